This is an optimization exercise on Yosys and OpenROAD, whose aim is small area, a short achievable clock period and few clock cycles per item, not a production implementation.
At most, simulation tests tie the RTL to the original design; equivalence was not proved.
Runs are listed by start time; runs that overlapped did not see each other's results, and the first one shown may already differ from the original design.
Some runs may be left out. An edit can pass the tests and still lose a function that they never use.
The RTL of runs 1, 3, 5, 6, 8, 12 and 17 was laid out without a check of its function.

==> flow/config.mk <==
export PLATFORM = sky130hd
export DESIGN_NAME = bmp_hv
export DESIGN_NICKNAME = bmp_hv
export VERILOG_FILES = /design/flow/design.v
export SDC_FILE = /design/flow/constraint.sdc
export NUM_CORES = 4
export LEC_CHECK = 0
export CAP_MARGIN = 20
export CORE_MARGIN = 2
export CORE_UTILIZATION = 35
export PLACE_DENSITY = 0.6
export SLEW_MARGIN = 20
==> flow/constraint.sdc <==
create_clock -name core_clock -period 16.0 [get_ports {clk}]
set_input_delay 3.2000 -clock core_clock [delete_from_list [all_inputs] [get_ports {clk}]]
set_output_delay 3.2000 -clock core_clock [all_outputs]
set_load 0.01 [all_outputs]
==> flow/design.v <==
module bmp_hv #(
    parameter LINEBUF_CAP = 4096
) (
    input  wire         clk,
    input  wire         rst,           
    input  wire         in_valid,
    output wire         in_ready,
    input  wire         mode,          
    input  wire [431:0] hdr,           
    input  wire [63:0]  file_size,
    input  wire [15:0]  payload_len,
    output reg          done,
    output reg  [31:0]  v_width,       
    output reg  [31:0]  v_height,      
    output reg  [33:0]  v_stride,      
    output reg  [1:0]   v_pad,
    output reg  [64:0]  v_datalen,     
    output reg  [4:0]   pass_count,
    output reg  [15:0]  chk_mask,
    output reg  [1:0]   v_valid,       
    output reg  [15:0]  paylen
);
    assign in_ready = 1'b1;
    reg         r_valid;
    reg         r_mode;
    reg [431:0] r_hdr;
    reg [63:0]  r_file_size;
    reg [15:0]  r_payload_len;
    always @(posedge clk) begin
        if (rst) begin
            r_valid <= 1'b0;
        end else begin
            r_valid <= in_valid;
        end
        if (in_valid) begin
            r_mode        <= mode;
            r_hdr         <= hdr;
            r_file_size   <= file_size;
            r_payload_len <= payload_len;
        end
    end
    wire [7:0]  sig0   = r_hdr[0*8 +: 8];
    wire [7:0]  sig1   = r_hdr[1*8 +: 8];
    wire [15:0] res1   = r_hdr[6*8 +: 16];
    wire [31:0] off    = r_hdr[10*8 +: 32];
    wire [31:0] isize  = r_hdr[14*8 +: 32];
    wire [31:0] w_raw  = r_hdr[18*8 +: 32];
    wire [31:0] h_raw  = r_hdr[22*8 +: 32];
    wire [15:0] planes = r_hdr[26*8 +: 16];
    wire [15:0] bpp    = r_hdr[28*8 +: 16];
    wire [31:0] comp   = r_hdr[30*8 +: 32];
    wire [31:0] simg   = r_hdr[34*8 +: 32];
    wire [31:0] used   = r_hdr[46*8 +: 32];
    wire [31:0] imp    = r_hdr[50*8 +: 32];
    wire signed [31:0] w_s = w_raw;
    wire signed [31:0] h_s = h_raw;
    wire [31:0] h_abs = h_s[31] ? (~h_raw + 32'd1) : h_raw;
    wire signed [39:0] w24     = $signed({{8{w_s[31]}}, w_s}) * 40'sd24;
    wire signed [39:0] w24r    = w24 + 40'sd31;
    wire signed [39:0] w24m    = {w24r[39:5], 5'b00000};
    wire signed [39:0] stride40 = w24m >>> 3;
    wire signed [33:0] stride  = stride40[33:0];
    wire signed [35:0] w3      = $signed({{4{w_s[31]}}, w_s}) * 36'sd3;
    wire signed [35:0] pad36   = $signed({{2{stride[33]}}, stride}) - w3;
    wire signed [64:0] h65     = $signed({33'd0, h_abs});
    wire signed [64:0] s65     = $signed({{31{stride[33]}}, stride});
    wire signed [64:0] datalen = h65 * s65;
    wire signed [64:0] w65     = $signed({{33{w_s[31]}}, w_s});
    wire signed [64:0] area_px = w65 * h65;
    wire signed [64:0] meas    = $signed({1'b0, r_file_size}) - 65'sd54;
    wire c1  = (sig0 == 8'h42);
    wire c2  = (sig1 == 8'h4D);
    wire c3  = (res1 == 16'd0);
    wire c4  = (off == 32'd54);
    wire c5  = (isize == 32'd40);
    wire c6e = (w_s > 32'sd0) && (h_abs != 32'd0);
    wire c6d = (area_px > 65'sd2);
    wire c7  = (planes == 16'd1);
    wire c8  = (bpp == 16'd24);
    wire c9  = (comp == 32'd0);
    wire c10 = (simg == 32'd0) || ($signed({33'd0, simg}) == meas);
    wire c11 = (used == 32'd0);
    wire c12 = (imp == 32'd0);
    wire c13 = (stride[1:0] == 2'b00) && (stride <= LINEBUF_CAP);
    wire c14 = (pad36 >= 36'sd0);
    wire c15 = (datalen == meas);
    wire c16 = (area_px - 65'sd2) >= $signed({49'd0, r_payload_len});
    wire [15:0] mask = r_mode
        ? {1'b0, c15, c14, c13, c12, c11, c10, c9, c8, c7, c6d, c5, c4, c3, c2, c1}
        : {c16,  c15, c14, c13, c12, c11, c10, c9, c8, c7, c6e, c5, c4, c3, c2, c1};
    reg [4:0] count;
    integer k;
    always @(*) begin
        count = 5'd0;
        for (k = 0; k < 16; k = k + 1)
            count = count + {4'd0, mask[k]};
    end
    wire       valid_enc = !r_mode && (count == 5'd16);
    wire       valid_dec =  r_mode && (count == 5'd15);
    always @(posedge clk) begin
        if (rst) begin
            done <= 1'b0;
        end else begin
            done <= r_valid;
        end
        if (r_valid) begin
            v_width    <= w_raw;
            v_height   <= h_abs;
            v_stride   <= stride;
            v_pad      <= pad36[1:0];
            v_datalen  <= datalen;
            pass_count <= count;
            chk_mask   <= mask;
            v_valid    <= valid_enc ? 2'd1 : (valid_dec ? 2'd2 : 2'd0);
            paylen     <= r_mode ? 16'd0 : r_payload_len;
        end
    end
endmodule
==> flow/run.sh <==
#!/bin/bash
# synth_recipe.tcl (not shown) runs the flow's synth.tcl, then flattens the netlist and writes it again
# the make line also repeats each setting of config.mk as NAME=value (left out here)
make -C /OpenROAD-flow-scripts/flow DESIGN_CONFIG=/design/flow/config.mk WORK_HOME=/design/flow/orfs CLKGATE_MAP_FILE= SYNTH_SCRIPT=/design/flow/synth_recipe.tcl finish
==> results of run 1 <==
routing by layer:
layer / share of wire [%] / vias to the layer above / track usage, %
met2: 47 / 2987 / 39.96
met5: 0.041 / - / 0
met1: 40 / 39383 / 30.96
met3: 8.3 / 654 / 5.034
met4: 4.7 / 20 / 9.598
li1: - / 33677 / -
repair_timing:
action                                  CTS  global route
endpoints found under the setup margin    6             7
setup buffers                             5            40
pin swaps                                 5            69
gates cloned                              0             1
resized for setup                        28           178
layout make-up:
cell class,instances,area share [%]
sequential,603,15.48
tap,3589,3.843
clock inverter,41,0.3512
timing repair buffer,1577,11.86
clock buffer,91,1.694
antenna,7,0.01499
multi-input combinational,6909,59.99
inverter,2105,6.764
sequential cells by signal, summed over array words and instances (netlist names), 2 cells and up:
name	cells
r_hdr	320
r_file_size	64
v_datalen	63
v_height	32
v_stride	32
v_width	32
chk_mask	16
paylen	16
r_payload_len	16
pass_count	5
v_pad	2
v_valid	2
kinds of logic after synthesis:
group,Yosys count
xor+xnor,348
flops,603
mux,14
simple gates,3168
other cells,2
fa+ha+maj,2574
buf+inv,2605
compound gates,800
synth_stat cells, types with 35 or more instances:
library cell / count
a21o_1: 110
a21oi_1: 192
and3_1: 45
buf_1: 44
clkbuf_1: 445
edfxtp_1: 601
fa_1: 1834
ha_1: 739
inv_1: 2084
nand2_1: 868
nand3_1: 90
nand4_1: 108
nor2_1: 1582
nor3_1: 96
nor4_1: 113
o211ai_1: 35
o21a_1: 36
o21ai_0: 139
xnor2_1: 197
xor2_1: 139
worst max-delay path by stage:
stage	to	slack, ns	depth (start not counted)
CTS	v_valid[1]	0.01	55
global placement	v_valid[1]	-0.48	55
global route	v_valid[0]	-0.05	62
floorplan	v_valid[1]	0.32	52
detailed placement	v_valid[1]	-0.44	55
finish	v_valid[0]	0.59	52
metrics by stage:
stage | instances | hold WS [ns] | setup TNS [ns] | area (µm²) | utilization [%]
floorplan | 10117 | 0.4822 | 0 | 96410 | -
global placement | 14736 | 0.5449 | -2.148 | 113100 | 41.30
detailed placement | 14736 | 0.5416 | -1.777 | 113100 | 41.30
CTS | 14873 | 0.5571 | 0 | 115700 | 42.23
global route | 14916 | 0.5910 | -0.05469 | 116800 | 42.66
finish | 14922 | 0.5466 | 0 | 116800 | 42.67
worst register-to-register path: cells and delay by family (launching register included):
kind	cells	cell delay [ns]
compound gates	7	1.40
xor+xnor	2	0.57
fa+ha+maj	15	6.82
buf+inv	12	1.63
flops	1	0.40
simple gates	16	4.40
==> metrics.cfg, run 1 <==
[critical_path]
reg2reg_to=v_valid[0]
endpoint_kind=register
cp.buffers_inverters=12
crit_slowest_cell=or4b_2
ff2ff_setup_slack_ns=0.59
required_ns=16.57
worst-setup-path-type=register to register
max_stage_delay_ns=0.61
worstPathMaxFanout=8
critPathArrivalTime_ns=15.98
reg2reg_depth=52
crit_start=r_hdr[184]
start_kind=register
r2r-start=r_hdr[184]
path_delay_family=adder cells
cpMostUsedCell=fa_1

[logic_synthesis]
postSynthCellCount=10114
ys_seq_area_share_pct=18.76
synth_top_area_share_pct=38.09
synthFlopType=edfxtp_1
syn_area_per_cell_um2=9.531
synth_comb_area_leader=adder cells
synthTopCellsByArea=fa_1 38%, edfxtp_1 19%, ha_1 9.6%
synth_compound_area_share_pct=5.604
synthMuxAreaShare_pct=0.1493
synth_xor_area_share_pct=3.335
synth_seq_cells=603
synthArstFlopShare_pct=0
synth_simple_gate_area_share_pct=14.27
synth_area_leader_cell=fa_1
synth-adder-area-share_pct=47.69
synth_edf_count=601
yosysUniqueCellTypes=97
synthesis.area_um2=96390
yosys_warnings=1

[clock_tree]
clockBufferDepth=4
clk_latency_ns=0.82
postCtsHoldBufs=0
cts_buffers=76
cts_sinks=603
cts_tree=built
htreeDepth=3
cts.clk_slew.worst_paths_ns=0.06
cts-root-buf=clkbuf_16

[timing]
hold_viol_final=0
setup_viol=0
finalCritPeriodShare_pct=96.31
worst_slew_pin_slew_ns=1.039
max_slew_margin_pct=30.08
fmax_mhz=64.89
finalMaxSlewViolations=0
finClkSkew_ns=0.08367
fin_crit_ns=15.41
setup_slack_ns=0.5899

[grt]
antenna_found_initial=23
grt_pass1_wl_mm=507.5
overflow=0
track_usage_pct=24.21
grt_max_degree=88
grt_pass1_vias=82114

[detailed_routing]
wl_per_cell_um=22.51
via_per_inst=5.141
via_count=76721
drt_iter0_drc=5785
drt_wl_total_mm=335.9
drc=0
first_pass_iters=6
ant_nets=0

[cells_and_area]
layout_commonest_cell=inv_1
register_area_um2=18090
drive_gt1_share_pct=11.79
mostFrequentLayoutCells=2074 x inv_1, 1825 x fa_1, 1576 x nor2_1, 924 x buf_4, 867 x nand2_1
synthToLayoutAreaGrowth_pct=21.22
fill_cells=26265
multi_input_area_um2=70090
final_nets=14361

[floorplan]
die_w_um=528.8
core.rowCount=192
dieArea_um2=279600
initial_core_util_pct=35.20
core_area_um2=273900
io_pins=722
die_height_um=528.8

[worst_hold_path]
holdCritStartpoint=r_payload_len[10]
holdCritPathClass=register to register
min_path_cells=2
hold_end=paylen[10]

[placement]
numPortBuffers=604
pre_cts_ws_ns=-0.4391
place_congestion=0.9813
dpl.hpwl_mm=282.0

[status]
status=complete, no violations

[run]
cap_viol_max_count=0

Power of run 1 is left out: the tool's default activity adds up to more than one toggle a clock period on the data nets, which glitch-free logic cannot reach.
--- run 2: outline of the changes from run 1 ---
flow/design.v: 118 -> 1849 lines; modules unchanged: 0
  bmp_hv: edited, 118 -> 1849 lines, shown in part
==> module bmp_hv, changes in run 2, first 49 of 1906 lines <==
@@ -23,69 +23,1807 @@
     assign in_ready = 1'b1;
-    reg         r_valid;
-    reg         r_mode;
-    reg [431:0] r_hdr;
-    reg [63:0]  r_file_size;
-    reg [15:0]  r_payload_len;
+    wire [7:0]  sig0   = hdr[0*8 +: 8];
+    wire [7:0]  sig1   = hdr[1*8 +: 8];
+    wire [15:0] res1   = hdr[6*8 +: 16];
+    wire [31:0] off    = hdr[10*8 +: 32];
+    wire [31:0] isize  = hdr[14*8 +: 32];
+    wire [31:0] w_raw  = hdr[18*8 +: 32];
+    wire [31:0] h_raw  = hdr[22*8 +: 32];
+    wire [15:0] planes = hdr[26*8 +: 16];
+    wire [15:0] bpp    = hdr[28*8 +: 16];
+    wire [31:0] comp   = hdr[30*8 +: 32];
+    wire [31:0] simg   = hdr[34*8 +: 32];
+    wire [31:0] used   = hdr[46*8 +: 32];
+    wire [31:0] imp    = hdr[50*8 +: 32];
+    wire [32:0] e_a = {1'b0, simg};
+    wire [32:0] e_b = 33'd54;
+    wire [32:0] e_c = ~file_size[32:0];
+    wire [32:0] e_s = e_a ^ e_b ^ e_c;
+    wire [32:0] e_k = (e_a & e_b) | (e_a & e_c) | (e_b & e_c);
+    wire        simg_eq = (&(e_s ^ {e_k[31:0], 1'b0})) && (file_size[63:33] == 31'd0);
+    reg         s1_valid;
+    reg         s1_mode;
+    reg  [31:0] s1_w;
+    reg  [31:0] s1_h;        
+    reg  [31:0] s1_t;        
+    reg  [63:0] s1_fs;
+    reg  [15:0] s1_pl;       
+    reg  [9:0]  s1_chk;      
+    reg         s1_c10;
+    wire [33:0] w3p3 = {{2{w_raw[31]}}, w_raw} + {w_raw[31], w_raw, 1'b0} + 34'd3;
     always @(posedge clk) begin
-        if (rst) begin
-            r_valid <= 1'b0;
-        end else begin
-            r_valid <= in_valid;
-        end
-        if (in_valid) begin
-            r_mode        <= mode;
-            r_hdr         <= hdr;
-            r_file_size   <= file_size;
-            r_payload_len <= payload_len;
-        end
+        if (rst) s1_valid <= 1'b0;
==> run 2 against run 1 <==
Against the previous run: synthesized cell count fell by 32%; first-iteration DRC count rose by 6.6%; die area fell by 41%; critical path depth fell by 23; critical path type unchanged; highest routed layer unchanged.
==> metrics.cfg, run 2 <==
[cells_and_area]
drive_gt1_share_pct=5.085
mostFrequentLayoutCells=823 x nand2_1, 767 x inv_1, 684 x dfxtp_1, 603 x clkdlybuf4s50_1, 534 x a21oi_1
multi_input_area_um2=36780
fill_cells=15874
layout_commonest_cell=nand2_1
register_area_um2=14550
reg_top3=s1_fs (64), s2_ps (64)
fin_util_pct=41.59
final_nets=8390
synthToLayoutAreaGrowth_pct=18.36

[grt]
antenna_found_initial=27
overflow=0
grt_pass1_vias=49641
track_usage_pct=26.21
grt_max_degree=77
grt_pass1_wl_mm=322.6

[logic_synthesis]
yosysUniqueCellTypes=76
synth_area_leader_cell=dfxtp_1
synthArstFlopShare_pct=0
yosys_warnings=1
yosysMostFrequentCell=nand2_1
synthesis.area_um2=56300
synth_seq_cells=724
synthTopCellsByArea=dfxtp_1 26%, fa_1 19%, ha_1 6.1%
postSynthCellCount=6872
syn_area_per_cell_um2=8.193
synth_top_area_share_pct=25.74
synth_common_cells=833 x nand2_1, 768 x inv_1, 724 x dfxtp_1
ys_seq_area_share_pct=25.74
synth_edf_count=0
synthFlopType=dfxtp_1

[critical_path]
worst-setup-path-type=register to register
start_kind=register
max_stage_delay_ns=0.85
critPathArrivalTime_ns=9.12
path_delay_family=compound AO/OA/AOI/OAI gates
reg2reg_to=pass_count[4]
cp.buffers_inverters=4
cpMostUsedCell=fa_1
required_ns=16.64
ff2ff_setup_slack_ns=7.52
crit_slowest_cell=o41ai_2
r2r-start=s2_ps[3]
endpoint_kind=register
worstPathMaxFanout=5
reg2reg_depth=29

[detailed_routing]
first_pass_iters=9
via_count=51749
ant_nets=0
via_per_inst=5.561
wl_met2_mm=91.47
drt_iter0_drc=6168
route.layer.met1.wl_mm=91.08
drc=0
wl_per_cell_um=23.84
drt_wl_total_mm=221.9
highest_layer=met5
dr_wl_met3_mm=27.59

[placement]
numPortBuffers=603
place_congestion=0.9775
dpl.hpwl_mm=157.4

[timing]
rsz0062_at_grt=no
max_slew_margin_pct=17.29
fmax_mhz=117.9
finClkSkew_ns=0.03705
finalCritPeriodShare_pct=52.99
finalMaxSlewViolations=0
hold_viol_final=0
finalSetupTns_ns=0
setup_viol=0
worst_slew_pin_slew_ns=1.236
fin_crit_ns=8.478

[worst_hold_path]
hold_end=v_height[30]
min_path_cells=0
holdCritStartpoint=s2_h[30]
holdCritPathClass=register to register

[clock_tree]
postCtsSetupRepairBufs=0
postCtsHoldBufs=0
cts.clk_slew.worst_paths_ns=0.07
post_cts_resized=0
cts_buffers=78
cts_tree=built
cts_sinks=724
clockBufferDepth=3
htreeDepth=3
clk_latency_ns=0.70
cts-root-buf=clkbuf_16

[floorplan]
initial_core_util_pct=35.14
core_area_um2=160200
core.rowCount=147
die_height_um=405.1
die_w_um=405.1
dieArea_um2=164100
io_pins=722

[run]
cap_viol_max_count=0

[status]
status=complete, no violations

[run 2: changes by cell type after synthesis, moves of 342 or more]
| cell | delta |
|---|---|
| a21oi_1 | +342 |
| dfxtp_1 | +722 |
| edfxtp_1 | -601 |
| fa_1 | -1308 |
| ha_1 | -464 |
| inv_1 | -1316 |
| nor2_1 | -1118 |
[run 2: worst max-delay path by stage]
stage                         end      from  cells after the start  slack [ns]
detailed placement  pass_count[4]  s2_ps[3]                     29        7.41
global placement    pass_count[4]  s2_ps[3]                     29        7.45
global route        pass_count[4]  s2_ps[3]                     29        6.98
floorplan           pass_count[4]  s2_ps[3]                     29        8.92
finish              pass_count[4]  s2_ps[3]                     29        7.52
CTS                 pass_count[4]  s2_ps[3]                     29        7.37
[run 2: final cells by class]
cell class,instances,area share [%]
multi-input cells,4774,55.19
flip-flops and latches,724,21.84
repair buffers,726,10.44
inverters,769,4.332
well taps,2160,4.056
clock buffers,99,3.258
clock inverters,46,0.8525
diodes,8,0.03004
[run 2: through the flow]
stage,setup WS [ns],std cells,hold slack (ns),instance area [µm²]
2_1_floorplan,8.918,6876,0.3096,56310
3_3_place_gp,7.454,9153,0.3104,63880
3_5_place_dp,7.414,9153,0.3121,63880
4_1_cts,7.366,9298,0.3149,66610
5_1_grt,6.982,9299,0.3147,66620
6_report,7.522,9306,0.3122,66630
[run 2: worst reg2reg max path, delay by kind of cell, from the launching register on]
family / cells / cell delay [ns]
compound gates: 11 / 3.17
xor+xnor: 1 / 0.18
fa+ha+maj: 8 / 3.02
buf+inv: 4 / 0.27
flops: 1 / 0.33
simple gates: 5 / 1.47
[run 2: layer usage]
layer  track usage (%)  up-vias
met5                 0        -
met4             11.85       24
met1             34.92    24478
met2             38.49     3130
met3             8.392      672
li1                  -    23445
[run 2: kinds of logic (layout without fill, tap and decap cells)]
group | count (synthesis) | count (layout) | synth area share (%)
AOI/OAI and AO/OA | 1802 | 1802 | 20.05
xor gates and xnor gates | 337 | 337 | 5.243
adders and majority gates | 849 | 849 | 25.67
buffers and inverters | 1378 | 1640 | 9.243
DFF | 724 | 724 | 25.74
muxes | 5 | 5 | 0.09334
other | 2 | 14 | 0.01334
and+or+nand+nor | 1775 | 1775 | 13.95
Testbench counts for the RTL of run 2, summed over its fixed seeds: cycles 3,216, items 3,200.
Power of run 2 is left out for the same reason.
--- run 3: outline of the changes from run 2 ---
flow/design.v: 1849 -> 3157 lines; modules unchanged: 0
  bmp_hv: edited, 1849 -> 3157 lines, shown in part
==> module bmp_hv, changes in run 3, first 30 of 4828 lines <==
@@ -42,2 +42,418 @@
     wire        simg_eq = (&(e_s ^ {e_k[31:0], 1'b0})) && (file_size[63:33] == 31'd0);
+    wire [15:0] bd_neg, bd_one, bd_two;
+    wire [31:0] t_val;
+    assign bd_neg[0] = h_raw[1] ^ h_raw[31];
+    assign bd_one[0] = h_raw[0] ^ 1'b0;
+    assign bd_two[0] = (h_raw[1] & ~h_raw[0] & ~1'b0) | (~h_raw[1] & h_raw[0] & 1'b0);
+    assign bd_neg[1] = h_raw[3] ^ h_raw[31];
+    assign bd_one[1] = h_raw[2] ^ h_raw[1];
+    assign bd_two[1] = (h_raw[3] & ~h_raw[2] & ~h_raw[1]) | (~h_raw[3] & h_raw[2] & h_raw[1]);
+    assign bd_neg[2] = h_raw[5] ^ h_raw[31];
+    assign bd_one[2] = h_raw[4] ^ h_raw[3];
+    assign bd_two[2] = (h_raw[5] & ~h_raw[4] & ~h_raw[3]) | (~h_raw[5] & h_raw[4] & h_raw[3]);
+    assign bd_neg[3] = h_raw[7] ^ h_raw[31];
+    assign bd_one[3] = h_raw[6] ^ h_raw[5];
+    assign bd_two[3] = (h_raw[7] & ~h_raw[6] & ~h_raw[5]) | (~h_raw[7] & h_raw[6] & h_raw[5]);
+    assign bd_neg[4] = h_raw[9] ^ h_raw[31];
+    assign bd_one[4] = h_raw[8] ^ h_raw[7];
+    assign bd_two[4] = (h_raw[9] & ~h_raw[8] & ~h_raw[7]) | (~h_raw[9] & h_raw[8] & h_raw[7]);
+    assign bd_neg[5] = h_raw[11] ^ h_raw[31];
+    assign bd_one[5] = h_raw[10] ^ h_raw[9];
+    assign bd_two[5] = (h_raw[11] & ~h_raw[10] & ~h_raw[9]) | (~h_raw[11] & h_raw[10] & h_raw[9]);
+    assign bd_neg[6] = h_raw[13] ^ h_raw[31];
+    assign bd_one[6] = h_raw[12] ^ h_raw[11];
+    assign bd_two[6] = (h_raw[13] & ~h_raw[12] & ~h_raw[11]) | (~h_raw[13] & h_raw[12] & h_raw[11]);
+    assign bd_neg[7] = h_raw[15] ^ h_raw[31];
+    assign bd_one[7] = h_raw[14] ^ h_raw[13];
+    assign bd_two[7] = (h_raw[15] & ~h_raw[14] & ~h_raw[13]) | (~h_raw[15] & h_raw[14] & h_raw[13]);
+    assign bd_neg[8] = h_raw[17] ^ h_raw[31];
+    assign bd_one[8] = h_raw[16] ^ h_raw[15];
removed: flow/run.sh
==> flow/flow/run.sh (new file) <==
#!/bin/bash
# The standard ORFS layout (standard.sh, unchanged synthesis), with
#  - the timing repair steps asked to leave a setup margin, so that they
#    optimise the paths towards a shorter period than the 16 ns constraint;
#  - the port buffers made of plain buffers (buf_1, resizable within the buf
#    footprint) instead of the delay buffer the default picks.
set -euo pipefail
bash standard.sh "SETUP_SLACK_MARGIN=${MARGIN:-11.5}" \
  "BUFFER_PORTS_ARGS=-buffer_cell sky130_fd_sc_hd__buf_1" finish > standard.log 2>&1
==> flow/standard.sh (new file) <==
#!/bin/bash
# synth_recipe.tcl (not shown) runs the flow's synth.tcl, then flattens the netlist and writes it again
# the make line also repeats each setting of config.mk as NAME=value (left out here)
make -C /OpenROAD-flow-scripts/flow DESIGN_CONFIG=/design/flow/config.mk WORK_HOME=/design/flow/orfs CLKGATE_MAP_FILE= SYNTH_SCRIPT=/design/flow/synth_recipe.tcl "${@:-finish}"
--- a/flow/config.mk
+++ b/flow/config.mk
@@ -9,4 +9,4 @@
 export CORE_MARGIN = 2
-export CORE_UTILIZATION = 35
-export PLACE_DENSITY = 0.6
+export CORE_UTILIZATION = 50
+export PLACE_DENSITY = 0.65
 export SLEW_MARGIN = 20
==> run 3 against run 2 <==
Against the previous run: via count shrank 29%; cell count shrank 29%; clock skew shrank 0.012 ns; clock-buffer cell count grew 10; synthesized cell count shrank 32%.
==> metrics.cfg, run 3 <==
[status]
status=complete, no violations

[placement]
pre_cts_ws_ns=9.997
numPortBuffers=603
dpl.hpwl_mm=110.4
place_congestion=0.9537

[timing]
rsz0062_at_grt=yes
setup_viol=0
finClkSkew_ns=0.02528
setup_slack_ns=10.49
hold_viol_final=0
max_slew_margin_pct=13.85
fin_crit_ns=5.508
worst_slew_pin_slew_ns=1.280
finalSetupTns_ns=0
finalCritPeriodShare_pct=34.43
finalMaxSlewViolations=0
fmax_mhz=181.6

[detailed_routing]
wl_per_cell_um=24.29
ant_nets=0
drt_iter0_drc=2997
drt_wl_total_mm=160.1
drc=0
first_pass_iters=6
via_count=36697
via_per_inst=5.569

[critical_path]
critPathArrivalTime_ns=6.07
worstPathMaxFanout=3
worst-setup-path-type=register to register
endpoint_kind=register
start_kind=register
required_ns=16.56

[grt]
grt_pass1_vias=37495
grt_max_degree=35
antenna_found_initial=15
overflow=0
track_usage_pct=31.42
grt_pass1_wl_mm=232.6

[clock_tree]
clk_latency_ns=0.67
cts_tree=built
cts.clk_slew.worst_paths_ns=0.06
cts-root-buf=clkbuf_16
clockBufferDepth=3
cts_buffers=82
cts_sinks=775
postCtsHoldBufs=0
htreeDepth=3

[floorplan]
core_area_um2=96990
io_pins=722
die_w_um=317.2
initial_core_util_pct=50.58
die_height_um=317.2
dieArea_um2=100600
core.rowCount=114

[cells_and_area]
drive_gt1_share_pct=11.12
synthToLayoutAreaGrowth_pct=18.29
layout_commonest_cell=inv_1
reg_top3=s1_fs (64), s2_ps (64), v_datalen (63)
final_nets=6633
mostFrequentLayoutCells=736 x inv_1, 711 x dfxtp_1, 578 x buf_1, 523 x fa_1, 486 x a22oi_1

[logic_synthesis]
synthArstFlopShare_pct=0
synthFlopType=dfxtp_1
yosys_warnings=1
synthTopCellsByArea=dfxtp_1 32%, fa_1 22%, ha_1 8.7%
yosysUniqueCellTypes=72
synth_edf_count=0
synth_compound_area_share_pct=10.99
synth_seq_cells=775
synthMuxAreaShare_pct=0.1964
synth_comb_area_leader=adder cells
synth_area_leader_cell=dfxtp_1
synth_simple_gate_area_share_pct=5.410
syn_area_per_cell_um2=10.48
postSynthCellCount=4680
yosysMostFrequentCell=dfxtp_1
synth-adder-area-share_pct=30.45
synth_common_cells=775 x dfxtp_1, 742 x inv_1, 531 x fa_1
ys_seq_area_share_pct=31.63
synth_xor_area_share_pct=13.37
synth_top_area_share_pct=31.63
synthesis.area_um2=49060

[run]
cap_viol_max_count=0

[worst_hold_path]
holdCritPathClass=register to register

[run 3: cell types whose count changed in the layout (fill, tap and decap cells not counted), moves of 243 or more]
| cell | delta |
|---|---|
| nand2_1 | -733 |
| clkdlybuf4s50_1 | -603 |
| buf_1 | +578 |
| a21oi_1 | -489 |
| nor2_1 | -388 |
| o21ai_0 | -373 |
| a22oi_1 | +243 |
[run 3: layer usage]
layer  track usage [%]  share of wire [%]
met1             41.42                 40
met4             12.25                3.7
met3             9.274                 11
met2             48.70                 45
met5                 0             0.0094
[run 3: cell families after synthesis]
logic type,count (synthesis)
adders and majority gates,876
muxes,9
and+or+nand+nor,482
xor gates and xnor gates,749
buffers and inverters,1029
other,2
AOI/OAI and AO/OA,758
DFF,775
[run 3: cell type report]
class,count,area (µm²)
fill,8176,38960
multi-input combinational,2880,31170
sequential,775,15610
timing repair buffer,762,3931
inverter,743,2794
clock buffer,109,2377
tap,1276,1597
clock inverter,38,530.5
antenna,7,17.52
[run 3: path summary, 6_finish.rpt]
kind	startpoint	end	slack [ns]	cells past startpoint
min reg2reg	s2_t[0]	v_stride[2]	0.32	0
min	s2_t[0]	v_stride[2]	0.32	0
max	s1_h[7]	s2_cnt[1]	10.49	19
max reg2reg	s1_h[7]	s2_cnt[1]	10.49	19
[run 3: repair_timing]
action | in CTS | in global routing
endpoints found under the hold margin | 0 | 0
gates cloned | 1 | 2
setup buffers | 44 | 33
resized for setup | 168 | 173
endpoints found under the setup margin | 80 | 79
pin swaps | 91 | 81
[run 3: through the flow]
stage          hold slack [ns]  instance area, µm²  utilization, %  std cells
6_report                0.3215               58030           59.83       6590
2_1_floorplan           0.3096               49430               -       4684
5_1_grt                 0.3238               58020           59.82       6587
4_1_cts                 0.3194               56920           58.68       6547
3_3_place_gp            0.3104               52850           54.49       6355
3_5_place_dp            0.3121               52850           54.49       6355
[run 3: critical path, cell delays in order, from the launching register on]
cell and delay [ns]:
dfxtp_2 0.33, or4_4 0.52, or4_4 0.51, or4_4 0.49, nand2b_4 0.17, or3_4 0.34, or3_4 0.37, a31oi_1 0.17
or3_4 0.18, o21ai_4 0.07, xor2_1 0.17, ha_2 0.32, inv_2 0.03, fa_1 0.48, fa_1 0.42, inv_2 0.08
ha_4 0.13, inv_2 0.04, fa_2 0.54, inv_1 0.03
Power of run 3 is left out for the same reason.
## Run 4: large edit since run 3, in outline
flow/design.v: 3157 -> 3254 lines; modules unchanged: 0
  bmp_hv: edited, 3157 -> 3254 lines, shown in part
==> module bmp_hv as of run 4, first 48 of 3254 lines <==
module bmp_hv #(
    parameter LINEBUF_CAP = 4096
) (
    input  wire         clk,
    input  wire         rst,           
    input  wire         in_valid,
    output wire         in_ready,
    input  wire         mode,          
    input  wire [431:0] hdr,           
    input  wire [63:0]  file_size,
    input  wire [15:0]  payload_len,
    output reg          done,
    output reg  [31:0]  v_width,       
    output reg  [31:0]  v_height,      
    output reg  [33:0]  v_stride,      
    output reg  [1:0]   v_pad,
    output reg  [64:0]  v_datalen,     
    output reg  [4:0]   pass_count,
    output reg  [15:0]  chk_mask,
    output reg  [1:0]   v_valid,       
    output reg  [15:0]  paylen
);
    assign in_ready = 1'b1;
    wire [7:0]  sig0   = hdr[0*8 +: 8];
    wire [7:0]  sig1   = hdr[1*8 +: 8];
    wire [15:0] res1   = hdr[6*8 +: 16];
    wire [31:0] off    = hdr[10*8 +: 32];
    wire [31:0] isize  = hdr[14*8 +: 32];
    wire [31:0] w_raw  = hdr[18*8 +: 32];
    wire [31:0] h_raw  = hdr[22*8 +: 32];
    wire [15:0] planes = hdr[26*8 +: 16];
    wire [15:0] bpp    = hdr[28*8 +: 16];
    wire [31:0] comp   = hdr[30*8 +: 32];
    wire [31:0] simg   = hdr[34*8 +: 32];
    wire [31:0] used   = hdr[46*8 +: 32];
    wire [31:0] imp    = hdr[50*8 +: 32];
    wire [32:0] e_a = {1'b0, simg};
    wire [32:0] e_b = 33'd54;
    wire [32:0] e_c = ~file_size[32:0];
    wire [32:0] e_s = e_a ^ e_b ^ e_c;
    wire [32:0] e_k = (e_a & e_b) | (e_a & e_c) | (e_b & e_c);
    wire        simg_eq = (&(e_s ^ {e_k[31:0], 1'b0})) && (file_size[63:33] == 31'd0);
    wire [31:0] h_abs;
    wire [16:0] bd_neg, bd_one, bd_two;
    wire [31:0] t_val;
    wire ho_1 = h_raw[1] | h_raw[0];
    wire ho_2 = h_raw[3] | h_raw[2];
    wire ho_3 = h_raw[5] | h_raw[4];
==> flow/flow/run.sh (replaced) <==
#!/bin/bash
# The standard ORFS layout (standard.sh, unchanged synthesis), with the
# timing repair steps asked to leave a setup margin, so that they optimise the
# paths towards a shorter period than the 16 ns constraint requires.
set -euo pipefail
bash standard.sh SETUP_SLACK_MARGIN=${MARGIN:-11} finish > standard.log 2>&1
==> run 4 against run 3 <==
Against the previous run: still clean on timing, DRC and antenna; clock skew grew 0.019 ns; non-clock buffer count shrank 27; critical path depth shrank 8; critical path type is now primary input to register; critical endpoint is now s1_btwo[12]; largest cell class unchanged; highest routed layer unchanged.
==> metrics.cfg, run 4 <==
[status]
status=complete, no violations

[cells_and_area]
multi_input_area_um2=31890
reg_top3=s1_fs (64), s2_ps (64), v_datalen (63)
register_area_um2=15290
layout_commonest_cell=inv_1
final_cells=6763
fill_cells=8301
drive_gt1_share_pct=8.928
synthToLayoutAreaGrowth_pct=22.79
mostFrequentLayoutCells=784 x inv_1, 698 x dfxtp_1, 574 x clkdlybuf4s50_1, 560 x fa_1, 497 x a22oi_1
final_nets=6808

[detailed_routing]
drc=0
ant_nets=0
wl_per_cell_um=24.58
via_per_inst=5.629
drt_iter0_drc=3450
first_pass_iters=7
drt_wl_total_mm=166.3
via_count=38072

[logic_synthesis]
synth_seq_cells=759
ys_seq_area_share_pct=30.20
yosysMostFrequentCell=inv_1
synth_edf_count=0
synth_common_cells=786 x inv_1, 759 x dfxtp_1, 563 x fa_1
synth_top_area_share_pct=30.20
yosys_warnings=1
synthArstFlopShare_pct=0
syn_area_per_cell_um2=10.29
postSynthCellCount=4889
synthTopCellsByArea=dfxtp_1 30%, fa_1 22%, ha_1 8.5%
yosysUniqueCellTypes=77
synth_area_leader_cell=dfxtp_1
synthFlopType=dfxtp_1
synthesis.area_um2=50310

[grt]
grt_pass1_vias=39641
grt_max_degree=41
use_met2_pct=48.02
overflow=0
track_usage_pct=32.10
use_met3_pct=12.45
top_usage_layer=met2
met1_usage_pct=41.74
grt_pass1_wl_mm=246.9
antenna_found_initial=13

[floorplan]
io_pins=722
die_w_um=321.2
die_height_um=321.2
core.rowCount=116
core_area_um2=99860
initial_core_util_pct=50.38
dieArea_um2=103200

[timing]
fin_crit_ns=5.483
finalSetupTns_ns=0
rsz0062_at_grt=yes
setup_viol=0
fmax_mhz=182.4
finalCritPeriodShare_pct=34.27
max_slew_margin_pct=29.88
finClkSkew_ns=0.04426
worst_slew_pin_slew_ns=1.052
hold_viol_final=0
finalMaxSlewViolations=0

[placement]
numPortBuffers=603
place_congestion=0.9612
dpl.hpwl_mm=113.3
dp.cells=6553

[clock_tree]
cts_buffers=82
cts.clk_slew.worst_paths_ns=0.06
htreeDepth=3
clk_latency_ns=0.69
cts_sinks=759
cts_tree=built
cts-root-buf=clkbuf_16
clockBufferDepth=3

[critical_path]
worst-setup-path-type=primary input to register
start_kind=primary input
reg2reg_depth=11
critPathArrivalTime_ns=6.03
endpoint_kind=register
worstPathMaxFanout=5
required_ns=16.55

[run]
cap_viol_max_count=0

[worst_hold_path]
min_path_cells=0
holdCritPathClass=register to register

==> run 4: layer usage <==
metal  routed length [µm]  share of wire (%)
met4                 7167                4.3
met3                22350                 13
met5                   79              0.048
met2                70130                 42
met1                66540                 40
==> run 4: metrics by stage <==
stage	area [µm²]	setup slack, ns	hold slack, ns	utilization [%]
after floorplan	50650	10.24	0.3096	-
after global routing	61760	10.45	0.3208	61.85
after detailed placement	57750	9.204	0.3121	57.84
after global placement	57750	9.256	0.3102	57.84
after CTS	61270	10.35	0.3162	61.36
final	61780	10.52	0.3161	61.86
==> run 4: final timing paths <==
| kind | to | slack [ns] | startpoint |
|---|---|---|---|
| max | s1_btwo[12] | 10.52 | hdr[177] |
| min | v_width[28] | 0.32 | s2_w[28] |
| max reg2reg | s2_pc[41] | 11.03 | s1_btwo[7] |
| min reg2reg | v_width[28] | 0.32 | s2_w[28] |
==> run 4: layout make-up <==
| class | instances | share of cell area [%] |
|---|---|---|
| Sequential cell | 759 | 24.75 |
| Tap cell | 1298 | 2.629 |
| Inverter | 787 | 4.782 |
| Antenna cell | 10 | 0.04051 |
| Multi-Input combinational cell | 3023 | 51.62 |
| Clock buffer | 113 | 3.771 |
| Clock inverter | 38 | 0.9297 |
| Timing Repair Buffer | 735 | 11.48 |
==> run 4: cell families after synthesis <==
group           synth area share [%]
fa+ha+maj                      30.94
simple gates                   6.038
flops                          30.20
compound gates                 11.20
buf+inv                        8.351
mux                           0.2114
other cells                  0.01493
xor+xnor                       13.04
==> run 4: critical path, stage by stage <==
cell     delay, ns
buf_8         0.10
or4_4         0.56
nor4_4        0.26
nand3_2       0.15
or3_4         0.35
buf_6         0.14
or4_4         0.52
nor3_4        0.22
nand2_2       0.11
and4b_1       0.21
a31o_2        0.21
==> run 4: what timing repair did <==
action / CTS / global route
hold buffers: 0 / 0
endpoints found under the setup margin: 74 / 60
gates resized for setup: 170 / 96
setup buffers: 30 / 19
cloned: 0 / 0
pin swaps: 53 / 66
Testbench counts for the RTL of run 4, summed over its fixed seeds: cycles 3,216, items 3,200.
Power of run 4 is left out for the same reason.
## Run 5: large edit since run 4, in outline
flow/design.v: 3254 -> 3163 lines; modules unchanged: 0
  bmp_hv: edited, 3254 -> 3163 lines, shown in part
==> module bmp_hv as of run 5, first 46 of 3163 lines <==
module bmp_hv #(
    parameter LINEBUF_CAP = 4096
) (
    input  wire         clk,
    input  wire         rst,           
    input  wire         in_valid,
    output wire         in_ready,
    input  wire         mode,          
    input  wire [431:0] hdr,           
    input  wire [63:0]  file_size,
    input  wire [15:0]  payload_len,
    output reg          done,
    output reg  [31:0]  v_width,       
    output reg  [31:0]  v_height,      
    output reg  [33:0]  v_stride,      
    output reg  [1:0]   v_pad,
    output reg  [64:0]  v_datalen,     
    output reg  [4:0]   pass_count,
    output reg  [15:0]  chk_mask,
    output reg  [1:0]   v_valid,       
    output reg  [15:0]  paylen
);
    assign in_ready = 1'b1;
    wire [7:0]  sig0   = hdr[0*8 +: 8];
    wire [7:0]  sig1   = hdr[1*8 +: 8];
    wire [15:0] res1   = hdr[6*8 +: 16];
    wire [31:0] off    = hdr[10*8 +: 32];
    wire [31:0] isize  = hdr[14*8 +: 32];
    wire [31:0] w_raw  = hdr[18*8 +: 32];
    wire [31:0] h_raw  = hdr[22*8 +: 32];
    wire [15:0] planes = hdr[26*8 +: 16];
    wire [15:0] bpp    = hdr[28*8 +: 16];
    wire [31:0] comp   = hdr[30*8 +: 32];
    wire [31:0] simg   = hdr[34*8 +: 32];
    wire [31:0] used   = hdr[46*8 +: 32];
    wire [31:0] imp    = hdr[50*8 +: 32];
    wire [32:0] e_a = {1'b0, simg};
    wire [32:0] e_b = 33'd54;
    wire [32:0] e_c = ~file_size[32:0];
    wire [32:0] e_s = e_a ^ e_b ^ e_c;
    wire [32:0] e_k = (e_a & e_b) | (e_a & e_c) | (e_b & e_c);
    wire        simg_eq = (&(e_s ^ {e_k[31:0], 1'b0})) && (file_size[63:33] == 31'd0);
    wire [15:0] bd_neg, bd_one, bd_two;
    wire [31:0] t_val;
    assign bd_neg[0] = h_raw[1] ^ h_raw[31];
    assign bd_one[0] = h_raw[0] ^ 1'b0;
==> flow/flow/run.sh (replaced) <==
#!/bin/bash
# The standard ORFS layout (standard.sh, unchanged synthesis), with
#  - the timing repair steps asked to leave a setup margin, so that they
#    optimise the paths towards a shorter period than the 16 ns constraint;
#  - the port buffers made of plain buffers (buf_1, resizable within the buf
#    footprint) instead of the delay buffer the default picks.
set -euo pipefail
bash standard.sh "SETUP_SLACK_MARGIN=${MARGIN:-11.5}" \
  "BUFFER_PORTS_ARGS=-buffer_cell sky130_fd_sc_hd__buf_1" finish > standard.log 2>&1
==> run 5 against run 4 <==
Against the previous run: fmax down 2.2%; worst setup slack worse by 0.13 ns; die area down 1.4%; clock-buffer cell count is 4 lower; synthesized cell count decreased by 3.9%; clock skew up 0.016 ns; global-route usage shrank 1.7 points; first-iteration DRC count is 7.4% lower; worst hold slack got worse by 0.028 ns; cell area shrank 5.5%; flip-flop and latch count grew 16; via count fell by 2.7%; critical endpoint is now s1_t[31]; highest routed layer unchanged.
==> metrics.cfg, run 5 <==
[timing]
finClkSkew_ns=0.05993
finalSetupTns_ns=0
setup_viol=0
max_slew_margin_pct=13.79
fin_crit_ns=5.609
hold_viol_final=0
fmax_mhz=178.3
finalMaxSlewViolations=0
worst_slew_pin_slew_ns=1.290
finalCritPeriodShare_pct=35.05
setup_slack_ns=10.39
rsz0062_at_grt=yes

[detailed_routing]
via_count=37044
drt_wl_total_mm=157.9
first_pass_iters=6
drc=0
drt_iter0_drc=3194
via_per_inst=5.573
ant_nets=0
wl_per_cell_um=23.76

[logic_synthesis]
synthArstFlopShare_pct=0
yosysMostFrequentCell=dfxtp_1
syn_area_per_cell_um2=10.56
yosysUniqueCellTypes=83
yosys_warnings=1
synthFlopType=dfxtp_1
synth_top_area_share_pct=31.27
synth_seq_cells=775
synth_area_leader_cell=dfxtp_1
synthTopCellsByArea=dfxtp_1 31%, fa_1 22%, ha_1 8.6%
postSynthCellCount=4699
synth_edf_count=0
synth_common_cells=775 x dfxtp_1, 675 x inv_1, 533 x fa_1
ys_seq_area_share_pct=31.27
synthesis.area_um2=49620

[clock_tree]
htreeDepth=3
cts_sinks=775
clk_latency_ns=0.70
cts.clk_slew.worst_paths_ns=0.06
cts_buffers=84
cts_tree=built
cts-root-buf=clkbuf_16
clockBufferDepth=3

[placement]
pre_cts_ws_ns=9.142
place_congestion=0.9065
dp.cells=6369
numPortBuffers=603
dpl.hpwl_mm=108.0

[floorplan]
die_height_um=319.0
die_w_um=319.0
core.rowCount=115
io_pins=722
dieArea_um2=101800
core_area_um2=98420
initial_core_util_pct=50.41

[status]
status=complete, no violations

[worst_hold_path]
holdCritStartpoint=s2_t[12]
hold_end=v_stride[14]
holdCritPathClass=register to register
min_path_cells=0

[cells_and_area]
final_cells=6647
drive_gt1_share_pct=11.41
synthToLayoutAreaGrowth_pct=17.69
fin_util_pct=59.33
mostFrequentLayoutCells=708 x dfxtp_1, 667 x inv_1, 587 x buf_1, 520 x fa_1, 481 x a22oi_1
fill_cells=8342
final_nets=6675
reg_top3=s1_fs (64), s2_ps (64), v_datalen (63)
layout_commonest_cell=dfxtp_1

[critical_path]
r2r-start=s2_pc[0]
max_stage_delay_ns=0.28
cpMostUsedCell=a21o_1
endpoint_kind=register
path_cells=buf_2 -> ha_4 -> ha_4 -> a21o_1 -> a21oi_1 -> nor2b_1 -> a2111oi_4 -> buf_4 -> o21ai_4 -> a31o_4 -> a21o_1 -> o21ai_2 -> nand2b_1 -> a21oi_2 -> o21bai_1 -> a21o_1 -> ha_2 -> xor2_1
critPathArrivalTime_ns=6.16
reg2reg_depth=24
worst-setup-path-type=primary input to register
reg2reg_to=pass_count[1]
start_kind=primary input
crit_slowest_cell=ha_4
worstPathMaxFanout=3
required_ns=16.55
ff2ff_setup_slack_ns=11.15

[grt]
overflow=0
antenna_found_initial=11
track_usage_pct=30.43
grt_pass1_wl_mm=232.8
grt_max_degree=39
grt_pass1_vias=38249

[run]
cap_viol_max_count=0

==> run 5: layer usage <==
layer	global-route usage [%]	up-vias	share of wire, %
met5	0	-	0.038
met4	11.50	8	3.9
met3	8.884	425	11
met2	47.49	2072	45
met1	39.99	17988	41
li1	-	16551	-
==> run 5: worst max-delay path, delay by kind of cell <==
| family | cells | cell delay, ns |
|---|---|---|
| compound gates | 10 | 1.69 |
| fa+ha+maj | 3 | 0.64 |
| xor+xnor | 1 | 0.13 |
| simple gates | 2 | 0.17 |
| buf+inv | 2 | 0.33 |
==> run 5: what timing repair did <==
item,4_1_cts,5_1_grt
setup endpoints to repair,81,80
cloned,0,5
gates resized for setup,113,225
setup buffers,71,39
pin swaps,85,96
endpoints found under the hold margin,0,0
hold buffers,0,0
==> run 5: how the worst max path moves through the flow <==
stage / startpoint / endpoint / slack (ns) / cells after the start
detailed placement: hdr[146] / s1_t[31] / 9.14 / 17
floorplan: hdr[144] / s1_t[31] / 9.82 / 16
CTS: hdr[146] / s1_t[31] / 10.43 / 18
global route: hdr[152] / s1_t[31] / 10.25 / 18
finish: hdr[152] / s1_t[31] / 10.39 / 18
global placement: hdr[146] / s1_t[31] / 9.17 / 17
==> run 5: layout make-up <==
type | count | area (µm²) | share of cell area [%]
multi-input combinational | 2953 | 31390 | 53.75
inverter | 677 | 2554 | 4.373
clock buffer | 109 | 2337 | 4.003
sequential | 775 | 15640 | 26.78
tap | 1287 | 1610 | 2.758
clock inverter | 47 | 594.3 | 1.018
antenna | 7 | 17.52 | 0.03000
timing repair buffer | 792 | 4254 | 7.286
==> run 5: logic make-up (layout without fill, tap and decap cells) <==
group           Yosys count  after routing  share of synthesized area, %
fa+ha+maj               882            882                         30.28
compound gates          766            766                         11.24
xor+xnor                767            767                         13.54
buf+inv                 975           1625                         7.447
flops                   775            775                         31.27
mux                      12             12                        0.2597
simple gates            520            520                         5.944
other cells               2             13                       0.01514
==> run 5: metrics by stage <==
step                      hold WS (ns)  instance area, µm²
after floorplan                 0.3096               49860
after global placement          0.3100               53150
after detailed placement        0.3121               53150
after CTS                       0.2802               57060
after global routing            0.2808               58380
final                           0.2882               58390
Power of run 5 is left out for the same reason.
==> run 6, diff against run 5 <==
--- a/flow/design.v
+++ b/flow/design.v
@@ -28,4 +28,4 @@
     wire [31:0] isize  = hdr[14*8 +: 32];
-    wire [31:0] w_raw  = hdr[18*8 +: 32];
-    wire [31:0] h_raw  = hdr[22*8 +: 32];
+    wire [31:0] w_in   = hdr[18*8 +: 32];
+    wire [31:0] h_in   = hdr[22*8 +: 32];
     wire [15:0] planes = hdr[26*8 +: 16];
@@ -42,2 +42,25 @@
     wire        simg_eq = (&(e_s ^ {e_k[31:0], 1'b0})) && (file_size[63:33] == 31'd0);
+    reg         s0_valid;
+    reg         s0_mode;
+    reg  [31:0] s0_w;
+    reg  [31:0] s0_h;
+    reg  [63:0] s0_fs;
+    reg  [15:0] s0_pl;       
+    reg  [9:0]  s0_chk;      
+    reg         s0_c10;
+    always @(posedge clk) begin
+        if (rst) s0_valid <= 1'b0;
+        else     s0_valid <= in_valid;
+        s0_mode <= mode;
+        s0_w    <= w_in;
+        s0_h    <= h_in;
+        s0_fs   <= file_size;
+        s0_pl   <= mode ? 16'd0 : payload_len;
+        s0_chk  <= {imp == 32'd0, used == 32'd0, comp == 32'd0, bpp == 16'd24,
+                    planes == 16'd1, isize == 32'd40, off == 32'd54, res1 == 16'd0,
+                    sig1 == 8'h4D, sig0 == 8'h42};
+        s0_c10  <= (simg == 32'd0) || simg_eq;
+    end
+    wire [31:0] w_raw = s0_w;
+    wire [31:0] h_raw = s0_h;
     wire [15:0] bd_neg, bd_one, bd_two;
@@ -470,4 +493,4 @@
         if (rst) s1_valid <= 1'b0;
-        else     s1_valid <= in_valid;
-        s1_mode <= mode;
+        else     s1_valid <= s0_valid;
+        s1_mode <= s0_mode;
         s1_w    <= w_raw;
@@ -478,8 +501,6 @@
         s1_t    <= t_val;
-        s1_fs   <= file_size;
-        s1_pl   <= mode ? 16'd0 : payload_len;
-        s1_chk  <= {imp == 32'd0, used == 32'd0, comp == 32'd0, bpp == 16'd24,
-                    planes == 16'd1, isize == 32'd40, off == 32'd54, res1 == 16'd0,
-                    sig1 == 8'h4D, sig0 == 8'h42};
-        s1_c10  <= (simg == 32'd0) || simg_eq;
+        s1_fs   <= s0_fs;
+        s1_pl   <= s0_pl;
+        s1_chk  <= s0_chk;
+        s1_c10  <= s0_c10;
     end
==> run 6 against run 5 <==
Against the previous run: worst setup slack better by 0.13 ns; non-clock buffer count down 70; fmax up 2.4%; critical path depth unchanged; flip-flop and latch count up 157; clock-buffer cell count up 17; critical endpoint is now s2_cnt[2].
==> metrics.cfg, run 6 <==
[logic_synthesis]
synth_common_cells=932 x dfxtp_1, 679 x inv_1, 533 x fa_1
synth_xor_area_share_pct=12.55
ys_seq_area_share_pct=35.26
synth_area_leader_cell=dfxtp_1
yosysUniqueCellTypes=79
synth-adder-area-share_pct=28.37
synthFlopType=dfxtp_1
yosysMostFrequentCell=dfxtp_1
synth_compound_area_share_pct=10.57
yosys_warnings=1
postSynthCellCount=4900
synth_seq_cells=932
synth_comb_area_leader=adder cells
synth_simple_gate_area_share_pct=6.023
synthesis.area_um2=52910
synth_top_area_share_pct=35.26
syn_area_per_cell_um2=10.80
synthTopCellsByArea=dfxtp_1 35%, fa_1 20%, ha_1 8.1%
synthMuxAreaShare_pct=0.2010
synth_edf_count=0
synthArstFlopShare_pct=0

[timing]
hold_viol_final=0
finalSetupTns_ns=0
fmax_mhz=182.5
setup_viol=0
finalMaxSlewViolations=0
finClkSkew_ns=0.03617
fin_crit_ns=5.479
worst_slew_pin_slew_ns=1.122
max_slew_margin_pct=24.49
finalCritPeriodShare_pct=34.24
rsz0062_at_grt=yes
setup_slack_ns=10.52

[clock_tree]
htreeDepth=3
cts-root-buf=clkbuf_16
cts_buffers=95
cts_sinks=932
cts.clk_slew.worst_paths_ns=0.06
cts_tree=built
clockBufferDepth=3
clk_latency_ns=0.69

[placement]
numPortBuffers=603
dpl_cell_area_um2=56370
place_congestion=0.9493
dpl.hpwl_mm=118.8
pre_cts_ws_ns=10.22

[run]
cap_viol_max_count=0

[grt]
overflow=0
grt_max_degree=35
grt_pass1_wl_mm=251.0
antenna_found_initial=12
track_usage_pct=31.29
grt_pass1_vias=40261

[detailed_routing]
first_pass_iters=6
via_count=38742
drt_wl_total_mm=171.4
drc=0
wl_per_cell_um=24.83
ant_nets=0
via_per_inst=5.611
drt_iter0_drc=3607

[critical_path]
ff2ff_setup_slack_ns=10.52
r2r-start=s1_h[10]
reg2reg_depth=18
crit_start=s1_h[10]
reg2reg_to=s2_cnt[2]
start_kind=register
worstPathMaxFanout=3
endpoint_kind=register
required_ns=16.58
critPathArrivalTime_ns=6.05
worst-setup-path-type=register to register

[worst_hold_path]
hold_end=s1_fs[30]
min_path_cells=0
holdCritStartpoint=s0_fs[30]
holdCritPathClass=register to register

[cells_and_area]
layout_commonest_cell=dfxtp_1
mostFrequentLayoutCells=864 x dfxtp_1, 670 x inv_1, 588 x buf_1, 527 x fa_1, 484 x a22oi_1
reg_top3=s0_fs (64), s1_fs (64), s2_ps (64)
drive_gt1_share_pct=9.022
fin_util_pct=58.32
final_cell_area_um2=61310
synthToLayoutAreaGrowth_pct=15.86
final_nets=6818

[floorplan]
io_pins=722
dieArea_um2=108400
core.rowCount=119
initial_core_util_pct=50.34
die_height_um=329.3
core_area_um2=105100
die_w_um=329.3

[status]
status=complete, no violations

## run 6: cell types whose count changed after synthesis, sizes merged, moves of 5 or more
cell    before  now
nand2       68   74
xnor2      390  399
dfxtp      775  932
xor2       377  359
nand3       22   29
and3         7   14
a21oi       61   66
nand2b      27   22
or3          5   12
## run 6: worst max path at each step
stage,slack (ns),endpoint,depth (start not counted)
2_1_floorplan,10.58,s2_cnt[2],19
3_3_place_gp,10.25,s2_cnt[2],18
3_5_place_dp,10.22,s2_cnt[2],18
4_1_cts,10.51,s2_cnt[2],18
5_1_grt,10.39,s2_cnt[2],18
6_report,10.52,s2_cnt[2],18
## run 6: routing by layer
| layer | vias to the layer above | wire length [µm] | global-route usage (%) |
|---|---|---|---|
| met5 | - | 65 | 0 |
| met4 | 10 | 9011 | 14.52 |
| met3 | 503 | 17850 | 8.051 |
| met2 | 2251 | 76200 | 49.38 |
| met1 | 18823 | 68300 | 40.34 |
| li1 | 17155 | - | - |
## run 6: worst max-delay path, stage by stage (launching register included)
cell	delay [ns]
dfxtp_4	0.34
or4_4	0.55
nor2_4	0.16
nand3_4	0.12
nand2b_4	0.18
or2_4	0.25
or4_4	0.42
or4_4	0.43
or3_4	0.36
o31ai_4	0.27
nor2_4	0.09
fa_1	0.54
inv_2	0.04
fa_2	0.43
fa_1	0.50
inv_2	0.04
ha_4	0.15
fa_2	0.33
xor2_1	0.16
## run 6: through the flow
| step | hold WS [ns] | cells |
|---|---|---|
| finish | 0.3187 | 6905 |
| global route | 0.3259 | 6902 |
| CTS | 0.3126 | 6873 |
| detailed placement | 0.3121 | 6666 |
| global placement | 0.3103 | 6666 |
| floorplan | 0.3096 | 4904 |
## run 6: logic make-up (layout without fill, tap and decap cells)
| group | Yosys count | count (layout) |
|---|---|---|
| buf+inv | 978 | 1582 |
| flops | 932 | 932 |
| fa+ha+maj | 881 | 881 |
| compound gates | 782 | 782 |
| xor+xnor | 758 | 758 |
| simple gates | 557 | 558 |
| mux | 10 | 10 |
| other cells | 2 | 11 |
## run 6: layout make-up
class	count	area, µm²
multi-input cells	2995	31110
clock buffers	126	2696
inverters	680	2566
fillers	9062	43810
well taps	1391	1740
diodes	5	12.51
clock inverters	54	670.6
repair buffers	722	3729
flip-flops and latches	932	18780
## run 6: what timing repair did
item,CTS,global route
setup endpoints to repair,70,57
hold buffers,0,0
gates cloned,3,3
pin swaps,25,51
gates resized for setup,103,154
setup buffers,24,24
hold endpoints to repair,0,0
Power of run 6 is left out for the same reason.
==> run 7, diff against run 6 <==
--- a/flow/design.v
+++ b/flow/design.v
@@ -481,2 +481,18 @@
     assign t_val[31] = ta_334;
+    wire s0_wpos   = !w_raw[31] && (w_raw != 32'd0);
+    wire s0_hnz    = (h_raw != 32'd0);
+    wire s0_h1     = (h_raw == 32'd1) || (h_raw == 32'hFFFFFFFF);
+    wire s0_h2     = (h_raw == 32'd2) || (h_raw == 32'hFFFFFFFE);
+    wire s0_wh_le2 = ((w_raw == 32'd1) && (s0_h1 || s0_h2)) || ((w_raw == 32'd2) && s0_h1);
+    wire s0_c6     = s0_mode ? (s0_wpos && s0_hnz && !s0_wh_le2) : (s0_wpos && s0_hnz);
+    wire s0_c13    = ($signed(w_raw) <= 32'sd1365);
+    wire s0_wbig   = ($signed(w_raw) >= 32'sd65538);
+    wire s0_hbig   = ($signed(h_raw) >= 32'sd65538) || ($signed(h_raw) <= -32'sd65538);
+    wire [18:0] s0_hx = h_raw[18:0] ^ {19{h_raw[31]}};
+    wire [18:0] s0_q  = {s0_pl, 1'b0} + {3'd0, s0_pl} + 19'd6
+                      + (w_raw[0] ? s0_hx : 19'd0) + (w_raw[1] ? {s0_hx[17:0], 1'b0} : 19'd0)
+                      + {17'd0, w_raw[1] & h_raw[31], w_raw[0] & h_raw[31]};
+    wire [3:0]  s0_cnt = s0_chk[0] + s0_chk[1] + s0_chk[2] + s0_chk[3] + s0_chk[4]
+                       + s0_chk[5] + s0_chk[6] + s0_chk[7] + s0_chk[8] + s0_chk[9]
+                       + s0_c10 + s0_c6 + s0_c13 + 4'd1;
     reg         s1_valid;
@@ -487,6 +503,11 @@
     reg  [31:0] s1_t;        
-    reg  [63:0] s1_fs;
+    reg  [61:0] s1_f;        
+    reg         s1_f_ok;     
     reg  [15:0] s1_pl;       
     reg  [9:0]  s1_chk;      
-    reg         s1_c10;
+    reg         s1_c10, s1_c6, s1_c13;
+    reg  [3:0]  s1_cnt;      
+    reg         s1_all;      
+    reg         s1_c16_yes, s1_c16_cmp;
+    reg  [18:0] s1_q;
     always @(posedge clk) begin
@@ -494,13 +515,21 @@
         else     s1_valid <= s0_valid;
-        s1_mode <= s0_mode;
-        s1_w    <= w_raw;
-        s1_h    <= h_raw;
-        s1_bneg <= bd_neg;
-        s1_bone <= bd_one;
-        s1_btwo <= bd_two;
-        s1_t    <= t_val;
-        s1_fs   <= s0_fs;
-        s1_pl   <= s0_pl;
-        s1_chk  <= s0_chk;
-        s1_c10  <= s0_c10;
+        s1_mode    <= s0_mode;
+        s1_w       <= w_raw;
+        s1_h       <= h_raw;
+        s1_bneg    <= bd_neg;
+        s1_bone    <= bd_one;
+        s1_btwo    <= bd_two;
+        s1_t       <= t_val;
+        s1_f       <= s0_fs[63:2];
+        s1_f_ok    <= (s0_fs[1:0] == 2'b10);
+        s1_pl      <= s0_pl;
+        s1_chk     <= s0_chk;
+        s1_c10     <= s0_c10;
+        s1_c6      <= s0_c6;
+        s1_c13     <= s0_c13;
+        s1_cnt     <= s0_cnt;
+        s1_all     <= (&s0_chk) && s0_c10 && s0_c6 && s0_c13;
+        s1_c16_yes <= !s0_mode && s0_wpos && s0_hnz && (s0_wbig || s0_hbig);
+        s1_c16_cmp <= !s0_mode && s0_wpos && s0_hnz && !s0_wbig && !s0_hbig;
+        s1_q       <= s0_q;
     end
@@ -2293,18 +2322,2 @@
     assign tree_c[63] = pp_969;
-    wire s1_wpos  = !s1_w[31] && (s1_w != 32'd0);
-    wire s1_hnz    = (s1_h != 32'd0);
-    wire s1_h1     = (s1_h == 32'd1) || (s1_h == 32'hFFFFFFFF);
-    wire s1_h2     = (s1_h == 32'd2) || (s1_h == 32'hFFFFFFFE);
-    wire s1_wh_le2 = ((s1_w == 32'd1) && (s1_h1 || s1_h2)) || ((s1_w == 32'd2) && s1_h1);
-    wire s1_c6    = s1_mode ? (s1_wpos && s1_hnz && !s1_wh_le2) : (s1_wpos && s1_hnz);
-    wire s1_c13   = ($signed(s1_w) <= 32'sd1365);
-    wire s1_wbig  = ($signed(s1_w) >= 32'sd65538);
-    wire s1_hbig  = ($signed(s1_h) >= 32'sd65538) || ($signed(s1_h) <= -32'sd65538);
-    wire [18:0] s1_hx = s1_h[18:0] ^ {19{s1_h[31]}};
-    wire [18:0] s1_q  = {s1_pl, 1'b0} + {3'd0, s1_pl} + 19'd6
-                      + (s1_w[0] ? s1_hx : 19'd0) + (s1_w[1] ? {s1_hx[17:0], 1'b0} : 19'd0)
-                      + {17'd0, s1_w[1] & s1_h[31], s1_w[0] & s1_h[31]};
-    wire [3:0]  s1_cnt = s1_chk[0] + s1_chk[1] + s1_chk[2] + s1_chk[3] + s1_chk[4]
-                       + s1_chk[5] + s1_chk[6] + s1_chk[7] + s1_chk[8] + s1_chk[9]
-                       + s1_c10 + s1_c6 + s1_c13 + 4'd1;
     reg         s2_valid;
@@ -2315,4 +2328,4 @@
     reg  [63:0] s2_ps, s2_pc;
-    reg  [61:0] s2_f;        
-    reg         s2_f_ok;     
+    reg  [61:0] s2_f;
+    reg         s2_f_ok;
     reg  [15:0] s2_pl;
@@ -2321,3 +2334,3 @@
     reg  [3:0]  s2_cnt;
-    reg         s2_all;      
+    reg         s2_all;
     reg         s2_c16_yes, s2_c16_cmp;
@@ -2333,4 +2346,4 @@
         s2_pc      <= tree_c;
-        s2_f       <= s1_fs[63:2];
-        s2_f_ok    <= (s1_fs[1:0] == 2'b10);
+        s2_f       <= s1_f;
+        s2_f_ok    <= s1_f_ok;
         s2_pl      <= s1_pl;
@@ -2341,5 +2354,5 @@
         s2_cnt     <= s1_cnt;
-        s2_all     <= (&s1_chk) && s1_c10 && s1_c6 && s1_c13;
-        s2_c16_yes <= !s1_mode && s1_wpos && s1_hnz && (s1_wbig || s1_hbig);
-        s2_c16_cmp <= !s1_mode && s1_wpos && s1_hnz && !s1_wbig && !s1_hbig;
+        s2_all     <= s1_all;
+        s2_c16_yes <= s1_c16_yes;
+        s2_c16_cmp <= s1_c16_cmp;
         s2_q       <= s1_q;
@@ -3165,3 +3178,4 @@
     wire        c15 = s2_f_ok && (f_mis == 64'd0);
-    wire        c16 = s2_c16_yes || (s2_c16_cmp && ((ht[31:17] != 15'd0) || ({ht[16:0], 2'b00} >= s2_q)));
+    wire [35:0] c16_d = {s2_ps[33:0], 2'b00} + {s2_pc[33:0], 2'b00} + {17'h1FFFF, ~s2_q} + 36'd1;
+    wire        c16 = s2_c16_yes || (s2_c16_cmp && !c16_d[35]);
     wire [4:0]  cnt1 = {1'b0, s2_cnt} + 5'd1;
--- a/flow/config.mk
+++ b/flow/config.mk
@@ -10,2 +10,3 @@
 export CORE_UTILIZATION = 50
+export CTS_BUF_LIST = sky130_fd_sc_hd__clkbuf_4 sky130_fd_sc_hd__clkbuf_8
 export PLACE_DENSITY = 0.65
==> run 7 against run 6 <==
Against the previous run: non-clock buffer count decreased by 19; utilization increased by 0.88 points; critical path type is now register to output port; worst setup slack improved by 0.92 ns; area after synthesis increased by 4.1%; first-iteration DRC count decreased by 5.2%; still clean; register-to-register slack improved by 1.0 ns; sequential share of layout area decreased by 0.38 points; highest routed layer unchanged; die area increased by 4.0%; cell count increased by 4.8%; routed wire length decreased by 0.49%; synthesized cell count increased by 4.6%.
==> metrics.cfg, run 7 <==
[grt]
overflow=0
grt_max_degree=35
grt_pass1_wl_mm=250.7
track_usage_pct=29.77
grt_pass1_vias=41172
antenna_found_initial=9

[floorplan]
io_pins=722
initial_core_util_pct=50.51
core.rowCount=121
core_area_um2=109000
dieArea_um2=112800
die_w_um=335.8
die_height_um=335.8

[timing]
finalCritPeriodShare_pct=28.47
finalMaxSlewViolations=0
finClkSkew_ns=0.06428
setup_slack_ns=11.45
hold_viol_final=0
finalSetupTns_ns=0
fmax_mhz=219.6
fin_crit_ns=4.555
worst_slew_pin_slew_ns=1.046
rsz0062_at_grt=yes
max_slew_margin_pct=30.27
setup_viol=0

[placement]
dpl_cell_area_um2=58560
dpl.hpwl_mm=119.4
place_congestion=0.9419
dp.cells=6917
pre_cts_ws_ns=10.63
numPortBuffers=603

[clock_tree]
clk_latency_ns=0.88
cts-root-buf=clkbuf_8
clockBufferDepth=3
htreeDepth=4
cts.clk_slew.worst_paths_ns=0.06
cts_tree=built
cts_sinks=959
cts_buffers=155

[cells_and_area]
final_cell_area_um2=64530
drive_gt1_share_pct=14.87
final_nets=7174
reg_top3=s0_fs (64), s2_ps (64), v_datalen (63)
final_cells=7236
synthToLayoutAreaGrowth_pct=17.20
layout_commonest_cell=inv_1
mostFrequentLayoutCells=758 x inv_1, 746 x dfxtp_1, 543 x fa_1, 484 x a22oi_1

[detailed_routing]
ant_nets=0
drt_iter0_drc=3418
via_per_inst=5.503
first_pass_iters=8
via_count=39820
drc=0
drt_wl_total_mm=170.6
wl_per_cell_um=23.58

[run]
cap_viol_max_count=0

[critical_path]
path_delay_family=flip-flops
cp.buffers_inverters=1
crit_slowest_cell=dfxtp_4
required_ns=12.80
path_cells=buf_6
endpoint_kind=output port
max_stage_delay_ns=0.36
start_kind=register
worst-setup-path-type=register to output port
critPathArrivalTime_ns=1.35
worstPathMaxFanout=1

[logic_synthesis]
ys_seq_area_share_pct=34.87
synthFlopType=dfxtp_1
synth_seq_cells=959
synthesis.area_um2=55060
synthArstFlopShare_pct=0
synth_area_leader_cell=dfxtp_1
synth_common_cells=959 x dfxtp_1, 761 x inv_1, 549 x fa_1
yosysUniqueCellTypes=81
yosys_warnings=1
yosysMostFrequentCell=dfxtp_1
syn_area_per_cell_um2=10.75
synth_edf_count=0
postSynthCellCount=5124
synthTopCellsByArea=dfxtp_1 35%, fa_1 20%, ha_1 9.5%
synth_top_area_share_pct=34.87

[worst_hold_path]
holdCritPathClass=register to register

[status]
status=complete, no violations

## run 7: changes by cell type in the layout (fill, tap and decap cells not counted), moves of 50 or more
cell	before	now
dfxtp_1	864	746
buf_2	7	57
dfxtp_2	53	189
clkbuf_16	101	4
buf_6	28	175
buf_1	588	403
clkbuf_8	18	189
ha_1	331	413
inv_1	670	758
## run 7: layout make-up
class	instances	area, µm²
fill	9150	44480
multi-input combinational	3113	32060
sequential	959	19530
timing repair buffer	703	4612
inverter	761	2861
clock buffer	220	2821
tap	1414	1769
clock inverter	60	858.3
antenna	6	15.01
## run 7: metrics by stage
step | hold slack, ns | util [%]
finish | 0.2976 | 59.20
global route | 0.3008 | 59.19
floorplan | 0.3096 | -
CTS | 0.2929 | 58.38
detailed placement | 0.3121 | 53.72
global placement | 0.3105 | 53.72
## run 7: kinds of logic (layout without fill, tap and decap cells)
| logic type | after synthesis | in the layout | share of synthesized area [%] |
|---|---|---|---|
| multiplexers | 14 | 14 | 0.2659 |
| flip-flops | 959 | 959 | 34.87 |
| XOR/XNOR | 743 | 743 | 11.82 |
| AO/OA/AOI/OAI | 794 | 794 | 10.30 |
| AND/OR/NAND/NOR | 588 | 588 | 5.990 |
| buffers and inverters | 1056 | 1744 | 7.270 |
| adder cells (fa/ha/maj) | 968 | 968 | 29.47 |
| other | 2 | 12 | 0.01364 |
## run 7: repair_timing
| item | in CTS | in global routing |
|---|---|---|
| pin swaps | 11 | 16 |
| resized for setup | 521 | 166 |
| hold buffers | 0 | 0 |
| setup endpoints to repair | 242 | 234 |
| setup buffers | 7 | 22 |
| gates cloned | 0 | 4 |
## run 7: worst paths after layout
path / startpoint / to / slack, ns / cells after the start
worst max-delay path: v_width[28] / v_width[28] / 11.45 / 1
worst min-delay path: s2_h[0] / v_height[0] / 0.30 / 0
worst max register to register: s1_bneg[4] / s2_pc[39] / 11.54 / 12
worst min register to register: s2_h[0] / v_height[0] / 0.30 / 0
## run 7: layer usage
layer	up-vias	share of wire (%)	GRT usage, %
met5	-	0.014	0
met4	4	4.4	12.73
met3	491	11	9.279
met2	2236	45	47.08
met1	19152	40	37.63
li1	17937	-	-
Testbench counts for the RTL of run 7, summed over its fixed seeds: cycles 3,224, items 3,200.
Power of run 7 is left out for the same reason.
## Run 8: large edit since run 7, in outline
flow/design.v: 3198 -> 3187 lines; modules unchanged: 0
  bmp_hv: edited, 3198 -> 3187 lines, shown in part
==> module bmp_hv as of run 8, first 50 of 3187 lines <==
module bmp_hv #(
    parameter LINEBUF_CAP = 4096
) (
    input  wire         clk,
    input  wire         rst,           
    input  wire         in_valid,
    output wire         in_ready,
    input  wire         mode,          
    input  wire [431:0] hdr,           
    input  wire [63:0]  file_size,
    input  wire [15:0]  payload_len,
    output reg          done,
    output reg  [31:0]  v_width,       
    output reg  [31:0]  v_height,      
    output reg  [33:0]  v_stride,      
    output reg  [1:0]   v_pad,
    output reg  [64:0]  v_datalen,     
    output reg  [4:0]   pass_count,
    output reg  [15:0]  chk_mask,
    output reg  [1:0]   v_valid,       
    output reg  [15:0]  paylen
);
    assign in_ready = 1'b1;
    wire [7:0]  sig0   = hdr[0*8 +: 8];
    wire [7:0]  sig1   = hdr[1*8 +: 8];
    wire [15:0] res1   = hdr[6*8 +: 16];
    wire [31:0] off    = hdr[10*8 +: 32];
    wire [31:0] isize  = hdr[14*8 +: 32];
    wire [31:0] w_in   = hdr[18*8 +: 32];
    wire [31:0] h_in   = hdr[22*8 +: 32];
    wire [15:0] planes = hdr[26*8 +: 16];
    wire [15:0] bpp    = hdr[28*8 +: 16];
    wire [31:0] comp   = hdr[30*8 +: 32];
    wire [31:0] simg   = hdr[34*8 +: 32];
    wire [31:0] used   = hdr[46*8 +: 32];
    wire [31:0] imp    = hdr[50*8 +: 32];
    wire [32:0] e_a = {1'b0, simg};
    wire [32:0] e_b = 33'd54;
    wire [32:0] e_c = ~file_size[32:0];
    wire [32:0] e_s = e_a ^ e_b ^ e_c;
    wire [32:0] e_k = (e_a & e_b) | (e_a & e_c) | (e_b & e_c);
    wire        simg_eq = (&(e_s ^ {e_k[31:0], 1'b0})) && (file_size[63:33] == 31'd0);
    reg         s0_valid;
    reg         s0_mode;
    reg  [31:0] s0_w;
    reg  [31:0] s0_h;
    reg  [63:0] s0_fs;
    reg  [15:0] s0_pl;       
    reg  [9:0]  s0_chk;      
    reg         s0_c10;
--- a/flow/config.mk
+++ b/flow/config.mk
@@ -10,3 +10,2 @@
 export CORE_UTILIZATION = 50
-export CTS_BUF_LIST = sky130_fd_sc_hd__clkbuf_4 sky130_fd_sc_hd__clkbuf_8
 export PLACE_DENSITY = 0.65
==> run 8 against run 7 <==
Against the previous run: flip-flop and latch count rose by 40; area after synthesis rose by 0.63%; first-iteration DRC count rose by 44%; routed wire length rose by 5.4%; still clean on timing, DRC and antenna; fmax rose by 0.99%; worst hold slack improved by 0.0096 ns; cell count barely moved; highest routed layer unchanged; worst setup slack improved by 0.045 ns; via count rose by 6.2%; cell area fell by 2.1%; utilization fell by 1.9 points.
==> metrics.cfg, run 8 <==
[timing]
setup_slack_ns=11.49
rsz0062_at_grt=yes
fmax_mhz=221.7
finClkSkew_ns=0.03914
fin_crit_ns=4.510
timing.hold.ws_ns=0.3072
finalMaxSlewViolations=0
finalCritPeriodShare_pct=28.19
max_slew_margin_pct=24.27
finalSetupTns_ns=0
hold_viol_final=0
setup_viol=0
worst_slew_pin_slew_ns=1.136

[clock_tree]
htreeDepth=3
clk_latency_ns=0.71
cts-root-buf=clkbuf_16
cts_buffers=101
clockBufferDepth=3
cts.clk_slew.worst_paths_ns=0.06
cts_sinks=999
cts_tree=built

[detailed_routing]
via_count=42295
drc=0
wl_per_cell_um=24.83
first_pass_iters=9
via_per_inst=5.839
drt_wl_total_mm=179.8
ant_nets=0
drt_iter0_drc=4928

[critical_path]
crit_start=s0_h[31]
worst-setup-path-type=register to register
start_kind=register
critPathArrivalTime_ns=5.15
endpoint_kind=register
required_ns=16.64
worstPathMaxFanout=3
r2r-start=s0_h[31]

[floorplan]
die_height_um=336.9
dieArea_um2=113500
core.rowCount=122
initial_core_util_pct=50.20
io_pins=722
die_w_um=336.9
core_area_um2=110400

[cells_and_area]
final_nets=7085
mostFrequentLayoutCells=918 x dfxtp_1, 616 x inv_1, 599 x buf_1, 496 x ha_1, 397 x fa_1
synthToLayoutAreaGrowth_pct=14.06
reg_top3=s0_fs (64), s2_ps (64), v_datalen (63)
fill_cells=9560
drive_gt1_share_pct=7.633
layout_commonest_cell=dfxtp_1

[grt]
grt_pass1_wl_mm=265.2
grt_max_degree=36
overflow=0
track_usage_pct=31.27
antenna_found_initial=5
grt_pass1_vias=42373

[logic_synthesis]
synth_common_cells=999 x dfxtp_1, 625 x inv_1, 501 x ha_1
postSynthCellCount=5208
yosysMostFrequentCell=dfxtp_1
synthesis.area_um2=55410
synth_seq_cells=999
synth_top_area_share_pct=36.10
yosys_warnings=1
synthTopCellsByArea=dfxtp_1 36%, fa_1 14%, ha_1 11%
synth_area_leader_cell=dfxtp_1
synthFlopType=dfxtp_1
syn_area_per_cell_um2=10.64
ys_seq_area_share_pct=36.10
yosysUniqueCellTypes=77
synthArstFlopShare_pct=0
synth_edf_count=0

[placement]
pre_cts_ws_ns=10.55
numPortBuffers=603
dpl.hpwl_mm=124.0
place_congestion=0.9207

[worst_hold_path]
holdCritPathClass=register to register
holdCritStartpoint=s0_fs[48]

[run]
cap_viol_max_count=0

[status]
status=complete, no violations

==> run 8: cell count changes in the layout (fill, tap and decap cells not counted), moves of 83 or more <==
cell,delta
a22oi_1,-437
a221oi_1,+298
a22o_1,+292
buf_1,+196
dfxtp_1,+172
clkbuf_8,-170
buf_6,-162
fa_1,-146
inv_1,-142
dfxtp_2,-115
clkbuf_16,+98
xnor2_1,-89
ha_1,+83
==> run 8: worst paths after layout <==
check | endpoint | slack, ns | cells after the start
worst max-delay path | s1_q[17] | 11.49 | 20
worst max register to register | s1_q[17] | 11.49 | 20
worst min register to register | s1_f[46] | 0.31 | 0
worst min-delay path | s1_f[46] | 0.31 | 0
==> run 8: cell families (layout without fill, tap and decap cells) <==
group                      count (synthesis)  count (layout)  synth area share [%]
buffers and inverters                    980            1519                 6.707
AOI/OAI and AO/OA                       1036            1036                 14.89
and+or+nand+nor                          651             651                 6.373
other                                      2              10               0.01355
adders and majority gates                904             904                 25.84
muxes                                     11              11                0.2032
xor gates and xnor gates                 625             625                 9.880
DFF                                      999             999                 36.10
==> run 8: area by class of cell <==
class / count / area (µm²) / area share [%]
sequential: 999 / 20120 / 31.83
timing repair buffer: 706 / 3208 / 5.076
clock inverter: 50 / 820.8 / 1.299
antenna: 4 / 10.01 / 0.01584
clock buffer: 137 / 2853 / 4.514
multi-input combinational: 3233 / 31960 / 50.57
tap: 1488 / 1862 / 2.946
inverter: 626 / 2365 / 3.742
==> run 8: layer usage <==
layer	part of all wire (%)	up-vias	global-route usage [%]
li1	-	18907	-
met1	41	20175	40.70
met2	42	2609	46.44
met3	12	598	11.25
met4	4.9	6	13.90
met5	0.078	-	1.021
==> run 8: what timing repair did <==
item | in CTS | in global routing
hold buffers | 0 | 0
gates cloned | 2 | 1
setup buffers | 41 | 6
gates resized for setup | 51 | 67
pin swaps | 20 | 30
setup endpoints to repair | 26 | 46
==> run 8: per-stage QoR <==
stage                     util [%]  std cells  area [µm²]
after floorplan                  -       5212       55440
after global placement       53.18       7002       58690
after detailed placement     53.18       7002       58690
after CTS                    57.00       7232       62900
after global routing         57.26       7241       63190
final                        57.26       7243       63200
==> run 8: worst max-delay path, cell delays in order (launching register included) <==
cell	delay [ns]
dfxtp_4	0.35
buf_12	0.13
ha_4	0.28
nand2b_4	0.12
fa_2	0.19
inv_2	0.04
fa_1	0.49
inv_1	0.05
fa_1	0.49
inv_2	0.05
ha_4	0.15
fa_2	0.35
a21o_1	0.19
a21oi_2	0.18
o21bai_2	0.11
a211oi_2	0.30
o311a_1	0.24
nor2_2	0.06
a2111o_1	0.39
a21oi_2	0.16
xnor2_1	0.12
Power of run 8 is not shown: the default activity estimate is doubtful for this run.
==> run 9, diff against run 8 <==
==> flow/design.v: back to that of run 7 <==
==> run 9 against run 8 <==
Against the previous run: utilization increased by 0.42 points; worst setup slack improved by 0.0045 ns; first-iteration DRC count decreased by 27%; die area decreased by 0.62%; non-clock buffer count decreased by 5; via count decreased by 7.1%; cell area decreased by 0.51%; clock skew increased by 0.035 ns; critical path depth decreased by 8; area after synthesis decreased by 0.63%; critical endpoint is now s2_pc[37]; highest routed layer unchanged.
==> metrics.cfg, run 9 <==
[critical_path]
max_stage_delay_ns=0.64
crit_slowest_cell=fa_2
cpMostUsedCell=fa_1
path_cells=clkbuf_8 -> xnor2_2 -> fa_1 -> inv_1 -> fa_1 -> inv_1 -> fa_1 -> inv_1 -> fa_1 -> fa_1 -> inv_1 -> fa_2
worst-setup-path-type=register to register
worstPathMaxFanout=33
endpoint_kind=register
start_kind=register
required_ns=16.57
critPathArrivalTime_ns=5.08

[detailed_routing]
drc=0
via_per_inst=5.514
drt_iter0_drc=3614
wl_per_cell_um=23.62
first_pass_iters=6
drt_wl_total_mm=168.4
ant_nets=0
via_count=39312

[logic_synthesis]
yosysUniqueCellTypes=81
yosys_warnings=1
synth_seq_cells=959
synthTopCellsByArea=dfxtp_1 35%, fa_1 20%, ha_1 9.5%
synthFlopType=dfxtp_1
synthesis.area_um2=55060
yosysMostFrequentCell=dfxtp_1
synth_edf_count=0
synth_top_area_share_pct=34.87
synthArstFlopShare_pct=0
postSynthCellCount=5124
syn_area_per_cell_um2=10.75
synth_area_leader_cell=dfxtp_1
ys_seq_area_share_pct=34.87
synth_common_cells=959 x dfxtp_1, 761 x inv_1, 549 x fa_1

[clock_tree]
clockBufferDepth=3
cts-root-buf=clkbuf_16
clk_latency_ns=0.73
postCtsHoldBufs=0
cts_buffers=95
htreeDepth=3
cts.clk_slew.worst_paths_ns=0.07
cts_tree=built
cts_sinks=959

[timing]
timing.hold.ws_ns=0.2985
finalCritPeriodShare_pct=28.16
setup_slack_ns=11.49
fin_crit_ns=4.505
hold_viol_final=0
finClkSkew_ns=0.07388
finalMaxSlewViolations=0
finalSetupTns_ns=0
setup_viol=0
worst_slew_pin_slew_ns=1.061
fmax_mhz=222.0
max_slew_margin_pct=29.28
rsz0062_at_grt=yes

[floorplan]
io_pins=722
die_w_um=335.8
initial_core_util_pct=50.51
dieArea_um2=112800
core_area_um2=109000
core.rowCount=121
die_height_um=335.8

[cells_and_area]
reg_top3=s0_fs (64), s2_ps (64), v_datalen (63)
mostFrequentLayoutCells=876 x dfxtp_1, 757 x inv_1, 588 x buf_1, 543 x fa_1, 482 x a22oi_1
layout_commonest_cell=dfxtp_1
drive_gt1_share_pct=7.649
final_nets=7112
fill_cells=9349
synthToLayoutAreaGrowth_pct=14.19

[grt]
grt_pass1_wl_mm=248.7
grt_max_degree=35
grt_pass1_vias=40552
overflow=0
antenna_found_initial=10
track_usage_pct=29.44

[placement]
dpl.hpwl_mm=119.4
place_congestion=0.9419
pre_cts_ws_ns=10.63
numPortBuffers=603

[status]
status=complete, no violations

[run]
cap_viol_max_count=0

[worst_hold_path]
holdCritPathClass=register to register

[run 9: cell types whose count changed in the layout (fill, tap and decap cells not counted), sizes merged, moves of 25 or more]
cell	change
a22o	-292
a22oi	+439
xnor2	+91
inv	+130
nand2	-25
xor2	+27
dfxtp	-40
fa	+148
ha	-85
a221oi	-298
[run 9: area by class of cell]
cell class                 instances  area (µm²)  area share (%)
clock buffer                     120        2591           4.121
tap                             1414        1769           2.814
antenna                            3       7.507         0.01194
timing repair buffer             701        3440           5.471
inverter                         761        2861           4.551
clock inverter                    59       743.2           1.182
multi-input combinational       3113       32100           51.06
sequential                       959       19360           30.79
[run 9: path summary, 6_finish.rpt]
kind              start        end  slack (ns)  cells after the start
min            s0_fs[7]    s1_f[5]        0.30                      0
min reg2reg    s0_fs[7]    s1_f[5]        0.30                      0
max reg2reg  s1_bneg[2]  s2_pc[37]       11.49                     12
max          s1_bneg[2]  s2_pc[37]       11.49                     12
[run 9: critical path, delay by kind of cell, from the launching register on]
| family | cells | cell delay (ns) |
|---|---|---|
| buffers and inverters | 5 | 0.60 |
| flip-flops | 1 | 0.32 |
| XOR/XNOR | 1 | 0.21 |
| adder cells (fa/ha/maj) | 6 | 3.16 |
[run 9: through the flow]
step           std cells  util (%)  instance area (µm²)
4_1_cts             7102     57.13                62270
5_1_grt             7127     57.67                62870
2_1_floorplan       5128         -                55080
3_5_place_dp        6917     53.72                58560
3_3_place_gp        6917     53.72                58550
6_report            7130     57.68                62870
[run 9: cells by family after synthesis]
logic type      synth area share [%]
compound gates                 10.30
other cells                  0.01364
flops                          34.87
fa+ha+maj                      29.47
xor+xnor                       11.82
buf+inv                        7.270
mux                           0.2659
simple gates                   5.990
[run 9: what timing repair did]
action | in CTS | in global routing
setup buffers | 6 | 23
endpoints found under the hold margin | 0 | 0
cloned | 0 | 2
endpoints found under the setup margin | 51 | 42
pin swaps | 12 | 23
gates resized for setup | 101 | 106
[run 9: metal layers]
| layer | wire, µm | track usage (%) |
|---|---|---|
| met2 | 75660 | 46.64 |
| met3 | 18000 | 8.408 |
| met1 | 67390 | 37.68 |
| met4 | 7293 | 12.48 |
| met5 | 39 | 0 |
Testbench counts for the RTL of run 9, summed over its fixed seeds: cycles 3,224, items 3,200.
Power of run 9 is left out: the tool's default activity adds up to more than one toggle a clock period on the data nets, which glitch-free logic cannot reach.
==> run 10, diff against run 9 <==
--- a/flow/config.mk
+++ b/flow/config.mk
@@ -9,4 +9,4 @@
 export CORE_MARGIN = 2
-export CORE_UTILIZATION = 50
-export PLACE_DENSITY = 0.65
+export CORE_UTILIZATION = 65
+export PLACE_DENSITY = 0.75
 export SLEW_MARGIN = 20
==> run 10 against run 9 <==
Against the previous run: cell count shrank 4.3%; flip-flop and latch count is the same; non-clock buffer count shrank 13; largest cell class unchanged; worst hold slack is essentially flat; critical path depth is the same; clock skew grew 0.0037 ns; utilization grew 17 points.
==> metrics.cfg, run 10 <==
[critical_path]
worst-setup-path-type=register to register
endpoint_kind=register
required_ns=16.53
critPathArrivalTime_ns=5.08
start_kind=register
worstPathMaxFanout=33

[clock_tree]
cts.clk_slew.worst_paths_ns=0.06
clockBufferDepth=3
cts_tree=built
cts-root-buf=clkbuf_16
cts_buffers=92
clk_latency_ns=0.71
htreeDepth=3
cts_sinks=959

[floorplan]
core.rowCount=106
dieArea_um2=87050
initial_core_util_pct=65.69
die_height_um=295.0
core_area_um2=83820
die_w_um=295.0
io_pins=722

[logic_synthesis]
synth_top_area_share_pct=34.87
postSynthCellCount=5124
synthFlopType=dfxtp_1
synth_common_cells=959 x dfxtp_1, 761 x inv_1, 549 x fa_1
synth_edf_count=0
syn_area_per_cell_um2=10.75
synthTopCellsByArea=dfxtp_1 35%, fa_1 20%, ha_1 9.5%
synth_area_leader_cell=dfxtp_1
yosysMostFrequentCell=dfxtp_1
synth_seq_cells=959
yosysUniqueCellTypes=81
yosys_warnings=1
ys_seq_area_share_pct=34.87
synthesis.area_um2=55060
synthArstFlopShare_pct=0

[placement]
dpl.hpwl_mm=113.8
place_congestion=0.9721
numPortBuffers=603

[timing]
finalCritPeriodShare_pct=28.42
finalMaxSlewViolations=0
fmax_mhz=219.9
finalSetupTns_ns=0
max_slew_margin_pct=22.41
finClkSkew_ns=0.07760
hold_viol_final=0
setup_viol=0
rsz0062_at_grt=yes
fin_crit_ns=4.548
worst_slew_pin_slew_ns=1.155

[grt]
track_usage_pct=37.00
overflow=0
grt_pass1_vias=40808
grt_pass1_wl_mm=240.6
antenna_found_initial=9
grt_max_degree=35

[detailed_routing]
ant_nets=0
drc=0
via_per_inst=5.867
via_count=40050
first_pass_iters=8
drt_iter0_drc=3996
drt_wl_total_mm=164.8
wl_per_cell_um=24.15

[cells_and_area]
final_nets=7096
drive_gt1_share_pct=6.560
synthToLayoutAreaGrowth_pct=12.94
reg_top3=s0_fs (64), s2_ps (64), v_datalen (63)
mostFrequentLayoutCells=883 x dfxtp_1, 760 x inv_1, 598 x buf_1, 545 x fa_1, 484 x a22oi_1
layout_commonest_cell=dfxtp_1

[status]
status=complete, no violations

[run]
cap_viol_max_count=0

[worst_hold_path]
holdCritPathClass=register to register

[run 10: changes by cell type in the layout (fill, tap and decap cells not counted), moves of 5 or more]
cell / change
buf_4: -13
buf_1: +10
clkinv_4: -8
dfxtp_1: +7
buf_2: -6
clkbuf_1: +5
inv_6: -5
[run 10: final cells by class]
| class | count | area, µm² |
|---|---|---|
| tap | 1134 | 1419 |
| clock buffer | 127 | 2604 |
| fill | 5985 | 21640 |
| sequential | 959 | 19340 |
| inverter | 761 | 2856 |
| antenna | 6 | 15.01 |
| timing repair buffer | 688 | 3374 |
| multi-input combinational | 3113 | 32040 |
| clock inverter | 38 | 538.0 |
[run 10: path summary, 6_finish.rpt]
| kind | start | end | slack (ns) | depth (start not counted) |
|---|---|---|---|---|
| setup / recovery | s1_bone[6] | s2_pc[39] | 11.45 | 12 |
| setup reg to reg | s1_bone[6] | s2_pc[39] | 11.45 | 12 |
| hold reg to reg | s0_fs[4] | s1_f[2] | 0.30 | 0 |
| hold / removal | s0_fs[4] | s1_f[2] | 0.30 | 0 |
[run 10: repair_timing]
item,4_1_cts,5_1_grt
setup buffers,4,17
setup endpoints to repair,61,39
resized for setup,58,104
pin swaps,6,16
cloned,0,1
hold buffers,0,0
[run 10: per-stage QoR]
stage | setup WS, ns | hold slack, ns | instance area, µm² | util [%] | cells
4_1_cts | 11.45 | 0.2957 | 61530 | 73.40 | 6802
3_5_place_dp | 10.66 | 0.3121 | 58160 | 69.39 | 6633
2_1_floorplan | 11.52 | 0.3096 | 55080 | - | 5128
3_3_place_gp | 10.69 | 0.3099 | 58160 | 69.38 | 6633
6_report | 11.45 | 0.2990 | 62180 | 74.19 | 6826
5_1_grt | 11.43 | 0.2985 | 62180 | 74.19 | 6825
[run 10: per-layer routing]
metal	share of wire, %	vias up	track usage (%)
li1	-	17727	-
met1	38	19182	46.56
met2	44	2526	57.22
met3	11	611	10.95
met4	6.7	4	20.81
met5	0.018	-	0
[run 10: kinds of logic (layout without fill, tap and decap cells)]
family          count (synthesis)  after routing  share of synthesized area (%)
buf+inv                      1056           1614                          7.270
fa+ha+maj                     968            968                          29.47
other cells                     2             12                        0.01364
xor+xnor                      743            743                          11.82
mux                            14             14                         0.2659
simple gates                  588            588                          5.990
flops                         959            959                          34.87
compound gates                794            794                          10.30
[run 10: critical path, stage by stage, from the launching register on]
cell	delay [ns]
dfxtp_2	0.32
buf_6	0.36
a22oi_1	0.19
xor2_1	0.19
fa_1	0.46
fa_1	0.52
inv_1	0.06
fa_1	0.50
inv_1	0.05
fa_1	0.42
fa_1	0.52
inv_1	0.05
fa_1	0.68
Power of run 10 is left out for the same reason.
==> run 11, diff against run 10 <==
--- a/flow/config.mk
+++ b/flow/config.mk
@@ -9,4 +9,6 @@
 export CORE_MARGIN = 2
-export CORE_UTILIZATION = 65
-export PLACE_DENSITY = 0.75
+export CORE_UTILIZATION = 50
+export CTS_CLUSTER_DIAMETER = 250
+export CTS_CLUSTER_SIZE = 30
+export PLACE_DENSITY = 0.65
 export SLEW_MARGIN = 20
==> run 11 against run 10 <==
Against the previous run: cell area shrank 2.8%; cell count grew 2.3%; first-iteration DRC count shrank 9.1%; highest routed layer unchanged.
==> metrics.cfg, run 11 <==
[timing]
finClkSkew_ns=0.04029
worst_slew_pin_slew_ns=1.014
finalMaxSlewViolations=0
finalCritPeriodShare_pct=27.89
setup_viol=0
fin_crit_ns=4.462
rsz0062_at_grt=no
max_slew_margin_pct=32.41
finalSetupTns_ns=0
hold_viol_final=0
fmax_mhz=224.1

[detailed_routing]
first_pass_iters=7
drt_wl_total_mm=166.3
drt_iter0_drc=3633
ant_nets=0
via_count=38637
drc=0
via_per_inst=5.535
wl_per_cell_um=23.82

[cells_and_area]
final_nets=7042
mostFrequentLayoutCells=886 x dfxtp_1, 758 x inv_1, 597 x buf_1, 543 x fa_1, 482 x a22oi_1
drive_gt1_share_pct=5.069
synthToLayoutAreaGrowth_pct=9.753
layout_commonest_cell=dfxtp_1
reg_top3=s0_fs (64), s2_ps (64), v_datalen (63)

[logic_synthesis]
synthFlopType=dfxtp_1
synth_common_cells=959 x dfxtp_1, 761 x inv_1, 549 x fa_1
synthTopCellsByArea=dfxtp_1 35%, fa_1 20%, ha_1 9.5%
ys_seq_area_share_pct=34.87
yosys_warnings=1
synthesis.area_um2=55060
synthArstFlopShare_pct=0
synth_edf_count=0
synth_seq_cells=959
postSynthCellCount=5124
synth_top_area_share_pct=34.87
syn_area_per_cell_um2=10.75
yosysUniqueCellTypes=81
yosysMostFrequentCell=dfxtp_1
synth_area_leader_cell=dfxtp_1

[critical_path]
worst-setup-path-type=register to output port
path_delay_family=flip-flops
max_stage_delay_ns=0.42
crit_slowest_cell=dfxtp_1
path_cells=buf_1
start_kind=register
endpoint_kind=output port
critPathArrivalTime_ns=1.26
worstPathMaxFanout=1
cp.buffers_inverters=1
required_ns=12.80

[clock_tree]
cts_buffers=37
clk_latency_ns=0.67
clockBufferDepth=3
cts_sinks=959
cts_tree=built
cts.clk_slew.worst_paths_ns=0.11
htreeDepth=2
cts-root-buf=clkbuf_16

[floorplan]
die_height_um=335.8
die_w_um=335.8
core.rowCount=121
io_pins=722
initial_core_util_pct=50.51
core_area_um2=109000
dieArea_um2=112800

[grt]
grt_pass1_vias=39857
antenna_found_initial=9
grt_max_degree=35
track_usage_pct=28.99
grt_pass1_wl_mm=245.2
overflow=0

[status]
status=complete, no violations

[worst_hold_path]
holdCritPathClass=register to register

[placement]
dpl.hpwl_mm=119.4
numPortBuffers=603
place_congestion=0.9419

[run]
cap_viol_max_count=0

==> run 11: cell counts after synthesis <==
No cell type changed its count.
==> run 11: area by class of cell <==
| class | count | area [µm²] |
|---|---|---|
| tap | 1414 | 1769 |
| multi-input combinational | 3113 | 32110 |
| fill | 9561 | 48580 |
| clock inverter | 3 | 66.31 |
| inverter | 761 | 2861 |
| timing repair buffer | 689 | 3339 |
| sequential | 959 | 19340 |
| antenna | 4 | 10.01 |
| clock buffer | 38 | 929.6 |
==> run 11: what timing repair did <==
item	CTS	global route
setup endpoints to repair	44	42
pin swaps	12	16
gates resized for setup	76	113
hold buffers	0	0
setup buffers	6	10
cloned	0	3
==> run 11: stage by stage <==
step	utilization, %	cell area [µm²]	setup slack, ns	std cells	hold slack (ns)
final	55.44	60430	11.54	6981	0.3269
after global routing	55.43	60420	11.50	6978	0.3294
after CTS	54.93	59880	11.47	6964	0.3220
after detailed placement	53.72	58560	10.63	6917	0.3121
after global placement	53.72	58550	10.63	6917	0.3105
after floorplan	-	55080	11.52	5128	0.3096
==> run 11: layer usage <==
layer  wire length, µm  vias to the layer above  part of all wire (%)  track usage (%)
met4              6285                        6                   3.8            10.28
li1                  -                    17537                     -                -
met5                39                        -                 0.023                0
met1             67750                    18708                    41            37.63
met3             17140                      372                    10            7.872
met2             75060                     2014                    45            46.53
==> run 11: cells by family (layout without fill, tap and decap cells) <==
kind of cell	count (synthesis)	in the layout	share of synthesized area, %
buffers and inverters	1056	1491	7.270
other	2	10	0.01364
adder cells (fa/ha/maj)	968	968	29.47
flip-flops	959	959	34.87
multiplexers	14	14	0.2659
XOR/XNOR	743	743	11.82
AO/OA/AOI/OAI	794	794	10.30
AND/OR/NAND/NOR	588	588	5.990
==> run 11: worst paths after layout <==
kind	startpoint	end	slack [ns]	depth (start not counted)
worst max-delay path	v_valid[0]	v_valid[0]	11.54	1
worst min register to register	s1_pl[7]	s2_pl[7]	0.33	0
worst max register to register	s1_btwo[7]	s2_pc[36]	11.58	10
worst min-delay path	s1_pl[7]	s2_pl[7]	0.33	0
==> run 11: worst reg2reg max path: stages, from the launching register on <==
cell	delay (ns)
dfxtp_2	0.34
buf_6	0.36
a22oi_1	0.21
xor2_1	0.19
fa_1	0.55
fa_1	0.56
fa_1	0.52
fa_1	0.40
fa_1	0.52
inv_1	0.06
fa_2	0.61
Power of run 11 is left out for the same reason.
## Run 12: large edit since run 11, in outline
flow/design.v: 3198 -> 3710 lines; modules unchanged: 0
  bmp_hv: edited, 3198 -> 3710 lines, shown in part
==> module bmp_hv as of run 12, first 50 of 3710 lines <==
module bmp_hv #(
    parameter LINEBUF_CAP = 4096
) (
    input  wire         clk,
    input  wire         rst,           
    input  wire         in_valid,
    output wire         in_ready,
    input  wire         mode,          
    input  wire [431:0] hdr,           
    input  wire [63:0]  file_size,
    input  wire [15:0]  payload_len,
    output reg          done,
    output reg  [31:0]  v_width,       
    output reg  [31:0]  v_height,      
    output reg  [33:0]  v_stride,      
    output reg  [1:0]   v_pad,
    output reg  [64:0]  v_datalen,     
    output reg  [4:0]   pass_count,
    output reg  [15:0]  chk_mask,
    output reg  [1:0]   v_valid,       
    output reg  [15:0]  paylen
);
    assign in_ready = 1'b1;
    wire [7:0]  sig0   = hdr[0*8 +: 8];
    wire [7:0]  sig1   = hdr[1*8 +: 8];
    wire [15:0] res1   = hdr[6*8 +: 16];
    wire [31:0] off    = hdr[10*8 +: 32];
    wire [31:0] isize  = hdr[14*8 +: 32];
    wire [31:0] w_in   = hdr[18*8 +: 32];
    wire [31:0] h_in   = hdr[22*8 +: 32];
    wire [15:0] planes = hdr[26*8 +: 16];
    wire [15:0] bpp    = hdr[28*8 +: 16];
    wire [31:0] comp   = hdr[30*8 +: 32];
    wire [31:0] simg   = hdr[34*8 +: 32];
    wire [31:0] used   = hdr[46*8 +: 32];
    wire [31:0] imp    = hdr[50*8 +: 32];
    wire [32:0] e_a = {1'b0, simg};
    wire [32:0] e_b = 33'd54;
    wire [32:0] e_c = ~file_size[32:0];
    wire [32:0] e_s = e_a ^ e_b ^ e_c;
    wire [32:0] e_k = (e_a & e_b) | (e_a & e_c) | (e_b & e_c);
    wire        simg_eq = (&(e_s ^ {e_k[31:0], 1'b0})) && (file_size[63:33] == 31'd0);
    reg         s0_valid;
    reg         s0_mode;
    reg  [31:0] s0_w;
    reg  [31:0] s0_h;
    reg  [63:0] s0_fs;
    reg  [15:0] s0_pl;       
    reg  [9:0]  s0_chk;      
    reg         s0_c10;
--- a/flow/config.mk
+++ b/flow/config.mk
@@ -10,4 +10,4 @@
 export CORE_UTILIZATION = 50
-export CTS_CLUSTER_DIAMETER = 250
-export CTS_CLUSTER_SIZE = 30
+export CTS_CLUSTER_DIAMETER = 200
+export CTS_CLUSTER_SIZE = 24
 export PLACE_DENSITY = 0.65
==> run 12 against run 11 <==
Against the previous run: cell count shrank 0.19%; fmax fell by 0.36%; global-route usage is 1.7 points higher; clock-buffer cell count increased by 8; largest cell class unchanged.
==> metrics.cfg, run 12 <==
[logic_synthesis]
synth_top_area_share_pct=34.87
syn_area_per_cell_um2=10.82
yosysUniqueCellTypes=77
synth_area_leader_cell=dfxtp_1
synthArstFlopShare_pct=0
yosysMostFrequentCell=dfxtp_1
synthesis.area_um2=55050
postSynthCellCount=5087
synth_seq_cells=959
ys_seq_area_share_pct=34.87
synth_common_cells=959 x dfxtp_1, 641 x inv_1, 534 x fa_1
synth_edf_count=0
yosys_warnings=1
synthTopCellsByArea=dfxtp_1 35%, fa_1 19%, ha_1 10%
synthFlopType=dfxtp_1

[timing]
max_slew_margin_pct=22.43
finalSetupTns_ns=0
hold_viol_final=0
finalMaxSlewViolations=0
fin_crit_ns=4.478
timing.hold.ws_ns=0.2904
finClkSkew_ns=0.07768
finalCritPeriodShare_pct=27.99
setup_viol=0
worst_slew_pin_slew_ns=1.164
fmax_mhz=223.3
rsz0062_at_grt=no

[cells_and_area]
multi_input_area_um2=32570
drive_gt1_share_pct=5.681
fill_cells=9513
layout_commonest_cell=dfxtp_1
final_nets=7046
synthToLayoutAreaGrowth_pct=10.28
reg_top3=s0_fs (64), s2_ps (64), v_datalen (63)
register_area_um2=19400
final_cells=6968
mostFrequentLayoutCells=876 x dfxtp_1, 632 x inv_1, 592 x buf_1, 532 x fa_1, 492 x a22oi_1

[floorplan]
initial_core_util_pct=50.50
core.rowCount=121
dieArea_um2=112800
core_area_um2=109000
io_pins=722
die_w_um=335.8
die_height_um=335.8

[critical_path]
crit_slowest_cell=fa_1
worstPathMaxFanout=33
worst-setup-path-type=register to register
path_cells=clkbuf_8 -> a22oi_1 -> xor2_1 -> fa_1 -> fa_1 -> fa_1 -> fa_1 -> inv_1 -> fa_1 -> inv_1 -> fa_1 -> inv_1
required_ns=16.61
max_stage_delay_ns=0.59
endpoint_kind=register
cpMostUsedCell=fa_1
critPathArrivalTime_ns=5.09
start_kind=register

[detailed_routing]
wl_per_cell_um=25.23
via_count=39715
drc=0
ant_nets=0
drt_wl_total_mm=175.8
drt_iter0_drc=3941
via_per_inst=5.700
first_pass_iters=6

[clock_tree]
cts_tree=built
htreeDepth=2
clk_latency_ns=0.73
clockBufferDepth=3
cts-root-buf=clkbuf_16
cts_sinks=959
cts_buffers=45
cts.clk_slew.worst_paths_ns=0.10

[placement]
place_congestion=0.9403
dp.cells=6870
dpl.hpwl_mm=122.9
numPortBuffers=603

[grt]
track_usage_pct=30.66
grt_max_degree=35
antenna_found_initial=3
overflow=0
grt_pass1_vias=41078
grt_pass1_wl_mm=256.4

[worst_hold_path]
holdCritPathClass=register to register

[status]
status=complete, no violations

[run]
cap_viol_max_count=0

run 12: repair_timing:
item	in CTS	in global routing
cloned	0	2
pin swaps	15	20
hold buffers	0	0
setup endpoints to repair	49	34
setup buffers	17	21
gates resized for setup	118	67
run 12: final cells by class:
type,instances,share of cell area [%]
multi-input combinational,3195,53.66
antenna,9,0.03710
clock buffer,46,1.861
timing repair buffer,700,5.464
clock inverter,3,0.1319
tap,1414,2.914
inverter,642,3.986
sequential,959,31.95
run 12: final timing paths:
check                           slack, ns          to     start  depth (start not counted)
worst max-delay path                11.52   s2_pc[29]  s1_t[17]                         12
worst min-delay path                 0.29  v_width[3]   s2_w[3]                          0
worst max register to register      11.52   s2_pc[29]  s1_t[17]                         12
worst min register to register       0.29  v_width[3]   s2_w[3]                          0
run 12: stage by stage:
| step | setup WS (ns) | utilization [%] | instance area (µm²) |
|---|---|---|---|
| after floorplan | 11.56 | - | 55070 |
| after global placement | 10.58 | 53.65 | 58480 |
| after detailed placement | 10.61 | 53.65 | 58480 |
| after CTS | 11.46 | 55.18 | 60150 |
| after global routing | 11.43 | 55.69 | 60700 |
| final | 11.52 | 55.69 | 60710 |
run 12: routing by layer:
metal | wire, µm | GRT usage, % | vias to the layer above | share of wire (%)
met5 | 174 | 0.8511 | - | 0.099
met4 | 9524 | 14.98 | 6 | 5.4
met3 | 19720 | 9.221 | 491 | 11
met2 | 79580 | 48.93 | 2382 | 45
met1 | 66780 | 37.80 | 19161 | 38
li1 | - | - | 17675 | -
run 12: cells by family after synthesis:
family                   synth area share, %
buffers and inverters                  6.471
adder cells (fa/ha/maj)                29.73
multiplexers                          0.2227
other                                0.01364
AO/OA/AOI/OAI                          10.60
flip-flops                             34.87
AND/OR/NAND/NOR                        6.189
XOR/XNOR                               11.90
run 12: critical path: cells and delay by family, from the launching register on:
| family | cells | cell delay [ns] |
|---|---|---|
| AO/OA/AOI/OAI | 1 | 0.32 |
| adder cells (fa/ha/maj) | 6 | 3.03 |
| flip-flops | 1 | 0.32 |
| XOR/XNOR | 1 | 0.23 |
| buffers and inverters | 4 | 0.47 |
Power of run 12 is left out for the same reason.
==> run 13, diff against run 12 <==
==> flow/design.v: back to that of run 7 <==
--- a/flow/flow/run.sh
+++ b/flow/flow/run.sh
@@ -7,3 +7,3 @@
 set -euo pipefail
-bash standard.sh "SETUP_SLACK_MARGIN=${MARGIN:-11.5}" \
+bash standard.sh "SETUP_SLACK_MARGIN=${MARGIN:-12.5}" \
   "BUFFER_PORTS_ARGS=-buffer_cell sky130_fd_sc_hd__buf_1" finish > standard.log 2>&1
==> run 13 against run 12 <==
Against the previous run: worst setup slack better by 0.088 ns; non-clock buffer count up 283; die area about the same; critical path depth down 11; first-iteration DRC count is 16% higher; still clean on timing, DRC and antenna; critical endpoint is now v_height[26]; synthesized cell count rose by 0.73%.
==> metrics.cfg, run 13 <==
[timing]
max_slew_margin_pct=27.94
fmax_mhz=227.8
fin_crit_ns=4.390
setup_slack_ns=11.61
rsz0062_at_grt=yes
finalSetupTns_ns=0
finalMaxSlewViolations=0
finalCritPeriodShare_pct=27.44
worst_slew_pin_slew_ns=1.081
hold_viol_final=0
finClkSkew_ns=0.06234
setup_viol=0

[clock_tree]
cts.clk_slew.worst_paths_ns=0.10
clk_latency_ns=0.72
cts_sinks=959
cts_buffers=45
cts_tree=built
cts-root-buf=clkbuf_16
clockBufferDepth=3
postCtsHoldBufs=0
htreeDepth=2

[logic_synthesis]
yosysUniqueCellTypes=81
synth_top_area_share_pct=34.87
synthesis.area_um2=55060
synth_edf_count=0
yosysMostFrequentCell=dfxtp_1
synth_seq_cells=959
synth_area_leader_cell=dfxtp_1
syn_area_per_cell_um2=10.75
synthFlopType=dfxtp_1
synthTopCellsByArea=dfxtp_1 35%, fa_1 20%, ha_1 9.5%
synth_common_cells=959 x dfxtp_1, 761 x inv_1, 549 x fa_1
postSynthCellCount=5124
ys_seq_area_share_pct=34.87
yosys_warnings=1
synthArstFlopShare_pct=0

[floorplan]
die_height_um=335.8
io_pins=722
core_area_um2=109000
die_w_um=335.8
initial_core_util_pct=50.51
dieArea_um2=112800
core.rowCount=121

[placement]
dpl.hpwl_mm=119.1
dpl_cell_area_um2=59950
pre_cts_ws_ns=10.44
place_congestion=1.074
dp.cells=6916
numPortBuffers=603

[cells_and_area]
final_cells=7289
drive_gt1_share_pct=28.38
final_nets=7344
synthToLayoutAreaGrowth_pct=26.06
mostFrequentLayoutCells=634 x dfxtp_1, 600 x inv_1, 401 x buf_1, 384 x xnor2_1, 377 x fa_1
layout_commonest_cell=dfxtp_1
final_cell_area_um2=69410
reg_top3=s0_fs (64), s2_ps (64), v_datalen (63)

[detailed_routing]
drt_iter0_drc=4590
first_pass_iters=11
via_per_inst=5.816
drc=0
ant_nets=0
via_count=42393
wl_per_cell_um=27.00
drt_wl_total_mm=196.8

[grt]
track_usage_pct=34.49
grt_pass1_vias=43717
met1_usage_pct=42.22
use_met3_pct=15.87
grt_pass1_wl_mm=284.6
grt_max_degree=35
use_met2_pct=50.17
antenna_found_initial=12
top_usage_layer=met2
overflow=0

[critical_path]
endpoint_kind=output port
start_kind=register
path_delay_family=flip-flops
cp.buffers_inverters=1
crit_slowest_cell=dfxtp_4
required_ns=12.80
max_stage_delay_ns=0.37
worstPathMaxFanout=1
path_cells=buf_6
critPathArrivalTime_ns=1.19
worst-setup-path-type=register to output port

[run]
cap_viol_max_count=0

[status]
status=complete, no violations

[worst_hold_path]
holdCritPathClass=register to register

[run 13: cell type report]
| cell class | count | area [µm²] |
|---|---|---|
| Tap cell | 1414 | 1769 |
| Clock buffer | 48 | 1137 |
| Inverter | 761 | 2904 |
| Timing Repair Buffer | 983 | 9031 |
| Antenna cell | 8 | 20.02 |
| Multi-Input combinational cell | 3113 | 34710 |
| Sequential cell | 959 | 19770 |
| Clock inverter | 3 | 68.82 |
| Fill cell | 8524 | 39600 |
[run 13: cell families (layout without fill, tap and decap cells)]
kind of cell | count (synthesis) | in the layout | share of synthesized area [%]
AOI/OAI and AO/OA | 794 | 794 | 10.30
xor gates and xnor gates | 743 | 743 | 11.82
adders and majority gates | 968 | 968 | 29.47
buffers and inverters | 1056 | 1795 | 7.270
DFF | 959 | 959 | 34.87
muxes | 14 | 14 | 0.2659
other | 2 | 14 | 0.01364
and+or+nand+nor | 588 | 588 | 5.990
[run 13: what timing repair did]
action                                  4_1_cts  5_1_grt
endpoints found under the setup margin      363      329
cloned                                       43        0
setup buffers                               225       46
pin swaps                                   272      183
hold endpoints to repair                      0        0
gates resized for setup                    1098      238
[run 13: final timing paths]
kind,start,end,slack (ns),depth (start not counted)
hold / removal,s2_t[9],v_stride[11],0.29,0
setup reg to reg,s1_btwo[4],s2_pc[28],11.75,14
hold reg to reg,s2_t[9],v_stride[11],0.29,0
setup / recovery,v_height[26],v_height[26],11.61,1
[run 13: metal layers]
metal / vias up / part of all wire [%]
met5: - / 0.27
met4: 33 / 6.8
met3: 912 / 14
met2: 2869 / 42
met1: 20385 / 38
li1: 18194 / -
[run 13: worst reg2reg max path: stages, from the launching register on]
cell and delay [ns]:
dfxtp_4 0.37, buf_12 0.14, buf_16 0.14, buf_8 0.14, buf_6 0.13, a22oi_2 0.16, xnor2_1 0.15, ha_1 0.29
fa_1 0.47, inv_2 0.10, fa_1 0.45, fa_2 0.41, fa_1 0.59, inv_1 0.08, fa_2 0.51
[run 13: through the flow]
stage               hold WS [ns]  util, %
floorplan                 0.3095        -
CTS                       0.3091    62.67
global route              0.3044    63.66
finish                    0.2946    63.67
detailed placement        0.3120    54.99
global placement          0.3096    54.99
Testbench counts for the RTL of run 13, summed over its fixed seeds: cycles 3,224, items 3,200.
Power of run 13 is left out for the same reason.
## Run 14: large edit since run 13, in outline
flow/design.v: 3198 -> 3186 lines; modules unchanged: 0
  bmp_hv: edited, 3198 -> 3186 lines, shown in part
==> module bmp_hv as of run 14, first 50 of 3186 lines <==
module bmp_hv #(
    parameter LINEBUF_CAP = 4096
) (
    input  wire         clk,
    input  wire         rst,           
    input  wire         in_valid,
    output wire         in_ready,
    input  wire         mode,          
    input  wire [431:0] hdr,           
    input  wire [63:0]  file_size,
    input  wire [15:0]  payload_len,
    output reg          done,
    output reg  [31:0]  v_width,       
    output reg  [31:0]  v_height,      
    output reg  [33:0]  v_stride,      
    output reg  [1:0]   v_pad,
    output reg  [64:0]  v_datalen,     
    output reg  [4:0]   pass_count,
    output reg  [15:0]  chk_mask,
    output reg  [1:0]   v_valid,       
    output reg  [15:0]  paylen
);
    assign in_ready = 1'b1;
    wire [7:0]  sig0   = hdr[0*8 +: 8];
    wire [7:0]  sig1   = hdr[1*8 +: 8];
    wire [15:0] res1   = hdr[6*8 +: 16];
    wire [31:0] off    = hdr[10*8 +: 32];
    wire [31:0] isize  = hdr[14*8 +: 32];
    wire [31:0] w_in   = hdr[18*8 +: 32];
    wire [31:0] h_in   = hdr[22*8 +: 32];
    wire [15:0] planes = hdr[26*8 +: 16];
    wire [15:0] bpp    = hdr[28*8 +: 16];
    wire [31:0] comp   = hdr[30*8 +: 32];
    wire [31:0] simg   = hdr[34*8 +: 32];
    wire [31:0] used   = hdr[46*8 +: 32];
    wire [31:0] imp    = hdr[50*8 +: 32];
    wire [32:0] e_a = {1'b0, simg};
    wire [32:0] e_b = 33'd54;
    wire [32:0] e_c = ~file_size[32:0];
    wire [32:0] e_s = e_a ^ e_b ^ e_c;
    wire [32:0] e_k = (e_a & e_b) | (e_a & e_c) | (e_b & e_c);
    wire        simg_eq = (&(e_s ^ {e_k[31:0], 1'b0})) && (file_size[63:33] == 31'd0);
    reg         s0_valid;
    reg         s0_mode;
    reg  [31:0] s0_w;
    reg  [31:0] s0_h;
    reg  [63:0] s0_fs;
    reg  [15:0] s0_pl;       
    reg  [9:0]  s0_chk;      
    reg         s0_c10;
--- a/flow/flow/run.sh
+++ b/flow/flow/run.sh
@@ -7,3 +7,3 @@
 set -euo pipefail
-bash standard.sh "SETUP_SLACK_MARGIN=${MARGIN:-12.5}" \
+bash standard.sh "SETUP_SLACK_MARGIN=${MARGIN:-11.5}" \
   "BUFFER_PORTS_ARGS=-buffer_cell sky130_fd_sc_hd__buf_1" finish > standard.log 2>&1
==> run 14 against run 13 <==
Against the previous run: via count shrank 2.6%; cell count decreased by 2.5%; critical endpoint is now pass_count[1]; fmax is 1.8% lower; highest routed layer unchanged; still clean; die area is 0.93% higher.
==> metrics.cfg, run 14 <==
[logic_synthesis]
synth_area_leader_cell=dfxtp_1
synthFlopType=dfxtp_1
yosys_warnings=1
synth_edf_count=0
synth_common_cells=999 x dfxtp_1, 633 x inv_1, 544 x ha_1
yosysUniqueCellTypes=80
syn_area_per_cell_um2=10.61
yosysMostFrequentCell=dfxtp_1
ys_seq_area_share_pct=35.98
synth_seq_cells=999
synthesis.area_um2=55580
postSynthCellCount=5237
synthArstFlopShare_pct=0
synthTopCellsByArea=dfxtp_1 36%, fa_1 14%, ha_1 12%
synth_top_area_share_pct=35.98

[critical_path]
crit_cells=1
max_stage_delay_ns=0.41
path_cells=buf_1
crit_start=pass_count[1]
critPathArrivalTime_ns=1.27
worstPathMaxFanout=1
endpoint=pass_count[1]
required_ns=12.80
cp.buffers_inverters=1
reg2reg_to=s2_pc[35]
crit_slowest_cell=dfxtp_1
ff2ff_setup_slack_ns=11.57
path_delay_family=flip-flops
endpoint_kind=output port
reg2reg_depth=14
start_kind=register
worst-setup-path-type=register to output port
r2r-start=s1_m1[0]

[detailed_routing]
drt_iter0_drc=4893
via_per_inst=5.810
route.layer.met1.wl_mm=71.90
drt_wl_total_mm=174.1
wl_per_cell_um=24.49
via_count=41295
first_pass_iters=12
ant_nets=0
dr_wl_met3_mm=21.18
drc=0
highest_layer=met5
wl_met2_mm=72.50

[floorplan]
io_pins=722
die_height_um=337.4
initial_core_util_pct=50.29
die_w_um=337.4
core.rowCount=122
core_area_um2=110500
dieArea_um2=113800

[run]
cap_viol_max_count=0

[timing]
finClkSkew_ns=0.04461
finalSetupTns_ns=0
max_slew_margin_pct=21.87
fin_crit_ns=4.473
rsz0062_at_grt=yes
worst_slew_pin_slew_ns=1.172
fmax_mhz=223.6
finalCritPeriodShare_pct=27.95
hold_viol_final=0
setup_viol=0
finalMaxSlewViolations=0

[grt]
antenna_found_initial=5
track_usage_pct=30.01
grt_pass1_wl_mm=255.7
overflow=0
grt_pass1_vias=41143
grt_max_degree=36

[clock_tree]
postCtsHoldBufs=0
cts_tree=built
cts.clk_slew.worst_paths_ns=0.10
cts-root-buf=clkbuf_16
cts_buffers=47
cts_sinks=999
clk_latency_ns=0.69
htreeDepth=2
clockBufferDepth=3

[cells_and_area]
final_nets=7060
drive_gt1_share_pct=4.753
synthToLayoutAreaGrowth_pct=8.816
register_area_um2=20110
reg_top3=s0_fs (64), s2_ps (64), v_datalen (63)
multi_input_area_um2=31990
layout_commonest_cell=dfxtp_1
fill_cells=9760
mostFrequentLayoutCells=920 x dfxtp_1, 629 x inv_1, 601 x buf_1, 541 x ha_1, 384 x fa_1

[placement]
place_congestion=0.9375
numPortBuffers=603
dpl.hpwl_mm=120.8

[worst_hold_path]
holdCritPathClass=register to register

[status]
status=complete, no violations

[run 14: cell types whose count changed in the layout (fill, tap and decap cells not counted), sizes merged, moves of 18 or more]
cell	previous run	this run
fa	549	385
inv	762	635
xnor2	416	352
buf	969	674
a221oi	3	299
a21oi	67	112
nand3	29	48
ha	416	544
a22o	11	304
dfxtp	959	999
a22oi	486	48
xor2	327	293
nor2	87	105
[run 14: worst min path at each step]
| stage | depth (start not counted) | slack [ns] | start | endpoint |
|---|---|---|---|---|
| global route | 0 | 0.32 | s2_w[14] | v_width[14] |
| detailed placement | 0 | 0.31 | s1_f[32] | s2_f[32] |
| floorplan | 0 | 0.31 | s2_chk[0] | chk_mask[0] |
| CTS | 0 | 0.32 | s2_w[14] | v_width[14] |
| global placement | 0 | 0.31 | s1_chk[7] | s2_chk[7] |
| finish | 0 | 0.32 | s2_h[26] | v_height[26] |
[run 14: layer usage]
| layer | global-route usage [%] | up-vias |
|---|---|---|
| li1 | - | 18648 |
| met1 | 39.60 | 19512 |
| met2 | 45.03 | 2574 |
| met3 | 10.12 | 559 |
| met4 | 12.30 | 2 |
| met5 | 0.2553 | - |
[run 14: through the flow]
stage	std cells	hold slack, ns	setup WS (ns)	instance area, µm²	utilization, %
3_5_place_dp	7042	0.3121	10.67	58940	53.33
2_1_floorplan	5241	0.3096	11.67	55590	-
5_1_grt	7107	0.3234	11.42	60480	54.72
3_3_place_gp	7042	0.3102	10.68	58940	53.33
4_1_cts	7098	0.3197	11.50	60320	54.58
6_report	7107	0.3188	11.53	60480	54.72
[run 14: final cells by class]
| class | count | share of cell area [%] |
|---|---|---|
| sequential | 999 | 33.26 |
| inverter | 635 | 3.954 |
| tap | 1488 | 3.079 |
| clock buffer | 48 | 1.986 |
| antenna | 2 | 0.008276 |
| multi-input combinational | 3254 | 52.89 |
| clock inverter | 3 | 0.06000 |
| timing repair buffer | 678 | 4.763 |
[run 14: kinds of logic (layout without fill, tap and decap cells)]
| kind of cell | count (synthesis) | in the layout | synth area share [%] |
|---|---|---|---|
| adders and majority gates | 932 | 932 | 26.17 |
| xor gates and xnor gates | 645 | 645 | 10.16 |
| and+or+nand+nor | 644 | 644 | 6.328 |
| other | 2 | 8 | 0.01351 |
| AOI/OAI and AO/OA | 1019 | 1019 | 14.46 |
| DFF | 999 | 999 | 35.98 |
| muxes | 8 | 8 | 0.1508 |
| buffers and inverters | 988 | 1364 | 6.727 |
[run 14: repair_timing]
item / CTS / global route
setup endpoints to repair: 6 / 25
resized for setup: 19 / 33
setup buffers: 4 / 7
pin swaps: 2 / 7
gates cloned: 1 / 0
Testbench counts for the RTL of run 14, summed over its fixed seeds: cycles 3,224, items 3,200.
Power of run 14 is not shown: the default activity estimate is doubtful for this run.
==> run 15: too many edits to list; what changed since run 14 <==
flow/design.v: 3186 -> 3194 lines; modules unchanged: 0
  bmp_hv: edited, 3186 -> 3194 lines, shown in part
==> module bmp_hv, changes in run 15, first 45 of 6097 lines <==
@@ -46,3 +46,4 @@
     reg  [31:0] s0_h;
-    reg  [63:0] s0_fs;
+    reg  [61:0] s0_f;        
+    reg         s0_f_ok;     
     reg  [15:0] s0_pl;       
@@ -56,3 +57,4 @@
         s0_h    <= h_in;
-        s0_fs   <= file_size;
+        s0_f    <= file_size[63:2];
+        s0_f_ok <= (file_size[1:0] == 2'b10);
         s0_pl   <= mode ? 16'd0 : payload_len;
@@ -65,851 +67,418 @@
     wire [31:0] h_raw = s0_h;
-    wire [10:0] bd_neg, bd_m1, bd_m2, bd_m3, bd_m4;
+    wire [15:0] bd_neg, bd_one, bd_two;
     wire [31:0] t_val;
-    wire [33:0] t3_val;
-    wire bd_1 = h_raw[1] ^ h_raw[2];
-    wire bd_2 = h_raw[0] ^ h_raw[2];
-    wire bd_3 = 1'b0 ^ h_raw[2];
-    assign bd_neg[0] = h_raw[2] ^ h_raw[31];
-    assign bd_m1[0] = ~bd_1 & (bd_2 ^ bd_3);
-    assign bd_m2[0] = (~bd_1 & bd_2 & bd_3) | (bd_1 & ~bd_2 & ~bd_3);
-    assign bd_m3[0] = bd_1 & (bd_2 ^ bd_3);
-    assign bd_m4[0] = bd_1 & bd_2 & bd_3;
-    wire bd_4 = h_raw[4] ^ h_raw[5];
-    wire bd_5 = h_raw[3] ^ h_raw[5];
-    wire bd_6 = h_raw[2] ^ h_raw[5];
-    assign bd_neg[1] = h_raw[5] ^ h_raw[31];
-    assign bd_m1[1] = ~bd_4 & (bd_5 ^ bd_6);
-    assign bd_m2[1] = (~bd_4 & bd_5 & bd_6) | (bd_4 & ~bd_5 & ~bd_6);
-    assign bd_m3[1] = bd_4 & (bd_5 ^ bd_6);
-    assign bd_m4[1] = bd_4 & bd_5 & bd_6;
-    wire bd_7 = h_raw[7] ^ h_raw[8];
-    wire bd_8 = h_raw[6] ^ h_raw[8];
-    wire bd_9 = h_raw[5] ^ h_raw[8];
-    assign bd_neg[2] = h_raw[8] ^ h_raw[31];
-    assign bd_m1[2] = ~bd_7 & (bd_8 ^ bd_9);
-    assign bd_m2[2] = (~bd_7 & bd_8 & bd_9) | (bd_7 & ~bd_8 & ~bd_9);
-    assign bd_m3[2] = bd_7 & (bd_8 ^ bd_9);
-    assign bd_m4[2] = bd_7 & bd_8 & bd_9;
-    wire bd_10 = h_raw[10] ^ h_raw[11];
-    wire bd_11 = h_raw[9] ^ h_raw[11];
-    wire bd_12 = h_raw[8] ^ h_raw[11];
==> run 15 against run 14 <==
Against the previous run: worst hold slack got worse by 0.0020 ns; largest cell class unchanged; worst setup slack improved by 0.034 ns; critical path depth unchanged; global-route usage is 1.3 points lower; clock skew increased by 0.0026 ns; still clean on timing, DRC and antenna; flip-flop and latch count down 65; cell count is 3.2% lower; sequential share of layout area down 1.7 points; non-clock buffer count up 14.
==> metrics.cfg, run 15 <==
[grt]
grt_max_degree=35
grt_pass1_wl_mm=241.5
track_usage_pct=28.76
antenna_found_initial=9
overflow=0
grt_pass1_vias=39429

[detailed_routing]
ant_nets=0
drt_iter0_drc=3675
via_count=38403
wl_per_cell_um=23.84
first_pass_iters=7
drc=0
via_per_inst=5.579
drt_wl_total_mm=164.1

[floorplan]
dieArea_um2=110700
io_pins=722
core_area_um2=107200
die_w_um=332.8
core.rowCount=120
initial_core_util_pct=50.42
die_height_um=332.8

[cells_and_area]
synthToLayoutAreaGrowth_pct=10.53
largest_reg_flops=64
reg_top3=s2_ps (64), v_datalen (63)
layout_commonest_cell=dfxtp_1
top_register=s2_ps
mostFrequentLayoutCells=867 x dfxtp_1, 731 x inv_1, 599 x buf_1, 536 x fa_1, 487 x a22oi_1
fin_util_pct=55.72
drive_gt1_share_pct=4.657
final_nets=6946

[placement]
dpl.hpwl_mm=112.6
numPortBuffers=603
place_congestion=0.9427

[logic_synthesis]
yosysMostFrequentCell=dfxtp_1
synthArstFlopShare_pct=0
yosys_warnings=1
synthesis.area_um2=54050
synthTopCellsByArea=dfxtp_1 35%, fa_1 20%, ha_1 9.6%
synth_common_cells=934 x dfxtp_1, 731 x inv_1, 541 x fa_1
synth_simple_gate_area_share_pct=5.459
yosysUniqueCellTypes=68
synth_seq_cells=934
synthFlopType=dfxtp_1
synth_xor_area_share_pct=12.56
synth_compound_area_share_pct=10.09
synth_area_leader_cell=dfxtp_1
synthMuxAreaShare_pct=0.2130
synth_comb_area_leader=adder cells
syn_area_per_cell_um2=10.75
ys_seq_area_share_pct=34.59
synth_top_area_share_pct=34.59
synth-adder-area-share_pct=29.87
synth_edf_count=0
postSynthCellCount=5027

[clock_tree]
cts_buffers=44
cts_sinks=934
clk_latency_ns=0.67
cts_tree=built
cts.clk_slew.worst_paths_ns=0.11
postCtsHoldBufs=0
clockBufferDepth=3
htreeDepth=2
cts-root-buf=clkbuf_16

[timing]
finalCritPeriodShare_pct=27.74
fin_crit_ns=4.438
finalSetupTns_ns=0
worst_slew_pin_slew_ns=1.093
finClkSkew_ns=0.04725
setup_viol=0
fmax_mhz=225.3
finalMaxSlewViolations=0
hold_viol_final=0
max_slew_margin_pct=26.45
rsz0062_at_grt=yes

[worst_hold_path]
holdCritPathClass=register to register

[critical_path]
required_ns=12.80
critPathArrivalTime_ns=1.24
ff2ff_setup_slack_ns=11.56
max_stage_delay_ns=0.32
path_delay_family=flip-flops
worstPathMaxFanout=1
crit_slowest_cell=dfxtp_1
worst-setup-path-type=register to output port
endpoint_kind=output port
start_kind=register
path_cells=buf_1
cp.buffers_inverters=1

[run]
cap_viol_max_count=0

[status]
status=complete, no violations

## run 15: cell types whose count changed after synthesis, sizes merged, moves of 70 or more
| cell | previous run | this run |
|---|---|---|
| a221oi | 299 | 3 |
| a22o | 304 | 7 |
| a22oi | 48 | 493 |
| fa | 385 | 541 |
| ha | 544 | 415 |
| inv | 635 | 732 |
| xor2 | 293 | 363 |
## run 15: metal layers
metal  vias up  wire length, µm  track usage [%]
li1      17230                -                -
met1     18679            68500            38.96
met2      2077            71220            44.59
met3       407            17710            7.737
met4        10             6599            9.599
met5         -               82                0
## run 15: logic make-up after synthesis
family	Yosys count
AOI/OAI and AO/OA	769
xor gates and xnor gates	775
adders and majority gates	968
buffers and inverters	1027
DFF	934
muxes	11
other	2
and+or+nand+nor	541
## run 15: final timing paths
path | to | startpoint | depth (start not counted)
worst max-delay path | v_height[22] | v_height[22] | 1
worst min-delay path | chk_mask[1] | s2_chk[1] | 0
worst max register to register | s2_pc[35] | s1_btwo[11] | 11
worst min register to register | chk_mask[1] | s2_chk[1] | 0
## run 15: final cells by class
class / instances / area [µm²]
clock buffer: 46 / 1140
fill: 9383 / 47470
inverter: 732 / 2753
sequential: 934 / 18850
timing repair buffer: 692 / 3575
antenna: 4 / 10.01
multi-input combinational: 3070 / 31620
tap: 1403 / 1755
clock inverter: 2 / 40.04
## run 15: per-stage QoR
| stage | hold slack [ns] | worst slack (ns) | cells | cell area [µm²] |
|---|---|---|---|---|
| 6_report | 0.3168 | 11.56 | 6883 | 59740 |
| 5_1_grt | 0.3234 | 11.39 | 6880 | 59730 |
| 4_1_cts | 0.3237 | 11.51 | 6849 | 58960 |
| 3_5_place_dp | 0.3121 | 10.64 | 6797 | 57440 |
| 3_3_place_gp | 0.3105 | 10.67 | 6797 | 57440 |
| 2_1_floorplan | 0.3096 | 11.50 | 5031 | 54080 |
## run 15: timing repair
item / 4_1_cts / 5_1_grt
setup buffers: 1 / 30
gates cloned: 3 / 0
endpoints found under the hold margin: 0 / 0
setup endpoints to repair: 38 / 37
gates resized for setup: 62 / 74
pin swaps: 7 / 11
Testbench counts for the RTL of run 15, summed over its fixed seeds: cycles 3,224, items 3,200.
Power of run 15 is not shown: default switching activity piles up to over one toggle a cycle in this logic, so the estimate is an artifact.
## Run 16: large edit since run 15, in outline
flow/design.v: 3194 -> 3149 lines; modules unchanged: 0
  bmp_hv: edited, 3194 -> 3149 lines, shown in part
==> module bmp_hv as of run 16, first 50 of 3149 lines <==
module bmp_hv #(
    parameter LINEBUF_CAP = 4096
) (
    input  wire         clk,
    input  wire         rst,           
    input  wire         in_valid,
    output wire         in_ready,
    input  wire         mode,          
    input  wire [431:0] hdr,           
    input  wire [63:0]  file_size,
    input  wire [15:0]  payload_len,
    output reg          done,
    output reg  [31:0]  v_width,       
    output reg  [31:0]  v_height,      
    output reg  [33:0]  v_stride,      
    output reg  [1:0]   v_pad,
    output reg  [64:0]  v_datalen,     
    output reg  [4:0]   pass_count,
    output reg  [15:0]  chk_mask,
    output reg  [1:0]   v_valid,       
    output reg  [15:0]  paylen
);
    assign in_ready = 1'b1;
    wire [7:0]  sig0   = hdr[0*8 +: 8];
    wire [7:0]  sig1   = hdr[1*8 +: 8];
    wire [15:0] res1   = hdr[6*8 +: 16];
    wire [31:0] off    = hdr[10*8 +: 32];
    wire [31:0] isize  = hdr[14*8 +: 32];
    wire [31:0] w_in   = hdr[18*8 +: 32];
    wire [31:0] h_in   = hdr[22*8 +: 32];
    wire [15:0] planes = hdr[26*8 +: 16];
    wire [15:0] bpp    = hdr[28*8 +: 16];
    wire [31:0] comp   = hdr[30*8 +: 32];
    wire [31:0] simg   = hdr[34*8 +: 32];
    wire [31:0] used   = hdr[46*8 +: 32];
    wire [31:0] imp    = hdr[50*8 +: 32];
    wire [32:0] e_a = {1'b0, simg};
    wire [32:0] e_b = 33'd54;
    wire [32:0] e_c = ~file_size[32:0];
    wire [32:0] e_s = e_a ^ e_b ^ e_c;
    wire [32:0] e_k = (e_a & e_b) | (e_a & e_c) | (e_b & e_c);
    wire        simg_eq = (&(e_s ^ {e_k[31:0], 1'b0})) && (file_size[63:33] == 31'd0);
    reg         s0_valid;
    reg         s0_mode;
    reg  [31:0] s0_w;
    reg  [31:0] s0_h;
    reg  [61:0] s0_f;        
    reg         s0_f_ok;     
    reg  [15:0] s0_pl;       
    reg  [9:0]  s0_chk;      
==> run 16 against run 15 <==
Against the previous run: clock-buffer cell count decreased by 1; synthesized cell count is 1.5% lower; first-iteration DRC count decreased by 4.7%; flip-flop and latch count unchanged; via count is 0.35% lower; critical endpoint is now s0_c10.
==> metrics.cfg, run 16 <==
[floorplan]
core.rowCount=119
dieArea_um2=109400
initial_core_util_pct=50.55
io_pins=722
die_w_um=330.7
core_area_um2=105600
die_height_um=330.7

[timing]
finClkSkew_ns=0.07100
finalSetupTns_ns=0
finalMaxSlewViolations=0
rsz0062_at_grt=yes
setup_slack_ns=11.50
worst_slew_pin_slew_ns=1.171
max_slew_margin_pct=21.93
fmax_mhz=222.4
finalCritPeriodShare_pct=28.10
fin_crit_ns=4.496
hold_viol_final=0
setup_viol=0

[placement]
dpl.hpwl_mm=118.1
pre_cts_ws_ns=10.17
numPortBuffers=603
place_congestion=0.9580

[critical_path]
max_stage_delay_ns=0.54
start_kind=primary input
endpoint_kind=register
crit_start=file_size[0]
reg2reg_depth=12
ff2ff_setup_slack_ns=11.53
path_cells=buf_8 -> inv_4 -> ha_4 -> nor4b_4 -> nand4_1 -> nor4_2 -> nand4_1 -> o21ai_1
required_ns=16.61
crit_slowest_cell=nand4_1
critPathArrivalTime_ns=5.11
endpoint=s0_c10
worstPathMaxFanout=2
reg2reg_to=s2_pc[35]
worst-setup-path-type=primary input to register
cpMostUsedCell=nand4_1
r2r-start=s1_bone[9]

[cells_and_area]
layout_commonest_cell=dfxtp_1
top_register=s2_ps
largest_reg_flops=64
drive_gt1_share_pct=5.276
multi_input_area_um2=30940
register_area_um2=18800
mostFrequentLayoutCells=873 x dfxtp_1, 736 x inv_1, 594 x buf_1, 537 x fa_1, 487 x a22oi_1
final_nets=6838
reg_top3=s2_ps (64), v_datalen (63)
synthToLayoutAreaGrowth_pct=10.87
fill_cells=9258

[detailed_routing]
drt_wl_total_mm=168.9
drc=0
first_pass_iters=8
drt_iter0_drc=3504
wl_per_cell_um=24.77
via_count=38267
via_per_inst=5.612
ant_nets=0

[logic_synthesis]
synth_common_cells=934 x dfxtp_1, 737 x inv_1, 543 x fa_1
synth_top_area_share_pct=35.04
postSynthCellCount=4950
synthArstFlopShare_pct=0
yosysMostFrequentCell=dfxtp_1
synth_area_leader_cell=dfxtp_1
syn_area_per_cell_um2=10.78
synthesis.area_um2=53360
synth_seq_cells=934
yosys_warnings=1
synthTopCellsByArea=dfxtp_1 35%, fa_1 20%, ha_1 8.4%
ys_seq_area_share_pct=35.04
synthFlopType=dfxtp_1
synth_edf_count=0
yosysUniqueCellTypes=80

[worst_hold_path]
holdCritStartpoint=s0_f[25]
min_path_cells=0
holdCritPathClass=register to register

[grt]
track_usage_pct=30.53
grt_pass1_vias=39389
grt_pass1_wl_mm=246.0
grt_max_degree=39
overflow=0
antenna_found_initial=8

[clock_tree]
cts_sinks=934
htreeDepth=2
cts.clk_slew.worst_paths_ns=0.10
cts_tree=built
cts-root-buf=clkbuf_16
postCtsHoldBufs=0
clockBufferDepth=3
cts_buffers=44
clk_latency_ns=0.69

[status]
status=complete, no violations

[run]
cap_viol_max_count=0

[run 16: cell count changes after synthesis, moves of 6 or more]
cell	previous run	this run
nand3_1	28	22
xnor2_1	412	389
inv_1	731	737
a21oi_1	68	77
nor4_1	84	91
nand2_1	103	89
o211ai_1	10	4
nor3_1	31	22
nor2_1	85	71
ha_1	415	360
xor2_1	363	378
o21a_1	12	21
[run 16: worst min-delay path by stage]
stage                       end  slack [ns]
CTS                    s1_f[25]        0.29
global placement    v_height[3]        0.31
finish                 s1_f[25]        0.29
detailed placement     s2_f[51]        0.31
floorplan           chk_mask[0]        0.31
global route           s1_f[25]        0.30
[run 16: critical path, delay by kind of cell]
kind / cells / cell delay [ns]
AO/OA/AOI/OAI: 1 / 0.12
adder cells (fa/ha/maj): 1 / 0.34
buffers and inverters: 2 / 0.11
AND/OR/NAND/NOR: 4 / 1.31
[run 16: logic make-up (layout without fill, tap and decap cells)]
group | count (synthesis) | after routing | synth area share (%)
AND/OR/NAND/NOR | 508 | 508 | 5.337
buffers and inverters | 1031 | 1498 | 7.325
adder cells (fa/ha/maj) | 915 | 915 | 29.04
flip-flops | 934 | 934 | 35.04
other | 2 | 13 | 0.01407
multiplexers | 8 | 8 | 0.1571
XOR/XNOR | 767 | 767 | 12.59
AO/OA/AOI/OAI | 785 | 785 | 10.50
[run 16: area by class of cell]
cell class	count	share of cell area, %
Antenna cell	7	0.02961
Clock buffer	45	1.884
Clock inverter	3	0.1354
Inverter	738	4.691
Multi-Input combinational cell	2989	52.29
Sequential cell	934	31.78
Tap cell	1391	2.942
Timing Repair Buffer	712	6.243
[run 16: per-layer routing]
layer / GRT usage, % / vias to the layer above / routed length [µm]
met3: 8.863 / 483 / 18060
met1: 37.33 / 18573 / 63580
li1: - / 17008 / -
met2: 50.11 / 2197 / 78820
met4: 13.16 / 6 / 8156
met5: 1.130 / - / 273
[run 16: repair_timing]
item	CTS	global route
cloned	2	4
pin swaps	6	16
endpoints found under the hold margin	0	0
setup buffers	14	12
resized for setup	85	97
setup endpoints to repair	47	43
[run 16: metrics by stage]
stage          instances  area (µm²)  hold WS [ns]  utilization [%]
6_report            6819       59160        0.2889            56.04
5_1_grt             6816       59150        0.2971            56.04
4_1_cts             6796       58610        0.2868            55.52
3_5_place_dp        6732       56910        0.3121            53.91
3_3_place_gp        6732       56900        0.3100            53.90
2_1_floorplan       4954       53390        0.3096                -
Testbench counts for the RTL of run 16, summed over its fixed seeds: cycles 3,224, items 3,200.
Power of run 16 is not shown: the default activity estimate is doubtful for this run.
--- run 17: outline of the changes from run 16 ---
flow/design.v: 3149 -> 3238 lines; modules unchanged: 0
  bmp_hv: edited, 3149 -> 3238 lines, shown in part
==> module bmp_hv, changes in run 17, first 49 of 5955 lines <==
@@ -42,29 +42,9 @@
     wire        simg_eq = (&(e_s ^ {e_k[31:0], 1'b0})) && (file_size[63:33] == 31'd0);
-    reg         s0_valid;
-    reg         s0_mode;
-    reg  [31:0] s0_w;
-    reg  [31:0] s0_h;
-    reg  [61:0] s0_f;        
-    reg         s0_f_ok;     
-    reg  [15:0] s0_pl;       
-    reg  [9:0]  s0_chk;      
-    reg         s0_c10;
-    always @(posedge clk) begin
-        if (rst) s0_valid <= 1'b0;
-        else     s0_valid <= in_valid;
-        s0_mode <= mode;
-        s0_w    <= w_in;
-        s0_h    <= h_in;
-        s0_f    <= file_size[63:2];
-        s0_f_ok <= (file_size[1:0] == 2'b10);
-        s0_pl   <= mode ? 16'd0 : payload_len;
-        s0_chk  <= {imp == 32'd0, used == 32'd0, comp == 32'd0, bpp == 16'd24,
-                    planes == 16'd1, isize == 32'd40, off == 32'd54, res1 == 16'd0,
-                    sig1 == 8'h4D, sig0 == 8'h42};
-        s0_c10  <= (simg == 32'd0) || simg_eq;
-    end
-    wire [31:0] w_raw = s0_w;
-    wire [31:0] h_raw = s0_h;
+    wire        s0_mode = mode;
+    wire [31:0] w_raw   = w_in;
+    wire [31:0] h_raw   = h_in;
+    wire [15:0] s0_pl   = mode ? 16'd0 : payload_len;
     wire [15:0] bd_neg, bd_one, bd_two;
-    wire [31:0] t_val;
+    wire [15:0] t_lo, t_hi0, t_hi1;    
+    wire        t_c16;                 
     assign bd_neg[0] = h_raw[1] ^ h_raw[31];
@@ -149,291 +129,393 @@
     wire tw_32 = ~w_raw[31];
-    wire ta_33 = w_raw[0] ^ tw_1;
-    wire ta_34 = w_raw[1] ^ tw_2;
-    wire ta_35 = w_raw[2] ^ tw_3;
-    wire ta_36 = w_raw[3] ^ tw_4;
-    wire ta_37 = w_raw[4] ^ tw_5;
-    wire ta_38 = w_raw[5] ^ tw_6;
-    wire ta_39 = w_raw[6] ^ tw_7;
-    wire ta_40 = w_raw[7] ^ tw_8;
-    wire ta_41 = w_raw[8] ^ tw_9;
-    wire ta_42 = w_raw[9] ^ tw_10;
-    wire ta_43 = w_raw[10] ^ tw_11;
==> run 17 against run 16 <==
Against the previous run: still clean on timing, DRC and antenna; worst setup slack got worse by 0.51 ns; first-iteration DRC count grew 18%; area after synthesis is 4.0% lower; clock skew decreased by 0.028 ns; worst hold slack improved by 0.033 ns; critical path depth up 5; flip-flop and latch count fell by 139; cell count increased by 1.1%; utilization grew 2.9 points; global-route usage increased by 4.0 points; highest routed layer unchanged.
==> metrics.cfg, run 17 <==
[floorplan]
core_area_um2=101700
io_pins=722
initial_core_util_pct=50.33
die_height_um=324.0
core.rowCount=117
dieArea_um2=105000
die_w_um=324.0

[logic_synthesis]
yosysMostFrequentCell=dfxtp_1
synth_common_cells=795 x dfxtp_1, 742 x inv_1, 550 x fa_1
yosysUniqueCellTypes=76
synth_edf_count=0
yosys_warnings=1
synthTopCellsByArea=dfxtp_1 31%, fa_1 22%, ha_1 8.8%
synth_seq_cells=795
synthArstFlopShare_pct=0
syn_area_per_cell_um2=10.44
synthesis.area_um2=51210
synth_area_leader_cell=dfxtp_1
postSynthCellCount=4906
ys_seq_area_share_pct=31.08
synthFlopType=dfxtp_1
synth_top_area_share_pct=31.08

[timing]
max_slew_margin_pct=23.84
rsz0062_at_grt=yes
fmax_mhz=199.9
finalMaxSlewViolations=0
finClkSkew_ns=0.04303
worst_slew_pin_slew_ns=1.142
finalSetupTns_ns=0
finalCritPeriodShare_pct=31.27
hold_viol_final=0
fin_crit_ns=5.004
setup_slack_ns=11.00
setup_viol=0

[cells_and_area]
reg_top3=s2_ps (64), v_datalen (63)
top_register=s2_ps
drive_gt1_share_pct=15.90
final_nets=6941
synthToLayoutAreaGrowth_pct=17.14
layout_commonest_cell=dfxtp_1
largest_reg_flops=64
mostFrequentLayoutCells=731 x dfxtp_1, 655 x inv_1, 578 x buf_1, 409 x fa_1, 394 x a22oi_1

[clock_tree]
cts-root-buf=clkbuf_16
cts_buffers=39
cts.clk_slew.worst_paths_ns=0.12
clockBufferDepth=3
cts_tree=built
postCtsHoldBufs=0
cts_sinks=795
clk_latency_ns=0.65
htreeDepth=2

[detailed_routing]
first_pass_iters=8
via_per_inst=5.784
drt_wl_total_mm=185.9
wl_per_cell_um=26.96
drt_iter0_drc=4120
route.layer.met1.wl_mm=68.42
drc=0
ant_nets=0
via_count=39890
highest_layer=met5
wl_met2_mm=81.81
dr_wl_met3_mm=22.89

[critical_path]
start_kind=primary input
worst-setup-path-type=primary input to register
worstPathMaxFanout=4
path_cells=buf_12 -> clkinv_8 -> ha_4 -> fa_2 -> a21o_1 -> a21oi_2 -> o21bai_1 -> a21oi_2 -> o21bai_2 -> a21oi_2 -> inv_2 -> fa_2 -> xor2_1
required_ns=16.52
crit_slowest_cell=fa_2
endpoint_kind=register
max_stage_delay_ns=0.36
cpMostUsedCell=a21oi_2
critPathArrivalTime_ns=5.52

[placement]
dpl.hpwl_mm=123.4
place_congestion=0.9942
numPortBuffers=603
pre_cts_ws_ns=9.923

[grt]
overflow=0
grt_pass1_vias=39870
grt_max_degree=44
track_usage_pct=34.57
grt_pass1_wl_mm=262.7
antenna_found_initial=29

[status]
status=complete, no violations

[run]
cap_viol_max_count=0

[worst_hold_path]
holdCritPathClass=register to register

## run 17: cell types whose count changed in the layout (fill, tap and decap cells not counted), moves of 93 or more
cell	delta
dfxtp_1	-142
fa_2	+135
buf_4	+117
fa_1	-128
a22oi_2	+93
a22oi_1	-93
## run 17: timing repair
item	4_1_cts	5_1_grt
pin swaps	184	224
gates resized for setup	278	303
cloned	26	0
setup buffers	121	56
endpoints found under the setup margin	121	103
## run 17: area by class of cell
| cell class | count | area (µm²) |
|---|---|---|
| timing repair buffer | 840 | 4707 |
| inverter | 743 | 2846 |
| clock inverter | 3 | 62.56 |
| sequential | 795 | 16020 |
| fill | 8662 | 41760 |
| antenna | 15 | 37.54 |
| tap | 1368 | 1712 |
| clock buffer | 39 | 975.9 |
| multi-input combinational | 3094 | 33620 |
## run 17: final timing paths
| check | from | cells after the start | end | slack, ns |
|---|---|---|---|---|
| worst min register to register | s2_t[16] | 0 | v_stride[18] | 0.32 |
| worst max-delay path | hdr[162] | 13 | s1_thi0[9] | 11.00 |
| worst min-delay path | s2_t[16] | 0 | v_stride[18] | 0.32 |
| worst max register to register | s1_tc | 15 | s2_pc[34] | 11.17 |
## run 17: critical path: cells and delay by family
kind	cells	cell delay [ns]
fa+ha+maj	3	0.85
buf+inv	3	0.25
compound gates	6	1.05
xor+xnor	1	0.16
## run 17: per-stage QoR
stage / instances / util, % / hold WS (ns) / area (µm²)
after floorplan: 4910 / - / 0.3096 / 51720
after global placement: 6637 / 53.91 / 0.3101 / 54850
after detailed placement: 6637 / 53.91 / 0.3121 / 54850
after CTS: 6826 / 57.44 / 0.3117 / 58440
after global routing: 6893 / 58.95 / 0.3251 / 59970
final: 6897 / 58.96 / 0.3216 / 59980
## run 17: routing by layer
layer  vias to the layer above  global-route usage [%]
li1                      17225                       -
met1                     19235                   41.59
met2                      2691                   53.33
met3                       715                   13.04
met4                        24                   19.22
met5                         -                  0.2315
## run 17: kinds of logic (layout without fill, tap and decap cells)
logic type	after synthesis	in the layout	share of synthesized area (%)
adder cells (fa/ha/maj)	921	921	30.52
XOR/XNOR	772	772	13.20
other	2	21	0.01467
flip-flops	795	795	31.08
multiplexers	27	50	0.5767
buffers and inverters	1044	1625	7.729
AO/OA/AOI/OAI	811	811	11.17
AND/OR/NAND/NOR	534	534	5.705
Power of run 17 is not shown: the default activity estimate is doubtful for this run.
==> run 18, diff against run 17 <==
==> flow/design.v: back to that of run 15 <==
--- a/flow/flow/run.sh
+++ b/flow/flow/run.sh
@@ -7,3 +7,3 @@
 set -euo pipefail
-bash standard.sh "SETUP_SLACK_MARGIN=${MARGIN:-11.5}" \
+bash standard.sh "SETUP_SLACK_MARGIN=${MARGIN:-11.75}" \
   "BUFFER_PORTS_ARGS=-buffer_cell sky130_fd_sc_hd__buf_1" finish > standard.log 2>&1
==> run 18 against run 17 <==
Against the previous run: clock-buffer cell count grew 7; flip-flop and latch count grew 139; die area grew 5.5%; cell count grew 1.1%; routed wire length shrank 9.7%; via count shrank 2.1%; highest routed layer unchanged.
==> metrics.cfg, run 18 <==
[floorplan]
die_w_um=332.8
dieArea_um2=110700
io_pins=722
die_height_um=332.8
core_area_um2=107200
core.rowCount=120
initial_core_util_pct=50.42

[clock_tree]
postCtsHoldBufs=0
cts_sinks=934
htreeDepth=2
cts_tree=built
clockBufferDepth=3
clk_latency_ns=0.66
cts-root-buf=clkbuf_16
cts.clk_slew.worst_paths_ns=0.10
cts_buffers=44

[timing]
fmax_mhz=230.0
rsz0062_at_grt=yes
setup_viol=0
max_slew_margin_pct=26.75
worst_slew_pin_slew_ns=1.089
timing.hold.ws_ns=0.3152
finClkSkew_ns=0.02224
finalSetupTns_ns=0
hold_viol_final=0
finalMaxSlewViolations=0
fin_crit_ns=4.348
finalCritPeriodShare_pct=27.17

[status]
status=complete, no violations

[critical_path]
path_cells=buf_6
max_stage_delay_ns=0.37
worst-setup-path-type=register to output port
cp.buffers_inverters=1
path_delay_family=flip-flops
start_kind=register
worstPathMaxFanout=1
crit_slowest_cell=dfxtp_4
required_ns=12.80
critPathArrivalTime_ns=1.15
endpoint_kind=output port

[logic_synthesis]
synthTopCellsByArea=dfxtp_1 35%, fa_1 20%, ha_1 9.6%
synth_common_cells=934 x dfxtp_1, 731 x inv_1, 541 x fa_1
synthesis.area_um2=54050
synth_edf_count=0
yosysMostFrequentCell=dfxtp_1
ys_seq_area_share_pct=34.59
yosysUniqueCellTypes=68
synth_seq_cells=934
yosys_warnings=1
synthFlopType=dfxtp_1
syn_area_per_cell_um2=10.75
postSynthCellCount=5027
synth_top_area_share_pct=34.59
synthArstFlopShare_pct=0
synth_area_leader_cell=dfxtp_1

[detailed_routing]
via_count=39057
drt_wl_total_mm=167.9
drt_iter0_drc=3462
wl_per_cell_um=24.09
drc=0
first_pass_iters=8
ant_nets=0
via_per_inst=5.604

[grt]
antenna_found_initial=9
grt_pass1_vias=39174
grt_pass1_wl_mm=242.1
grt_max_degree=39
overflow=0
track_usage_pct=28.96

[cells_and_area]
fill_cells=8965
final_nets=7032
final_cells=6970
largest_reg_flops=64
multi_input_area_um2=31970
mostFrequentLayoutCells=724 x inv_1, 711 x dfxtp_1, 511 x fa_1, 457 x a22oi_1, 412 x ha_1
reg_top3=s2_ps (64), v_datalen (63)
drive_gt1_share_pct=13.99
top_register=s2_ps
register_area_um2=19100
synthToLayoutAreaGrowth_pct=16.16
layout_commonest_cell=inv_1
fin_util_pct=58.56

[placement]
dp.cells=6806
numPortBuffers=603
dpl.hpwl_mm=112.8
place_congestion=0.9292

[worst_hold_path]
holdCritPathClass=register to register

[run]
cap_viol_max_count=0

[run 18: cell types whose count changed after synthesis, moves of 8 or more]
cell | before | now
xnor2_1 | 393 | 412
nor2_1 | 74 | 85
mux2_2 | 20 | 4
buf_1 | 40 | 48
inv_1 | 742 | 731
a21oi_1 | 91 | 68
fa_1 | 550 | 541
dfxtp_1 | 795 | 934
clkbuf_1 | 251 | 238
nand2_1 | 115 | 103
ha_1 | 362 | 415
o311ai_0 | 8 | 0
a21o_1 | 24 | 32
xor2_1 | 379 | 363
[run 18: kinds of logic after synthesis]
| kind of cell | after synthesis | share of synthesized area (%) |
|---|---|---|
| other | 2 | 0.01390 |
| adders and majority gates | 968 | 29.87 |
| buffers and inverters | 1027 | 7.202 |
| DFF | 934 | 34.59 |
| and+or+nand+nor | 541 | 5.459 |
| muxes | 11 | 0.2130 |
| AOI/OAI and AO/OA | 769 | 10.09 |
| xor gates and xnor gates | 775 | 12.56 |
[run 18: final cells by class]
class                   count  area share, %
well taps                1403          2.796
diodes                      5        0.01993
inverters                 732          4.389
clock buffers              46          1.816
repair buffers            778          9.566
multi-input cells        3070          50.92
flip-flops and latches    934          30.43
clock inverters             2        0.06378
[run 18: through the flow]
step / setup WS (ns) / area (µm²)
final: 11.65 / 62780
after CTS: 11.60 / 61100
after floorplan: 11.74 / 54160
after detailed placement: 10.71 / 57510
after global routing: 11.61 / 62770
after global placement: 10.73 / 57510
[run 18: repair_timing]
item,in CTS,in global routing
setup endpoints to repair,250,244
pin swaps,28,69
gates cloned,2,18
setup buffers,45,46
gates resized for setup,603,235
[run 18: final timing paths]
kind	cells past startpoint	endpoint	start	slack, ns
min	0	v_width[21]	s2_w[21]	0.32
max	1	v_stride[14]	v_stride[14]	11.65
max reg2reg	11	s2_pc[35]	s1_btwo[9]	11.73
min reg2reg	0	v_width[21]	s2_w[21]	0.32
[run 18: routing by layer]
layer	GRT usage, %	vias to the layer above	part of all wire (%)
li1	-	17428	-
met4	10.76	8	4.0
met5	0	-	0.11
met3	9.311	436	12
met1	39.07	18930	41
met2	43.43	2255	43
Testbench counts for the RTL of run 18, summed over its fixed seeds: cycles 3,224, items 3,200.
Power of run 18 is not shown: the default activity estimate is doubtful for this run.

==> separate check: timing with driven ports <==
The results above use ideal ports. As a check the final layouts listed here were re-extracted and re-timed, cells and wires unchanged. Step 1 (the two cells are an assumption about what drives the block):
set clk [get_ports {clk}]
set_driving_cell -lib_cell sky130_fd_sc_hd__clkbuf_16 $clk
set_driving_cell -lib_cell sky130_fd_sc_hd__buf_2 [delete_from_list [all_inputs] $clk]
Step 2 moves the port delays by t, midway between the first and last clock arrival at a register: inputs arrive t later, outputs are due t later. That takes back most of the time a late clock gives input paths. a / b / c = no drivers / after step 1 / after step 2; a / b = the first two.
run	t (ns)	setup slack, ns	cell pins on the clock port's net
run 1	0.861	0.590 / 0.590 / 0.590	1
run 2	0.775	7.522 / 7.522 / 7.522	1
run 3	0.716	10.492 / 10.492 / 10.142	1
run 4	0.736	10.517 / 10.535 / 9.798	1
run 5	0.727	10.391 / 10.390 / 9.663	1
run 6	0.736	10.521 / 10.521 / 10.521	1
run 7	0.918	11.445 / 11.376 / 10.776	1
run 8	0.767	11.490 / 11.475 / 10.887	1
run 9	0.764	11.495 / 11.476 / 10.961	1
run 10	0.745	11.452 / 11.452 / 10.822	1
run 11	0.724	11.538 / 11.466 / 10.930	1
run 12	0.744	11.522 / 11.479 / 10.861	1
run 13	0.755	11.609 / 11.538 / 11.015	1
run 14	0.732	11.527 / 11.467 / 10.940	1
run 15	0.707	11.561 / 11.498 / 10.940	1
run 16	0.731	11.504 / 11.474 / 10.785	1
run 17	0.715	10.996 / 11.013 / 10.298	1
run 18	0.722	11.652 / 11.575 / 11.184	1
After both steps setup and hold are still met in every run listed. The setup slack of run 5, which loses most, moves by -0.001 ns with the drivers and by -0.728 ns with both steps.
